Background: an optimization exercise with open tools, aiming at small area, a short achievable clock period and few clock cycles. Do not read the settings as production practice. RTL that was checked went through simulation tests only; none was proved equivalent to the original. Order is by start time. A run may have started before the one above it ended, and the first run may already hold edits. Some runs may be left out. An edit can pass the tests and still lose a function that they never use. The RTL of runs 2 to 25 was laid out without a check of its function.

--- flow/constraint.sdc ---
create_clock -name core_clock -period 9.0 [get_ports {clk}]
set_input_delay 1.8000 -clock core_clock [delete_from_list [all_inputs] [get_ports {clk}]]
set_output_delay 1.8000 -clock core_clock [all_outputs]
set_load 0.01 [all_outputs]
--- flow/config.mk ---
export PLATFORM = sky130hd
export DESIGN_NAME = blind_frame_rx
export DESIGN_NICKNAME = blind_frame_rx
export VERILOG_FILES = /design/flow/design.v
export SDC_FILE = /design/flow/constraint.sdc
export NUM_CORES = 4
export LEC_CHECK = 0
export CAP_MARGIN = 20
export CORE_MARGIN = 2
export CORE_UTILIZATION = 40
export SLEW_MARGIN = 20
--- flow/run.sh ---
#!/bin/bash
# synth_recipe.tcl (not shown) runs the flow's synth.tcl, then flattens the netlist and writes it again
# the make line also repeats each setting of config.mk as NAME=value (left out here)
make -C /OpenROAD-flow-scripts/flow DESIGN_CONFIG=/design/flow/config.mk WORK_HOME=/design/flow/orfs CLKGATE_MAP_FILE= SYNTH_SCRIPT=/design/flow/synth_recipe.tcl finish
--- flow/design.v ---
module blind_frame_rx (
    input  wire       clk,
    input  wire       rst,         
    input  wire       in_valid,
    input  wire [7:0] in_data,
    output wire       in_ready,
    output reg        evt_valid,
    output reg  [1:0] evt_code,    
    output reg  [7:0] evt_arg0,
    output reg  [7:0] evt_arg1,
    output wire       pay_valid,
    output wire [7:0] pay_data,
    output wire       pay_last,
    input  wire       pay_ready
);
    localparam [1:0] EV_NOISE    = 2'd0;
    localparam [1:0] EV_OVERFLOW = 2'd1;
    localparam [1:0] EV_FRAME    = 2'd2;
    localparam [1:0] EV_CRC_ERR  = 2'd3;
    function [7:0] crc8_step;
        input [7:0] a;
        input [7:0] b;
        integer i;
        reg [7:0] c;
        begin
            c = a ^ b;
            for (i = 0; i < 8; i = i + 1)
                c = c[7] ? ((c << 1) ^ 8'h07) : (c << 1);
            crc8_step = c;
        end
    endfunction
    reg [7:0] rxbuf [0:255];
    reg [8:0] rx_len;
    reg [7:0] crc_acc;      
    reg       draining;
    reg [7:0] rd_ptr;
    reg [7:0] rd_last;
    wire       in_fire  = in_valid && in_ready;
    wire [7:0] len_byte = rxbuf[2];
    wire [7:0] id_byte  = rxbuf[1];
    wire is_noise    = (rx_len == 9'd0) && (in_data != 8'hAA);
    wire is_overflow = (rx_len == 9'd256);
    wire store       = !is_noise && !is_overflow;
    wire is_last     = (rx_len >= 9'd3) && (rx_len == {1'b0, len_byte} + 9'd3);
    wire crc_ok      = (crc_acc == in_data);
    assign in_ready  = !draining;
    assign pay_valid = draining;
    assign pay_data  = rxbuf[rd_ptr];
    assign pay_last  = (rd_ptr == rd_last);
    always @(posedge clk) begin
        if (in_fire && store)
            rxbuf[rx_len[7:0]] <= in_data;
    end
    always @(posedge clk) begin
        if (rst) begin
            rx_len    <= 9'd0;
            crc_acc   <= 8'h00;
            draining  <= 1'b0;
            rd_ptr    <= 8'd0;
            rd_last   <= 8'd0;
            evt_valid <= 1'b0;
            evt_code  <= 2'd0;
            evt_arg0  <= 8'h00;
            evt_arg1  <= 8'h00;
        end else begin
            evt_valid <= 1'b0;
            if (draining && pay_ready) begin
                rd_ptr <= rd_ptr + 8'd1;
                if (rd_ptr == rd_last)
                    draining <= 1'b0;
            end
            if (in_fire) begin
                if (is_noise) begin
                    evt_valid <= 1'b1;
                    evt_code  <= EV_NOISE;
                    evt_arg0  <= in_data;
                    evt_arg1  <= 8'h00;
                end else if (is_overflow) begin
                    rx_len    <= 9'd0;
                    evt_valid <= 1'b1;
                    evt_code  <= EV_OVERFLOW;
                    evt_arg0  <= in_data;
                    evt_arg1  <= 8'h00;
                end else if (is_last) begin
                    rx_len    <= 9'd0;
                    crc_acc   <= 8'h00;
                    evt_valid <= 1'b1;
                    if (crc_ok) begin
                        evt_code <= EV_FRAME;
                        evt_arg0 <= id_byte;
                        evt_arg1 <= len_byte;
                        if (len_byte != 8'd0) begin
                            draining <= 1'b1;
                            rd_ptr   <= 8'd3;
                            rd_last  <= len_byte + 8'd2;
                        end
                    end else begin
                        evt_code <= EV_CRC_ERR;
                        evt_arg0 <= crc_acc;
                        evt_arg1 <= in_data;
                    end
                end else begin
                    rx_len <= rx_len + 9'd1;
                    if (rx_len == 9'd0)
                        crc_acc <= 8'h00;
                    else
                        crc_acc <= crc8_step(crc_acc, in_data);
                end
            end
        end
    end
endmodule
==> results of run 1 <==
metal layers:
metal	vias up	global-route usage [%]	part of all wire, %	wire length, um
met5	-	0	0	0
met4	0	5.96	2.8	6230
met3	329	4.89	8.8	20000
met2	2000	33.0	47	106000
met1	22777	29.9	41	93800
li1	17465	-	-	-
cell type report:
type | count | share of cell area [%]
Clock buffer | 272 | 5.98
Timing Repair Buffer | 160 | 1.59
Antenna cell | 5 | 0.0134
Tap cell | 2805 | 3.76
Inverter | 15 | 0.0656
Clock inverter | 115 | 0.941
Sequential cell | 2101 | 67.0
Multi-Input combinational cell | 1794 | 20.6
flip-flops by register name (all words and copies together), names as in the netlist:
signal and count:
rd_ptr 8, draining 1, rd_last 8, evt_code 2
evt_valid 1, rxbuf 2048, evt_arg1 8, rx_len 9
crc_acc 8, evt_arg0 8
path summary, 6_finish.rpt:
check | cells past startpoint | startpoint | slack, ps | end
min reg2reg | 1 | evt_arg1[0]$_SDFFE_PP0P_ | 470 | evt_arg1[0]$_SDFFE_PP0P_
max reg2reg | 11 | rx_len[0]$_SDFFE_PP0P_ | 3710 | rxbuf[176][2]$_DFFE_PP_
min | 1 | evt_arg1[0]$_SDFFE_PP0P_ | 470 | evt_arg1[0]$_SDFFE_PP0P_
max | 9 | rd_ptr[2]$_SDFF_PP0_ | 1350 | pay_data[4]
through the flow:
step | instances | instance area [sq um] | utilization (%) | setup WS [ps]
floorplan | 4169 | 83800 | - | 4700
global placement | 6874 | 86900 | 41.6 | 2340
global route | 7263 | 93400 | 44.7 | 1260
detailed placement | 6875 | 86900 | 41.6 | 2360
CTS | 7262 | 93400 | 44.7 | 1420
finish | 7267 | 93400 | 44.7 | 1350
cells in the final DEF (no fill, tap or decap), drive strengths merged, types with 6 or more instances in the layout:
cell           instances
a211oi                35
buf                  123
and2                  12
xor2                  16
a221o                 19
a22oi                 53
nor2b                 17
nand4                 11
inv                   22
or3                    9
nand2b                 7
o2111ai                7
ha                    12
o221ai                 7
a2111oi               16
o22ai                 15
nor2                 343
o31ai                  6
a21oi                 58
o2bb2ai                8
edfxtp              2048
clkdlybuf4s50         32
nor3                  42
clkbuf               277
a221oi                53
nor4                  13
dfxtp                 53
mux2i                266
o21ai                 50
mux4                 439
nand3                 44
mux2                  18
bufinv                 7
xnor2                 37
a31oi                 13
nand2                101
clkinv                97
cells by family after synthesis:
kind of cell | after synthesis
flip-flops | 2101
multiplexers | 723
buffers and inverters | 274
AND/OR/NAND/NOR | 626
XOR/XNOR | 53
AO/OA/AOI/OAI | 380
adder cells (fa/ha/maj) | 12
critical path, cell delays in order (launching register included):
cell and delay [ps]:
dfxtp_4 910, buf_4 570, nor2b_4 260, buf_4 640
a221oi_1 260, o21ai_0 280, a21oi_1 140, nor4_1 840
o31ai_1 420, clkdlybuf4s50_1 580
==> qor.yml, run 1 <==
run_status: "complete, no violations"
setup-tns-final_ps: 0
end_kind: "output port"
rows: 168
drt_first_pass_iters: 6
tightest_slew_ps: 1130
maxCapViolations: 0
grt_pass1_vias: 42256
synth_ff_type: "edfxtp_1"
synth_seq_cells: 2101
worst_slew_margin_rel_pct: 24.5
hold_slack_ps: 467
pin_count: 42
synth_edf_count: 2048
period_minus_slack_ps: 7650
grt_max_degree: 101
synth.mux.area_fraction_pct: 15.5
clockBufferDepth: 3
fillers: 17686
ant_nets: 0
yosysTopAreaCell: "edfxtp_1"
core_area_sq_mm: 0.209
crit_fanout: 54
drc: 0
routabilityCongestion: 0.861
drt_iter0_markers: 5495
drive_gt1_share_pct: 19.3
fin_crit_sh_pct: 85.0
synth_fa_ha_area_share_pct: 0.179
grt_pass1_wl_um: 321000
multi_input_area_sq_mm: 0.0193
worstSetupPathType: "flip-flop to output port"
rsz0062_at_grt: "no"
synthToLayoutAreaGrowth_pct: 11.5
yosysWarnings: 1
cts_setup_buffers: 0
synth_area_leaders: "edfxtp_1, mux4_2, mux2i_1, mux4_1, nor2_1"
synth_top_area_share_pct: 73.4
critPathRequiredTime_ps: 7200
clock_latency_ps: 850
drv_slew: 0
synth_xor_area_share_pct: 0.554
start_util_pct: 40.1
clock-sinks: 2101
antenna_found_initial: 12
fin_nets: 4308
syn_inst: 4169
vias_per_cell: 5.86
synthTopCellsByCount: "edfxtp_1, mux4_2, nor2_1"
die_w_um: 462
die_y_um: 462
cts_buffers: 212
path_clk_slew_ps: 60
synth.cell_area_sq_mm: 0.0838
wl_per_cell_um: 31.1
cts.hold.buffers_added: 0
gr-total-overflow: 0
clock_skew_ps: 42.1
setup_viol: 0
register_area_sq_mm: 0.0626
hold_class: "flip-flop to flip-flop"
synth.avg_cell_area_sq_um: 20.1
report.final.hold_viol_count: 0
fmax_mhz: 131
num_vias: 42571
seq_area_frac_synth_pct: 74.7
port_buffers: 41
cts_resized: 0
yosysUniqueCellTypes: 82
dieArea_sq_mm: 0.213
clock-root-buffer: "clkbuf_16"
htree_num_levels: 4
synth_comb_area_leader: "multiplexers"
track_usage_pct: 21.2
hpwlAfterDp_um: 139000
arrival_ps: 5850
syn-num-nets: 4193
wirelength_um: 226000
synth_compound_area_share_pct: 3.40
async_flop_share_pct: 0
cts_tree: "done"
synth_simple_gate_area_share_pct: 3.28
start_kind: "flip-flop"
yosysMostFrequentCell: "edfxtp_1"
Testbench counts, summed over its fixed seeds: cycles 90,567.
Power of run 1 is not shown: the default activity estimate is doubtful for this run.
==> inputs of run 2 (changes only) <==
==> flow/design.v (replaced) <==
module blind_frame_rx (
    input  wire       clk,
    input  wire       rst,         
    input  wire       in_valid,
    input  wire [7:0] in_data,
    output reg        in_ready,
    output reg        evt_valid,
    output reg  [1:0] evt_code,    
    output reg  [7:0] evt_arg0,
    output reg  [7:0] evt_arg1,
    output reg        pay_valid,
    output reg  [7:0] pay_data,
    output reg        pay_last,
    input  wire       pay_ready
);
    localparam [1:0] EV_NOISE    = 2'd0;
    localparam [1:0] EV_OVERFLOW = 2'd1;
    localparam [1:0] EV_FRAME    = 2'd2;
    localparam [1:0] EV_CRC_ERR  = 2'd3;
    localparam KW = 5;                  
    localparam KR = 5;                  
    localparam NW = 256 >> KW;
    localparam NR = 256 >> KR;
    function [7:0] crc8_step;
        input [7:0] a;
        input [7:0] b;
        integer i;
        reg [7:0] c;
        begin
            c = a ^ b;
            for (i = 0; i < 8; i = i + 1)
                c = c[7] ? ((c << 1) ^ 8'h07) : (c << 1);
            crc8_step = c;
        end
    endfunction
    reg       a_v, b_v;
    reg [7:0] a_d, b_d;
    wire      push = in_valid && in_ready;
    wire      pop;
    always @(posedge clk) begin
        if (rst) begin
            a_v      <= 1'b0;
            b_v      <= 1'b0;
            in_ready <= 1'b1;
        end else begin
            if (!a_v || pop) begin
                a_v <= b_v || push;
                a_d <= b_v ? b_d : in_data;
                b_v <= b_v && push;       
                in_ready <= 1'b1;
            end else if (push) begin
                b_v <= 1'b1;
                b_d <= in_data;
                in_ready <= 1'b0;
            end
        end
    end
    reg  [7:0] ph;                      
    reg  [7:0] ring [0:255];
    wire [NW-1:0] wsel;
    reg  [7:0] wdata;
    genvar g;
    generate
        for (g = 0; g < 256; g = g + 1) begin : st
            if ((g % (1 << KW)) == 1) begin : wt
                always @(posedge clk)
                    ring[g] <= wsel[g >> KW] ? wdata : ring[g - 1];
            end else begin : sh
                always @(posedge clk)
                    ring[g] <= ring[(g + 255) % 256];
            end
        end
    endgenerate
    reg  [8:0] w, c, fs, r;             
    reg  [8:0] n;                       
    reg  [7:0] len, id, crc;
    reg        big;                     
    wire       w_al   = (ph[KW-1:0] == w[KW-1:0]);
    wire       w_full = (w[8] != r[8]) && (w[7:0] == r[7:0]);
    assign     pop    = a_v && w_al && !w_full;
    wire [7-KW:0] wtap = ph[7:KW] - w[7:KW];
    genvar j;
    generate
        for (j = 0; j < NW; j = j + 1) begin : ws
            assign wsel[j] = pop && (wtap == j);
        end
    endgenerate
    wire [7:0] b        = a_d;
    wire       st_noise = (n == 9'd0) && (b != 8'hAA);
    wire       st_start = (n == 9'd0) && (b == 8'hAA);
    wire       st_id    = (n == 9'd1);
    wire       st_len   = (n == 9'd2);
    wire       st_ovf   = n[8];
    wire       st_end   = !big && (n[7:0] == len + 8'd3) && (n >= 9'd3) && !n[8];
    wire       st_pay   = (n >= 9'd3) && !n[8] && !st_end;
    wire       crc_ok   = (crc == b);
    wire       len_big  = (b > 8'd252);
    always @(*) begin
        wdata = 8'h00;
        if (st_len && !len_big)
            wdata = b;
        else if (st_pay && !big)
            wdata = b;
    end
    always @(posedge clk) begin
        if (rst) begin
            ph        <= 8'd0;
            w         <= 9'd0;
            c         <= 9'd0;
            fs        <= 9'd0;
            n         <= 9'd0;
            big       <= 1'b0;
            evt_valid <= 1'b0;
        end else begin
            ph        <= ph + 8'd1;
            evt_valid <= 1'b0;
            if (pop) begin
                w <= w + 9'd1;
                if (st_noise) begin
                    c         <= w + 9'd1;
                    evt_valid <= 1'b1;
                    evt_code  <= EV_NOISE;
                    evt_arg0  <= b;
                    evt_arg1  <= 8'h00;
                end else if (st_ovf) begin
                    c         <= w + 9'd1;
                    n         <= 9'd0;
                    evt_valid <= 1'b1;
                    evt_code  <= EV_OVERFLOW;
                    evt_arg0  <= b;
                    evt_arg1  <= 8'h00;
                end else if (st_end) begin
                    n         <= 9'd0;
                    evt_valid <= 1'b1;
                    if (crc_ok) begin
                        c        <= w + 9'd1;
                        evt_code <= EV_FRAME;
                        evt_arg0 <= id;
                        evt_arg1 <= len;
                    end else begin
                        w        <= fs;
                        evt_code <= EV_CRC_ERR;
                        evt_arg0 <= crc;
                        evt_arg1 <= b;
                    end
                end else begin
                    n <= n + 9'd1;
                    if (st_start || st_id) begin
                        c <= w + 9'd1;
                    end
                    if (st_id) begin
                        id  <= b;
                        crc <= crc8_step(8'h00, b);
                    end
                    if (st_len) begin
                        len <= b;
                        big <= len_big;
                        fs  <= w;
                        if (len_big) c <= w + 9'd1;
                    end
                    if (st_len || st_pay)
                        crc <= crc8_step(crc, b);
                    if (st_pay && big)
                        c <= w + 9'd1;
                end
            end
        end
    end
    reg  [7:0] rem;                     
    wire       r_al   = (ph[KR-1:0] == r[KR-1:0]);
    wire [7-KR:0] rtap   = ph[7:KR] - r[7:KR];
    wire [7:0] rdata  = ring[{rtap, {KR{1'b0}}}];
    wire       r_avail = (r != c) && r_al;
    wire       out_free = !pay_valid || pay_ready;
    wire       rd_hdr = r_avail && (rem == 8'd0);
    wire       rd_pay = r_avail && (rem != 8'd0) && out_free;
    always @(posedge clk) begin
        if (rst) begin
            r         <= 9'd0;
            rem       <= 8'd0;
            pay_valid <= 1'b0;
        end else begin
            if (pay_valid && pay_ready)
                pay_valid <= 1'b0;
            if (rd_hdr) begin
                r   <= r + 9'd1;
                rem <= rdata;
            end else if (rd_pay) begin
                r         <= r + 9'd1;
                rem       <= rem - 8'd1;
                pay_valid <= 1'b1;
                pay_data  <= rdata;
                pay_last  <= (rem == 8'd1);
            end
        end
    end
endmodule
==> run 2 against run 1 <==
  * Clock-buffer cell count decreased by 8
  * Critical endpoint is now evt_arg1[2]$_SDFFCE_PN0P_
  * Via count decreased by 52%
  * Die area decreased by 40%
  * Critical path depth decreased by 1
  * Final cell count decreased by 31%
  * Highest routed layer is now met5
  * Flip-flop and latch count increased by 81
  * Critical path type is now flip-flop to flip-flop
==> qor.yml, run 2 <==
cts_setup_buffers: 0
yosysUniqueCellTypes: 72
crit_fanout: 26
worstHoldPathCells: 0
worst_slew_margin_rel_pct: 32.1
seq_area_frac_synth_pct: 89.2
fin_crit_sh_pct: 42.4
die_y_um: 357
multi_input_area_sq_mm: 0.00502
routabilityCongestion: 0.806
clock-root-buffer: "clkbuf_16"
die_w_um: 357
drive_gt1_share_pct: 11.3
clockBufferDepth: 3
synthTopCellsByCount: "dfxtp_1, nand2_1, nor2_1, o21ai_0, edfxtp_1"
port_buffers: 41
drv_slew: 0
hpwlAfterDp_um: 41500
critPathRequiredTime_ps: 9400
wl_per_cell_um: 13.7
run_status: "complete, no violations"
htree_num_levels: 4
drc: 0
rows: 129
crit_chain: "clkinv_1, ha_1, nor2b_1, a21boi_0, and2_1, or2_2, a21o_4, nor2b_2"
synth.cell_area_sq_mm: 0.0497
start_util_pct: 40.3
drt_iter0_markers: 1249
clock-sinks: 2182
syn-num-nets: 3070
gr-total-overflow: 0
critical_path.max_stage_delay_ps: 750
grt_pass1_vias: 19541
ant_nets: 0
layout.cells.most_common: "dfxtp_1"
track_usage_pct: 11.0
synth.avg_cell_area_sq_um: 16.4
fin_nets: 3236
synth_area_leaders: "dfxtp_1, edfxtp_1, nand2_1, xnor2_1, mux2i_1"
yosysWarnings: 2
r2r_cells: 8
worstSetupPathType: "flip-flop to flip-flop"
final_cell_mix: "dfxtp_1, clkbuf_16, nand2_1"
synthToLayoutAreaGrowth_pct: 17.9
synth_edf_count: 67
setup_viol: 0
maxCapViolations: 0
end_kind: "flip-flop"
rsz0062_at_grt: "no"
drt_first_pass_iters: 5
fmax_mhz: 262
tightest_slew_ps: 1020
vias_per_cell: 4.09
pin_count: 42
hold_class: "flip-flop to flip-flop"
largest_register_ffs: 2048
num_vias: 20411
report.final.hold_viol_count: 0
crit_slowest_cell: "nor2b_2"
wl_met3_um: 3420
cp_num_cells: 8
wirelength_um: 68500
fillers: 10431
synth_ff_type: "dfxtp_1"
syn_inst: 3035
dr_wl_met2_um: 26800
grt_max_degree: 65
path_delay_family: "simple AND/OR/NAND/NOR gates"
cts_resized: 0
cts_buffers: 189
synth_seq_cells: 2182
arrival_ps: 4210
async_flop_share_pct: 0
clock_skew_ps: 60.3
synth_top_area_share_pct: 85.2
crit_buf_inv: 1
core_area_sq_mm: 0.123
yosysMostFrequentCell: "dfxtp_1"
setup-tns-final_ps: 0
path_clk_slew_ps: 70
period_minus_slack_ps: 3820
dieArea_sq_mm: 0.127
cts.hold.buffers_added: 0
yosysTopAreaCell: "dfxtp_1"
antenna_found_initial: 3
register_area_sq_mm: 0.0444
start_kind: "flip-flop"
clock_latency_ps: 790
cts_tree: "done"
top_layer: "met5"
wirelength_met1_um: 36100
grt_pass1_wl_um: 107000
==> run 2: worst paths after layout <==
path / slack [ps] / startpoint / endpoint
hold / removal: 290 / ring[127][1]$_DFF_P_ / ring[128][1]$_DFF_P_
setup / recovery: 5180 / a_d[4]$_DFFE_PP_ / evt_arg1[2]$_SDFFCE_PN0P_
hold reg to reg: 290 / ring[127][1]$_DFF_P_ / ring[128][1]$_DFF_P_
setup reg to reg: 5180 / a_d[4]$_DFFE_PP_ / evt_arg1[2]$_SDFFCE_PN0P_
==> run 2: area by class of cell <==
type / count / share of cell area, %
repair buffers: 51 / 0.820
clock buffers: 264 / 9.48
inverters: 22 / 0.141
clock inverters: 79 / 1.81
diodes: 5 / 0.0213
multi-input cells: 755 / 8.57
well taps: 1637 / 3.49
flip-flops and latches: 2182 / 75.7
==> run 2: cells by family after synthesis <==
| logic type | share of synthesized area (%) |
|---|---|
| flip-flops | 89.2 |
| AND/OR/NAND/NOR | 3.65 |
| AO/OA/AOI/OAI | 2.28 |
| XOR/XNOR | 1.79 |
| buffers and inverters | 0.793 |
| multiplexers | 1.67 |
| adder cells (fa/ha/maj) | 0.609 |
==> run 2: metrics by stage <==
stage	cell area [sq um]	hold slack (ps)	worst slack (ps)	cells	util [%]
after global routing	58600	285	4880	4990	47.5
after CTS	58600	281	5180	4990	47.4
after detailed placement	52000	312	5130	4647	42.1
final	58600	290	5180	4995	47.5
after global placement	52000	309	5150	4647	42.1
after floorplan	49700	310	5500	3035	-
==> run 2: worst reg2reg max path: cells and delay by family (launching register included) <==
family,cells,cell delay [ps]
AOI/OAI and AO/OA,2,590
adders and majority gates,1,330
buffers and inverters,1,420
DFF,1,580
and+or+nand+nor,4,1520
==> run 2: layer usage <==
metal  track usage, %  up-vias
met1             16.2     9672
met5                0        -
met4             5.22        2
li1                 -    10161
met3             2.88      149
met2             14.8      427
Power of run 2 is not shown: the default activity estimate is doubtful for this run.
==> inputs of run 3 (changes only) <==
==> flow/design.v (replaced) <==
module blind_frame_rx (
    input  wire       clk,
    input  wire       rst,         
    input  wire       in_valid,
    input  wire [7:0] in_data,
    output reg        in_ready,
    output reg        evt_valid,
    output reg  [1:0] evt_code,    
    output reg  [7:0] evt_arg0,
    output reg  [7:0] evt_arg1,
    output reg        pay_valid,
    output reg  [7:0] pay_data,
    output reg        pay_last,
    input  wire       pay_ready
);
    localparam [1:0] EV_NOISE    = 2'd0;
    localparam [1:0] EV_OVERFLOW = 2'd1;
    localparam [1:0] EV_FRAME    = 2'd2;
    localparam [1:0] EV_CRC_ERR  = 2'd3;
    localparam K  = 5;                  
    localparam NT = 256 >> K;
    function [7:0] crc8_step;
        input [7:0] a;
        input [7:0] b;
        integer i;
        reg [7:0] c;
        begin
            c = a ^ b;
            for (i = 0; i < 8; i = i + 1)
                c = c[7] ? ((c << 1) ^ 8'h07) : (c << 1);
            crc8_step = c;
        end
    endfunction
    reg       a_v, b_v;
    reg [7:0] a_d, b_d;
    wire      push = in_valid && in_ready;
    wire      pop;
    always @(posedge clk) begin
        if (rst) begin
            a_v      <= 1'b0;
            b_v      <= 1'b0;
            in_ready <= 1'b1;
        end else begin
            if (!a_v || pop) begin
                a_v      <= b_v || push;
                b_v      <= 1'b0;
                in_ready <= 1'b1;
            end else if (push) begin
                b_v      <= 1'b1;
                in_ready <= 1'b0;
            end
        end
    end
    always @(posedge clk) begin
        if (!a_v || pop)
            a_d <= b_v ? b_d : in_data;
        if (in_ready)
            b_d <= in_data;
    end
    reg  [7:0] ring [0:255];
    reg  [7:0] wd, rd, fsd;             
    wire [NT-1:0] wsel;
    reg  [7:0] wdata;
    genvar g;
    generate
        for (g = 0; g < 256; g = g + 1) begin : st
            if ((g % (1 << K)) == 1) begin : wt
                always @(posedge clk)
                    ring[g] <= wsel[g >> K] ? wdata : ring[g - 1];
            end else begin : sh
                always @(posedge clk)
                    ring[g] <= ring[(g + 255) % 256];
            end
        end
    endgenerate
    localparam S0 = 0, S1 = 1, S2 = 2, SP = 3, SE = 4, SO = 5;
    reg  [5:0] s;                       
    reg  [8:0] w, c, fs, r;             
    reg  [7:0] k;                       
    reg        k1;                      
    reg        big;                     
    reg  [7:0] len, id, crc;
    reg  [7:0] rem;                     
    reg        rem0, rem1;              
    reg        sp_v;                    
    wire       w_al    = (wd[K-1:0] == 0);
    wire       full    = (w[7:0] == r[7:0]) && (w[8] != r[8]);
    wire       avail   = (r != c);
    wire       r_al    = (rd[K-1:0] == 0);
    wire       consume = r_al && avail && (rem0 || !sp_v);
    assign     pop     = a_v && w_al && (!full || consume);
    wire [7-K:0] wtap = wd[7:K];
    genvar j;
    generate
        for (j = 0; j < NT; j = j + 1) begin : ws
            assign wsel[j] = pop && (wtap == j);
        end
    endgenerate
    wire [7:0] b        = a_d;
    wire       is_aa    = (b == 8'hAA);
    wire       len_big  = (b[7:2] == 6'h3f) && (b[1:0] != 2'b00);
    wire       crc_ok   = (crc == b);
    wire       commit   = s[S0] || s[S1] || (s[S2] && len_big) || (s[SP] && big) ||
                          (s[SE] && crc_ok) || s[SO];
    wire       rewind   = s[SE] && !crc_ok;
    always @(*) begin
        wdata = 8'h00;
        if ((s[S2] && !len_big) || (s[SP] && !big))
            wdata = b;
    end
    always @(posedge clk) begin
        evt_code <= s[SE] ? (crc_ok ? EV_FRAME : EV_CRC_ERR) :
                    s[SO] ? EV_OVERFLOW : EV_NOISE;
        evt_arg0 <= s[SE] ? (crc_ok ? id : crc) : b;
        evt_arg1 <= s[SE] ? (crc_ok ? len : b) : 8'h00;
        if (pop) begin
            if (s[S1]) id <= b;
            if (s[S2]) len <= b;
            if (s[S1])
                crc <= crc8_step(8'h00, b);
            else if (s[S2] || (s[SP] && !big))
                crc <= crc8_step(crc, b);
        end
    end
    always @(posedge clk) begin
        if (rst) begin
            s         <= 6'b000001;
            w         <= 9'd0;
            c         <= 9'd0;
            fs        <= 9'd0;
            wd        <= 8'd0;
            fsd       <= 8'd0;
            big       <= 1'b0;
            k         <= 8'd0;
            k1        <= 1'b0;
            evt_valid <= 1'b0;
        end else begin
            evt_valid <= pop && ((s[S0] && !is_aa) || s[SE] || s[SO]);
            fsd       <= fsd + 8'd1;
            if (!pop) begin
                wd <= wd + 8'd1;
            end else begin
                w <= w + 9'd1;
                if (commit) c <= w + 9'd1;
                if (rewind) begin
                    w  <= fs;
                    wd <= fsd + 8'd1;
                end
                s <= 6'b0;
                if (s[S0]) s[is_aa ? S1 : S0] <= 1'b1;
                if (s[S1]) s[S2] <= 1'b1;
                if (s[S2]) begin
                    fs  <= w;
                    fsd <= wd + 8'd1;
                    big <= len_big;
                    k   <= len_big ? 8'd253 : b;
                    k1  <= (b == 8'd1);
                    s[(b == 8'd0) ? SE : SP] <= 1'b1;
                end
                if (s[SP]) begin
                    k  <= k - 8'd1;
                    k1 <= (k == 8'd2);
                    s[!k1 ? SP : big ? SO : SE] <= 1'b1;
                end
                if (s[SE] || s[SO]) s[S0] <= 1'b1;
            end
        end
    end
    wire [7-K:0] rtap  = rd[7:K];
    wire [7:0]   rdata = ring[{rtap, {K{1'b0}}}];
    wire         main_free = !pay_valid || pay_ready;
    reg  [7:0]   sp_d;
    reg          sp_l;
    always @(posedge clk) begin
        if (rst) begin
            r    <= 9'd0;
            rd   <= 8'd0;
            rem  <= 8'd0;
            rem0 <= 1'b1;
            rem1 <= 1'b0;
        end else if (consume) begin
            r <= r + 9'd1;
            if (rem0) begin
                rem  <= rdata;
                rem0 <= (rdata == 8'd0);
                rem1 <= (rdata == 8'd1);
            end else begin
                rem  <= rem - 8'd1;
                rem0 <= rem1;
                rem1 <= (rem == 8'd2);
            end
        end else begin
            rd <= rd + 8'd1;
        end
    end
    wire out_push = consume && !rem0;
    always @(posedge clk) begin
        if (rst) begin
            pay_valid <= 1'b0;
            sp_v      <= 1'b0;
        end else begin
            if (main_free) begin
                pay_valid <= sp_v || out_push;
                sp_v      <= 1'b0;
            end else if (out_push) begin
                sp_v      <= 1'b1;
            end
        end
    end
    always @(posedge clk) begin
        if (main_free) begin
            pay_data <= sp_v ? sp_d : rdata;
            pay_last <= sp_v ? sp_l : rem1;
        end
        if (!sp_v) begin
            sp_d <= rdata;
            sp_l <= rem1;
        end
    end
endmodule
--- a/flow/config.mk
+++ b/flow/config.mk
@@ -6,6 +6,8 @@
 export NUM_CORES = 4
 export LEC_CHECK = 0
+export ABC_CLOCK_PERIOD_IN_PS = 2500
 export CAP_MARGIN = 20
 export CORE_MARGIN = 2
 export CORE_UTILIZATION = 40
+export SETUP_SLACK_MARGIN = 5
 export SLEW_MARGIN = 20
==> run 3 against run 2 <==
  * Synthesized cell count up 1.1%
  * Clock-buffer cell count up 14
  * Register-to-register slack better by 640 ps
==> qor.yml, run 3 <==
run_status: "complete, no violations"
maxCapViolations: 0
grt_pass1_vias: 19783
synth.cell_area_sq_mm: 0.0503
htree_num_levels: 4
drc: 0
drv_slew: 0
final_area_sq_mm: 0.0590
track_usage_pct: 11.1
cts_setup_buffers: 0
setup_viol: 0
arrival_ps: 2020
vias_per_cell: 4.08
crit_fanout: 11
final_util_pct: 47.1
cts_buffers: 188
antenna_found_initial: 11
num_vias: 20616
async_flop_share_pct: 0
drt_first_pass_iters: 9
clock_skew_ps: 44.9
path_clk_slew_ps: 60
yosysWarnings: 2
report.final.hold_viol_count: 0
clockBufferDepth: 3
synth.avg_cell_area_sq_um: 16.4
wirelength_um: 70800
ant_nets: 0
start_util_pct: 40.2
grt_max_degree: 84
crit_slowest_cell: "clkdlybuf4s50_1"
period_minus_slack_ps: 3820
grt_pass1_wl_um: 109000
syn-num-nets: 3104
cts_resized: 0
place_ws_ps: 5780
crit_buf_inv: 1
fin_crit_sh_pct: 42.4
yosysMostFrequentCell: "dfxtp_1"
dieArea_sq_mm: 0.129
die_w_um: 359
hold_class: "flip-flop to flip-flop"
yosysTopAreaCell: "dfxtp_1"
worst_slew_margin_rel_pct: 34.8
rsz0062_at_grt: "no"
post_dp_cell_area_sq_mm: 0.0526
tightest_slew_ps: 976
path_delay_family: "buffers and inverters"
routabilityCongestion: 0.858
final_cell_mix: "dfxtp_1, clkbuf_16, nand2_1"
largest_register_ffs: 2048
synthTopCellsByCount: "dfxtp_1, nand2_1, nor2_1"
wl_per_cell_um: 14.0
cts_tree: "done"
critical_path.max_stage_delay_ps: 630
core_area_sq_mm: 0.125
rows: 130
synth_edf_count: 49
die_y_um: 359
worstSetupPathType: "flip-flop to output port"
start_kind: "flip-flop"
setup-tns-final_ps: 0
crit_chain: "clkdlybuf4s50_1"
clock-root-buffer: "clkbuf_16"
clock_latency_ps: 770
drt_iter0_markers: 1215
synth_area_leaders: "dfxtp_1, edfxtp_1, xnor2_1, mux2i_1, nand2_1"
synth_seq_cells: 2216
drive_gt1_share_pct: 10.8
end_kind: "output port"
fmax_mhz: 262
critPathRequiredTime_ps: 7200
gr-total-overflow: 0
hpwlAfterDp_um: 43400
worst_slack_ps: 5180
layout.cells.most_common: "dfxtp_1"
fillers: 10595
synth_top_area_share_pct: 86.2
pin_count: 42
clock-sinks: 2216
cts.hold.buffers_added: 0
synthToLayoutAreaGrowth_pct: 17.3
fin_nets: 3277
synth_ff_type: "dfxtp_1"
port_buffers: 41
yosysUniqueCellTypes: 79
seq_area_frac_synth_pct: 89.1
syn_inst: 3069
==> run 3: cell types whose count changed after synthesis, moves of 18 or more <==
cell | previous run | this run
edfxtp_1 | 67 | 49
o31ai_1 | 26 | 3
nand2_1 | 173 | 109
clkbuf_1 | 62 | 39
nor2_1 | 72 | 98
a211oi_1 | 6 | 30
dfxtp_1 | 2115 | 2167
==> run 3: layout make-up <==
cell class / count / area (sq um) / share of cell area, %
timing repair buffer: 52 / 488 / 0.827
multi-input combinational: 756 / 5050 / 8.56
clock inverter: 68 / 941 / 1.59
antenna: 4 / 10.0 / 0.0170
inverter: 28 / 106 / 0.180
tap: 1650 / 2060 / 3.50
clock buffer: 278 / 5510 / 9.34
sequential: 2216 / 44900 / 76.0
==> run 3: final timing paths <==
path	startpoint	end	slack, ps	depth (start not counted)
setup / recovery	in_ready$_SDFFE_PP1P_	in_ready	5180	1
hold / removal	ring[188][2]$_DFF_P_	ring[189][2]$_DFF_P_	280	0
setup reg to reg	rd[0]$_SDFFE_PP0N_	crc[6]$_DFFE_PP_	5820	8
hold reg to reg	ring[188][2]$_DFF_P_	ring[189][2]$_DFF_P_	280	0
==> run 3: kinds of logic (layout without fill, tap and decap cells) <==
| family | Yosys count | count (layout) | synth area share (%) |
|---|---|---|---|
| other | 0 | 4 | 0 |
| and+or+nand+nor | 340 | 340 | 3.20 |
| adders and majority gates | 23 | 23 | 0.572 |
| muxes | 86 | 86 | 1.81 |
| buffers and inverters | 97 | 426 | 0.863 |
| AOI/OAI and AO/OA | 220 | 220 | 2.92 |
| DFF | 2216 | 2216 | 89.1 |
| xor gates and xnor gates | 87 | 87 | 1.51 |
==> run 3: metal layers <==
| layer | track usage, % | part of all wire (%) | vias to the layer above | wire [um] |
|---|---|---|---|---|
| li1 | - | - | 10309 | - |
| met1 | 15.5 | 49 | 9716 | 34800 |
| met2 | 15.8 | 41 | 430 | 29400 |
| met3 | 3.38 | 6.5 | 155 | 4600 |
| met4 | 4.99 | 2.8 | 6 | 1990 |
| met5 | 0 | 0.048 | - | 34 |
==> run 3: stage by stage <==
stage / instances / hold slack, ps
after detailed placement: 4702 / 312
final: 5052 / 283
after floorplan: 3069 / 310
after global routing: 5048 / 278
after global placement: 4702 / 309
after CTS: 5048 / 273
Power of run 3 is not shown: the default activity estimate is doubtful for this run.
==> inputs of run 4 (changes only) <==
--- a/flow/config.mk
+++ b/flow/config.mk
@@ -9,5 +9,7 @@
 export CAP_MARGIN = 20
 export CORE_MARGIN = 2
-export CORE_UTILIZATION = 40
+export CORE_UTILIZATION = 65
+export CTS_BUF_LIST = sky130_fd_sc_hd__clkbuf_8
+export CTS_CLUSTER_SIZE = 30
 export SETUP_SLACK_MARGIN = 5
 export SLEW_MARGIN = 20
==> run 4 against run 3 <==
  * First-iteration DRC count rose by 2.9%
  * Die area fell by 38%
  * Synthesized cell count unchanged
  * Via count up 5.3%
  * Clock-buffer cell count increased by 133
  * Sequential share of layout area is 1.3 points higher
  * Wire length up 19%
  * Largest cell class unchanged
  * Highest routed layer unchanged
==> qor.yml, run 4 <==
num_vias: 21715
die_y_um: 282
rows: 102
setup-tns-final_ps: 0
fin_nets: 3402
maxCapViolations: 0
final_cell_mix: "dfxtp_1, clkbuf_8, nand2_1"
layout.cells.most_common: "dfxtp_1"
gr-total-overflow: 0
end_kind: "output port"
start_kind: "flip-flop"
clock_latency_ps: 950
grt_max_degree: 52
syn_inst: 3069
critical_path.max_stage_delay_ps: 590
routabilityCongestion: 0.912
setup_viol: 0
htree_num_levels: 5
critPathRequiredTime_ps: 7200
arrival_ps: 1910
synth_top_area_share_pct: 86.2
worst_slew_margin_rel_pct: 30.3
drv_slew: 0
drive_gt1_share_pct: 14.3
core_area_sq_mm: 0.0771
crit_chain: "clkdlybuf4s50_1"
cts_tree: "done"
worstHoldPathCells: 0
drt_first_pass_iters: 7
crit_slowest_cell: "clkdlybuf4s50_1"
synth.avg_cell_area_sq_um: 16.4
startpoint: "in_ready$_SDFFE_PP1P_"
clock_skew_ps: 119
yosysMostFrequentCell: "dfxtp_1"
vias_per_cell: 4.70
yosysTopAreaCell: "dfxtp_1"
drt_iter0_markers: 1250
fin_crit_sh_pct: 41.2
hpwlAfterDp_um: 45900
cts.hold.buffers_added: 0
synth.cell_area_sq_mm: 0.0503
clock-root-buffer: "clkbuf_8"
run_status: "complete, no violations"
start_util_pct: 65.3
synth_edf_count: 49
crit_fanout: 11
synthTopCellsByCount: "dfxtp_1, nand2_1, nor2_1"
die_w_um: 282
antenna_found_initial: 7
path_delay_family: "buffers and inverters"
multi_input_area_sq_mm: 0.00505
syn-num-nets: 3104
clock-sinks: 2216
track_usage_pct: 21.8
synth_area_leaders: "dfxtp_1, edfxtp_1, xnor2_1, mux2i_1, nand2_1"
seq_area_frac_synth_pct: 89.1
r2r_cells: 6
period_minus_slack_ps: 3710
ff2ff_setup_slack_ps: 5800
yosysUniqueCellTypes: 79
path_clk_slew_ps: 60
worstSetupPathType: "flip-flop to output port"
report.final.hold_viol_count: 0
hold_class: "flip-flop to flip-flop"
grt_pass1_vias: 23131
pin_count: 42
grt_pass1_wl_um: 131000
drc: 0
r2r-start: "rd[5]$_SDFFE_PP0N_"
synth_ff_type: "dfxtp_1"
rsz0062_at_grt: "no"
fillers: 4124
r2r_end: "rem1$_SDFFE_PP0P_"
endpoint: "in_ready"
port_buffers: 41
async_flop_share_pct: 0
register_area_sq_mm: 0.0449
tightest_slew_ps: 1040
synth_seq_cells: 2216
largest_register_ffs: 2048
clockBufferDepth: 4
dieArea_sq_mm: 0.0797
wirelength_um: 84000
yosysWarnings: 2
fmax_mhz: 270
cp_num_cells: 1
wl_per_cell_um: 18.2
cts_buffers: 316
ant_nets: 0
crit_buf_inv: 1
synthToLayoutAreaGrowth_pct: 15.3
==> run 4: cell counts after synthesis <==
Identical to the previous run, type by type.
==> run 4: worst min-delay path by stage <==
stage / slack (ps) / startpoint / endpoint
floorplan: 310 / ring[255][0]$_DFF_P_ / ring[0][0]$_DFF_P_
global placement: 310 / ring[186][2]$_DFF_P_ / ring[187][2]$_DFF_P_
detailed placement: 310 / ring[121][1]$_DFF_P_ / ring[122][1]$_DFF_P_
CTS: 240 / ring[38][5]$_DFF_P_ / ring[39][5]$_DFF_P_
global route: 250 / ring[38][5]$_DFF_P_ / ring[39][5]$_DFF_P_
finish: 260 / ring[38][5]$_DFF_P_ / ring[39][5]$_DFF_P_
==> run 4: routing by layer <==
layer	track usage, %	part of all wire, %
met4	8.32	2.3
met2	35.9	49
met1	28.1	45
met3	5.11	4.3
met5	0	0.015
==> run 4: repair_timing <==
item / in CTS / in global routing
setup endpoints to repair: 0 / 1
resized for setup: 0 / 1
setup buffers: 0 / 0
==> run 4: cell families (layout without fill, tap and decap cells) <==
group	Yosys count	in the layout	share of synthesized area, %
DFF	2216	2216	89.1
adders and majority gates	23	23	0.572
other	0	2	0
muxes	86	86	1.81
and+or+nand+nor	340	340	3.20
buffers and inverters	97	606	0.863
xor gates and xnor gates	87	87	1.51
AOI/OAI and AO/OA	220	220	2.92
==> run 4: per-stage QoR <==
stage	area (sq um)	worst slack [ps]	util, %	std cells	hold slack, ps
after floorplan	50300	6150	-	3069	310
after global placement	51800	5530	67.2	4089	309
after detailed placement	51800	5500	67.2	4089	312
after CTS	58000	5030	75.3	4618	242
after global routing	58000	5180	75.3	4619	246
final	58000	5290	75.3	4620	260
==> run 4: area by class of cell <==
cell class / instances / share of cell area, %
antenna: 2 / 0.00863
clock buffer: 411 / 9.75
clock inverter: 118 / 1.00
inverter: 28 / 0.183
multi-input combinational: 756 / 8.71
sequential: 2216 / 77.3
tap: 1040 / 2.24
timing repair buffer: 49 / 0.802
Power of run 4 is not shown: the default activity estimate is doubtful for this run.
==> inputs of run 5 (changes only) <==
--- a/flow/design.v
+++ b/flow/design.v
@@ -84,9 +84,13 @@
     reg        rem0, rem1;              
     reg        sp_v;                    
+    reg  [8:0] bq;                      
+    reg        bq_v;
+    reg        skip;                    
     wire       w_al    = (wd[K-1:0] == 0);
     wire       full    = (w[7:0] == r[7:0]) && (w[8] != r[8]);
     wire       avail   = (r != c);
     wire       r_al    = (rd[K-1:0] == 0);
-    wire       consume = r_al && avail && (rem0 || !sp_v);
+    wire       consume = r_al && avail && (rem0 || skip || !sp_v);
+    wire       idle    = !a_v && s[S0] && (r == w);
     assign     pop     = a_v && w_al && (!full || consume);
     wire [7-K:0] wtap = wd[7:K];
@@ -101,7 +105,8 @@
     wire       len_big  = (b[7:2] == 6'h3f) && (b[1:0] != 2'b00);
     wire       crc_ok   = (crc == b);
+    wire       mark     = s[SE] && !crc_ok && !bq_v && (len != 8'd0);
     wire       commit   = s[S0] || s[S1] || (s[S2] && len_big) || (s[SP] && big) ||
-                          (s[SE] && crc_ok) || s[SO];
-    wire       rewind   = s[SE] && !crc_ok;
+                          (s[SE] && (crc_ok || len == 8'd0)) || mark || s[SO];
+    wire       rewind   = s[SE] && !crc_ok && !commit;
     always @(*) begin
         wdata = 8'h00;
@@ -137,7 +142,11 @@
         end else begin
             evt_valid <= pop && ((s[S0] && !is_aa) || s[SE] || s[SO]);
+            if (idle) c <= w + 9'd1;
             fsd       <= fsd + 8'd1;
             if (!pop) begin
-                wd <= wd + 8'd1;
+                if (idle)
+                    w <= w + 9'd1;
+                else
+                    wd <= wd + 8'd1;
             end else begin
                 w <= w + 9'd1;
@@ -179,7 +188,11 @@
             rem0 <= 1'b1;
             rem1 <= 1'b0;
+            skip <= 1'b0;
+        end else if (idle) begin
+            r <= r + 9'd1;
         end else if (consume) begin
             r <= r + 9'd1;
             if (rem0) begin
+                skip <= bq_v && (bq == r);
                 rem  <= rdata;
                 rem0 <= (rdata == 8'd0);
@@ -194,5 +207,17 @@
         end
     end
-    wire out_push = consume && !rem0;
+    wire out_push = consume && !rem0 && !skip;
+    always @(posedge clk) begin
+        if (rst) begin
+            bq_v <= 1'b0;
+        end else begin
+            if (consume && rem0 && bq == r)
+                bq_v <= 1'b0;
+            if (pop && mark) begin
+                bq_v <= 1'b1;
+                bq   <= fs;
+            end
+        end
+    end
     always @(posedge clk) begin
         if (rst) begin
==> flow/flow/run.sh (new file) <==
#!/bin/bash
set -euo pipefail
bash standard.sh \
    "BUFFER_PORTS_ARGS=-buffer_cell sky130_fd_sc_hd__buf_4" \
    SETUP_SLACK_MARGIN=6 \
    finish > make_finish.log 2>&1
==> flow/standard.sh (new file) <==
#!/bin/bash
# synth_recipe.tcl (not shown) runs the flow's synth.tcl, then flattens the netlist and writes it again
# the make line also repeats each setting of config.mk as NAME=value (left out here)
make -C /OpenROAD-flow-scripts/flow DESIGN_CONFIG=/design/flow/config.mk WORK_HOME=/design/flow/orfs CLKGATE_MAP_FILE= SYNTH_SCRIPT=/design/flow/synth_recipe.tcl "${@:-finish}"
--- a/flow/config.mk
+++ b/flow/config.mk
@@ -9,7 +9,4 @@
 export CAP_MARGIN = 20
 export CORE_MARGIN = 2
-export CORE_UTILIZATION = 65
-export CTS_BUF_LIST = sky130_fd_sc_hd__clkbuf_8
-export CTS_CLUSTER_SIZE = 30
-export SETUP_SLACK_MARGIN = 5
+export CORE_UTILIZATION = 55
 export SLEW_MARGIN = 20
removed: flow/run.sh
==> run 5 against run 4 <==
  * Synthesized cell count rose by 0.29%
  * Highest routed layer is now met4
  * Final area rose by 3.1%
  * Maximum frequency rose by 21%
  * Worst hold slack improved by 39 ps
  * Sequential share of layout area fell by 1.8 points
  * Clock skew fell by 88 ps
  * Register-to-register slack improved by 310 ps
  * Critical path depth did not move
  * Via count fell by 3.3%
  * Clock-buffer cell count fell by 124
==> qor.yml, run 5 <==
run_status: "complete, no violations"
crit_chain: "buf_6"
rows: 111
place_ws_ps: 5500
yosysUniqueCellTypes: 74
hpwlAfterDp_um: 45900
track_usage_pct: 16.1
synth_fa_ha_area_share_pct: 0.564
core_area_sq_mm: 0.0918
clock_skew_ps: 30.5
htree_num_levels: 4
final_util_pct: 65.2
vias_per_cell: 4.48
gr-total-overflow: 0
num_vias: 20995
worstSetupPathType: "flip-flop to output port"
port_buffers: 41
worstHoldPathCells: 0
final_cell_mix: "dfxtp_1, clkbuf_16, nor2_1"
rsz0062_at_grt: "yes"
die_w_um: 309
arrival_ps: 1260
tightest_slew_ps: 1020
synth_edf_count: 58
drv_slew: 0
synth_area_leaders: "dfxtp_1, edfxtp_1, mux2_2, xnor2_1, mux2i_1"
critical_path.max_stage_delay_ps: 390
cts.hold.buffers_added: 0
synth_simple_gate_area_share_pct: 3.09
r2r-start: "w[7]$_SDFFE_PP0P_"
die_y_um: 309
cts_buffers: 191
ff2ff_setup_slack_ps: 6110
drt_iter0_markers: 1256
min_to: "ring[35][4]$_DFF_P_"
setup_viol: 0
cp_num_cells: 1
final_area_sq_mm: 0.0598
clock_latency_ps: 760
drt_first_pass_iters: 5
pin_count: 42
syn-num-nets: 3113
syn_inst: 3078
fin_nets: 3313
fin_crit_sh_pct: 34.0
post_dp_cell_area_sq_mm: 0.0527
synth_seq_cells: 2227
routabilityCongestion: 0.841
crit_slowest_cell: "edfxtp_1"
hold_start: "ring[34][4]$_DFF_P_"
synthToLayoutAreaGrowth_pct: 17.3
r2r_end: "ring[193][2]$_DFF_P_"
grt_max_degree: 47
fmax_mhz: 327
crit_buf_inv: 1
clockBufferDepth: 3
synth_compound_area_share_pct: 2.57
cts_tree: "done"
critPathRequiredTime_ps: 7200
drive_gt1_share_pct: 15.6
start_kind: "flip-flop"
r2r_cells: 7
crit_fanout: 1
yosysWarnings: 2
yosysTopAreaCell: "dfxtp_1"
end_kind: "output port"
clock-root-buffer: "clkbuf_16"
period_minus_slack_ps: 3060
worst_slack_ps: 5940
antenna_found_initial: 8
synth.avg_cell_area_sq_um: 16.6
synth_xor_area_share_pct: 1.75
synthTopCellsByCount: "dfxtp_1, nor2_1, mux2_2"
wl_per_cell_um: 16.0
synth_comb_area_leader: "simple AND/OR/NAND/NOR gates"
path_clk_slew_ps: 60
start_util_pct: 55.6
synth.mux.area_fraction_pct: 2.71
grt_pass1_wl_um: 117000
path_delay_family: "flip-flops"
drc: 0
ant_nets: 0
seq_area_frac_synth_pct: 88.5
synth_ff_type: "dfxtp_1"
async_flop_share_pct: 0
setup-tns-final_ps: 0
synth_top_area_share_pct: 85.1
synth.cell_area_sq_mm: 0.0510
largest_register_ffs: 2048
hold_class: "flip-flop to flip-flop"
yosysMostFrequentCell: "dfxtp_1"
maxCapViolations: 0
report.final.hold_viol_count: 0
wirelength_um: 74700
dieArea_sq_mm: 0.0952
grt_pass1_vias: 21337
clock-sinks: 2227
layout.cells.most_common: "dfxtp_1"
worst_slew_margin_rel_pct: 31.6
run 5: changes by cell type in the layout (fill, tap and decap cells not counted), moves of 42 or more:
cell,before,now
buf_4,8,51
clkbuf_1,0,42
clkbuf_16,0,198
clkbuf_8,411,47
inv_1,107,22
mux2_2,30,79
nand2_1,109,50
run 5: area by class of cell:
class / count / area, sq um
multi-input combinational: 746 / 5570
fill: 6454 / 32000
tap: 1243 / 1560
inverter: 27 / 109
sequential: 2227 / 45200
clock inverter: 65 / 850
clock buffer: 287 / 5760
timing repair buffer: 85 / 801
antenna: 4 / 10.0
run 5: worst max path at each step:
stage | from | endpoint | slack, ps
global placement | wd[0]$_SDFFE_PP0P_ | ring[193][6]$_DFF_P_ | 5650
finish | pay_data[6]$_DFFE_PP_ | pay_data[6] | 5940
CTS | pay_data[6]$_DFFE_PP_ | pay_data[6] | 5860
global route | pay_data[6]$_DFFE_PP_ | pay_data[6] | 5870
floorplan | wd[0]$_SDFFE_PP0P_ | bq[0]$_DFFE_PP_ | 6060
detailed placement | a_d[7]$_DFFE_PP_ | c[3]$_SDFF_PP0_ | 5500
run 5: layer usage:
layer	up-vias	share of wire (%)	track usage, %
met5	-	0	0
met1	9928	50	23.1
met3	155	4.7	3.75
met4	0	2.8	6.97
li1	10475	-	-
met2	437	42	23.5
run 5: kinds of logic (layout without fill, tap and decap cells):
kind of cell             after synthesis  count (layout)
flip-flops                          2227            2227
adder cells (fa/ha/maj)               23              23
other                                  0               4
AO/OA/AOI/OAI                        191             191
XOR/XNOR                             102             102
AND/OR/NAND/NOR                      309             309
buffers and inverters                105             464
multiplexers                         121             121
run 5: stage by stage:
| stage | hold WS [ps] | cells |
|---|---|---|
| 6_report | 300 | 4684 |
| 5_1_grt | 318 | 4680 |
| 4_1_cts | 303 | 4662 |
| 3_5_place_dp | 312 | 4296 |
| 3_3_place_gp | 309 | 4296 |
| 2_1_floorplan | 310 | 3078 |
run 5: worst register-to-register path: stages, from the launching register on:
cell and delay, ps:
dfxtp_1 510, xnor2_1 190, nand4_1 290, o31ai_2 620, nand2_2 380, nand4b_1 220
buf_4 210, mux2_2 370
run 5: what timing repair did:
action | CTS | global route
gates resized for setup | 56 | 22
pin swaps | 7 | 3
endpoints found under the setup margin | 133 | 124
setup buffers | 14 | 18
Power of run 5 is not shown: the default activity estimate is doubtful for this run.
==> inputs of run 6 (changes only) <==
--- a/flow/design.v
+++ b/flow/design.v
@@ -87,10 +87,13 @@
     reg        bq_v;
     reg        skip;                    
-    wire       w_al    = (wd[K-1:0] == 0);
-    wire       full    = (w[7:0] == r[7:0]) && (w[8] != r[8]);
-    wire       avail   = (r != c);
-    wire       r_al    = (rd[K-1:0] == 0);
-    wire       consume = r_al && avail && (rem0 || skip || !sp_v);
+    reg        w_al, r_al, d256, d255, cr1, cr2;
+    reg        pop_q, con_q, rew_q;
+    wire       consume;
+    wire       full    = !rew_q && ((d256 && (pop_q == con_q)) || (d255 && pop_q && !con_q));
+    wire       avail   = con_q ? cr2 : cr1;         
+    assign     consume = r_al && avail && (rem0 || skip || !sp_v);
     wire       idle    = !a_v && s[S0] && (r == w);
+    wire [8:0] wr      = w - r;
+    wire [8:0] cr      = c - r;
     assign     pop     = a_v && w_al && (!full || consume);
     wire [7-K:0] wtap = wd[7:K];
@@ -137,4 +140,13 @@
             fsd       <= 8'd0;
             big       <= 1'b0;
+            pop_q     <= 1'b0;
+            con_q     <= 1'b0;
+            rew_q     <= 1'b0;
+            d256      <= 1'b0;
+            d255      <= 1'b0;
+            cr1       <= 1'b0;
+            cr2       <= 1'b0;
+            w_al      <= 1'b1;
+            r_al      <= 1'b1;
             k         <= 8'd0;
             k1        <= 1'b0;
@@ -142,4 +154,15 @@
         end else begin
             evt_valid <= pop && ((s[S0] && !is_aa) || s[SE] || s[SO]);
+            pop_q     <= pop;
+            con_q     <= consume;
+            rew_q     <= pop && rewind;
+            d256      <= (wr == 9'd256);
+            d255      <= (wr == 9'd255);
+            cr1       <= (cr != 9'd0);
+            cr2       <= (cr[8:1] != 8'd0);
+            w_al      <= pop ? (!rewind || (fsd[K-1:0] == {K{1'b1}})) :
+                         idle ? w_al : (wd[K-1:0] == {K{1'b1}});
+            r_al      <= consume ? 1'b1 :
+                         idle ? r_al : (rd[K-1:0] == {K{1'b1}});
             if (idle) c <= w + 9'd1;
             fsd       <= fsd + 8'd1;
--- a/flow/config.mk
+++ b/flow/config.mk
@@ -10,3 +10,5 @@
 export CORE_MARGIN = 2
 export CORE_UTILIZATION = 55
+export CTS_CLUSTER_DIAMETER = 60
+export CTS_CLUSTER_SIZE = 30
 export SLEW_MARGIN = 20
==> run 6 against run 5 <==
  * Still clean on timing, DRC and antenna
  * Via count up 0.33%
  * Final cell count decreased by 1.0%
  * Die area rose by 1.2%
  * Wire length decreased by 0.93%
  * Clock-buffer cell count decreased by 161
  * First-iteration DRC count shrank 4.8%
  * Sequential share of layout area increased by 2.6 points
  * Critical path type unchanged
==> qor.yml, run 6 <==
run_status: "complete, no violations"
track_usage_pct: 15.7
drt_iter0_markers: 1196
hold_class: "flip-flop to flip-flop"
clock_skew_ps: 37.2
worstSetupPathType: "flip-flop to output port"
layout.cells.most_common: "dfxtp_1"
synth_fa_ha_area_share_pct: 1.05
dieArea_sq_mm: 0.0963
ant_nets: 0
synth_top_area_share_pct: 84.5
drive_gt1_share_pct: 12.8
wl_per_cell_um: 16.0
crit_buf_inv: 1
seq_area_frac_synth_pct: 87.8
path_clk_slew_ps: 100
critical_path.max_stage_delay_ps: 400
wirelength_um: 74000
die_y_um: 310
r2r-start: "w[0]$_SDFFE_PP0P_"
port_buffers: 41
ff2ff_setup_slack_ps: 6160
drt_first_pass_iters: 5
core_area_sq_mm: 0.0932
start_util_pct: 55.4
cts_buffers: 116
syn-num-nets: 3196
grt_max_degree: 55
tightest_slew_ps: 1070
period_minus_slack_ps: 3050
routabilityCongestion: 0.814
fillers: 6827
hold_start: "ring[139][2]$_DFF_P_"
end_kind: "output port"
synthToLayoutAreaGrowth_pct: 12.5
report.final.hold_viol_count: 0
gr-total-overflow: 0
async_flop_share_pct: 0
crit_chain: "buf_6"
grt_pass1_wl_um: 116000
synth_area_leaders: "dfxtp_1, edfxtp_1, mux2_2, xnor2_1, ha_1"
yosysUniqueCellTypes: 77
yosysWarnings: 2
critPathRequiredTime_ps: 7200
vias_per_cell: 4.54
worst_slew_margin_rel_pct: 28.3
yosysTopAreaCell: "dfxtp_1"
grt_pass1_vias: 20706
fin_crit_sh_pct: 33.9
largest_register_ffs: 2048
yosysMostFrequentCell: "dfxtp_1"
synth.mux.area_fraction_pct: 2.76
clock-root-buffer: "clkbuf_16"
rows: 112
synth_seq_cells: 2236
hpwlAfterDp_um: 46500
synth.avg_cell_area_sq_um: 16.4
synth_simple_gate_area_share_pct: 3.22
synth_xor_area_share_pct: 1.49
clock_latency_ps: 730
synth_compound_area_share_pct: 2.83
crit_slowest_cell: "edfxtp_1"
drv_slew: 0
crit_fanout: 1
arrival_ps: 1250
num_vias: 21064
startpoint: "pay_data[0]$_DFFE_PP_"
final_cell_mix: "dfxtp_1, clkbuf_16, nor2_1"
fmax_mhz: 328
path_delay_family: "flip-flops"
pin_count: 42
start_kind: "flip-flop"
setup-tns-final_ps: 0
clockBufferDepth: 3
setup_viol: 0
synth_edf_count: 58
synth_comb_area_leader: "simple AND/OR/NAND/NOR gates"
cts_tree: "done"
synthTopCellsByCount: "dfxtp_1, nor2_1, nand2_1"
die_w_um: 310
clock-sinks: 2236
syn_inst: 3142
drc: 0
maxCapViolations: 0
rsz0062_at_grt: "yes"
fin_nets: 3335
antenna_found_initial: 1
synth_ff_type: "dfxtp_1"
htree_num_levels: 3
synth.cell_area_sq_mm: 0.0516
[run 6: cell families after synthesis]
group	count (synthesis)
AO/OA/AOI/OAI	217
XOR/XNOR	88
adder cells (fa/ha/maj)	42
buffers and inverters	96
flip-flops	2236
multiplexers	127
AND/OR/NAND/NOR	336
[run 6: area by class of cell]
cell class / count / area [sq um] / area share (%)
Tap cell: 1254 / 1570 / 2.70
Sequential cell: 2236 / 45400 / 78.1
Antenna cell: 1 / 2.50 / 0.00431
Clock buffer: 126 / 2990 / 5.15
Clock inverter: 91 / 1340 / 2.30
Inverter: 40 / 155 / 0.267
Timing Repair Buffer: 77 / 733 / 1.26
Multi-Input combinational cell: 810 / 5930 / 10.2
[run 6: metal layers]
layer	part of all wire (%)	GRT usage [%]	vias up
met5	0	0	-
met4	2.2	5.31	0
met3	3.6	2.72	112
met2	43	23.9	300
met1	51	22.8	10123
li1	-	-	10529
[run 6: timing repair]
action	in CTS	in global routing
hold buffers	0	0
resized for setup	56	10
pin swaps	4	2
gates cloned	0	0
endpoints found under the setup margin	110	136
setup buffers	4	21
[run 6: metrics by stage]
step	util, %	area, sq um	hold slack (ps)	setup WS [ps]	cells
after floorplan	-	51600	310	6140	3142
after global placement	57.2	53300	309	5290	4392
after detailed placement	57.2	53300	312	5260	4392
after CTS	62.1	57900	315	5880	4613
after global routing	62.3	58100	311	5880	4634
final	62.3	58100	310	5950	4635
[run 6: path summary, 6_finish.rpt]
path                            cells past startpoint                    to
worst min-delay path                                0  ring[140][2]$_DFF_P_
worst min register to register                      0  ring[140][2]$_DFF_P_
worst max-delay path                                1           pay_data[0]
worst max register to register                     10       d256$_SDFF_PP0_
Power of run 6 is not shown: the default activity estimate is doubtful for this run.
==> inputs of run 7 (changes only) <==
--- a/flow/config.mk
+++ b/flow/config.mk
@@ -10,5 +10,5 @@
 export CORE_MARGIN = 2
 export CORE_UTILIZATION = 55
-export CTS_CLUSTER_DIAMETER = 60
-export CTS_CLUSTER_SIZE = 30
+export CTS_CLUSTER_DIAMETER = 45
+export CTS_CLUSTER_SIZE = 24
 export SLEW_MARGIN = 20
==> run 7 against run 6 <==
  * Still clean
  * Final cell count is 1.2% higher
  * Synthesized cell count stayed put
  * Core utilization is 1.2 points higher
  * Maximum frequency is 0.61% lower
==> qor.yml, run 7 <==
run_status: "complete, no violations"
period_minus_slack_ps: 3070
synthTopCellsByCount: "dfxtp_1, nor2_1, nand2_1"
clock-root-buffer: "clkbuf_16"
crit_chain: "buf_6"
clock_latency_ps: 750
crit_buf_inv: 1
tightest_slew_ps: 1070
setup_viol: 0
critPathRequiredTime_ps: 7200
cts_buffers: 153
hold_class: "flip-flop to flip-flop"
synth.cell_area_sq_mm: 0.0516
clock-sinks: 2236
wirelength_um: 75100
cts_tree: "done"
drv_slew: 0
synth_top_area_share_pct: 84.5
synthToLayoutAreaGrowth_pct: 14.7
drt_iter0_markers: 1225
crit_slowest_cell: "edfxtp_1"
worst_slack_ps: 5930
grt_max_degree: 55
worst_slew_margin_rel_pct: 28.1
yosysMostFrequentCell: "dfxtp_1"
die_w_um: 310
ff2ff_setup_slack_ps: 6170
gr-total-overflow: 0
yosysUniqueCellTypes: 77
drc: 0
yosysWarnings: 2
start_kind: "flip-flop"
die_y_um: 310
start_util_pct: 55.4
synth_edf_count: 58
clockBufferDepth: 3
antenna_found_initial: 2
worstSetupPathType: "flip-flop to output port"
yosysTopAreaCell: "dfxtp_1"
seq_area_frac_synth_pct: 87.8
grt_pass1_wl_um: 117000
track_usage_pct: 16.0
synth_ff_type: "dfxtp_1"
ant_nets: 0
drive_gt1_share_pct: 14.1
report.final.hold_viol_count: 0
grt_pass1_vias: 21353
wl_per_cell_um: 16.0
clock_skew_ps: 41.1
synth_seq_cells: 2236
num_vias: 21336
synth.avg_cell_area_sq_um: 16.4
largest_register_ffs: 2048
synth_area_leaders: "dfxtp_1, edfxtp_1, mux2_2, xnor2_1, ha_1"
fin_crit_sh_pct: 34.1
drt_first_pass_iters: 5
layout.cells.most_common: "dfxtp_1"
fin_nets: 3369
htree_num_levels: 4
hpwlAfterDp_um: 46500
critical_path.max_stage_delay_ps: 400
fmax_mhz: 326
routabilityCongestion: 0.814
pin_count: 42
crit_fanout: 1
async_flop_share_pct: 0
dieArea_sq_mm: 0.0963
setup-tns-final_ps: 0
core_area_sq_mm: 0.0932
path_clk_slew_ps: 80
arrival_ps: 1270
place_ws_ps: 5260
syn_inst: 3142
end_kind: "output port"
syn-num-nets: 3196
port_buffers: 41
vias_per_cell: 4.55
maxCapViolations: 0
cts.hold.buffers_added: 0
path_delay_family: "flip-flops"
rsz0062_at_grt: "yes"
final_cell_mix: "dfxtp_1, clkbuf_16, nor2_1"
rows: 112
## run 7: cell counts after synthesis
No cell type changed its count.
## run 7: worst paths after layout
path	from	cells past startpoint	to
worst max register to register	rem0$_SDFFE_PP1P_	8	ring[161][1]$_DFF_P_
worst max-delay path	pay_data[1]$_DFFE_PP_	1	pay_data[1]
worst min-delay path	ring[110][5]$_DFF_P_	0	ring[111][5]$_DFF_P_
worst min register to register	ring[110][5]$_DFF_P_	0	ring[111][5]$_DFF_P_
## run 7: metrics by stage
stage	area [sq um]	utilization, %	hold WS [ps]	std cells
CTS	59000	63.3	301	4668
global placement	53300	57.2	309	4392
detailed placement	53300	57.2	312	4392
floorplan	51600	-	310	3142
finish	59200	63.5	300	4689
global route	59200	63.5	302	4686
## run 7: repair_timing
item / CTS / global route
resized for setup: 57 / 8
setup endpoints to repair: 112 / 131
setup buffers: 4 / 18
pin swaps: 4 / 2
## run 7: logic make-up (layout without fill, tap and decap cells)
logic type	count (synthesis)	after routing	synth area share, %
buffers and inverters	96	386	0.819
DFF	2236	2236	87.8
xor gates and xnor gates	88	88	1.49
adders and majority gates	42	42	1.05
other	0	3	0
muxes	127	127	2.76
and+or+nand+nor	336	336	3.22
AOI/OAI and AO/OA	217	217	2.83
## run 7: layout make-up
cell class	count	area [sq um]
flip-flops and latches	2236	45400
repair buffers	74	711
clock inverters	96	1270
diodes	3	7.51
clock buffers	176	4170
fillers	6705	34000
multi-input cells	810	5940
well taps	1254	1570
inverters	40	155
## run 7: layer usage
metal  GRT usage, %  wire length, um  up-vias  part of all wire (%)
met4           6.94             2370        0                   3.2
met5              0                0        -                     0
met3           3.69             3240      149                   4.3
met1           22.6            37400    10188                    50
met2           23.8            32100      366                    43
li1               -                -    10633                     -
Power of run 7 is not shown: the default activity estimate is doubtful for this run.
==> inputs of run 8 (changes only) <==
==> flow/design.v (replaced) <==
module blind_frame_rx (
    input  wire       clk,
    input  wire       rst,         
    input  wire       in_valid,
    input  wire [7:0] in_data,
    output reg        in_ready,
    output reg        evt_valid,
    output reg  [1:0] evt_code,    
    output reg  [7:0] evt_arg0,
    output reg  [7:0] evt_arg1,
    output reg        pay_valid,
    output reg  [7:0] pay_data,
    output reg        pay_last,
    input  wire       pay_ready
);
    localparam [1:0] EV_NOISE    = 2'd0;
    localparam [1:0] EV_OVERFLOW = 2'd1;
    localparam [1:0] EV_FRAME    = 2'd2;
    localparam [1:0] EV_CRC_ERR  = 2'd3;
    localparam KW = 8;                  
    localparam KR = 8;                  
    localparam NW = 256 >> KW;
    localparam NR = 256 >> KR;
    function [7:0] crc8_step;
        input [7:0] a;
        input [7:0] b;
        integer i;
        reg [7:0] c;
        begin
            c = a ^ b;
            for (i = 0; i < 8; i = i + 1)
                c = c[7] ? ((c << 1) ^ 8'h07) : (c << 1);
            crc8_step = c;
        end
    endfunction
    reg       a_v, b_v;
    reg [7:0] a_d, b_d;
    wire      push = in_valid && in_ready;
    wire      pop;
    always @(posedge clk) begin
        if (rst) begin
            a_v      <= 1'b0;
            b_v      <= 1'b0;
            in_ready <= 1'b1;
        end else begin
            if (!a_v || pop) begin
                a_v      <= b_v || push;
                b_v      <= 1'b0;
                in_ready <= 1'b1;
            end else if (push) begin
                b_v      <= 1'b1;
                in_ready <= 1'b0;
            end
        end
    end
    always @(posedge clk) begin
        if (!a_v || pop)
            a_d <= b_v ? b_d : in_data;
        if (in_ready)
            b_d <= in_data;
    end
    reg  [7:0] ring [0:255];
    wire [NW-1:0] wsel;
    reg  [7:0] wdata;
    genvar g;
    generate
        for (g = 0; g < 256; g = g + 1) begin : st
            if ((g % (1 << KW)) == 1) begin : wt
                always @(posedge clk)
                    ring[g] <= wsel[g >> KW] ? wdata : ring[g - 1];
            end else begin : sh
                always @(posedge clk)
                    ring[g] <= ring[(g + 255) % 256];
            end
        end
    endgenerate
    localparam S0 = 0, S1 = 1, S2 = 2, SP = 3, SE = 4, SO = 5;
    reg  [5:0] s;                       
    reg  [7:0] wd, rd, fsd;             
    reg  [7:0] bqd0, bqd1;              
    reg  [8:0] occ;                     
    reg  [8:0] ac;                      
    reg        w_al, r_al;              
    reg  [7:0] k;                       
    reg        k1;                      
    reg        big;                     
    reg  [7:0] len, id, crc;
    reg  [7:0] rem;                     
    reg        rem0, rem1;              
    reg        skip;                    
    reg        bq_v0, bq_v1;            
    reg        sp_v;                    
    wire       consume = r_al && (ac != 9'd0) && (rem0 || skip || !sp_v);
    assign     pop     = a_v && w_al && (!occ[8] || consume);
    wire       idle    = !a_v && s[S0] && (occ == 9'd0);
    genvar j;
    generate
        if (NW == 1) begin : ws1
            assign wsel = pop;
        end else begin : wsn
            wire [7-KW:0] wtap = wd[7:KW];
            for (j = 0; j < NW; j = j + 1) begin : ws
                assign wsel[j] = pop && (wtap == j);
            end
        end
    endgenerate
    wire [7:0] b        = a_d;
    wire       is_aa    = (b == 8'hAA);
    wire       len_big  = (b[7:2] == 6'h3f) && (b[1:0] != 2'b00);
    wire       crc_ok   = (crc == b);
    wire       mark     = s[SE] && !crc_ok && !bq_v1 && (len != 8'd0);
    wire       commit   = s[S0] || s[S1] || (s[S2] && len_big) || (s[SP] && big) ||
                          (s[SE] && (crc_ok || len == 8'd0)) || mark || s[SO];
    wire       rewind   = s[SE] && !crc_ok && !commit;
    wire       bq_at    = bq_v0 && (bqd0 == rd);
    wire       bq_hit   = consume && rem0 && bq_at;
    always @(*) begin
        wdata = 8'h00;
        if ((s[S2] && !len_big) || (s[SP] && !big))
            wdata = b;
    end
    always @(posedge clk) begin
        evt_code <= s[SE] ? (crc_ok ? EV_FRAME : EV_CRC_ERR) :
                    s[SO] ? EV_OVERFLOW : EV_NOISE;
        evt_arg0 <= s[SE] ? (crc_ok ? id : crc) : b;
        evt_arg1 <= s[SE] ? (crc_ok ? len : b) : 8'h00;
        if (pop) begin
            if (s[S1]) id <= b;
            if (s[S2]) len <= b;
            if (s[S1])
                crc <= crc8_step(8'h00, b);
            else if (s[S2] || (s[SP] && !big))
                crc <= crc8_step(crc, b);
        end
        fsd <= (pop && s[S2]) ? wd + 8'd1 : fsd + 8'd1;
        bqd0 <= (bq_hit ? bqd1 : bqd0) + 8'd1;
        bqd1 <= bqd1 + 8'd1;
        if (pop && mark) begin
            if (bq_hit ? !bq_v1 : !bq_v0)
                bqd0 <= fsd + 8'd1;
            else
                bqd1 <= fsd + 8'd1;
        end
    end
    always @(posedge clk) begin
        if (rst) begin
            s         <= 6'b000001;
            wd        <= 8'd0;
            rd        <= 8'd0;
            occ       <= 9'd0;
            ac        <= 9'd0;
            w_al      <= 1'b1;
            r_al      <= 1'b1;
            big       <= 1'b0;
            k         <= 8'd0;
            k1        <= 1'b0;
            bq_v0     <= 1'b0;
            bq_v1     <= 1'b0;
            evt_valid <= 1'b0;
        end else begin
            evt_valid <= pop && ((s[S0] && !is_aa) || s[SE] || s[SO]);
            if (!idle) begin
                wd <= (pop && !rewind) ? wd : (pop ? fsd : wd) + 8'd1;
                rd <= consume ? rd : rd + 8'd1;
            end
            w_al <= pop ? (!rewind || (fsd[KW-1:0] == {KW{1'b1}})) :
                    idle ? w_al : (wd[KW-1:0] == {KW{1'b1}});
            r_al <= consume ? 1'b1 :
                    idle ? r_al : (rd[KR-1:0] == {KR{1'b1}});
            occ <= (pop ? (rewind ? {1'b0, rd - fsd} : occ + 9'd1) : occ) - {8'd0, consume};
            ac  <= ((pop && commit) ? occ + 9'd1 : ac) - {8'd0, consume};
            if (bq_hit) begin
                bq_v0 <= bq_v1;
                bq_v1 <= 1'b0;
            end
            if (pop && mark) begin
                if (bq_hit ? !bq_v1 : !bq_v0)
                    bq_v0 <= 1'b1;
                else
                    bq_v1 <= 1'b1;
            end
            if (pop) begin
                s <= 6'b0;
                if (s[S0]) s[is_aa ? S1 : S0] <= 1'b1;
                if (s[S1]) s[S2] <= 1'b1;
                if (s[S2]) begin
                    big <= len_big;
                    k   <= len_big ? 8'd253 : b;
                    k1  <= (b == 8'd1);
                    s[(b == 8'd0) ? SE : SP] <= 1'b1;
                end
                if (s[SP]) begin
                    k  <= k - 8'd1;
                    k1 <= (k == 8'd2);
                    s[!k1 ? SP : big ? SO : SE] <= 1'b1;
                end
                if (s[SE] || s[SO]) s[S0] <= 1'b1;
            end
        end
    end
    wire [7:0]    rdata;
    generate
        if (NR == 1) begin : rs1
            assign rdata = ring[0];
        end else begin : rsn
            wire [7-KR:0] rtap = rd[7:KR];
            assign rdata = ring[{rtap, {KR{1'b0}}}];
        end
    endgenerate
    always @(posedge clk) begin
        if (rst) begin
            rem  <= 8'd0;
            rem0 <= 1'b1;
            rem1 <= 1'b0;
            skip <= 1'b0;
        end else if (consume) begin
            if (rem0) begin
                skip <= bq_at;
                rem  <= rdata;
                rem0 <= (rdata == 8'd0);
                rem1 <= (rdata == 8'd1);
            end else begin
                rem  <= rem - 8'd1;
                rem0 <= rem1;
                rem1 <= (rem == 8'd2);
            end
        end
    end
    wire       main_free = !pay_valid || pay_ready;
    wire       out_push  = consume && !rem0 && !skip;
    reg  [7:0] sp_d;
    reg        sp_l;
    always @(posedge clk) begin
        if (rst) begin
            pay_valid <= 1'b0;
            sp_v      <= 1'b0;
        end else begin
            if (main_free) begin
                pay_valid <= sp_v || out_push;
                sp_v      <= 1'b0;
            end else if (out_push) begin
                sp_v      <= 1'b1;
            end
        end
    end
    always @(posedge clk) begin
        if (main_free) begin
            pay_data <= sp_v ? sp_d : rdata;
            pay_last <= sp_v ? sp_l : rem1;
        end
        if (!sp_v) begin
            sp_d <= rdata;
            sp_l <= rem1;
        end
    end
endmodule
--- a/flow/config.mk
+++ b/flow/config.mk
@@ -10,5 +10,5 @@
 export CORE_MARGIN = 2
 export CORE_UTILIZATION = 55
-export CTS_CLUSTER_DIAMETER = 45
-export CTS_CLUSTER_SIZE = 24
+export CTS_CLUSTER_DIAMETER = 60
+export CTS_CLUSTER_SIZE = 30
 export SLEW_MARGIN = 20
==> run 8 against run 7 <==
  * Still clean on timing, DRC and antenna
  * Register-to-register slack lost 380 ps
  * Flip-flop and latch count shrank 17
  * Worst hold slack lost 0.79 ps
  * Wire length shrank 11%
  * Clock-buffer cell count shrank 61
  * First-iteration DRC count shrank 12%
  * Final area shrank 4.2%
  * Core utilization shrank 0.71 points
  * Final cell count shrank 4.4%
  * Global-route usage shrank 1.5 points
  * Critical path depth grew 12
  * Synthesized cell count shrank 2.5%
==> qor.yml, run 8 <==
cts.hold.buffers_added: 0
die_w_um: 306
cts_tree: "done"
wl_per_cell_um: 15.0
synthToLayoutAreaGrowth_pct: 12.9
syn-num-nets: 3113
antenna_found_initial: 6
layout.cells.most_common: "dfxtp_1"
drt_first_pass_iters: 5
wirelength_um: 67100
synth_seq_cells: 2219
place_ws_ps: 4470
gr-total-overflow: 0
htree_num_levels: 3
pin_count: 42
setup_viol: 0
multi_input_area_sq_mm: 0.00528
setup-tns-final_ps: 0
worstSetupPathType: "flip-flop to flip-flop"
grt_max_degree: 64
clock_latency_ps: 720
drv_slew: 0
grt_pass1_vias: 20532
start_kind: "flip-flop"
register_area_sq_mm: 0.0450
synthTopCellsByCount: "dfxtp_1, nor2_1, nand2_1"
clock_skew_ps: 34.5
critPathRequiredTime_ps: 9630
drt_iter0_markers: 1084
period_minus_slack_ps: 3210
hold_class: "flip-flop to flip-flop"
post_dp_cell_area_sq_mm: 0.0519
rows: 110
synth.avg_cell_area_sq_um: 16.4
clockBufferDepth: 3
grt_pass1_wl_um: 110000
run_status: "complete, no violations"
routabilityCongestion: 0.781
yosysUniqueCellTypes: 74
synth_top_area_share_pct: 86.4
synth_edf_count: 49
synth.cell_area_sq_mm: 0.0503
core_area_sq_mm: 0.0903
drive_gt1_share_pct: 12.1
crit_fanout: 4
synth_ff_type: "dfxtp_1"
fin_nets: 3270
ant_nets: 0
tightest_slew_ps: 789
largest_register_ffs: 2048
worst_slack_ps: 5790
port_buffers: 41
report.final.hold_viol_count: 0
end_kind: "flip-flop"
cts_buffers: 107
clock-root-buffer: "clkbuf_16"
n_antenna_cell: 0
rsz0062_at_grt: "yes"
start_util_pct: 55.7
die_y_um: 306
fin_crit_sh_pct: 35.7
track_usage_pct: 14.5
drc: 0
yosysMostFrequentCell: "dfxtp_1"
fillers: 6562
path_clk_slew_ps: 100
seq_area_frac_synth_pct: 89.4
arrival_ps: 3850
syn_inst: 3065
vias_per_cell: 4.51
final_util_pct: 62.8
num_vias: 20212
worst_slew_margin_rel_pct: 47.0
dieArea_sq_mm: 0.0938
yosysWarnings: 2
async_flop_share_pct: 0
hpwlAfterDp_um: 36700
maxCapViolations: 0
synth_area_leaders: "dfxtp_1, edfxtp_1, xnor2_1, nor2_1, ha_1"
final_area_sq_mm: 0.0567
fmax_mhz: 311
final_cell_mix: "dfxtp_1, nor2_1, clkbuf_16"
clock-sinks: 2219
yosysTopAreaCell: "dfxtp_1"
[run 8: changes by cell type after synthesis, moves of 10 or more]
cell	before	now
nor2_1	104	120
nand3_1	26	40
o21ai_0	35	62
nand2_1	93	83
mux2_2	82	27
a211oi_1	20	8
[run 8: per-layer routing]
metal	global-route usage [%]	up-vias	wire, um	share of wire [%]
li1	-	10171	-	-
met1	21.8	9602	35200	52
met2	20.9	313	27300	41
met3	2.92	124	2720	4.0
met4	5.32	2	1950	2.9
met5	0	-	11	0.016
[run 8: cell type report]
class                           instances  share of cell area [%]
Sequential cell                      2219                    79.3
Inverter                               33                   0.240
Multi-Input combinational cell        758                    9.31
Timing Repair Buffer                  103                    1.68
Clock inverter                         77                    2.04
Clock buffer                          115                    4.86
Tap cell                             1176                    2.59
[run 8: final timing paths]
check | from | cells after the start | end | slack [ps]
max | a_d[6]$_DFFE_PP_ | 13 | occ[7]$_SDFF_PP0_ | 5790
min | ring[40][3]$_DFF_P_ | 0 | ring[41][3]$_DFF_P_ | 300
max reg2reg | a_d[6]$_DFFE_PP_ | 13 | occ[7]$_SDFF_PP0_ | 5790
min reg2reg | ring[40][3]$_DFF_P_ | 0 | ring[41][3]$_DFF_P_ | 300
[run 8: cells by family (layout without fill, tap and decap cells)]
logic type	count (synthesis)	in the layout	share of synthesized area [%]
mux	67	67	1.41
buf+inv	89	328	0.712
flops	2219	2219	89.4
simple gates	347	348	3.25
fa+ha+maj	36	36	0.911
xor+xnor	99	99	1.73
compound gates	208	208	2.62
[run 8: metrics by stage]
stage	instances	hold WS [ps]
detailed placement	4232	312
global route	4481	316
global placement	4232	310
floorplan	3065	310
CTS	4471	302
finish	4481	300
[run 8: repair_timing]
action / CTS / global route
pin swaps: 16 / 12
gates cloned: 1 / 1
resized for setup: 102 / 22
setup endpoints to repair: 97 / 44
endpoints found under the hold margin: 0 / 0
setup buffers: 46 / 9
[run 8: worst max-delay path, stage by stage, from the launching register on]
cell	delay, ps
edfxtp_1	460
buf_6	160
xnor2_2	120
ha_2	190
nand3_4	70
nor3_4	50
buf_12	150
buf_4	140
o31ai_1	560
o41ai_4	190
a22o_1	230
buf_4	150
or4_4	530
a21oi_2	130
Power of run 8 is not shown: the default activity estimate is doubtful for this run.
==> inputs of run 9 (changes only) <==
--- a/flow/config.mk
+++ b/flow/config.mk
@@ -9,6 +9,6 @@
 export CAP_MARGIN = 20
 export CORE_MARGIN = 2
-export CORE_UTILIZATION = 55
-export CTS_CLUSTER_DIAMETER = 60
-export CTS_CLUSTER_SIZE = 30
+export CORE_UTILIZATION = 60
+export CTS_CLUSTER_DIAMETER = 80
+export CTS_CLUSTER_SIZE = 36
 export SLEW_MARGIN = 20
==> run 9 against run 8 <==
  * Setup slack worse by 11 ps
  * Register-to-register slack barely moved
  * Final area decreased by 3.1%
  * Critical endpoint is now occ[8]$_SDFF_PP0_
  * Still clean
==> qor.yml, run 9 <==
run_status: "complete, no violations"
rsz0062_at_grt: "yes"
synthTopCellsByCount: "dfxtp_1, nor2_1, nand2_1"
async_flop_share_pct: 0
synth_top_area_share_pct: 86.4
track_usage_pct: 15.7
htree_num_levels: 3
crit_buf_inv: 2
clock-sinks: 2219
final_cell_mix: "dfxtp_1, nor2_1, buf_4"
setup-tns-final_ps: 0
tightest_slew_ps: 767
setup_viol: 0
report.final.hold_viol_count: 0
n_antenna_cell: 0
grt_pass1_wl_um: 108000
drt_first_pass_iters: 5
crit_fanout: 4
yosysMostFrequentCell: "dfxtp_1"
critPathRequiredTime_ps: 9560
synth_ff_type: "dfxtp_1"
num_vias: 19934
drc: 0
start_util_pct: 60.3
synth.cell_area_sq_mm: 0.0503
synthToLayoutAreaGrowth_pct: 9.33
path_delay_family: "simple AND/OR/NAND/NOR gates"
maxCapViolations: 0
die_y_um: 293
crit_chain: "xnor2_2, ha_2, nand3_4, nor3_4, buf_12, or3_4, mux2_4, a21oi_4, ha_4, inv_4, a31oi_4, and4bb_2, nor3b_4, mux2i_1"
synth.avg_cell_area_sq_um: 16.4
grt_pass1_vias: 20220
cts_buffers: 76
syn_inst: 3065
cts_tree: "done"
syn-num-nets: 3113
start_kind: "flip-flop"
clock-root-buffer: "clkbuf_16"
yosysTopAreaCell: "dfxtp_1"
fillers: 5761
worst_slack_ps: 5780
yosysUniqueCellTypes: 74
hold_slack_ps: 295
drive_gt1_share_pct: 9.16
worstSetupPathType: "flip-flop to flip-flop"
ant_nets: 0
fin_nets: 3246
rows: 106
wirelength_um: 66400
place_ws_ps: 4500
core_area_sq_mm: 0.0833
drv_slew: 0
pin_count: 42
port_buffers: 41
hold_class: "flip-flop to flip-flop"
clock_skew_ps: 59.4
dieArea_sq_mm: 0.0861
die_w_um: 293
synth_edf_count: 49
crit_slowest_cell: "edfxtp_1"
synth_seq_cells: 2219
grt_max_degree: 64
clock_latency_ps: 670
placed_cells_incl_taps: 4136
layout.cells.most_common: "dfxtp_1"
path_clk_slew_ps: 120
antenna_found_initial: 3
fin_crit_sh_pct: 35.8
arrival_ps: 3780
vias_per_cell: 4.64
fmax_mhz: 310
worst_slew_margin_rel_pct: 48.4
routabilityCongestion: 0.809
wl_per_cell_um: 15.4
yosysWarnings: 2
synth_area_leaders: "dfxtp_1, edfxtp_1, xnor2_1, nor2_1, ha_1"
period_minus_slack_ps: 3220
largest_register_ffs: 2048
seq_area_frac_synth_pct: 89.4
critical_path.max_stage_delay_ps: 500
end_kind: "flip-flop"
finalNonFillerCells: 4299
gr-total-overflow: 0
hpwlAfterDp_um: 36800
clockBufferDepth: 3
drt_iter0_markers: 925
run 9: cell counts after synthesis:
Identical to the previous run, type by type.
run 9: repair_timing:
item                                    4_1_cts  5_1_grt
resized for setup                            47       32
hold buffers                                  0        0
hold endpoints to repair                      0        0
pin swaps                                    17       15
setup buffers                                45       16
endpoints found under the setup margin       81       38
gates cloned                                  3        0
run 9: worst register-to-register path: cells and delay by family, from the launching register on:
kind	cells	cell delay [ps]
and+or+nand+nor	5	1020
xor gates and xnor gates	1	180
buffers and inverters	2	180
muxes	2	550
adders and majority gates	2	370
DFF	1	500
AOI/OAI and AO/OA	2	310
run 9: layer usage:
layer	vias up	track usage, %	share of wire, %
li1	10043	-	-
met1	9499	23.6	52
met2	282	22.9	42
met3	110	3.15	4.6
met4	0	4.87	2.3
met5	-	0	0
run 9: final cells by class:
cell class / count / area (sq um) / area share, %
well taps: 1080 / 1350 / 2.46
inverters: 33 / 134 / 0.244
clock inverters: 16 / 338 / 0.615
multi-input cells: 758 / 5240 / 9.54
repair buffers: 110 / 977 / 1.78
clock buffers: 83 / 1970 / 3.59
flip-flops and latches: 2219 / 44900 / 81.8
run 9: logic make-up after synthesis:
| family | Yosys count | share of synthesized area (%) |
|---|---|---|
| XOR/XNOR | 99 | 1.73 |
| buffers and inverters | 89 | 0.712 |
| flip-flops | 2219 | 89.4 |
| AND/OR/NAND/NOR | 347 | 3.25 |
| AO/OA/AOI/OAI | 208 | 2.62 |
| multiplexers | 67 | 1.41 |
| adder cells (fa/ha/maj) | 36 | 0.911 |
run 9: worst paths after layout:
kind | from | endpoint | slack [ps] | depth (start not counted)
setup / recovery | a_d[7]$_DFFE_PP_ | occ[8]$_SDFF_PP0_ | 5780 | 14
setup reg to reg | a_d[7]$_DFFE_PP_ | occ[8]$_SDFF_PP0_ | 5780 | 14
hold reg to reg | ring[249][4]$_DFF_P_ | ring[250][4]$_DFF_P_ | 300 | 0
hold / removal | ring[249][4]$_DFF_P_ | ring[250][4]$_DFF_P_ | 300 | 0
run 9: through the flow:
| step | util (%) | instance area [sq um] |
|---|---|---|
| 2_1_floorplan | - | 50400 |
| 3_3_place_gp | 62.2 | 51800 |
| 3_5_place_dp | 62.2 | 51800 |
| 4_1_cts | 65.7 | 54700 |
| 5_1_grt | 66.0 | 54900 |
| 6_report | 66.0 | 54900 |
Power of run 9 is not shown: the default activity estimate is doubtful for this run.
==> inputs of run 10 (changes only) <==
--- a/flow/design.v
+++ b/flow/design.v
@@ -94,4 +94,9 @@
     assign     pop     = a_v && w_al && (!occ[8] || consume);
     wire       idle    = !a_v && s[S0] && (occ == 9'd0);
+    wire [8:0] occ_keep = consume ? occ - 9'd1 : occ;
+    wire [8:0] occ_inc  = consume ? occ : occ + 9'd1;
+    wire [7:0] fs_r     = rd - fsd;                        
+    wire [8:0] occ_rew  = {1'b0, consume ? fs_r - 8'd1 : fs_r};
+    wire [8:0] ac_keep  = consume ? ac - 9'd1 : ac;
     genvar j;
     generate
@@ -168,6 +173,6 @@
             r_al <= consume ? 1'b1 :
                     idle ? r_al : (rd[KR-1:0] == {KR{1'b1}});
-            occ <= (pop ? (rewind ? {1'b0, rd - fsd} : occ + 9'd1) : occ) - {8'd0, consume};
-            ac  <= ((pop && commit) ? occ + 9'd1 : ac) - {8'd0, consume};
+            occ <= !pop ? occ_keep : rewind ? occ_rew : occ_inc;
+            ac  <= (pop && commit) ? occ_inc : ac_keep;
             if (bq_hit) begin
                 bq_v0 <= bq_v1;
--- a/flow/config.mk
+++ b/flow/config.mk
@@ -9,6 +9,6 @@
 export CAP_MARGIN = 20
 export CORE_MARGIN = 2
-export CORE_UTILIZATION = 60
-export CTS_CLUSTER_DIAMETER = 80
-export CTS_CLUSTER_SIZE = 36
+export CORE_UTILIZATION = 55
+export CTS_CLUSTER_DIAMETER = 60
+export CTS_CLUSTER_SIZE = 30
 export SLEW_MARGIN = 20
==> run 10 against run 9 <==
  * Final area up 1.8%
  * Worst hold slack better by 27 ps
  * Register-to-register slack better by 260 ps
  * Synthesized cell count about the same
  * Flip-flop and latch count unchanged
  * Largest cell class unchanged
==> qor.yml, run 10 <==
path_clk_slew_ps: 100
fin_crit_sh_pct: 35.3
final_area_sq_mm: 0.0560
num_vias: 20209
synth_top_area_share_pct: 86.3
vias_per_cell: 4.55
cts_buffers: 105
critPathRequiredTime_ps: 7200
synth_ff_type: "dfxtp_1"
yosysMostFrequentCell: "dfxtp_1"
run_status: "complete, no violations"
rows: 110
yosysUniqueCellTypes: 84
end_kind: "output port"
drc: 0
wirelength_um: 67000
post_dp_cell_area_sq_mm: 0.0519
synth_xor_area_share_pct: 1.77
fmax_mhz: 315
grt_max_degree: 66
tightest_slew_ps: 872
die_w_um: 306
seq_area_frac_synth_pct: 89.3
synth_simple_gate_area_share_pct: 3.37
synthTopCellsByCount: "dfxtp_1, nand2_1, nor2_1"
dieArea_sq_mm: 0.0939
worst_slack_ps: 5820
synth_comb_area_leader: "simple AND/OR/NAND/NOR gates"
routabilityCongestion: 0.799
hpwlAfterDp_um: 37000
async_flop_share_pct: 0
synth.avg_cell_area_sq_um: 16.4
report.final.hold_viol_count: 0
drt_iter0_markers: 1273
setup-tns-final_ps: 0
start_kind: "flip-flop"
synthToLayoutAreaGrowth_pct: 11.2
period_minus_slack_ps: 3180
synth.mux.area_fraction_pct: 0.721
ant_nets: 0
port_buffers: 41
clockBufferDepth: 3
clock_skew_ps: 29.0
synth_seq_cells: 2219
fin_nets: 3250
n_antenna_cell: 0
syn_inst: 3067
drive_gt1_share_pct: 9.89
pin_count: 42
clock-root-buffer: "clkbuf_16"
crit_chain: "buf_6"
synth_compound_area_share_pct: 3.16
grt_pass1_vias: 20261
core_area_sq_mm: 0.0903
drv_slew: 0
setup_viol: 0
gr-total-overflow: 0
clock_latency_ps: 700
track_usage_pct: 14.5
critical_path.max_stage_delay_ps: 510
crit_slowest_cell: "edfxtp_1"
largest_register_ffs: 2048
clock-sinks: 2219
htree_num_levels: 3
synth_fa_ha_area_share_pct: 0.910
wl_per_cell_um: 15.1
yosysWarnings: 2
grt_pass1_wl_um: 110000
drt_first_pass_iters: 5
synth_area_leaders: "dfxtp_1, edfxtp_1, xnor2_1, ha_1, nand2_1"
arrival_ps: 1380
worstSetupPathType: "flip-flop to output port"
worst_slew_margin_rel_pct: 41.7
cts_tree: "done"
maxCapViolations: 0
synth_edf_count: 49
start_util_pct: 55.7
synth.cell_area_sq_mm: 0.0503
final_cell_mix: "dfxtp_1, clkbuf_16, nand2_1, nor2_1, xnor2_1"
yosysTopAreaCell: "dfxtp_1"
syn-num-nets: 3115
die_y_um: 306
antenna_found_initial: 0
hold_slack_ps: 323
crit_buf_inv: 1
layout.cells.most_common: "dfxtp_1"
rsz0062_at_grt: "yes"
place_ws_ps: 5180
cts.hold.buffers_added: 0
path_delay_family: "flip-flops"
hold_class: "flip-flop to flip-flop"
crit_fanout: 1
run 10: cell types whose count changed after synthesis, moves of 8 or more:
cell / previous run / this run
a211oi_1: 8 / 18
a21oi_1: 72 / 59
a22o_1: 1 / 15
inv_1: 31 / 39
mux2_2: 27 / 18
mux2i_1: 39 / 12
nand2_1: 83 / 95
nor2_1: 120 / 95
nor3_1: 23 / 32
o21ai_0: 62 / 53
o21ai_1: 0 / 10
run 10: what timing repair did:
item                                    CTS  global route
endpoints found under the setup margin  125            32
cloned                                    2             1
endpoints found under the hold margin     0             0
pin swaps                                 4             5
gates resized for setup                  33            21
setup buffers                            18            19
run 10: per-stage QoR:
step / util [%] / cells
2_1_floorplan: - / 3067
3_3_place_gp: 57.4 / 4231
3_5_place_dp: 57.4 / 4231
4_1_cts: 61.7 / 4423
5_1_grt: 62.0 / 4443
6_report: 62.0 / 4443
run 10: layer usage:
metal	wire length, um	GRT usage (%)	vias to the layer above
met3	2990	3.05	119
met5	0	0	-
met4	1860	4.84	0
met2	26100	19.9	361
li1	-	-	10170
met1	36100	22.6	9559
run 10: final timing paths:
path                         end  depth (start not counted)                 from  slack [ps]
max                     pay_last                          1   pay_last$_DFFE_PP_        5820
min          ring[66][0]$_DFF_P_                          0  ring[65][0]$_DFF_P_         320
max reg2reg   wd[6]$_SDFFE_PP0P_                         13   ac[1]$_SDFFE_PP0P_        6040
min reg2reg  ring[66][0]$_DFF_P_                          0  ring[65][0]$_DFF_P_         320
run 10: layout make-up:
type	count	area, sq um
clock buffers	111	2690
clock inverters	61	923
fillers	6596	34300
inverters	39	146
multi-input cells	756	5100
flip-flops and latches	2219	44900
well taps	1176	1470
repair buffers	81	694
run 10: logic make-up (layout without fill, tap and decap cells):
logic type               count (synthesis)  in the layout
AO/OA/AOI/OAI                          237            240
XOR/XNOR                               101            101
flip-flops                            2219           2219
adder cells (fa/ha/maj)                 36             36
AND/OR/NAND/NOR                        346            346
buffers and inverters                   95            292
multiplexers                            33             33
Power of run 10 is not shown: the default activity estimate is doubtful for this run.
==> inputs of run 11 (changes only) <==
--- a/flow/design.v
+++ b/flow/design.v
@@ -90,6 +90,7 @@
     reg        skip;                    
     reg        bq_v0, bq_v1;            
-    reg        sp_v;                    
-    wire       consume = r_al && (ac != 9'd0) && (rem0 || skip || !sp_v);
+    wire       main_free = !pay_valid || pay_ready;
+    wire       consume   = r_al && (ac != 9'd0) && (rem0 || skip || main_free);
+    wire       out_push  = consume && !rem0 && !skip;
     assign     pop     = a_v && w_al && (!occ[8] || consume);
     wire       idle    = !a_v && s[S0] && (occ == 9'd0);
@@ -232,29 +233,14 @@
         end
     end
-    wire       main_free = !pay_valid || pay_ready;
-    wire       out_push  = consume && !rem0 && !skip;
-    reg  [7:0] sp_d;
-    reg        sp_l;
-    always @(posedge clk) begin
-        if (rst) begin
+    always @(posedge clk) begin
+        if (rst)
             pay_valid <= 1'b0;
-            sp_v      <= 1'b0;
-        end else begin
-            if (main_free) begin
-                pay_valid <= sp_v || out_push;
-                sp_v      <= 1'b0;
-            end else if (out_push) begin
-                sp_v      <= 1'b1;
-            end
-        end
+        else if (main_free)
+            pay_valid <= out_push;
     end
     always @(posedge clk) begin
         if (main_free) begin
-            pay_data <= sp_v ? sp_d : rdata;
-            pay_last <= sp_v ? sp_l : rem1;
-        end
-        if (!sp_v) begin
-            sp_d <= rdata;
-            sp_l <= rem1;
+            pay_data <= rdata;
+            pay_last <= rem1;
         end
     end
==> run 11 against run 10 <==
  * Still clean on timing, DRC and antenna
  * Synthesized cell count down 1.3%
  * Sequential share of layout area down 1.4 points
  * Global-route usage up 0.25 points
  * Wire length up 1.0%
  * Largest cell class unchanged
  * Flip-flop and latch count down 10
  * Worst hold slack worse by 10 ps
  * Die area down 0.69%
  * Clock skew down 4.9 ps
  * First-iteration DRC count down 11%
  * Non-clock buffer count up 31
  * Final area up 1.3%
  * Synthesized area down 0.70%
==> qor.yml, run 11 <==
worst_slew_margin_rel_pct: 38.9
synth_top_area_share_pct: 86.5
setup_viol: 0
drc: 0
seq_area_frac_synth_pct: 89.5
synth.avg_cell_area_sq_um: 16.5
crit_fanout: 6
die_w_um: 305
fin_crit_sh_pct: 34.8
pin_count: 42
wirelength_um: 67700
path_delay_family: "compound AO/OA/AOI/OAI gates"
crit_slowest_cell: "a211o_1"
synthToLayoutAreaGrowth_pct: 13.5
synthTopCellsByCount: "dfxtp_1, nor2_1, nand2_1"
syn_inst: 3027
end_kind: "flip-flop"
routabilityCongestion: 0.771
yosysUniqueCellTypes: 69
clock-sinks: 2209
fillers: 6526
run_status: "complete, no violations"
path_clk_slew_ps: 100
tightest_slew_ps: 917
vias_per_cell: 4.55
cts_buffers: 112
drv_slew: 0
yosysMostFrequentCell: "dfxtp_1"
crit_path_frequent_cell: "buf_12"
fmax_mhz: 319
syn-num-nets: 3075
gr-total-overflow: 0
critPathRequiredTime_ps: 9590
synth_ff_type: "dfxtp_1"
clock-root-buffer: "clkbuf_16"
die_y_um: 305
placed_cells_incl_taps: 4195
synth_seq_cells: 2209
crit_chain: "buf_8, nor4b_4, a211o_1, buf_12, a21o_4, buf_12, buf_6, o21ai_4, ha_4, buf_4, a21oi_1, a311o_1"
antenna_found_initial: 1
synth_edf_count: 49
ant_nets: 0
synth_area_leaders: "dfxtp_1, edfxtp_1, xnor2_1, ha_1, mux2i_1"
yosysTopAreaCell: "dfxtp_1"
post_dp_cell_area_sq_mm: 0.0517
hold_class: "flip-flop to flip-flop"
final_cell_mix: "dfxtp_1, clkbuf_16, buf_4"
setup-tns-final_ps: 0
final_area_sq_mm: 0.0567
drt_first_pass_iters: 5
clock_skew_ps: 24.1
critical_path.max_stage_delay_ps: 340
start_kind: "primary input"
yosysWarnings: 2
layout.cells.most_common: "dfxtp_1"
wl_per_cell_um: 15.2
cts.hold.buffers_added: 0
rows: 110
htree_num_levels: 3
fin_nets: 3245
async_flop_share_pct: 0
track_usage_pct: 14.7
largest_register_ffs: 2048
core_area_sq_mm: 0.0900
grt_pass1_wl_um: 110000
synth.cell_area_sq_mm: 0.0500
clockBufferDepth: 3
period_minus_slack_ps: 3130
grt_max_degree: 70
finalNonFillerCells: 4465
cts_tree: "done"
hpwlAfterDp_um: 36300
num_vias: 20324
clock_latency_ps: 700
dieArea_sq_mm: 0.0933
rsz0062_at_grt: "yes"
port_buffers: 41
report.final.hold_viol_count: 0
arrival_ps: 3720
maxCapViolations: 0
drt_iter0_markers: 1133
start_util_pct: 55.5
crit_buf_inv: 5
worstSetupPathType: "primary input to flip-flop"
drive_gt1_share_pct: 11.9
grt_pass1_vias: 20451
run 11: cells by family (layout without fill, tap and decap cells):
family	Yosys count	after routing	share of synthesized area [%]
other	0	1	0
xor gates and xnor gates	105	105	1.84
and+or+nand+nor	331	332	3.29
muxes	54	54	1.13
buffers and inverters	93	352	0.744
AOI/OAI and AO/OA	199	200	2.60
adders and majority gates	36	36	0.916
DFF	2209	2209	89.5
run 11: through the flow:
stage / hold WS [ps] / util (%) / worst slack [ps]
finish: 312 / 63.0 / 5870
global route: 318 / 63.0 / 5810
CTS: 308 / 62.6 / 5840
detailed placement: 312 / 57.4 / 3960
global placement: 310 / 57.4 / 3990
floorplan: 310 / - / 5200
run 11: worst paths after layout:
kind | slack (ps) | cells past startpoint | start | end
worst max register to register | 6110 | 11 | a_d[3]$_DFFE_PP_ | wd[6]$_SDFFE_PP0P_
worst max-delay path | 5870 | 12 | pay_ready | wd[6]$_SDFFE_PP0P_
worst min-delay path | 310 | 0 | ring[72][3]$_DFF_P_ | ring[73][3]$_DFF_P_
worst min register to register | 310 | 0 | ring[72][3]$_DFF_P_ | ring[73][3]$_DFF_P_
run 11: worst reg2reg max path, stage by stage, from the launching register on:
cell and delay (ps):
edfxtp_1 530, xnor2_1 220, ha_1 170, nand3_1 120, nor3_2 170, buf_4 310, nand4b_1 160, buf_4 340
o21ai_0 130, a22o_1 190, and4b_1 190, a311o_1 250
run 11: timing repair:
item / 4_1_cts / 5_1_grt
gates resized for setup: 47 / 29
setup buffers: 37 / 20
pin swaps: 12 / 15
gates cloned: 5 / 2
endpoints found under the setup margin: 114 / 44
run 11: area by class of cell:
| type | instances | area [sq um] | area share (%) |
|---|---|---|---|
| sequential | 2209 | 44700 | 78.9 |
| multi-input combinational | 727 | 5170 | 9.11 |
| clock buffer | 119 | 2870 | 5.06 |
| tap | 1176 | 1470 | 2.59 |
| clock inverter | 86 | 1220 | 2.15 |
| timing repair buffer | 112 | 1120 | 1.98 |
| inverter | 35 | 134 | 0.236 |
| antenna | 1 | 2.50 | 0.00441 |
run 11: per-layer routing:
| layer | GRT usage, % | part of all wire, % | vias up | wire length (um) |
|---|---|---|---|---|
| li1 | - | - | 10145 | - |
| met1 | 22.2 | 52 | 9675 | 35300 |
| met2 | 21.3 | 41 | 354 | 27800 |
| met3 | 2.71 | 3.8 | 150 | 2540 |
| met4 | 5.14 | 3.0 | 0 | 2040 |
| met5 | 0 | 0 | - | 0 |
Power of run 11 is not shown: the default activity estimate is doubtful for this run.
==> inputs of run 12 (changes only) <==
--- a/flow/design.v
+++ b/flow/design.v
@@ -90,9 +90,9 @@
     reg        skip;                    
     reg        bq_v0, bq_v1;            
-    wire       main_free = !pay_valid || pay_ready;
-    wire       consume   = r_al && (ac != 9'd0) && (rem0 || skip || main_free);
-    wire       out_push  = consume && !rem0 && !skip;
+    reg        sp_v;                    
+    reg        ac_nz, occ_z;            
+    wire       consume = r_al && ac_nz && (rem0 || skip || !sp_v);
     assign     pop     = a_v && w_al && (!occ[8] || consume);
-    wire       idle    = !a_v && s[S0] && (occ == 9'd0);
+    wire       idle    = !a_v && s[S0] && occ_z;
     wire [8:0] occ_keep = consume ? occ - 9'd1 : occ;
     wire [8:0] occ_inc  = consume ? occ : occ + 9'd1;
@@ -156,4 +156,6 @@
             occ       <= 9'd0;
             ac        <= 9'd0;
+            ac_nz     <= 1'b0;
+            occ_z     <= 1'b1;
             w_al      <= 1'b1;
             r_al      <= 1'b1;
@@ -176,4 +178,7 @@
             occ <= !pop ? occ_keep : rewind ? occ_rew : occ_inc;
             ac  <= (pop && commit) ? occ_inc : ac_keep;
+            ac_nz <= (pop && commit) || (ac_nz && !(consume && ac == 9'd1));
+            occ_z <= !pop ? (consume ? (occ == 9'd1) : occ_z) :
+                     rewind && (fs_r == {7'd0, consume});
             if (bq_hit) begin
                 bq_v0 <= bq_v1;
@@ -233,14 +238,31 @@
         end
     end
-    always @(posedge clk) begin
-        if (rst)
+    wire       main_free = !pay_valid || pay_ready;
+    wire       out_push  = consume && !rem0 && !skip;
+    reg  [7:0] sp_d;
+    reg        sp_l;
+    always @(posedge clk) begin
+        if (rst) begin
             pay_valid <= 1'b0;
-        else if (main_free)
-            pay_valid <= out_push;
-    end
-    always @(posedge clk) begin
-        if (main_free) begin
-            pay_data <= rdata;
-            pay_last <= rem1;
+            sp_v      <= 1'b0;
+        end else begin
+            if (main_free) begin
+                pay_valid <= sp_v || out_push;
+                sp_v      <= 1'b0;
+            end else if (out_push) begin
+                sp_v      <= 1'b1;
+            end
+        end
+    end
+    reg  [7:0] pd_q;
+    reg        pl_q;
+    always @(posedge clk) begin
+        pd_q     <= main_free ? (sp_v ? sp_d : rdata) : pay_data;
+        pl_q     <= main_free ? (sp_v ? sp_l : rem1) : pay_last;
+        pay_data <= main_free ? (sp_v ? sp_d : rdata) : pd_q;
+        pay_last <= main_free ? (sp_v ? sp_l : rem1) : pl_q;
+        if (!sp_v) begin
+            sp_d <= rdata;
+            sp_l <= rem1;
         end
     end
==> run 12 against run 11 <==
  * Still clean on timing, DRC and antenna
  * Sequential share of layout area grew 0.96 points
  * Setup slack better by 110 ps
  * Synthesized cell count up 2.0%
  * Non-clock buffer count down 41
  * Final area decreased by 0.37%
  * Critical endpoint is now pay_data[3]
==> qor.yml, run 12 <==
run_status: "complete, no violations"
drc: 0
port_buffers: 41
hold_class: "flip-flop to flip-flop"
clock-root-buffer: "clkbuf_16"
end_kind: "output port"
arrival_ps: 1230
worst_slew_margin_rel_pct: 27.6
yosysTopAreaCell: "dfxtp_1"
final_util_pct: 61.8
grt_max_degree: 76
fmax_mhz: 330
clockBufferDepth: 3
yosysWarnings: 2
synth_seq_cells: 2230
path_clk_slew_ps: 90
async_flop_share_pct: 0
grt_pass1_vias: 20230
wirelength_um: 66800
htree_num_levels: 3
final_cell_mix: "dfxtp_1, clkbuf_16, nor2_1"
dieArea_sq_mm: 0.0944
synth.avg_cell_area_sq_um: 16.4
synth.cell_area_sq_mm: 0.0506
layout.cells.most_common: "dfxtp_1"
ant_nets: 0
die_y_um: 307
gr-total-overflow: 0
die_w_um: 307
report.final.hold_viol_count: 0
track_usage_pct: 14.4
drive_gt1_share_pct: 10.3
drt_iter0_markers: 1197
clock-sinks: 2230
cts_tree: "done"
hold_slack_ps: 320
path_delay_family: "flip-flops"
yosysUniqueCellTypes: 75
clock_skew_ps: 26.2
setup_viol: 0
routabilityCongestion: 0.789
rows: 111
yosysMostFrequentCell: "dfxtp_1"
antenna_found_initial: 0
hpwlAfterDp_um: 36900
core_area_sq_mm: 0.0914
synthToLayoutAreaGrowth_pct: 11.8
synth_ff_type: "dfxtp_1"
synthTopCellsByCount: "dfxtp_1, nor2_1, nand2_1"
crit_chain: "buf_6"
worstSetupPathType: "flip-flop to output port"
crit_slowest_cell: "dfxtp_4"
drt_first_pass_iters: 5
synth_top_area_share_pct: 86.7
grt_pass1_wl_um: 110000
syn_inst: 3088
start_util_pct: 55.3
tightest_slew_ps: 1090
setup-tns-final_ps: 0
n_antenna_cell: 0
crit_buf_inv: 1
num_vias: 20183
syn-num-nets: 3136
period_minus_slack_ps: 3030
fin_nets: 3259
drv_slew: 0
vias_per_cell: 4.50
cts_buffers: 109
rsz0062_at_grt: "yes"
fin_crit_sh_pct: 33.6
seq_area_frac_synth_pct: 89.1
synth_area_leaders: "dfxtp_1, edfxtp_1, xnor2_1, ha_1, nor2_1"
wl_per_cell_um: 14.9
placed_cells_incl_taps: 4262
crit_fanout: 2
largest_register_ffs: 2048
cts.hold.buffers_added: 0
clock_latency_ps: 720
critical_path.max_stage_delay_ps: 410
pin_count: 42
critPathRequiredTime_ps: 7200
start_kind: "flip-flop"
maxCapViolations: 0
finalNonFillerCells: 4481
synth_edf_count: 40
## run 12: changes by cell type in the layout (fill, tap and decap cells not counted), moves of 11 or more
| cell | change |
|---|---|
| a21oi_1 | +17 |
| buf_4 | -45 |
| buf_6 | +19 |
| dfxtp_2 | +23 |
| inv_6 | -12 |
| nand2_1 | +19 |
| nor2_1 | +16 |
| o21a_1 | +14 |
| xnor2_1 | +11 |
## run 12: metal layers
layer	wire [um]	GRT usage (%)	vias to the layer above	part of all wire, %
met2	26600	20.1	287	40
li1	-	-	10209	-
met1	36100	22.6	9574	54
met3	2500	2.57	113	3.7
met5	0	0	-	0
met4	1570	5.01	0	2.3
## run 12: cell families after synthesis
| kind of cell | Yosys count | share of synthesized area [%] |
|---|---|---|
| XOR/XNOR | 112 | 1.98 |
| multiplexers | 49 | 1.03 |
| adder cells (fa/ha/maj) | 36 | 0.906 |
| AND/OR/NAND/NOR | 351 | 3.39 |
| flip-flops | 2230 | 89.1 |
| AO/OA/AOI/OAI | 218 | 2.88 |
| buffers and inverters | 92 | 0.725 |
## run 12: final timing paths
check                      start                 end  slack [ps]  cells after the start
max reg2reg     a_d[2]$_DFFE_PP_  wd[2]$_SDFFE_PP0P_        6160                     11
min           ring[5][5]$_DFF_P_  ring[6][5]$_DFF_P_         320                      0
max          pay_data[3]$_DFF_P_         pay_data[3]        5970                      1
min reg2reg   ring[5][5]$_DFF_P_  ring[6][5]$_DFF_P_         320                      0
## run 12: per-stage QoR
stage | area [sq um] | worst slack [ps]
finish | 56500 | 5970
global placement | 52200 | 5420
detailed placement | 52200 | 5300
CTS | 56500 | 5910
global route | 56500 | 5910
floorplan | 50600 | 6220
## run 12: cell type report
type / instances / area [sq um]
Multi-Input combinational cell: 766 / 5190
Clock inverter: 73 / 1070
Inverter: 33 / 124
Clock buffer: 122 / 2890
Timing Repair Buffer: 71 / 649
Tap cell: 1186 / 1480
Sequential cell: 2230 / 45100
Fill cell: 6718 / 34900
## run 12: repair_timing
action                                 in CTS  in global routing
setup buffers                              22                  2
endpoints found under the hold margin       0                  0
gates resized for setup                    75                  6
pin swaps                                   1                  0
setup endpoints to repair                  81                 33
Power of run 12 is not shown: the default activity estimate is doubtful for this run.
==> inputs of run 13 (changes only) <==
--- a/flow/design.v
+++ b/flow/design.v
@@ -18,8 +18,14 @@
     localparam [1:0] EV_FRAME    = 2'd2;
     localparam [1:0] EV_CRC_ERR  = 2'd3;
-    localparam KW = 8;                  
-    localparam KR = 8;                  
-    localparam NW = 256 >> KW;
-    localparam NR = 256 >> KR;
+    localparam N = 254;                 
+    function [7:0] inc;
+        input [7:0] x;
+        inc = (x == N - 1) ? 8'd0 : x + 8'd1;
+    endfunction
+    function [7:0] subn;
+        input [7:0] x;
+        input [7:0] y;
+        subn = (x < y) ? x - y - (8'd256 - N) : x - y;
+    endfunction
     function [7:0] crc8_step;
         input [7:0] a;
@@ -60,16 +66,15 @@
             b_d <= in_data;
     end
-    reg  [7:0] ring [0:255];
-    wire [NW-1:0] wsel;
+    reg  [7:0] ring [0:N-1];
     reg  [7:0] wdata;
     genvar g;
     generate
-        for (g = 0; g < 256; g = g + 1) begin : st
-            if ((g % (1 << KW)) == 1) begin : wt
+        for (g = 0; g < N; g = g + 1) begin : st
+            if (g == 1) begin : wt
                 always @(posedge clk)
-                    ring[g] <= wsel[g >> KW] ? wdata : ring[g - 1];
+                    ring[g] <= pop ? wdata : ring[g - 1];
             end else begin : sh
                 always @(posedge clk)
-                    ring[g] <= ring[(g + 255) % 256];
+                    ring[g] <= ring[(g + N - 1) % N];
             end
         end
@@ -79,6 +84,7 @@
     reg  [7:0] wd, rd, fsd;             
     reg  [7:0] bqd0, bqd1;              
-    reg  [8:0] occ;                     
-    reg  [8:0] ac;                      
+    reg  [7:0] occ;                     
+    reg  [7:0] ac;                      
+    reg        full;                    
     reg        w_al, r_al;              
     reg  [7:0] k;                       
@@ -93,22 +99,11 @@
     reg        ac_nz, occ_z;            
     wire       consume = r_al && ac_nz && (rem0 || skip || !sp_v);
-    assign     pop     = a_v && w_al && (!occ[8] || consume);
+    assign     pop     = a_v && w_al && (!full || consume);
     wire       idle    = !a_v && s[S0] && occ_z;
-    wire [8:0] occ_keep = consume ? occ - 9'd1 : occ;
-    wire [8:0] occ_inc  = consume ? occ : occ + 9'd1;
-    wire [7:0] fs_r     = rd - fsd;                        
-    wire [8:0] occ_rew  = {1'b0, consume ? fs_r - 8'd1 : fs_r};
-    wire [8:0] ac_keep  = consume ? ac - 9'd1 : ac;
-    genvar j;
-    generate
-        if (NW == 1) begin : ws1
-            assign wsel = pop;
-        end else begin : wsn
-            wire [7-KW:0] wtap = wd[7:KW];
-            for (j = 0; j < NW; j = j + 1) begin : ws
-                assign wsel[j] = pop && (wtap == j);
-            end
-        end
-    endgenerate
+    wire [7:0] occ_keep = consume ? occ - 8'd1 : occ;
+    wire [7:0] occ_inc  = consume ? occ : occ + 8'd1;
+    wire [7:0] fs_r     = subn(rd, fsd);                   
+    wire [7:0] occ_rew  = consume ? fs_r - 8'd1 : fs_r;
+    wire [7:0] ac_keep  = consume ? ac - 8'd1 : ac;
     wire [7:0] b        = a_d;
     wire       is_aa    = (b == 8'hAA);
@@ -139,12 +134,12 @@
                 crc <= crc8_step(crc, b);
         end
-        fsd <= (pop && s[S2]) ? wd + 8'd1 : fsd + 8'd1;
-        bqd0 <= (bq_hit ? bqd1 : bqd0) + 8'd1;
-        bqd1 <= bqd1 + 8'd1;
+        fsd <= inc((pop && s[S2]) ? wd : fsd);
+        bqd0 <= inc(bq_hit ? bqd1 : bqd0);
+        bqd1 <= inc(bqd1);
         if (pop && mark) begin
             if (bq_hit ? !bq_v1 : !bq_v0)
-                bqd0 <= fsd + 8'd1;
+                bqd0 <= inc(fsd);
             else
-                bqd1 <= fsd + 8'd1;
+                bqd1 <= inc(fsd);
         end
     end
@@ -154,6 +149,7 @@
             wd        <= 8'd0;
             rd        <= 8'd0;
-            occ       <= 9'd0;
-            ac        <= 9'd0;
+            occ       <= 8'd0;
+            ac        <= 8'd0;
+            full      <= 1'b0;
             ac_nz     <= 1'b0;
             occ_z     <= 1'b1;
@@ -169,16 +165,18 @@
             evt_valid <= pop && ((s[S0] && !is_aa) || s[SE] || s[SO]);
             if (!idle) begin
-                wd <= (pop && !rewind) ? wd : (pop ? fsd : wd) + 8'd1;
-                rd <= consume ? rd : rd + 8'd1;
-            end
-            w_al <= pop ? (!rewind || (fsd[KW-1:0] == {KW{1'b1}})) :
-                    idle ? w_al : (wd[KW-1:0] == {KW{1'b1}});
+                wd <= (pop && !rewind) ? wd : inc(pop ? fsd : wd);
+                rd <= consume ? rd : inc(rd);
+            end
+            w_al <= pop ? (!rewind || (fsd == N - 1)) :
+                    idle ? w_al : (wd == N - 1);
             r_al <= consume ? 1'b1 :
-                    idle ? r_al : (rd[KR-1:0] == {KR{1'b1}});
+                    idle ? r_al : (rd == N - 1);
             occ <= !pop ? occ_keep : rewind ? occ_rew : occ_inc;
             ac  <= (pop && commit) ? occ_inc : ac_keep;
-            ac_nz <= (pop && commit) || (ac_nz && !(consume && ac == 9'd1));
-            occ_z <= !pop ? (consume ? (occ == 9'd1) : occ_z) :
+            ac_nz <= (pop && commit) || (ac_nz && !(consume && ac == 8'd1));
+            occ_z <= !pop ? (consume ? (occ == 8'd1) : occ_z) :
                      rewind && (fs_r == {7'd0, consume});
+            full  <= !pop ? (full && !consume) :
+                     !rewind && (consume ? full : (occ == N - 1));
             if (bq_hit) begin
                 bq_v0 <= bq_v1;
@@ -210,13 +208,5 @@
         end
     end
-    wire [7:0]    rdata;
-    generate
-        if (NR == 1) begin : rs1
-            assign rdata = ring[0];
-        end else begin : rsn
-            wire [7-KR:0] rtap = rd[7:KR];
-            assign rdata = ring[{rtap, {KR{1'b0}}}];
-        end
-    endgenerate
+    wire [7:0] rdata = ring[0];
     always @(posedge clk) begin
         if (rst) begin
==> run 13 against run 12 <==
  * Global-route usage shrank 0.55 points
  * Worst hold slack lost 21 ps
  * Register-to-register slack lost 120 ps
  * Critical path depth is the same
  * First-iteration DRC count shrank 3.8%
==> qor.yml, run 13 <==
dieArea_sq_mm: 0.0945
cts.hold.buffers_added: 0
async_flop_share_pct: 0
synth_seq_cells: 2213
register_area_sq_mm: 0.0448
synth_edf_count: 40
synth_ff_type: "dfxtp_1"
die_y_um: 307
grt_pass1_wl_um: 107000
synthToLayoutAreaGrowth_pct: 11.7
rows: 111
wirelength_um: 64400
crit_fanout: 2
fmax_mhz: 335
drt_iter0_markers: 1151
synth_area_leaders: "dfxtp_1, edfxtp_1, xnor2_1, ha_1, nor2_1"
arrival_ps: 1180
ant_nets: 0
port_buffers: 41
cts_buffers: 107
clock-sinks: 2213
fillers: 6763
fin_crit_sh_pct: 33.1
fin_nets: 3345
cts_tree: "done"
clock-root-buffer: "clkbuf_16"
final_util_pct: 61.9
report.final.hold_viol_count: 0
yosysWarnings: 3
yosysUniqueCellTypes: 76
crit_slowest_cell: "dfxtp_4"
setup_viol: 0
clock_latency_ps: 700
syn-num-nets: 3213
final_cell_mix: "dfxtp_1, nor2_1, clkbuf_16"
setup-tns-final_ps: 0
grt_max_degree: 66
routabilityCongestion: 0.800
drv_slew: 0
synth_comb_area_leader: "simple AND/OR/NAND/NOR gates"
critical_path.max_stage_delay_ps: 370
clock_skew_ps: 36.5
drt_first_pass_iters: 5
wl_per_cell_um: 14.1
run_status: "complete, no violations"
grt_pass1_vias: 20774
worst_slack_ps: 6020
synth.avg_cell_area_sq_um: 16.0
start_util_pct: 55.4
critPathRequiredTime_ps: 7200
path_clk_slew_ps: 100
track_usage_pct: 13.9
worst_slew_margin_rel_pct: 42.7
synth.cell_area_sq_mm: 0.0506
drive_gt1_share_pct: 10.7
antenna_found_initial: 4
htree_num_levels: 3
synth_top_area_share_pct: 85.9
hpwlAfterDp_um: 36100
synth_xor_area_share_pct: 2.01
synth_compound_area_share_pct: 3.01
worstSetupPathType: "flip-flop to output port"
crit_buf_inv: 1
tightest_slew_ps: 859
multi_input_area_sq_mm: 0.00569
path_delay_family: "flip-flops"
largest_register_ffs: 2032
period_minus_slack_ps: 2980
syn_inst: 3157
startpoint: "pay_valid$_SDFFE_PP0N_"
yosysMostFrequentCell: "dfxtp_1"
synth_simple_gate_area_share_pct: 3.62
layout.cells.most_common: "dfxtp_1"
die_w_um: 307
place_ws_ps: 5130
pin_count: 42
synth.mux.area_fraction_pct: 1.10
core_area_sq_mm: 0.0914
rsz0062_at_grt: "yes"
crit_chain: "buf_6"
end_kind: "output port"
start_kind: "flip-flop"
gr-total-overflow: 0
synthTopCellsByCount: "dfxtp_1, nor2_1, nand2_1"
hold_start: "ring[11][1]$_DFF_P_"
synth_fa_ha_area_share_pct: 1.10
n_antenna_cell: 0
yosysTopAreaCell: "dfxtp_1"
r2r-start: "rd[0]$_SDFFE_PP0P_"
hold_class: "flip-flop to flip-flop"
seq_area_frac_synth_pct: 88.3
drc: 0
maxCapViolations: 0
hold_slack_ps: 300
num_vias: 20542
clockBufferDepth: 3
vias_per_cell: 4.51
==> run 13: cell count changes in the layout (fill, tap and decap cells not counted), sizes merged, moves of 9 or more <==
cell / before / now
inv: 58 / 86
nor2: 103 / 121
dfxtp: 2190 / 2173
nand2: 91 / 107
o21ai: 38 / 52
buf: 71 / 81
and3: 11 / 2
clkinv: 38 / 29
==> run 13: through the flow <==
step | instances | instance area, sq um
after floorplan | 3157 | 50600
after global placement | 4331 | 52200
after detailed placement | 4331 | 52200
after CTS | 4545 | 56300
after global routing | 4557 | 56600
final | 4557 | 56600
==> run 13: kinds of logic after synthesis <==
logic type | after synthesis
AO/OA/AOI/OAI | 236
XOR/XNOR | 114
adder cells (fa/ha/maj) | 44
buffers and inverters | 110
flip-flops | 2213
multiplexers | 53
AND/OR/NAND/NOR | 387
==> run 13: final timing paths <==
| path | endpoint | slack, ps | depth (start not counted) |
|---|---|---|---|
| min | ring[12][1]$_DFF_P_ | 300 | 0 |
| max reg2reg | occ[4]$_SDFFE_PP0P_ | 6040 | 14 |
| min reg2reg | ring[12][1]$_DFF_P_ | 300 | 0 |
| max | pay_valid | 6020 | 1 |
==> run 13: per-layer routing <==
metal | GRT usage [%] | routed length [um] | part of all wire, % | vias to the layer above
met4 | 4.38 | 1560 | 2.4 | 2
met5 | 0 | 13 | 0.020 | -
met2 | 20.0 | 26200 | 41 | 354
met1 | 20.6 | 33200 | 51 | 9647
li1 | - | - | - | 10416
met3 | 3.49 | 3480 | 5.4 | 123
==> run 13: layout make-up <==
| type | count | share of cell area [%] |
|---|---|---|
| clock buffer | 116 | 4.90 |
| clock inverter | 75 | 1.67 |
| inverter | 52 | 0.350 |
| multi-input combinational | 834 | 10.1 |
| sequential | 2213 | 79.1 |
| tap | 1186 | 2.62 |
| timing repair buffer | 81 | 1.27 |
==> run 13: repair_timing <==
action / 4_1_cts / 5_1_grt
pin swaps: 6 / 17
endpoints found under the hold margin: 0 / 0
setup endpoints to repair: 78 / 52
gates resized for setup: 66 / 38
setup buffers: 23 / 12
Power of run 13 is not shown: the default activity estimate is doubtful for this run.
==> inputs of run 14 (changes only) <==
--- a/flow/design.v
+++ b/flow/design.v
@@ -156,7 +156,4 @@
             w_al      <= 1'b1;
             r_al      <= 1'b1;
-            big       <= 1'b0;
-            k         <= 8'd0;
-            k1        <= 1'b0;
             bq_v0     <= 1'b0;
             bq_v1     <= 1'b0;
@@ -211,8 +208,5 @@
     always @(posedge clk) begin
         if (rst) begin
-            rem  <= 8'd0;
             rem0 <= 1'b1;
-            rem1 <= 1'b0;
-            skip <= 1'b0;
         end else if (consume) begin
             if (rem0) begin
==> run 14 against run 13 <==
  * Synthesized cell count is 0.95% lower
  * Wire length increased by 4.5%
  * Sequential share of layout area fell by 0.11 points
  * Still clean on timing, DRC and antenna
  * Clock skew grew 14 ps
  * Flip-flop and latch count unchanged
  * Critical path depth is the same
  * Synthesized area is 0.30% higher
  * Maximum frequency rose by 0.21%
==> qor.yml, run 14 <==
r2r_end: "occ[5]$_SDFFE_PP0P_"
rows: 111
worst_slew_margin_rel_pct: 39.6
synthTopCellsByCount: "dfxtp_1, nor2_1, nand2_1"
ff2ff_setup_slack_ps: 6060
port_buffers: 41
wl_per_cell_um: 14.8
yosysTopAreaCell: "dfxtp_1"
clockBufferDepth: 3
fin_nets: 3332
hold_class: "flip-flop to flip-flop"
synth_seq_cells: 2213
syn-num-nets: 3183
setup_viol: 0
die_y_um: 308
drt_first_pass_iters: 5
ant_nets: 0
endpoint: "pay_data[6]"
yosysWarnings: 3
arrival_ps: 1180
crit_chain: "buf_6"
fin_crit_sh_pct: 33.1
cts_tree: "done"
n_antenna_cell: 0
die_w_um: 308
seq_area_frac_synth_pct: 88.4
async_flop_share_pct: 0
maxCapViolations: 0
routabilityCongestion: 0.806
pin_count: 42
finalNonFillerCells: 4538
startpoint: "pay_data[6]$_DFF_P_"
r2r_cells: 11
period_minus_slack_ps: 2980
clock_latency_ps: 710
fmax_mhz: 336
crit_slowest_cell: "dfxtp_2"
critical_path.max_stage_delay_ps: 350
layout.cells.most_common: "dfxtp_1"
critPathRequiredTime_ps: 7200
syn_inst: 3127
clock-root-buffer: "clkbuf_16"
grt_pass1_wl_um: 110000
core_area_sq_mm: 0.0915
rsz0062_at_grt: "yes"
yosysMostFrequentCell: "dfxtp_1"
synth_ff_type: "dfxtp_1"
worstSetupPathType: "flip-flop to output port"
clock_skew_ps: 50.5
start_kind: "flip-flop"
report.final.hold_viol_count: 0
gr-total-overflow: 0
drt_iter0_markers: 1242
synth_top_area_share_pct: 84.9
largest_register_ffs: 2032
hold_slack_ps: 300
grt_max_degree: 44
tightest_slew_ps: 903
track_usage_pct: 14.4
placed_cells_incl_taps: 4309
synth_area_leaders: "dfxtp_1, edfxtp_1, xnor2_1, ha_1, nor2_1"
synthToLayoutAreaGrowth_pct: 12.1
cp_num_cells: 1
hpwlAfterDp_um: 38100
final_cell_mix: "dfxtp_1, nor2_1, clkbuf_16"
path_delay_family: "flip-flops"
synth.cell_area_sq_mm: 0.0508
wirelength_um: 67300
htree_num_levels: 3
vias_per_cell: 4.49
end_kind: "output port"
cts_buffers: 108
grt_pass1_vias: 20444
drc: 0
start_util_pct: 55.5
path_clk_slew_ps: 90
setup-tns-final_ps: 0
yosysUniqueCellTypes: 78
dieArea_sq_mm: 0.0948
drv_slew: 0
num_vias: 20398
synth_edf_count: 60
cts.hold.buffers_added: 0
synth.avg_cell_area_sq_um: 16.2
crit_buf_inv: 1
r2r-start: "fsd[0]$_SDFF_PN0_"
drive_gt1_share_pct: 11.5
antenna_found_initial: 1
clock-sinks: 2213
run_status: "complete, no violations"
crit_fanout: 2
run 14: kinds of logic after synthesis:
| group | synth area share, % |
|---|---|
| and+or+nand+nor | 3.78 |
| buffers and inverters | 0.766 |
| AOI/OAI and AO/OA | 2.69 |
| muxes | 1.05 |
| xor gates and xnor gates | 2.20 |
| DFF | 88.4 |
| adders and majority gates | 1.10 |
run 14: routing by layer:
layer / track usage, % / up-vias / part of all wire, %
li1: - / 10377 / -
met1: 22.3 / 9608 / 54
met2: 20.0 / 295 / 39
met3: 2.78 / 118 / 4.0
met4: 4.84 / 0 / 2.3
met5: 0 / - / 0
run 14: timing repair:
item | CTS | global route
cloned | 0 | 1
endpoints found under the setup margin | 80 | 53
pin swaps | 4 | 12
setup buffers | 23 | 19
gates resized for setup | 77 | 45
run 14: final cells by class:
cell class	count	area [sq um]
Sequential cell	2213	45000
Fill cell	6694	34600
Multi-Input combinational cell	819	5750
Clock buffer	118	2810
Tap cell	1186	1480
Clock inverter	68	913
Timing Repair Buffer	90	810
Inverter	44	168
run 14: worst min-delay path by stage:
stage	from	end	slack, ps	cells past startpoint
finish	ring[13][0]$_DFF_P_	ring[14][0]$_DFF_P_	300	0
global route	ring[224][3]$_DFF_P_	ring[225][3]$_DFF_P_	300	0
CTS	ring[13][0]$_DFF_P_	ring[14][0]$_DFF_P_	300	0
detailed placement	ring[253][0]$_DFF_P_	ring[0][0]$_DFF_P_	310	0
global placement	ring[80][0]$_DFF_P_	ring[81][0]$_DFF_P_	310	0
floorplan	ring[253][0]$_DFF_P_	ring[0][0]$_DFF_P_	310	0
run 14: metrics by stage:
stage	setup slack (ps)	utilization (%)	cell area, sq um
finish	6020	62.2	56900
global route	5960	62.2	56900
CTS	5960	61.8	56600
detailed placement	5240	57.3	52400
global placement	5290	57.3	52400
floorplan	6010	-	50800
Power of run 14 is not shown: the default activity estimate is doubtful for this run.
==> inputs of run 15 (changes only) <==
--- a/flow/config.mk
+++ b/flow/config.mk
@@ -9,6 +9,6 @@
 export CAP_MARGIN = 20
 export CORE_MARGIN = 2
-export CORE_UTILIZATION = 55
+export CORE_UTILIZATION = 50
 export CTS_CLUSTER_DIAMETER = 60
-export CTS_CLUSTER_SIZE = 30
+export CTS_CLUSTER_SIZE = 34
 export SLEW_MARGIN = 20
==> run 15 against run 14 <==
  * Still clean
  * Critical path type unchanged
  * Synthesized cell count did not move
  * Synthesized area unchanged
  * Setup slack lost 1.2 ps
  * Global-route usage shrank 1.0 points
==> qor.yml, run 15 <==
run_status: "complete, no violations"
die_w_um: 323
wl_per_cell_um: 14.3
worst_slew_margin_rel_pct: 31.0
crit_buf_inv: 1
clockBufferDepth: 3
synth_comb_area_leader: "simple AND/OR/NAND/NOR gates"
worstSetupPathType: "flip-flop to output port"
hpwlAfterDp_um: 38200
drv_slew: 0
yosysWarnings: 3
path_clk_slew_ps: 90
synth.cell_area_sq_mm: 0.0508
die_y_um: 323
largest_register_ffs: 2032
vias_per_cell: 4.32
synth_ff_type: "dfxtp_1"
synth.avg_cell_area_sq_um: 16.2
pin_count: 42
htree_num_levels: 3
rsz0062_at_grt: "yes"
syn_inst: 3127
port_buffers: 41
report.final.hold_viol_count: 0
cts_buffers: 112
crit_slowest_cell: "dfxtp_2"
async_flop_share_pct: 0
yosysTopAreaCell: "dfxtp_1"
rows: 116
synth_compound_area_share_pct: 2.69
clock-sinks: 2213
final_cell_mix: "dfxtp_1, nor2_1, clkbuf_16"
layout.cells.most_common: "dfxtp_1"
syn-num-nets: 3183
synth_edf_count: 60
setup_viol: 0
yosysUniqueCellTypes: 78
fmax_mhz: 336
clock-root-buffer: "clkbuf_16"
clock_latency_ps: 710
synthToLayoutAreaGrowth_pct: 13.4
synthTopCellsByCount: "dfxtp_1, nor2_1, nand2_1"
drt_first_pass_iters: 5
fin_crit_sh_pct: 33.1
num_vias: 20438
critPathRequiredTime_ps: 7200
critical_path.max_stage_delay_ps: 370
synth_top_area_share_pct: 84.9
start_kind: "flip-flop"
grt_max_degree: 44
fin_nets: 3331
tightest_slew_ps: 1030
path_delay_family: "flip-flops"
grt_pass1_vias: 20989
period_minus_slack_ps: 2980
seq_area_frac_synth_pct: 88.4
drive_gt1_share_pct: 11.9
synth.mux.area_fraction_pct: 1.05
gr-total-overflow: 0
hold_class: "flip-flop to flip-flop"
drt_iter0_markers: 1135
arrival_ps: 1180
ant_nets: 0
grt_pass1_wl_um: 112000
track_usage_pct: 13.3
dieArea_sq_mm: 0.104
drc: 0
maxCapViolations: 0
synth_area_leaders: "dfxtp_1, edfxtp_1, xnor2_1, ha_1, nor2_1"
setup-tns-final_ps: 0
crit_fanout: 2
routabilityCongestion: 0.783
synth_fa_ha_area_share_pct: 1.10
fillers: 7736
core_area_sq_mm: 0.100
clock_skew_ps: 54.4
cts_tree: "done"
yosysMostFrequentCell: "dfxtp_1"
synth_seq_cells: 2213
crit_chain: "buf_12"
start_util_pct: 50.6
synth_simple_gate_area_share_pct: 3.78
end_kind: "output port"
wirelength_um: 67500
synth_xor_area_share_pct: 2.20
n_antenna_cell: 0
antenna_found_initial: 0
==> run 15: cell type report <==
type	instances	area, sq um	area share, %
clock inverters	88	1340	2.32
flip-flops and latches	2213	45000	78.0
repair buffers	86	773	1.34
multi-input cells	818	5740	9.97
clock buffers	122	2920	5.07
well taps	1357	1700	2.95
inverters	44	174	0.302
==> run 15: repair_timing <==
| item | 4_1_cts | 5_1_grt |
|---|---|---|
| hold buffers | 0 | 0 |
| setup buffers | 26 | 13 |
| endpoints found under the setup margin | 75 | 43 |
| pin swaps | 7 | 16 |
| cloned | 0 | 0 |
| resized for setup | 80 | 42 |
==> run 15: kinds of logic (layout without fill, tap and decap cells) <==
group	after synthesis	in the layout
AO/OA/AOI/OAI	205	205
adder cells (fa/ha/maj)	44	44
AND/OR/NAND/NOR	394	394
buffers and inverters	96	340
multiplexers	50	50
flip-flops	2213	2213
XOR/XNOR	125	125
==> run 15: stage by stage <==
step	area (sq um)	hold WS [ps]	std cells	worst slack, ps	utilization, %
3_5_place_dp	52600	312	4479	5260	52.4
5_1_grt	57600	283	4728	5900	57.4
2_1_floorplan	50800	310	3127	6010	-
4_1_cts	57300	276	4715	5940	57.1
6_report	57600	286	4728	6020	57.4
3_3_place_gp	52600	310	4479	5420	52.4
==> run 15: routing by layer <==
layer	global-route usage, %	part of all wire (%)
met3	2.99	4.6
met4	4.55	2.3
met1	19.9	53
met2	19.1	40
met5	0	0
==> run 15: path summary, 6_finish.rpt <==
| kind | startpoint | to | cells after the start | slack [ps] |
|---|---|---|---|---|
| setup / recovery | pay_data[6]$_DFF_P_ | pay_data[6] | 1 | 6020 |
| hold / removal | ring[16][0]$_DFF_P_ | ring[17][0]$_DFF_P_ | 0 | 290 |
| setup reg to reg | rd[0]$_SDFFE_PP0P_ | occ[4]$_SDFFE_PP0P_ | 13 | 6030 |
| hold reg to reg | ring[16][0]$_DFF_P_ | ring[17][0]$_DFF_P_ | 0 | 290 |
Power of run 15 is not shown: the default activity estimate is doubtful for this run.
==> inputs of run 16 (changes only) <==
--- a/flow/config.mk
+++ b/flow/config.mk
@@ -9,6 +9,7 @@
 export CAP_MARGIN = 20
 export CORE_MARGIN = 2
-export CORE_UTILIZATION = 50
+export CORE_UTILIZATION = 55
 export CTS_CLUSTER_DIAMETER = 60
-export CTS_CLUSTER_SIZE = 34
+export CTS_CLUSTER_SIZE = 30
 export SLEW_MARGIN = 20
+export TNS_END_PERCENT = 5
==> run 16 against run 15 <==
  * Critical path depth unchanged
  * Final cell count down 4.5%
  * Clock skew down 3.4 ps
  * Final area down 2.0%
  * Non-clock buffer count down 18
  * Synthesized area unchanged
  * Worst hold slack better by 12 ps
  * Die area down 9.0%
  * Flip-flop and latch count unchanged
  * Sequential share of layout area up 1.5 points
  * Highest routed layer unchanged
==> qor.yml, run 16 <==
async_flop_share_pct: 0
synth.cell_area_sq_mm: 0.0508
die_w_um: 308
drt_iter0_markers: 1191
drive_gt1_share_pct: 9.55
clock_skew_ps: 51.1
num_vias: 20200
drv_slew: 0
place_ws_ps: 5240
synthToLayoutAreaGrowth_pct: 11.1
period_minus_slack_ps: 3120
report.final.hold_viol_count: 0
fmax_mhz: 321
core_area_sq_mm: 0.0915
layout.cells.most_common: "dfxtp_1"
clock-sinks: 2213
syn_inst: 3127
crit_buf_inv: 1
hold_class: "flip-flop to flip-flop"
crit_fanout: 11
synthTopCellsByCount: "dfxtp_1, nor2_1, nand2_1"
synth_area_leaders: "dfxtp_1, edfxtp_1, xnor2_1, ha_1, nor2_1"
fin_crit_sh_pct: 34.6
tightest_slew_ps: 894
drc: 0
synth.avg_cell_area_sq_um: 16.2
path_delay_family: "flip-flops"
crit_slowest_cell: "dfxtp_2"
clock_latency_ps: 710
run_status: "complete, no violations"
grt_pass1_vias: 20365
pin_count: 42
drt_first_pass_iters: 4
port_buffers: 41
fin_nets: 3309
vias_per_cell: 4.47
rsz0062_at_grt: "yes"
synth_ff_type: "dfxtp_1"
path_clk_slew_ps: 90
dieArea_sq_mm: 0.0948
maxCapViolations: 0
clockBufferDepth: 3
crit_chain: "buf_4"
worst_slack_ps: 5880
wl_per_cell_um: 14.8
start_util_pct: 55.5
start_kind: "flip-flop"
grt_pass1_wl_um: 109000
yosysWarnings: 3
critPathRequiredTime_ps: 7200
track_usage_pct: 14.3
antenna_found_initial: 1
critical_path.max_stage_delay_ps: 470
grt_max_degree: 44
worstSetupPathType: "flip-flop to output port"
yosysMostFrequentCell: "dfxtp_1"
syn-num-nets: 3183
cts_tree: "done"
final_cell_mix: "dfxtp_1, nor2_1, clkbuf_16"
synth_seq_cells: 2213
fillers: 6745
clock-root-buffer: "clkbuf_16"
ant_nets: 0
cts_buffers: 108
routabilityCongestion: 0.806
seq_area_frac_synth_pct: 88.4
rows: 111
synth_edf_count: 60
die_y_um: 308
worst_slew_margin_rel_pct: 40.2
htree_num_levels: 3
wirelength_um: 66700
arrival_ps: 1320
gr-total-overflow: 0
hpwlAfterDp_um: 38100
largest_register_ffs: 2032
setup-tns-final_ps: 0
n_antenna_cell: 0
setup_viol: 0
synth_top_area_share_pct: 84.9
yosysUniqueCellTypes: 78
yosysTopAreaCell: "dfxtp_1"
end_kind: "output port"
run 16: cell types whose count changed in the layout (fill, tap and decap cells not counted), moves of 7 or more:
cell and delta:
dfxtp_1 +21, clkinv_16 -9, dfxtp_2 -14, buf_6 -21, inv_1 +7, inv_6 +7
inv_8 -13, dfxtp_4 -7
run 16: worst paths after layout:
kind | start | endpoint | slack (ps) | cells past startpoint
max | in_ready$_SDFFE_PP1P_ | in_ready | 5880 | 1
min | ring[13][0]$_DFF_P_ | ring[14][0]$_DFF_P_ | 300 | 0
max reg2reg | a_d[6]$_DFFE_PP_ | occ[0]$_SDFFE_PP0P_ | 5980 | 10
min reg2reg | ring[13][0]$_DFF_P_ | ring[14][0]$_DFF_P_ | 300 | 0
run 16: repair_timing:
action / 4_1_cts / 5_1_grt
gates resized for setup: 12 / 21
setup buffers: 16 / 4
gates cloned: 0 / 0
endpoints found under the setup margin: 80 / 79
hold buffers: 0 / 0
pin swaps: 2 / 3
run 16: metrics by stage:
stage	std cells	cell area, sq um	hold slack, ps	utilization (%)
finish	4515	56400	298	61.7
global route	4515	56400	304	61.7
CTS	4511	56300	297	61.5
detailed placement	4309	52400	312	57.3
global placement	4309	52400	310	57.3
floorplan	3127	50800	310	-
run 16: cell type report:
cell class / instances / area [sq um] / share of cell area (%)
sequential: 2213 / 44900 / 79.6
multi-input combinational: 818 / 5600 / 9.93
clock buffer: 118 / 2810 / 4.98
tap: 1186 / 1480 / 2.63
clock inverter: 68 / 913 / 1.62
timing repair buffer: 68 / 539 / 0.956
inverter: 44 / 165 / 0.293
run 16: routing by layer:
metal  part of all wire, %  vias to the layer above  track usage [%]
met1                    55                     9517             22.3
met5                     0                        -                0
met2                    39                      258             19.8
li1                      -                    10319                -
met4                   2.3                        0             4.87
met3                   3.7                      106             2.75
run 16: cells by family after synthesis:
kind of cell / count (synthesis) / synth area share, %
mux: 50 / 1.05
simple gates: 394 / 3.78
buf+inv: 96 / 0.766
compound gates: 205 / 2.69
xor+xnor: 125 / 2.20
flops: 2213 / 88.4
fa+ha+maj: 44 / 1.10
Power of run 16 is not shown: the default activity estimate is doubtful for this run.
==> inputs of run 17 (changes only) <==
==> flow/flow/run.sh (replaced) <==
#!/bin/bash
set -euo pipefail
bash standard.sh \
    "BUFFER_PORTS_ARGS=-buffer_cell sky130_fd_sc_hd__buf_4" \
    SETUP_SLACK_MARGIN=6.3 \
    finish > make_finish.log 2>&1
==> run 17 against run 16 <==
  * Final cell count is 0.40% higher
  * Synthesized area stayed put
  * Critical path type is now flip-flop to flip-flop
  * First-iteration DRC count is 5.9% lower
  * Sequential share of layout area is 0.79 points lower
  * Critical endpoint is now occ[5]$_SDFFE_PP0P_
  * Maximum frequency is 2.9% higher
==> qor.yml, run 17 <==
antenna_found_initial: 2
ff2ff_setup_slack_ps: 5970
path_clk_slew_ps: 100
critPathRequiredTime_ps: 9570
hold_class: "flip-flop to flip-flop"
setup-tns-final_ps: 0
drive_gt1_share_pct: 11.1
synth_area_leaders: "dfxtp_1, edfxtp_1, xnor2_1, ha_1, nor2_1"
yosysUniqueCellTypes: 78
largest_register_ffs: 2032
crit_path_frequent_cell: "inv_2"
rsz0062_at_grt: "yes"
synthToLayoutAreaGrowth_pct: 12.4
arrival_ps: 3600
fmax_mhz: 330
worst_slew_margin_rel_pct: 32.7
yosysMostFrequentCell: "dfxtp_1"
fin_nets: 3324
wirelength_um: 66000
start_kind: "flip-flop"
drt_first_pass_iters: 5
seq_area_frac_synth_pct: 88.4
yosysWarnings: 3
synth.avg_cell_area_sq_um: 16.2
die_w_um: 308
crit_slowest_cell: "fa_2"
synth_top_area_share_pct: 84.9
period_minus_slack_ps: 3030
start_util_pct: 55.5
run_status: "complete, no violations"
synth_seq_cells: 2213
port_buffers: 41
crit_buf_inv: 3
drv_slew: 0
async_flop_share_pct: 0
clockBufferDepth: 3
clock-sinks: 2213
place_ws_ps: 5220
synth.cell_area_sq_mm: 0.0508
critical_path.max_stage_delay_ps: 550
fillers: 6682
cts_buffers: 109
crit_fanout: 7
gr-total-overflow: 0
dieArea_sq_mm: 0.0948
drc: 0
cts.hold.buffers_added: 0
clock_latency_ps: 710
cts_tree: "done"
htree_num_levels: 3
synth_edf_count: 60
pin_count: 42
fin_crit_sh_pct: 33.7
maxCapViolations: 0
syn_inst: 3127
grt_max_degree: 44
n_antenna_cell: 0
hpwlAfterDp_um: 36700
layout.cells.most_common: "dfxtp_1"
track_usage_pct: 14.2
grt_pass1_vias: 20246
end_kind: "flip-flop"
yosysTopAreaCell: "dfxtp_1"
path_delay_family: "adder cells"
wl_per_cell_um: 14.6
vias_per_cell: 4.51
clock_skew_ps: 44.0
tightest_slew_ps: 1010
worstSetupPathType: "flip-flop to flip-flop"
report.final.hold_viol_count: 0
syn-num-nets: 3183
worst_slack_ps: 5970
die_y_um: 308
synth_ff_type: "dfxtp_1"
core_area_sq_mm: 0.0915
num_vias: 20423
clock-root-buffer: "clkbuf_16"
synthTopCellsByCount: "dfxtp_1, nor2_1, nand2_1"
rows: 111
final_cell_mix: "dfxtp_1, nor2_1, clkbuf_16"
ant_nets: 0
crit_chain: "inv_2, ha_4, inv_1, fa_2, inv_2, ha_1, or3b_4, o22ai_4, nand3_4, or3_4, a31oi_4, a21oi_1"
grt_pass1_wl_um: 108000
setup_viol: 0
drt_iter0_markers: 1121
routabilityCongestion: 0.761
-- run 17: worst paths after layout --
check | cells after the start | start | end
setup / recovery | 12 | rd[0]$_SDFFE_PP0P_ | occ[5]$_SDFFE_PP0P_
hold / removal | 0 | ring[47][1]$_DFF_P_ | ring[48][1]$_DFF_P_
setup reg to reg | 12 | rd[0]$_SDFFE_PP0P_ | occ[5]$_SDFFE_PP0P_
hold reg to reg | 0 | ring[47][1]$_DFF_P_ | ring[48][1]$_DFF_P_
-- run 17: final cells by class --
class	count	area, sq um	share of cell area, %
Sequential cell	2213	45000	78.8
Multi-Input combinational cell	819	5760	10.1
Clock buffer	116	2830	4.95
Tap cell	1186	1480	2.60
Clock inverter	74	1180	2.07
Timing Repair Buffer	81	669	1.17
Inverter	44	173	0.303
-- run 17: worst reg2reg max path, stage by stage, from the launching register on --
cell and delay (ps):
dfxtp_4 380, inv_2 80, ha_4 130, inv_1 50, fa_2 550, inv_2 60
ha_1 260, or3b_4 410, o22ai_4 190, nand3_4 110, or3_4 410, a31oi_4 220
a21oi_1 90
-- run 17: routing by layer --
| metal | wire length (um) | vias to the layer above | track usage [%] |
|---|---|---|---|
| met3 | 2530 | 140 | 3.05 |
| li1 | - | 10339 | - |
| met2 | 26700 | 317 | 20.0 |
| met1 | 34700 | 9625 | 21.4 |
| met4 | 2000 | 2 | 5.07 |
| met5 | 13 | - | 0 |
-- run 17: cell families (layout without fill, tap and decap cells) --
group,Yosys count,in the layout,synth area share (%)
buffers and inverters,96,315,0.766
AOI/OAI and AO/OA,205,205,2.69
muxes,50,50,1.05
adders and majority gates,44,44,1.10
DFF,2213,2213,88.4
and+or+nand+nor,394,395,3.78
xor gates and xnor gates,125,125,2.20
-- run 17: what timing repair did --
| item | 4_1_cts | 5_1_grt |
|---|---|---|
| pin swaps | 6 | 8 |
| gates cloned | 1 | 0 |
| setup endpoints to repair | 136 | 97 |
| setup buffers | 29 | 7 |
| resized for setup | 61 | 39 |
| endpoints found under the hold margin | 0 | 0 |
-- run 17: stage by stage --
stage	util, %	hold WS [ps]	instance area (sq um)	cells
2_1_floorplan	-	310	50800	3127
3_3_place_gp	57.3	310	52400	4306
3_5_place_dp	57.3	312	52400	4306
4_1_cts	62.1	299	56800	4526
5_1_grt	62.3	305	57100	4533
6_report	62.3	302	57100	4533
Power of run 17 is not shown: the default activity estimate is doubtful for this run.
==> inputs of run 18 (changes only) <==
--- a/flow/design.v
+++ b/flow/design.v
@@ -23,9 +23,4 @@
         inc = (x == N - 1) ? 8'd0 : x + 8'd1;
     endfunction
-    function [7:0] subn;
-        input [7:0] x;
-        input [7:0] y;
-        subn = (x < y) ? x - y - (8'd256 - N) : x - y;
-    endfunction
     function [7:0] crc8_step;
         input [7:0] a;
@@ -103,5 +98,5 @@
     wire [7:0] occ_keep = consume ? occ - 8'd1 : occ;
     wire [7:0] occ_inc  = consume ? occ : occ + 8'd1;
-    wire [7:0] fs_r     = subn(rd, fsd);                   
+    reg  [7:0] fs_r;                                       
     wire [7:0] occ_rew  = consume ? fs_r - 8'd1 : fs_r;
     wire [7:0] ac_keep  = consume ? ac - 8'd1 : ac;
@@ -135,4 +130,14 @@
         end
         fsd <= inc((pop && s[S2]) ? wd : fsd);
+        fs_r <= (pop && s[S2]) ? occ_keep : occ_rew;
+        if (pop && s[S2]) begin
+            big <= len_big;
+            k   <= len_big ? 8'd253 : b;
+            k1  <= (b == 8'd1);
+        end
+        if (pop && s[SP]) begin
+            k  <= k - 8'd1;
+            k1 <= (k == 8'd2);
+        end
         bqd0 <= inc(bq_hit ? bqd1 : bqd0);
         bqd1 <= inc(bqd1);
@@ -190,15 +195,6 @@
                 if (s[S0]) s[is_aa ? S1 : S0] <= 1'b1;
                 if (s[S1]) s[S2] <= 1'b1;
-                if (s[S2]) begin
-                    big <= len_big;
-                    k   <= len_big ? 8'd253 : b;
-                    k1  <= (b == 8'd1);
-                    s[(b == 8'd0) ? SE : SP] <= 1'b1;
-                end
-                if (s[SP]) begin
-                    k  <= k - 8'd1;
-                    k1 <= (k == 8'd2);
-                    s[!k1 ? SP : big ? SO : SE] <= 1'b1;
-                end
+                if (s[S2]) s[(b == 8'd0) ? SE : SP] <= 1'b1;
+                if (s[SP]) s[!k1 ? SP : big ? SO : SE] <= 1'b1;
                 if (s[SE] || s[SO]) s[S0] <= 1'b1;
             end
==> flow/flow/run.sh (replaced) <==
#!/bin/bash
set -euo pipefail
bash standard.sh \
    "BUFFER_PORTS_ARGS=-buffer_cell sky130_fd_sc_hd__buf_4" \
    SETUP_SLACK_MARGIN=6 \
    finish > make_finish.log 2>&1
--- a/flow/config.mk
+++ b/flow/config.mk
@@ -13,3 +13,2 @@
 export CTS_CLUSTER_SIZE = 30
 export SLEW_MARGIN = 20
-export TNS_END_PERCENT = 5
==> run 18 against run 17 <==
  * Critical path depth decreased by 11
  * Flip-flop and latch count increased by 8
  * Via count shrank 2.0%
  * Non-clock buffer count decreased by 7
  * Final area is 1.6% lower
  * Critical endpoint is now pay_valid
==> qor.yml, run 18 <==
arrival_ps: 1210
clock_latency_ps: 720
synth.cell_area_sq_mm: 0.0505
clock_skew_ps: 53.6
layout.cells.most_common: "dfxtp_1"
final_cell_mix: "dfxtp_1, clkbuf_16, nor2_1"
synthToLayoutAreaGrowth_pct: 11.2
synth_seq_cells: 2221
critical_path.max_stage_delay_ps: 390
fin_nets: 3229
grt_max_degree: 34
synthTopCellsByCount: "dfxtp_1, nor2_1, nand2_1"
drive_gt1_share_pct: 9.98
die_w_um: 307
grt_pass1_wl_um: 111000
dieArea_sq_mm: 0.0942
clock-root-buffer: "clkbuf_16"
gr-total-overflow: 0
synth.avg_cell_area_sq_um: 16.5
fin_crit_sh_pct: 33.5
worstHoldPathCells: 0
synth_top_area_share_pct: 85.7
period_minus_slack_ps: 3010
htree_num_levels: 3
fmax_mhz: 332
seq_area_frac_synth_pct: 89.3
crit_buf_inv: 1
start_util_pct: 55.3
synth_edf_count: 60
hpwlAfterDp_um: 39600
drv_slew: 0
vias_per_cell: 4.52
crit_fanout: 2
cts_tree: "done"
path_delay_family: "flip-flops"
core_area_sq_mm: 0.0912
port_buffers: 41
report.final.hold_viol_count: 0
clockBufferDepth: 3
worstSetupPathType: "flip-flop to output port"
r2r_cells: 11
hold_start: "ring[124][6]$_DFF_P_"
num_vias: 20015
yosysTopAreaCell: "dfxtp_1"
cts_buffers: 104
largest_register_ffs: 2032
drt_first_pass_iters: 5
fillers: 6607
r2r-start: "rem0$_SDFFE_PP1N_"
start_kind: "flip-flop"
ff2ff_setup_slack_ps: 6160
worst_slew_margin_rel_pct: 25.5
setup-tns-final_ps: 0
run_status: "complete, no violations"
crit_slowest_cell: "dfxtp_4"
ant_nets: 0
yosysWarnings: 2
drt_iter0_markers: 1056
clock-sinks: 2221
syn_inst: 3057
async_flop_share_pct: 0
grt_pass1_vias: 20212
die_y_um: 307
path_clk_slew_ps: 100
tightest_slew_ps: 1110
routabilityCongestion: 0.804
cts.hold.buffers_added: 0
syn-num-nets: 3103
r2r_end: "wd[5]$_SDFFE_PP0P_"
drc: 0
n_antenna_cell: 0
antenna_found_initial: 2
rsz0062_at_grt: "yes"
wirelength_um: 68300
setup_viol: 0
yosysMostFrequentCell: "dfxtp_1"
min_to: "ring[125][6]$_DFF_P_"
critPathRequiredTime_ps: 7200
crit_chain: "buf_6"
wl_per_cell_um: 15.4
yosysUniqueCellTypes: 74
maxCapViolations: 0
track_usage_pct: 14.7
end_kind: "output port"
hold_class: "flip-flop to flip-flop"
synth_ff_type: "dfxtp_1"
rows: 111
pin_count: 42
synth_area_leaders: "dfxtp_1, edfxtp_1, xnor2_1, ha_1, xor2_1"
==> run 18: kinds of logic (layout without fill, tap and decap cells) <==
| group | after synthesis | in the layout | synth area share, % |
|---|---|---|---|
| muxes | 61 | 61 | 1.28 |
| AOI/OAI and AO/OA | 197 | 197 | 2.52 |
| DFF | 2221 | 2221 | 89.3 |
| adders and majority gates | 34 | 34 | 0.843 |
| and+or+nand+nor | 343 | 343 | 3.40 |
| buffers and inverters | 91 | 280 | 0.731 |
| xor gates and xnor gates | 110 | 110 | 1.92 |
==> run 18: what timing repair did <==
action,CTS,global route
endpoints found under the hold margin,0,0
resized for setup,71,11
cloned,0,0
setup buffers,10,15
setup endpoints to repair,69,59
pin swaps,0,1
==> run 18: area by class of cell <==
class,instances,area (sq um),share of cell area [%]
Sequential cell,2221,45100,80.4
Multi-Input combinational cell,745,5070,9.04
Clock buffer,111,2700,4.81
Tap cell,1186,1480,2.64
Clock inverter,58,913,1.63
Timing Repair Buffer,74,701,1.25
Inverter,37,143,0.254
==> run 18: how the worst max path moves through the flow <==
| stage | slack [ps] | to | from | cells after the start |
|---|---|---|---|---|
| final | 5990 | pay_valid | pay_valid$_SDFFE_PP0N_ | 1 |
| after global routing | 5920 | evt_valid | evt_valid$_SDFF_PP0_ | 1 |
| after CTS | 5920 | evt_valid | evt_valid$_SDFF_PP0_ | 1 |
| after detailed placement | 5590 | fsd[2]$_SDFF_PN0_ | sp_v$_SDFFE_PP0P_ | 11 |
| after global placement | 5580 | fsd[5]$_SDFF_PN0_ | rem0$_SDFFE_PP1N_ | 10 |
| after floorplan | 6120 | bqd0[5]$_DFF_P_ | rd[2]$_SDFFE_PP0P_ | 12 |
==> run 18: stage by stage <==
stage / hold slack, ps / worst slack (ps) / util, % / cell area, sq um / instances
floorplan: 310 / 6120 / - / 50500 / 3057
global route: 309 / 5920 / 61.5 / 56100 / 4432
finish: 302 / 5990 / 61.5 / 56100 / 4432
global placement: 309 / 5580 / 57.1 / 52100 / 4238
detailed placement: 312 / 5590 / 57.1 / 52100 / 4238
CTS: 306 / 5920 / 61.3 / 56000 / 4417
==> run 18: layer usage <==
| metal | GRT usage, % | vias to the layer above | wire (um) |
|---|---|---|---|
| met4 | 6.14 | 0 | 2170 |
| met5 | 0 | - | 0 |
| li1 | - | 10091 | - |
| met3 | 3.09 | 116 | 2950 |
| met2 | 20.9 | 297 | 27800 |
| met1 | 21.9 | 9511 | 35400 |
Power of run 18 is not shown: the default activity estimate is doubtful for this run.
==> inputs of run 19 (changes only) <==
==> flow/flow/run.sh (replaced) <==
#!/bin/bash
set -euo pipefail
bash standard.sh \
    "BUFFER_PORTS_ARGS=-buffer_cell sky130_fd_sc_hd__buf_4" \
    SETUP_SLACK_MARGIN=6.3 \
    finish > make_finish.log 2>&1
==> run 19 against run 18 <==
  * Still clean on timing, DRC and antenna
  * Global-route usage fell by 0.60 points
  * Core utilization rose by 0.40 points
  * Maximum frequency fell by 0.62%
  * Via count fell by 0.83%
  * Wire length fell by 4.2%
  * Critical path type unchanged
==> qor.yml, run 19 <==
setup_viol: 0
grt_pass1_wl_um: 107000
synth_seq_cells: 2221
synth.cell_area_sq_mm: 0.0505
grtUsageMet1_pct: 21.5
synth_area_leaders: "dfxtp_1, edfxtp_1, xnor2_1, ha_1, xor2_1"
yosysWarnings: 2
end_kind: "output port"
start_kind: "flip-flop"
grt_max_degree: 34
routabilityCongestion: 0.793
fin_crit_sh_pct: 33.7
htree_num_levels: 3
wirelength_um: 65400
die_y_um: 307
crit_buf_inv: 1
synth_simple_gate_area_share_pct: 3.40
syn-num-nets: 3103
yosysTopAreaCell: "dfxtp_1"
rows: 111
run_status: "complete, no violations"
grt_use_met3_pct: 3.04
synthTopCellsByCount: "dfxtp_1, nor2_1, nand2_1"
start_util_pct: 55.3
yosysMostFrequentCell: "dfxtp_1"
maxCapViolations: 0
drt_iter0_markers: 976
wl_per_cell_um: 14.7
arrival_ps: 1230
port_buffers: 41
crit_chain: "buf_6"
synth_fa_ha_area_share_pct: 0.843
drt_first_pass_iters: 5
largest_register_ffs: 2032
cts_tree: "done"
layout.cells.most_common: "dfxtp_1"
final_cell_mix: "dfxtp_1, clkbuf_16, nor2_1"
period_minus_slack_ps: 3030
clock_skew_ps: 37.5
core_area_sq_mm: 0.0912
pin_count: 42
synth.avg_cell_area_sq_um: 16.5
synth_compound_area_share_pct: 2.52
ant_nets: 0
critPathRequiredTime_ps: 7200
gr-usage-met2_pct: 19.8
num_vias: 19848
drive_gt1_share_pct: 11.5
drv_slew: 0
gr-total-overflow: 0
path_clk_slew_ps: 100
worst_slew_margin_rel_pct: 42.4
yosysUniqueCellTypes: 74
synth_comb_area_leader: "simple AND/OR/NAND/NOR gates"
drc: 0
path_delay_family: "flip-flops"
vias_per_cell: 4.45
synth_xor_area_share_pct: 1.92
busiest_layer: "met1"
dieArea_sq_mm: 0.0942
critical_path.max_stage_delay_ps: 410
clock_latency_ps: 710
synth_edf_count: 60
grt_pass1_vias: 19928
track_usage_pct: 14.1
syn_inst: 3057
seq_area_frac_synth_pct: 89.3
report.final.hold_viol_count: 0
cts_buffers: 109
hpwlAfterDp_um: 36600
async_flop_share_pct: 0
fin_nets: 3236
crit_slowest_cell: "dfxtp_4"
die_w_um: 307
crit_fanout: 2
clock-sinks: 2221
synth.mux.area_fraction_pct: 1.28
synth_ff_type: "dfxtp_1"
synthToLayoutAreaGrowth_pct: 12.0
rsz0062_at_grt: "yes"
fmax_mhz: 330
clockBufferDepth: 3
synth_top_area_share_pct: 85.7
hold_class: "flip-flop to flip-flop"
clock-root-buffer: "clkbuf_16"
setup-tns-final_ps: 0
antenna_found_initial: 0
n_antenna_cell: 0
tightest_slew_ps: 861
worstSetupPathType: "flip-flop to output port"
[run 19: path summary, 6_finish.rpt]
path	from	slack (ps)	cells after the start	end
max reg2reg	skip$_DFFE_PP_	6390	11	wd[5]$_SDFFE_PP0P_
min	ring[237][5]$_DFF_P_	320	0	ring[238][5]$_DFF_P_
max	pay_valid$_SDFFE_PP0N_	5970	1	pay_valid
min reg2reg	ring[237][5]$_DFF_P_	320	0	ring[238][5]$_DFF_P_
[run 19: timing repair]
action,4_1_cts,5_1_grt
hold buffers,0,0
gates cloned,1,0
endpoints found under the setup margin,96,77
setup buffers,20,8
pin swaps,3,7
gates resized for setup,89,29
[run 19: area by class of cell]
cell class,instances,area (sq um)
clock buffers,118,2800
clock inverters,75,991
fillers,6681,34700
inverters,37,143
multi-input cells,745,5200
flip-flops and latches,2221,45100
well taps,1186,1480
repair buffers,76,746
[run 19: stage by stage]
stage               worst slack (ps)  hold WS [ps]  utilization, %  instance area [sq um]  instances
floorplan                       6190           310               -                  50500       3057
global placement                5740           310            57.1                  52100       4236
detailed placement              5600           312            57.1                  52100       4236
CTS                             5920           309            61.7                  56300       4450
global route                    5920           316            61.9                  56500       4458
finish                          5970           317            61.9                  56500       4458
[run 19: routing by layer]
layer  vias to the layer above  wire length [um]  part of all wire, %
met5                         -                 0                    0
met4                         0              1640                  2.5
met3                       120              2890                  4.4
met2                       287             26100                   40
met1                      9310             34700                   53
li1                      10131                 -                    -
[run 19: worst register-to-register path, cell delays in order, from the launching register on]
cell and delay (ps):
edfxtp_1 430, nand4bb_4 290, and3_4 210, buf_8 160
nand2_1 110, nand2_1 90, ha_2 200, nand2_1 80
o21ai_2 90, o41a_1 400, or3_4 360, o2bb2ai_2 140
[run 19: logic make-up (layout without fill, tap and decap cells)]
family / count (synthesis) / in the layout
AO/OA/AOI/OAI: 197 / 197
AND/OR/NAND/NOR: 343 / 343
adder cells (fa/ha/maj): 34 / 34
flip-flops: 2221 / 2221
XOR/XNOR: 110 / 110
buffers and inverters: 91 / 306
multiplexers: 61 / 61
Power of run 19 is not shown: the default activity estimate is doubtful for this run.
==> inputs of run 20 (changes only) <==
--- a/flow/design.v
+++ b/flow/design.v
@@ -77,6 +77,6 @@
     localparam S0 = 0, S1 = 1, S2 = 2, SP = 3, SE = 4, SO = 5;
     reg  [5:0] s;                       
-    reg  [7:0] wd, rd, fsd;             
-    reg  [7:0] bqd0, bqd1;              
+    reg  [7:0] wd, rd;                  
+    reg  [7:0] bq0, bq1;                
     reg  [7:0] occ;                     
     reg  [7:0] ac;                      
@@ -94,10 +94,11 @@
     reg        ac_nz, occ_z;            
     wire       consume = r_al && ac_nz && (rem0 || skip || !sp_v);
-    assign     pop     = a_v && w_al && (!full || consume);
+    wire       wait_bq;                 
+    assign     pop     = a_v && w_al && (!full || consume) && !wait_bq;
     wire       idle    = !a_v && s[S0] && occ_z;
     wire [7:0] occ_keep = consume ? occ - 8'd1 : occ;
     wire [7:0] occ_inc  = consume ? occ : occ + 8'd1;
-    reg  [7:0] fs_r;                                       
-    wire [7:0] occ_rew  = consume ? fs_r - 8'd1 : fs_r;
+    reg  [7:0] fs_r;                    
+    wire [7:0] fs_rn    = consume ? fs_r - 8'd1 : fs_r;
     wire [7:0] ac_keep  = consume ? ac - 8'd1 : ac;
     wire [7:0] b        = a_d;
@@ -105,9 +106,9 @@
     wire       len_big  = (b[7:2] == 6'h3f) && (b[1:0] != 2'b00);
     wire       crc_ok   = (crc == b);
-    wire       mark     = s[SE] && !crc_ok && !bq_v1 && (len != 8'd0);
+    wire       mark     = s[SE] && !crc_ok && (len != 8'd0);
+    assign     wait_bq  = mark && bq_v1;
     wire       commit   = s[S0] || s[S1] || (s[S2] && len_big) || (s[SP] && big) ||
-                          (s[SE] && (crc_ok || len == 8'd0)) || mark || s[SO];
-    wire       rewind   = s[SE] && !crc_ok && !commit;
-    wire       bq_at    = bq_v0 && (bqd0 == rd);
+                          s[SE] || s[SO];
+    wire       bq_at    = bq_v0 && (bq0 == 8'd0);
     wire       bq_hit   = consume && rem0 && bq_at;
     always @(*) begin
@@ -129,6 +130,5 @@
                 crc <= crc8_step(crc, b);
         end
-        fsd <= inc((pop && s[S2]) ? wd : fsd);
-        fs_r <= (pop && s[S2]) ? occ_keep : occ_rew;
+        fs_r <= (pop && s[S2]) ? occ_keep : fs_rn;
         if (pop && s[S2]) begin
             big <= len_big;
@@ -140,11 +140,11 @@
             k1 <= (k == 8'd2);
         end
-        bqd0 <= inc(bq_hit ? bqd1 : bqd0);
-        bqd1 <= inc(bqd1);
+        bq0 <= (bq_hit ? bq1 : bq0) - {7'd0, consume};
+        bq1 <= bq1 - {7'd0, consume};
         if (pop && mark) begin
             if (bq_hit ? !bq_v1 : !bq_v0)
-                bqd0 <= inc(fsd);
+                bq0 <= fs_rn;
             else
-                bqd1 <= inc(fsd);
+                bq1 <= fs_rn;
         end
     end
@@ -167,18 +167,16 @@
             evt_valid <= pop && ((s[S0] && !is_aa) || s[SE] || s[SO]);
             if (!idle) begin
-                wd <= (pop && !rewind) ? wd : inc(pop ? fsd : wd);
+                wd <= pop ? wd : inc(wd);
                 rd <= consume ? rd : inc(rd);
             end
-            w_al <= pop ? (!rewind || (fsd == N - 1)) :
+            w_al <= pop ? 1'b1 :
                     idle ? w_al : (wd == N - 1);
             r_al <= consume ? 1'b1 :
                     idle ? r_al : (rd == N - 1);
-            occ <= !pop ? occ_keep : rewind ? occ_rew : occ_inc;
+            occ <= pop ? occ_inc : occ_keep;
             ac  <= (pop && commit) ? occ_inc : ac_keep;
             ac_nz <= (pop && commit) || (ac_nz && !(consume && ac == 8'd1));
-            occ_z <= !pop ? (consume ? (occ == 8'd1) : occ_z) :
-                     rewind && (fs_r == {7'd0, consume});
-            full  <= !pop ? (full && !consume) :
-                     !rewind && (consume ? full : (occ == N - 1));
+            occ_z <= !pop && (consume ? (occ == 8'd1) : occ_z);
+            full  <= !pop ? (full && !consume) : (consume ? full : (occ == N - 1));
             if (bq_hit) begin
                 bq_v0 <= bq_v1;
==> flow/flow/run.sh (replaced) <==
#!/bin/bash
set -euo pipefail
bash standard.sh \
    "BUFFER_PORTS_ARGS=-buffer_cell sky130_fd_sc_hd__buf_4" \
    SETUP_SLACK_MARGIN=6 \
    finish > make_finish.log 2>&1
==> run 20 against run 19 <==
  * Via count decreased by 4.4%
  * First-iteration DRC count fell by 8.0%
  * Core utilization up 0.23 points
  * Critical path depth is the same
  * Still clean on timing, DRC and antenna
  * Die area fell by 1.8%
==> qor.yml, run 20 <==
yosysUniqueCellTypes: 65
gr-total-overflow: 0
ant_nets: 0
setup_viol: 0
drt_first_pass_iters: 5
critPathRequiredTime_ps: 7200
drv_slew: 0
path_clk_slew_ps: 90
n_antenna_cell: 0
final_cell_mix: "dfxtp_1, clkbuf_16, nor2_1"
hold_class: "flip-flop to flip-flop"
multi_input_area_sq_mm: 0.00434
hpwlAfterDp_um: 33400
cts_tree: "done"
cts.hold.buffers_added: 0
grt_pass1_vias: 19373
clock_latency_ps: 710
wl_per_cell_um: 14.0
end_kind: "output port"
clock-sinks: 2213
port_buffers: 41
fin_nets: 3116
core_area_sq_mm: 0.0896
clock-root-buffer: "clkbuf_16"
vias_per_cell: 4.38
die_w_um: 304
path_delay_family: "flip-flops"
synth.cell_area_sq_mm: 0.0495
pin_count: 42
yosysMostFrequentCell: "dfxtp_1"
report.final.hold_viol_count: 0
drc: 0
run_status: "complete, no violations"
arrival_ps: 1300
crit_fanout: 11
grt_max_degree: 47
synth_seq_cells: 2213
fin_crit_sh_pct: 34.5
routabilityCongestion: 0.724
synth_ff_type: "dfxtp_1"
ff2ff_setup_slack_ps: 6200
dieArea_sq_mm: 0.0925
clockBufferDepth: 3
crit_slowest_cell: "dfxtp_4"
fmax_mhz: 322
worstSetupPathType: "flip-flop to output port"
crit_chain: "buf_4"
die_y_um: 304
synth_area_leaders: "dfxtp_1, edfxtp_1, xnor2_1, ha_1, mux2i_1"
synth_top_area_share_pct: 87.0
crit_buf_inv: 1
wirelength_um: 60600
fillers: 6520
worst_slew_margin_rel_pct: 42.4
rows: 110
synthTopCellsByCount: "dfxtp_1, nor2_1, nand2_1"
period_minus_slack_ps: 3100
num_vias: 18973
async_flop_share_pct: 0
start_kind: "flip-flop"
htree_num_levels: 3
tightest_slew_ps: 861
start_util_pct: 55.3
seq_area_frac_synth_pct: 90.6
critical_path.max_stage_delay_ps: 450
antenna_found_initial: 0
maxCapViolations: 0
drt_iter0_markers: 898
yosysTopAreaCell: "dfxtp_1"
synth.avg_cell_area_sq_um: 16.9
yosysWarnings: 2
grt_pass1_wl_um: 101000
synthToLayoutAreaGrowth_pct: 12.4
setup-tns-final_ps: 0
rsz0062_at_grt: "yes"
syn_inst: 2931
track_usage_pct: 13.3
drive_gt1_share_pct: 10.9
layout.cells.most_common: "dfxtp_1"
synth_edf_count: 60
largest_register_ffs: 2032
cts_buffers: 112
clock_skew_ps: 49.4
syn-num-nets: 2974
register_area_sq_mm: 0.0449
## run 20: cell types whose count changed after synthesis, moves of 6 or more
cell,delta
o31ai_1,-10
o21ai_0,-6
nand3_1,-6
nor3_1,-10
nand4_1,-12
o22ai_1,-7
and2_1,-6
xor2_1,-15
o211ai_1,-7
dfxtp_1,-8
mux2_2,-9
a22o_1,-14
clkbuf_1,-8
nand2_1,-8
## run 20: layout make-up
cell class / instances / share of cell area [%]
inverters: 38 / 0.276
clock inverters: 81 / 2.28
well taps: 1176 / 2.64
repair buffers: 71 / 1.13
multi-input cells: 637 / 7.80
flip-flops and latches: 2213 / 80.7
clock buffers: 116 / 5.15
## run 20: per-layer routing
metal / up-vias / global-route usage (%) / wire (um)
met1: 8961 / 20.2 / 32600
met5: - / 0 / 0
met4: 0 / 4.63 / 1630
li1: 9671 / - / -
met3: 111 / 2.80 / 1990
met2: 230 / 19.0 / 24400
## run 20: final timing paths
check / endpoint / from / cells after the start
hold / removal: ring[4][1]$_DFF_P_ / ring[3][1]$_DFF_P_ / 0
hold reg to reg: ring[4][1]$_DFF_P_ / ring[3][1]$_DFF_P_ / 0
setup reg to reg: bq0[5]$_DFF_P_ / sp_v$_SDFFE_PP0P_ / 10
setup / recovery: in_ready / in_ready$_SDFFE_PP1P_ / 1
## run 20: metrics by stage
step | area [sq um] | hold WS, ps | setup slack [ps] | util [%] | instances
final | 55700 | 299 | 5900 | 62.1 | 4332
after global routing | 55700 | 297 | 5830 | 62.1 | 4332
after CTS | 55500 | 302 | 5750 | 62.0 | 4314
after detailed placement | 51100 | 312 | 5570 | 57.1 | 4105
after global placement | 51100 | 312 | 5650 | 57.1 | 4105
after floorplan | 49500 | 310 | 6030 | - | 2931
## run 20: repair_timing
| action | 4_1_cts | 5_1_grt |
|---|---|---|
| endpoints found under the setup margin | 93 | 68 |
| setup buffers | 12 | 17 |
| pin swaps | 3 | 2 |
| resized for setup | 56 | 11 |
| gates cloned | 0 | 1 |
## run 20: worst reg2reg max path, delay by kind of cell (launching register included)
kind	cells	cell delay, ps
buf+inv	1	180
fa+ha+maj	1	150
simple gates	6	1720
flops	1	420
compound gates	2	210
## run 20: cell families (layout without fill, tap and decap cells)
| logic type | count (synthesis) | count (layout) | synth area share (%) |
|---|---|---|---|
| flops | 2213 | 2213 | 90.6 |
| simple gates | 312 | 313 | 3.22 |
| compound gates | 142 | 142 | 1.77 |
| xor+xnor | 92 | 92 | 1.63 |
| buf+inv | 82 | 306 | 0.710 |
| mux | 58 | 58 | 1.24 |
| fa+ha+maj | 32 | 32 | 0.803 |
Power of run 20 is not shown: the default activity estimate is doubtful for this run.
==> inputs of run 21 (changes only) <==
--- a/flow/config.mk
+++ b/flow/config.mk
@@ -6,5 +6,5 @@
 export NUM_CORES = 4
 export LEC_CHECK = 0
-export ABC_CLOCK_PERIOD_IN_PS = 2500
+export ABC_CLOCK_PERIOD_IN_PS = 2000
 export CAP_MARGIN = 20
 export CORE_MARGIN = 2
==> run 21 against run 20 <==
  * Still clean on timing, DRC and antenna
  * Maximum frequency stayed put
  * Final area stayed put
  * Clock-buffer cell count stayed put
  * Setup slack stayed put
  * Die area stayed put
  * Flip-flop and latch count stayed put
  * Clock skew stayed put
  * Largest cell class unchanged
==> qor.yml, run 21 <==
crit_buf_inv: 1
start_util_pct: 55.3
clockBufferDepth: 3
die_y_um: 304
synthTopCellsByCount: "dfxtp_1, nor2_1, nand2_1"
register_area_sq_mm: 0.0449
post_dp_cell_area_sq_mm: 0.0511
clock-sinks: 2213
clock_skew_ps: 49.4
synth_comb_area_leader: "simple AND/OR/NAND/NOR gates"
synth_simple_gate_area_share_pct: 3.22
synth_compound_area_share_pct: 1.77
synth_seq_cells: 2213
maxCapViolations: 0
tightest_slew_ps: 861
cts_buffers: 112
synth_fa_ha_area_share_pct: 0.803
fin_crit_sh_pct: 34.5
hpwlAfterDp_um: 33400
fmax_mhz: 322
largest_register_ffs: 2032
gr-total-overflow: 0
seq_area_frac_synth_pct: 90.6
synth_top_area_share_pct: 87.0
cts.hold.buffers_added: 0
ant_nets: 0
yosysMostFrequentCell: "dfxtp_1"
worst_slew_margin_rel_pct: 42.4
core_area_sq_mm: 0.0896
antenna_found_initial: 0
fin_nets: 3116
syn_inst: 2931
final_cell_mix: "dfxtp_1, clkbuf_16, nor2_1"
synth.mux.area_fraction_pct: 1.24
multi_input_area_sq_mm: 0.00434
report.final.hold_viol_count: 0
synth_xor_area_share_pct: 1.63
layout.cells.most_common: "dfxtp_1"
die_w_um: 304
synth_ff_type: "dfxtp_1"
drv_slew: 0
rsz0062_at_grt: "yes"
yosysUniqueCellTypes: 65
fillers: 6520
wirelength_um: 60600
setup_viol: 0
rows: 110
start_kind: "flip-flop"
yosysTopAreaCell: "dfxtp_1"
syn-num-nets: 2974
grt_max_degree: 47
cp_num_cells: 1
synthToLayoutAreaGrowth_pct: 12.4
port_buffers: 41
hold_class: "flip-flop to flip-flop"
vias_per_cell: 4.38
synth.cell_area_sq_mm: 0.0495
drt_first_pass_iters: 5
synth_area_leaders: "dfxtp_1, edfxtp_1, xnor2_1, ha_1, mux2i_1"
worstSetupPathType: "flip-flop to output port"
drive_gt1_share_pct: 10.9
run_status: "complete, no violations"
n_antenna_cell: 0
arrival_ps: 1300
clock_latency_ps: 710
synth.avg_cell_area_sq_um: 16.9
period_minus_slack_ps: 3100
async_flop_share_pct: 0
ff2ff_setup_slack_ps: 6200
clock-root-buffer: "clkbuf_16"
r2r_cells: 10
num_vias: 18973
path_clk_slew_ps: 90
drt_iter0_markers: 898
routabilityCongestion: 0.724
htree_num_levels: 3
cts_tree: "done"
end_kind: "output port"
final_area_sq_mm: 0.0557
dieArea_sq_mm: 0.0925
worstHoldPathCells: 0
yosysWarnings: 2
critical_path.max_stage_delay_ps: 450
crit_chain: "buf_4"
path_delay_family: "flip-flops"
setup-tns-final_ps: 0
grt_pass1_wl_um: 101000
drc: 0
track_usage_pct: 13.3
critPathRequiredTime_ps: 7200
grt_pass1_vias: 19373
synth_edf_count: 60
wl_per_cell_um: 14.0
crit_fanout: 11
pin_count: 42
crit_slowest_cell: "dfxtp_4"
==> run 21: cell counts in the layout (fill, tap and decap cells not counted) <==
Identical to the previous run, type by type.
==> run 21: logic make-up (layout without fill, tap and decap cells) <==
kind of cell | count (synthesis) | count (layout)
XOR/XNOR | 92 | 92
flip-flops | 2213 | 2213
AND/OR/NAND/NOR | 312 | 313
AO/OA/AOI/OAI | 142 | 142
multiplexers | 58 | 58
buffers and inverters | 82 | 306
adder cells (fa/ha/maj) | 32 | 32
==> run 21: final cells by class <==
cell class	count	share of cell area, %
flip-flops and latches	2213	80.7
multi-input cells	637	7.80
clock buffers	116	5.15
well taps	1176	2.64
clock inverters	81	2.28
repair buffers	71	1.13
inverters	38	0.276
==> run 21: metal layers <==
metal / up-vias / global-route usage [%] / share of wire [%]
li1: 9671 / - / -
met1: 8961 / 20.2 / 54
met2: 230 / 19.0 / 40
met3: 111 / 2.80 / 3.3
met4: 0 / 4.63 / 2.7
met5: - / 0 / 0
==> run 21: repair_timing <==
item,4_1_cts,5_1_grt
cloned,0,1
setup buffers,12,17
setup endpoints to repair,93,68
pin swaps,3,2
endpoints found under the hold margin,0,0
resized for setup,56,11
==> run 21: per-stage QoR <==
step / instances / utilization (%) / hold WS (ps) / setup slack, ps
after floorplan: 2931 / - / 310 / 6030
after global placement: 4105 / 57.1 / 312 / 5650
after detailed placement: 4105 / 57.1 / 312 / 5570
after CTS: 4314 / 62.0 / 302 / 5750
after global routing: 4332 / 62.1 / 297 / 5830
final: 4332 / 62.1 / 299 / 5900
==> run 21: path summary, 6_finish.rpt <==
path / startpoint / to
max: in_ready$_SDFFE_PP1P_ / in_ready
min: ring[3][1]$_DFF_P_ / ring[4][1]$_DFF_P_
max reg2reg: sp_v$_SDFFE_PP0P_ / bq0[5]$_DFF_P_
min reg2reg: ring[3][1]$_DFF_P_ / ring[4][1]$_DFF_P_
==> run 21: worst reg2reg max path: cells and delay by family (launching register included) <==
kind / cells / cell delay, ps
compound gates: 2 / 210
fa+ha+maj: 1 / 150
buf+inv: 1 / 180
flops: 1 / 420
simple gates: 6 / 1720
Power of run 21 is not shown: the default activity estimate is doubtful for this run.
==> inputs of run 22 (changes only) <==
--- a/flow/design.v
+++ b/flow/design.v
@@ -77,8 +77,7 @@
     localparam S0 = 0, S1 = 1, S2 = 2, SP = 3, SE = 4, SO = 5;
     reg  [5:0] s;                       
-    reg  [7:0] wd, rd;                  
+    reg  [7:0] wd;                      
     reg  [7:0] bq0, bq1;                
     reg  [7:0] occ;                     
-    reg  [7:0] ac;                      
     reg        full;                    
     reg        w_al, r_al;              
@@ -91,15 +90,17 @@
     reg        skip;                    
     reg        bq_v0, bq_v1;            
-    reg        sp_v;                    
-    reg        ac_nz, occ_z;            
-    wire       consume = r_al && ac_nz && (rem0 || skip || !sp_v);
+    reg        occ_z, fs_nz;            
+    wire       in_frame = s[SE] || (s[SP] && !big);
+    wire       ac_nz    = in_frame ? fs_nz : !occ_z;
+    wire       main_free = !pay_valid || pay_ready;      
+    wire       consume  = r_al && ac_nz && (rem0 || skip || main_free);
     wire       wait_bq;                 
     assign     pop     = a_v && w_al && (!full || consume) && !wait_bq;
     wire       idle    = !a_v && s[S0] && occ_z;
+    wire [8:0] rd_sum  = {1'b0, wd} + {1'b0, occ};         
     wire [7:0] occ_keep = consume ? occ - 8'd1 : occ;
     wire [7:0] occ_inc  = consume ? occ : occ + 8'd1;
     reg  [7:0] fs_r;                    
     wire [7:0] fs_rn    = consume ? fs_r - 8'd1 : fs_r;
-    wire [7:0] ac_keep  = consume ? ac - 8'd1 : ac;
     wire [7:0] b        = a_d;
     wire       is_aa    = (b == 8'hAA);
@@ -108,6 +109,4 @@
     wire       mark     = s[SE] && !crc_ok && (len != 8'd0);
     assign     wait_bq  = mark && bq_v1;
-    wire       commit   = s[S0] || s[S1] || (s[S2] && len_big) || (s[SP] && big) ||
-                          s[SE] || s[SO];
     wire       bq_at    = bq_v0 && (bq0 == 8'd0);
     wire       bq_hit   = consume && rem0 && bq_at;
@@ -131,4 +130,6 @@
         end
         fs_r <= (pop && s[S2]) ? occ_keep : fs_rn;
+        fs_nz <= (pop && s[S2]) ? (consume ? (occ != 8'd1) : !occ_z) :
+                 (fs_nz && !(consume && fs_r == 8'd1));
         if (pop && s[S2]) begin
             big <= len_big;
@@ -153,9 +154,6 @@
             s         <= 6'b000001;
             wd        <= 8'd0;
-            rd        <= 8'd0;
             occ       <= 8'd0;
-            ac        <= 8'd0;
             full      <= 1'b0;
-            ac_nz     <= 1'b0;
             occ_z     <= 1'b1;
             w_al      <= 1'b1;
@@ -166,15 +164,11 @@
         end else begin
             evt_valid <= pop && ((s[S0] && !is_aa) || s[SE] || s[SO]);
-            if (!idle) begin
-                wd <= pop ? wd : inc(wd);
-                rd <= consume ? rd : inc(rd);
-            end
+            if (!idle && !pop)
+                wd <= inc(wd);
             w_al <= pop ? 1'b1 :
                     idle ? w_al : (wd == N - 1);
             r_al <= consume ? 1'b1 :
-                    idle ? r_al : (rd == N - 1);
+                    idle ? r_al : (rd_sum == N - 1) || (rd_sum == 2 * N - 1);
             occ <= pop ? occ_inc : occ_keep;
-            ac  <= (pop && commit) ? occ_inc : ac_keep;
-            ac_nz <= (pop && commit) || (ac_nz && !(consume && ac == 8'd1));
             occ_z <= !pop && (consume ? (occ == 8'd1) : occ_z);
             full  <= !pop ? (full && !consume) : (consume ? full : (occ == N - 1));
@@ -216,32 +210,18 @@
         end
     end
-    wire       main_free = !pay_valid || pay_ready;
     wire       out_push  = consume && !rem0 && !skip;
-    reg  [7:0] sp_d;
-    reg        sp_l;
-    always @(posedge clk) begin
-        if (rst) begin
+    always @(posedge clk) begin
+        if (rst)
             pay_valid <= 1'b0;
-            sp_v      <= 1'b0;
-        end else begin
-            if (main_free) begin
-                pay_valid <= sp_v || out_push;
-                sp_v      <= 1'b0;
-            end else if (out_push) begin
-                sp_v      <= 1'b1;
-            end
-        end
+        else if (main_free)
+            pay_valid <= out_push;
     end
     reg  [7:0] pd_q;
     reg        pl_q;
     always @(posedge clk) begin
-        pd_q     <= main_free ? (sp_v ? sp_d : rdata) : pay_data;
-        pl_q     <= main_free ? (sp_v ? sp_l : rem1) : pay_last;
-        pay_data <= main_free ? (sp_v ? sp_d : rdata) : pd_q;
-        pay_last <= main_free ? (sp_v ? sp_l : rem1) : pl_q;
-        if (!sp_v) begin
-            sp_d <= rdata;
-            sp_l <= rem1;
-        end
+        pd_q     <= main_free ? rdata : pay_data;
+        pl_q     <= main_free ? rem1 : pay_last;
+        pay_data <= main_free ? rdata : pd_q;
+        pay_last <= main_free ? rem1 : pl_q;
     end
 endmodule
--- a/flow/config.mk
+++ b/flow/config.mk
@@ -6,9 +6,8 @@
 export NUM_CORES = 4
 export LEC_CHECK = 0
-export ABC_CLOCK_PERIOD_IN_PS = 2000
 export CAP_MARGIN = 20
 export CORE_MARGIN = 2
 export CORE_UTILIZATION = 55
-export CTS_CLUSTER_DIAMETER = 60
-export CTS_CLUSTER_SIZE = 30
+export CTS_CLUSTER_DIAMETER = 80
+export CTS_CLUSTER_SIZE = 34
 export SLEW_MARGIN = 20
==> run 22 against run 21 <==
  * Still clean
  * Synthesized area decreased by 1.6%
  * Critical path depth increased by 11
  * Clock skew decreased by 26 ps
  * Clock-buffer cell count decreased by 34
  * Setup slack got worse by 440 ps
  * Non-clock buffer count increased by 15
  * Worst hold slack improved by 24 ps
  * Wire length decreased by 3.6%
  * Final cell count decreased by 3.7%
  * Critical path type is now primary input to flip-flop
  * Critical endpoint is now bq0[7]$_DFF_P_
  * Largest cell class unchanged
  * Highest routed layer unchanged
==> qor.yml, run 22 <==
run_status: "complete, no violations"
dieArea_sq_mm: 0.0911
hold_class: "flip-flop to flip-flop"
port_buffers: 41
final_area_sq_mm: 0.0534
largest_register_ffs: 2032
cts_buffers: 77
clock_latency_ps: 660
fmax_mhz: 282
drive_gt1_share_pct: 8.79
rsz0062_at_grt: "yes"
maxCapViolations: 0
end_kind: "flip-flop"
wl_per_cell_um: 14.0
synth_area_leaders: "dfxtp_1, edfxtp_1, xnor2_1, nand2_1, ha_1"
drt_first_pass_iters: 5
report.final.hold_viol_count: 0
layout.cells.most_common: "dfxtp_1"
start_kind: "primary input"
r2r-start: "big$_DFFE_PP_"
critPathRequiredTime_ps: 9510
synth_edf_count: 60
cts.hold.buffers_added: 0
yosysUniqueCellTypes: 74
cts_tree: "done"
synth_ff_type: "dfxtp_1"
ant_nets: 0
htree_num_levels: 3
syn_inst: 2865
seq_area_frac_synth_pct: 91.0
setup-tns-final_ps: 0
start_util_pct: 55.3
fin_crit_sh_pct: 39.3
gr-total-overflow: 0
worstSetupPathType: "primary input to flip-flop"
synth_top_area_share_pct: 87.3
yosysMostFrequentCell: "dfxtp_1"
synth.avg_cell_area_sq_um: 17.0
synthTopCellsByCount: "dfxtp_1, nand2_1, nor2_1"
synthToLayoutAreaGrowth_pct: 9.49
startpoint: "pay_ready"
worstHoldPathCells: 0
clock-root-buffer: "clkbuf_16"
rows: 109
routabilityCongestion: 0.745
min_to: "ring[87][1]$_DFF_P_"
synth.cell_area_sq_mm: 0.0488
crit_fanout: 3
grt_max_degree: 39
pin_count: 42
tightest_slew_ps: 753
core_area_sq_mm: 0.0881
syn-num-nets: 2914
post_dp_cell_area_sq_mm: 0.0504
synth_seq_cells: 2187
drv_slew: 0
ff2ff_setup_slack_ps: 5620
hpwlAfterDp_um: 32000
clock_skew_ps: 23.1
wirelength_um: 58500
worst_slew_margin_rel_pct: 49.6
r2r_cells: 11
period_minus_slack_ps: 3540
r2r_end: "bq0[7]$_DFF_P_"
drt_iter0_markers: 772
num_vias: 18279
antenna_found_initial: 0
drc: 0
finalNonFillerCells: 4170
path_clk_slew_ps: 110
async_flop_share_pct: 0
clockBufferDepth: 3
die_w_um: 302
placed_cells_incl_taps: 4029
fin_nets: 3037
vias_per_cell: 4.38
n_antenna_cell: 0
final_cell_mix: "dfxtp_1, nand2_1, clkbuf_16"
yosysTopAreaCell: "dfxtp_1"
grt_pass1_wl_um: 95700
hold_start: "ring[86][1]$_DFF_P_"
track_usage_pct: 12.9
grt_pass1_vias: 18233
setup_viol: 0
arrival_ps: 4050
die_y_um: 302
clock-sinks: 2187
yosysWarnings: 2
run 22: cell count changes in the layout (fill, tap and decap cells not counted), moves of 13 or more:
cell	delta
nand2_1	+43
clkbuf_16	-34
nor2_1	-33
buf_4	+18
inv_6	-17
o21a_1	-15
a21boi_0	+14
dfxtp_2	-14
dfxtp_1	-13
run 22: cells by family after synthesis:
family	count (synthesis)	synth area share, %
buffers and inverters	73	0.672
AND/OR/NAND/NOR	314	3.13
AO/OA/AOI/OAI	138	1.96
flip-flops	2187	91.0
multiplexers	38	0.831
XOR/XNOR	78	1.42
adder cells (fa/ha/maj)	37	0.965
run 22: repair_timing:
item,in CTS,in global routing
pin swaps,5,16
setup endpoints to repair,120,77
gates cloned,2,0
resized for setup,52,34
setup buffers,23,20
hold endpoints to repair,0,0
run 22: worst max path at each step:
stage / slack, ps / end
CTS: 5560 / bq0[7]$_DFF_P_
finish: 5460 / bq0[7]$_DFF_P_
detailed placement: 4030 / bq0[7]$_DFF_P_
global route: 5450 / bq0[7]$_DFF_P_
floorplan: 4710 / bq0[7]$_DFF_P_
global placement: 3960 / bq0[7]$_DFF_P_
run 22: per-stage QoR:
step | utilization [%] | hold slack (ps) | setup slack, ps
6_report | 60.6 | 324 | 5460
5_1_grt | 60.6 | 326 | 5450
4_1_cts | 60.2 | 319 | 5560
3_5_place_dp | 57.2 | 312 | 4030
3_3_place_gp | 57.2 | 309 | 3960
2_1_floorplan | - | 310 | 4710
run 22: area by class of cell:
cell class,count,area (sq um)
fill,6555,34700
clock buffer,82,1990
tap,1165,1460
timing repair buffer,86,763
clock inverter,14,270
timing repair inverter,1,6.26
inverter,29,121
multi-input combinational,606,4370
sequential,2187,44400
run 22: worst max-delay path: stages:
cell and delay (ps):
buf_6 70, nand2b_4 110, o31a_1 200, o21ai_4 110, inv_8 70, ha_4 100, or3b_4 370, or3_4 340
or3_4 390, and3_4 190, a211oi_2 200, mux2i_1 100
run 22: metal layers:
metal	vias up	global-route usage [%]	share of wire [%]
met5	-	0	0
met3	94	3.09	4.6
met2	191	18.0	39
met1	8672	20.1	54
li1	9322	-	-
met4	0	3.78	1.9
Power of run 22 is not shown: the default activity estimate is doubtful for this run.
==> inputs of run 23 (changes only) <==
--- a/flow/config.mk
+++ b/flow/config.mk
@@ -9,4 +9,5 @@
 export CORE_MARGIN = 2
 export CORE_UTILIZATION = 55
+export CTS_BUF_LIST = sky130_fd_sc_hd__clkbuf_16 sky130_fd_sc_hd__clkbuf_8 sky130_fd_sc_hd__clkbuf_4
 export CTS_CLUSTER_DIAMETER = 80
 export CTS_CLUSTER_SIZE = 34
==> run 23 against run 22 <==
  * Clock skew grew 1.1 ps
  * Non-clock buffer count stayed put
  * Sequential share of layout area hardly changed
  * Register-to-register slack about the same
  * Global-route usage unchanged
  * Critical endpoint unchanged
==> qor.yml, run 23 <==
setup_viol: 0
period_minus_slack_ps: 3540
htree_num_levels: 3
largest_register_ffs: 2032
crit_buf_inv: 2
vias_per_cell: 4.38
critPathRequiredTime_ps: 9510
grt_max_degree: 39
yosysTopAreaCell: "dfxtp_1"
crit_chain: "buf_6, nand2b_4, o31a_1, o21ai_4, inv_8, ha_4, or3b_4, or3_4, or3_4, and3_4, a211oi_2, mux2i_1"
routabilityCongestion: 0.745
clock-root-buffer: "clkbuf_16"
n_antenna_cell: 0
port_buffers: 41
run_status: "complete, no violations"
maxCapViolations: 0
grt_pass1_vias: 18233
hold_class: "flip-flop to flip-flop"
worstHoldPathCells: 0
synth.cell_area_sq_mm: 0.0488
end_kind: "flip-flop"
start_util_pct: 55.3
drv_slew: 0
rows: 109
crit_path_frequent_cell: "or3_4"
layout.cells.most_common: "dfxtp_1"
async_flop_share_pct: 0
setup-tns-final_ps: 0
fin_crit_sh_pct: 39.3
fmax_mhz: 282
cp_num_cells: 12
core_area_sq_mm: 0.0881
rsz0062_at_grt: "yes"
synth_top_area_share_pct: 87.3
drive_gt1_share_pct: 8.89
yosysUniqueCellTypes: 74
hpwlAfterDp_um: 32000
clock-sinks: 2187
wl_per_cell_um: 14.0
seq_area_frac_synth_pct: 91.0
synthTopCellsByCount: "dfxtp_1, nand2_1, nor2_1"
clock_skew_ps: 24.2
worst_slew_margin_rel_pct: 49.6
final_util_pct: 60.6
pin_count: 42
ant_nets: 0
worstSetupPathType: "primary input to flip-flop"
r2r_cells: 11
crit_slowest_cell: "or3_4"
die_y_um: 302
track_usage_pct: 12.9
drc: 0
drt_iter0_markers: 772
hold_slack_ps: 324
cts_buffers: 77
clockBufferDepth: 3
yosysMostFrequentCell: "dfxtp_1"
wirelength_um: 58500
start_kind: "primary input"
synth.avg_cell_area_sq_um: 17.0
synthToLayoutAreaGrowth_pct: 9.52
drt_first_pass_iters: 5
gr-total-overflow: 0
synth_edf_count: 60
yosysWarnings: 2
synth_area_leaders: "dfxtp_1, edfxtp_1, xnor2_1, nand2_1, ha_1"
tightest_slew_ps: 753
antenna_found_initial: 0
synth_seq_cells: 2187
critical_path.max_stage_delay_ps: 390
cts_tree: "done"
arrival_ps: 4050
dieArea_sq_mm: 0.0911
clock_latency_ps: 660
num_vias: 18278
syn-num-nets: 2914
path_clk_slew_ps: 110
crit_fanout: 3
syn_inst: 2865
path_delay_family: "simple AND/OR/NAND/NOR gates"
report.final.hold_viol_count: 0
final_cell_mix: "dfxtp_1, nand2_1, clkbuf_16"
die_w_um: 302
synth_ff_type: "dfxtp_1"
grt_pass1_wl_um: 95700
fin_nets: 3037
-- run 23: cell counts after synthesis --
No cell type changed its count.
-- run 23: kinds of logic (layout without fill, tap and decap cells) --
| logic type | count (synthesis) | after routing | synth area share (%) |
|---|---|---|---|
| multiplexers | 38 | 38 | 0.831 |
| AND/OR/NAND/NOR | 314 | 314 | 3.13 |
| XOR/XNOR | 78 | 78 | 1.42 |
| adder cells (fa/ha/maj) | 37 | 37 | 0.965 |
| buffers and inverters | 73 | 212 | 0.672 |
| AO/OA/AOI/OAI | 138 | 139 | 1.96 |
| flip-flops | 2187 | 2187 | 91.0 |
-- run 23: final cells by class --
class,count,area [sq um]
Inverter,29,121
Fill cell,6554,34700
Clock inverter,14,270
Multi-Input combinational cell,606,4370
Timing Repair inverter,1,6.26
Clock buffer,82,2000
Tap cell,1165,1460
Sequential cell,2187,44400
Timing Repair Buffer,86,763
-- run 23: layer usage --
metal | global-route usage [%] | share of wire (%) | up-vias
met5 | 0 | 0 | -
met4 | 3.78 | 1.9 | 0
li1 | - | - | 9321
met2 | 18.0 | 39 | 196
met3 | 3.09 | 4.6 | 94
met1 | 20.1 | 54 | 8667
-- run 23: final timing paths --
| path | start | end | slack [ps] |
|---|---|---|---|
| min | ring[39][1]$_DFF_P_ | ring[40][1]$_DFF_P_ | 320 |
| max | pay_ready | bq0[7]$_DFF_P_ | 5460 |
| max reg2reg | big$_DFFE_PP_ | bq0[7]$_DFF_P_ | 5620 |
| min reg2reg | ring[39][1]$_DFF_P_ | ring[40][1]$_DFF_P_ | 320 |
-- run 23: repair_timing --
item                                    4_1_cts  5_1_grt
gates cloned                                  2        0
hold endpoints to repair                      0        0
resized for setup                            52       34
hold buffers                                  0        0
pin swaps                                     5       16
endpoints found under the setup margin      120       77
setup buffers                                23       20
-- run 23: stage by stage --
step,instances,setup WS (ps),area [sq um]
final,4170,5460,53400
after global routing,4170,5450,53400
after CTS,4150,5560,53000
after detailed placement,4029,4030,50400
after global placement,4029,3960,50400
after floorplan,2865,4710,48900
Power of run 23 is not shown: the default activity estimate is doubtful for this run.
==> inputs of run 24 (changes only) <==
--- a/flow/design.v
+++ b/flow/design.v
@@ -141,6 +141,6 @@
             k1 <= (k == 8'd2);
         end
-        bq0 <= (bq_hit ? bq1 : bq0) - {7'd0, consume};
-        bq1 <= bq1 - {7'd0, consume};
+        bq0 <= bq_hit ? bq1 - 8'd1 : consume ? bq0 - 8'd1 : bq0;
+        bq1 <= consume ? bq1 - 8'd1 : bq1;
         if (pop && mark) begin
             if (bq_hit ? !bq_v1 : !bq_v0)
--- a/flow/config.mk
+++ b/flow/config.mk
@@ -9,5 +9,4 @@
 export CORE_MARGIN = 2
 export CORE_UTILIZATION = 55
-export CTS_BUF_LIST = sky130_fd_sc_hd__clkbuf_16 sky130_fd_sc_hd__clkbuf_8 sky130_fd_sc_hd__clkbuf_4
 export CTS_CLUSTER_DIAMETER = 80
 export CTS_CLUSTER_SIZE = 34
==> run 24 against run 23 <==
  * Final cell count increased by 0.70%
  * Global-route usage increased by 0.90 points
  * Critical path type unchanged
  * Non-clock buffer count increased by 1
  * Final area increased by 0.71%
  * Synthesized area increased by 0.33%
  * Largest cell class unchanged
  * Maximum frequency increased by 18%
  * Flip-flop and latch count unchanged
  * Via count increased by 0.86%
  * First-iteration DRC count decreased by 3.1%
  * Clock-buffer cell count increased by 3
==> qor.yml, run 24 <==
run_status: "complete, no violations"
drt_first_pass_iters: 4
grt_max_degree: 35
crit_chain: "buf_6, or4b_4, nand2_8, a21o_4, buf_12, nand2_8, o31a_1, mux2_4"
register_area_sq_mm: 0.0444
path_clk_slew_ps: 110
cts_tree: "done"
synth_ff_type: "dfxtp_1"
fillers: 6381
final_cell_mix: "dfxtp_1, nand2_1, clkbuf_16"
final_area_sq_mm: 0.0538
routabilityCongestion: 0.738
crit_path_frequent_cell: "nand2_8"
async_flop_share_pct: 0
worstSetupPathType: "primary input to flip-flop"
vias_per_cell: 4.39
start_kind: "primary input"
worst_slew_margin_rel_pct: 25.9
track_usage_pct: 13.8
finalNonFillerCells: 4199
yosysUniqueCellTypes: 80
core_area_sq_mm: 0.0882
period_minus_slack_ps: 3000
drv_slew: 0
die_y_um: 302
report.final.hold_viol_count: 0
rsz0062_at_grt: "yes"
port_buffers: 41
ff2ff_setup_slack_ps: 6120
end_kind: "flip-flop"
htree_num_levels: 3
critPathRequiredTime_ps: 9520
gr-total-overflow: 0
cp_num_cells: 8
multi_input_area_sq_mm: 0.00438
post_dp_cell_area_sq_mm: 0.0506
clock_latency_ps: 680
antenna_found_initial: 0
drc: 0
fmax_mhz: 333
r2r-start: "crc[2]$_DFFE_PP_"
yosysMostFrequentCell: "dfxtp_1"
r2r_end: "occ[3]$_SDFFE_PP0P_"
synth_area_leaders: "dfxtp_1, edfxtp_1, xnor2_1, ha_1, nand2_1"
clock-root-buffer: "clkbuf_16"
drive_gt1_share_pct: 8.70
dieArea_sq_mm: 0.0913
path_delay_family: "simple AND/OR/NAND/NOR gates"
start_util_pct: 55.4
largest_register_ffs: 2032
crit_buf_inv: 2
endpoint: "occ[6]$_SDFFE_PP0P_"
synth_edf_count: 60
fin_nets: 3061
critical_path.max_stage_delay_ps: 540
yosysWarnings: 2
rows: 109
syn_inst: 2884
synth_seq_cells: 2187
pin_count: 42
clock-sinks: 2187
synth.avg_cell_area_sq_um: 17.0
fin_crit_sh_pct: 33.4
setup-tns-final_ps: 0
synthToLayoutAreaGrowth_pct: 9.93
tightest_slew_ps: 1110
synth_top_area_share_pct: 87.0
clock_skew_ps: 58.2
wirelength_um: 62900
synthTopCellsByCount: "dfxtp_1, nand2_1, nor2_1"
syn-num-nets: 2931
cts_buffers: 82
r2r_cells: 9
n_antenna_cell: 0
grt_pass1_vias: 18403
setup_viol: 0
clockBufferDepth: 3
hold_class: "flip-flop to flip-flop"
drt_iter0_markers: 748
grt_pass1_wl_um: 101000
seq_area_frac_synth_pct: 90.7
maxCapViolations: 0
startpoint: "pay_ready"
placed_cells_incl_taps: 4051
yosysTopAreaCell: "dfxtp_1"
arrival_ps: 3520
num_vias: 18435
die_w_um: 302
hpwlAfterDp_um: 34700
layout.cells.most_common: "dfxtp_1"
crit_slowest_cell: "or4b_4"
crit_fanout: 6
ant_nets: 0
synth.cell_area_sq_mm: 0.0489
wl_per_cell_um: 15.0
## run 24: cells by family after synthesis
group                    Yosys count  share of synthesized area [%]
flip-flops                      2187                           90.7
buffers and inverters             80                          0.757
XOR/XNOR                          90                           1.61
adder cells (fa/ha/maj)           35                          0.911
AO/OA/AOI/OAI                    150                           2.05
AND/OR/NAND/NOR                  301                           3.07
multiplexers                      41                          0.872
## run 24: stage by stage
stage	setup slack (ps)	util [%]	hold slack, ps
finish	6000	60.9	302
global placement	4800	57.3	311
detailed placement	4820	57.3	312
floorplan	5610	-	310
CTS	5970	60.6	301
global route	5950	60.9	309
## run 24: routing by layer
layer | wire, um | vias up | global-route usage, %
li1 | - | 9389 | -
met1 | 33100 | 8779 | 20.8
met2 | 26100 | 186 | 20.4
met3 | 2370 | 81 | 2.79
met4 | 1250 | 0 | 4.01
met5 | 0 | - | 0
## run 24: area by class of cell
class	count	share of cell area [%]
inverter	37	0.272
multi-input combinational	619	8.14
tap	1165	2.71
timing repair buffer	87	1.51
clock buffer	85	3.96
clock inverter	19	0.819
sequential	2187	82.6
## run 24: worst min path at each step
stage	from	endpoint	slack, ps	depth (start not counted)
after floorplan	ring[253][0]$_DFF_P_	ring[0][0]$_DFF_P_	310	0
after global placement	ring[50][3]$_DFF_P_	ring[51][3]$_DFF_P_	310	0
after detailed placement	ring[117][4]$_DFF_P_	ring[118][4]$_DFF_P_	310	0
after CTS	ring[56][7]$_DFF_P_	ring[57][7]$_DFF_P_	300	0
after global routing	ring[253][5]$_DFF_P_	ring[0][5]$_DFF_P_	310	0
final	ring[253][5]$_DFF_P_	ring[0][5]$_DFF_P_	300	0
## run 24: what timing repair did
action	CTS	global route
hold buffers	0	0
cloned	2	0
pin swaps	2	6
gates resized for setup	43	17
setup buffers	23	19
setup endpoints to repair	122	55
Power of run 24 is not shown: the default activity estimate is doubtful for this run.
==> inputs of run 25 (changes only) <==
--- a/flow/design.v
+++ b/flow/design.v
@@ -90,9 +90,9 @@
     reg        skip;                    
     reg        bq_v0, bq_v1;            
+    reg        sp_v;                    
     reg        occ_z, fs_nz;            
     wire       in_frame = s[SE] || (s[SP] && !big);
     wire       ac_nz    = in_frame ? fs_nz : !occ_z;
-    wire       main_free = !pay_valid || pay_ready;      
-    wire       consume  = r_al && ac_nz && (rem0 || skip || main_free);
+    wire       consume  = r_al && ac_nz && (rem0 || skip || !sp_v);
     wire       wait_bq;                 
     assign     pop     = a_v && w_al && (!full || consume) && !wait_bq;
@@ -210,18 +210,32 @@
         end
     end
+    wire       main_free = !pay_valid || pay_ready;
     wire       out_push  = consume && !rem0 && !skip;
-    always @(posedge clk) begin
-        if (rst)
+    reg  [7:0] sp_d;
+    reg        sp_l;
+    always @(posedge clk) begin
+        if (rst) begin
             pay_valid <= 1'b0;
-        else if (main_free)
-            pay_valid <= out_push;
+            sp_v      <= 1'b0;
+        end else begin
+            if (main_free) begin
+                pay_valid <= sp_v || out_push;
+                sp_v      <= 1'b0;
+            end else if (out_push) begin
+                sp_v      <= 1'b1;
+            end
+        end
     end
     reg  [7:0] pd_q;
     reg        pl_q;
     always @(posedge clk) begin
-        pd_q     <= main_free ? rdata : pay_data;
-        pl_q     <= main_free ? rem1 : pay_last;
-        pay_data <= main_free ? rdata : pd_q;
-        pay_last <= main_free ? rem1 : pl_q;
+        pd_q     <= main_free ? (sp_v ? sp_d : rdata) : pay_data;
+        pl_q     <= main_free ? (sp_v ? sp_l : rem1) : pay_last;
+        pay_data <= main_free ? (sp_v ? sp_d : rdata) : pd_q;
+        pay_last <= main_free ? (sp_v ? sp_l : rem1) : pl_q;
+        if (!sp_v) begin
+            sp_d <= rdata;
+            sp_l <= rem1;
+        end
     end
 endmodule
==> run 25 against run 24 <==
  * Still clean on timing, DRC and antenna
  * Final area fell by 0.71%
  * Critical path depth down 7
  * Setup slack improved by 34 ps
  * Clock skew decreased by 3.6 ps
==> qor.yml, run 25 <==
synth_edf_count: 60
clock_latency_ps: 680
synthToLayoutAreaGrowth_pct: 8.60
wirelength_um: 60000
critical_path.max_stage_delay_ps: 380
yosysTopAreaCell: "dfxtp_1"
worst_slew_margin_rel_pct: 33.9
crit_buf_inv: 1
end_kind: "output port"
period_minus_slack_ps: 2970
routabilityCongestion: 0.755
report.final.hold_viol_count: 0
wl_per_cell_um: 14.4
finalNonFillerCells: 4172
gr-total-overflow: 0
num_vias: 18313
clock-root-buffer: "clkbuf_16"
fin_crit_sh_pct: 33.0
synth.avg_cell_area_sq_um: 17.0
drc: 0
port_buffers: 41
grtUsageMet1_pct: 20.1
drt_iter0_markers: 966
antenna_found_initial: 1
rsz0062_at_grt: "yes"
arrival_ps: 1170
yosysMostFrequentCell: "dfxtp_1"
path_delay_family: "flip-flops"
die_w_um: 303
crit_fanout: 2
start_util_pct: 55.6
drt_first_pass_iters: 21
die_y_um: 303
clockBufferDepth: 3
synth_ff_type: "dfxtp_1"
placed_cells_incl_taps: 4055
grt_use_met3_pct: 2.66
pin_count: 42
seq_area_frac_synth_pct: 90.7
vias_per_cell: 4.39
grt_max_degree: 36
yosysUniqueCellTypes: 74
synthTopCellsByCount: "dfxtp_1, nor2_1, xnor2_1"
track_usage_pct: 13.3
cts_tree: "done"
critPathRequiredTime_ps: 7200
final_cell_mix: "dfxtp_1, nor2_1, clkbuf_16"
synth_seq_cells: 2197
path_clk_slew_ps: 110
drive_gt1_share_pct: 7.52
setup-tns-final_ps: 0
worstHoldPathCells: 0
fmax_mhz: 337
drv_slew: 0
synth.cell_area_sq_mm: 0.0492
cts_buffers: 78
async_flop_share_pct: 0
grt_pass1_wl_um: 97800
tightest_slew_ps: 991
yosysWarnings: 2
syn_inst: 2886
rows: 109
cts.hold.buffers_added: 0
hpwlAfterDp_um: 33900
fin_nets: 3030
largest_register_ffs: 2032
htree_num_levels: 3
hold_class: "flip-flop to flip-flop"
synth_area_leaders: "dfxtp_1, edfxtp_1, xnor2_1, ha_1, mux2i_1"
run_status: "complete, no violations"
maxCapViolations: 0
r2r_cells: 10
start_kind: "flip-flop"
clock_skew_ps: 54.7
synth_top_area_share_pct: 87.0
syn-num-nets: 2933
layout.cells.most_common: "dfxtp_1"
cp_num_cells: 1
dieArea_sq_mm: 0.0918
setup_viol: 0
core_area_sq_mm: 0.0885
crit_chain: "buf_6"
crit_slowest_cell: "dfxtp_4"
busiest_layer: "met1"
gr-usage-met2_pct: 19.2
clock-sinks: 2197
worstSetupPathType: "flip-flop to output port"
ant_nets: 0
grt_pass1_vias: 18516
[run 25: changes by cell type after synthesis, sizes merged, moves of 6 or more]
cell / before / now
nand2: 110 / 59
o21a: 3 / 22
nor2b: 15 / 4
dfxtp: 2127 / 2137
nand2b: 6 / 16
nor2: 72 / 82
a21oi: 54 / 45
xnor2: 58 / 65
xor2: 32 / 25
nand3: 23 / 29
[run 25: layout make-up]
cell class / instances / area [sq um]
timing repair buffer: 59 / 504
clock inverter: 19 / 392
sequential: 2197 / 44600
clock buffer: 83 / 1990
antenna: 2 / 5.00
inverter: 40 / 150
fill: 6504 / 35100
tap: 1165 / 1460
multi-input combinational: 607 / 4290
[run 25: worst paths after layout]
path	startpoint	to	slack, ps
min reg2reg	ring[114][4]$_DFF_P_	ring[115][4]$_DFF_P_	300
max reg2reg	crc[4]$_DFFE_PP_	wd[1]$_SDFFE_PP0P_	6240
min	ring[114][4]$_DFF_P_	ring[115][4]$_DFF_P_	300
max	pay_data[4]$_DFF_P_	pay_data[4]	6030
[run 25: cell families (layout without fill, tap and decap cells)]
family,after synthesis,in the layout,synth area share [%]
buf+inv,82,201,0.720
compound gates,165,165,2.35
simple gates,268,268,2.69
xor+xnor,90,90,1.62
other cells,0,2,0
fa+ha+maj,35,35,0.906
flops,2197,2197,90.7
mux,49,49,1.04
[run 25: per-layer routing]
metal  vias up  routed length, um
met5         -                  0
li1       9327                  -
met2       175              24400
met3       100               1990
met4         0               1590
met1      8711              31900
[run 25: timing repair]
item                                    CTS  global route
pin swaps                                 1             1
gates resized for setup                  28            12
endpoints found under the setup margin  129           116
setup buffers                             8             5
[run 25: per-stage QoR]
step           utilization (%)  worst slack (ps)  hold WS (ps)  instance area (sq um)
2_1_floorplan                -              6020           310                  49200
3_3_place_gp              57.4              5160           309                  50800
3_5_place_dp              57.4              5100           312                  50800
4_1_cts                   60.2              5950           297                  53300
5_1_grt                   60.3              5950           299                  53400
6_report                  60.3              6030           301                  53400
Power of run 25 is not shown: the default activity estimate is doubtful for this run.

-- static timing again, ports no longer ideal --
Ports are ideal in the flow. The routed layouts listed here were re-timed in OpenROAD.
Step 1: set_driving_cell puts a clkbuf_16 on clk and a buf_2 on each other input, an assumption about the parent block.
Step 2 times the ports against the registers' clock, not the clock port: input delays grow and output delays shrink by t, the midpoint of the rising clock arrivals with the driver on.
a / b / c = ideal ports / drivers / drivers and shift; a / b = the first two.
| run | shift t [ns] | slack for setup (ns) | worst setup path at the end | pins driven straight from the clock port |
|---|---|---|---|---|
| run 1 | 0.918 | 1.351 / 1.265 / 2.183 | register to output | 1 |
| run 2 | 0.833 | 5.183 / 5.183 / 5.036 | input to register | 1 |
| run 3 | 0.824 | 5.181 / 5.114 / 5.745 | input to register | 1 |
| run 4 | 0.948 | 5.291 / 5.222 / 5.480 | input to register | 1 |
| run 5 | 0.810 | 5.939 / 5.876 / 5.601 | input to register | 1 |
| run 6 | 0.773 | 5.952 / 5.890 / 5.454 | input to register | 1 |
| run 7 | 0.790 | 5.934 / 5.871 / 5.443 | input to register | 1 |
| run 8 | 0.756 | 5.788 / 5.788 / 5.788 | register to register | 1 |
| run 9 | 0.707 | 5.776 / 5.776 / 5.776 | register to register | 1 |
| run 10 | 0.758 | 5.822 / 5.748 / 5.498 | input to register | 1 |
| run 11 | 0.748 | 5.865 / 5.842 / 5.115 | input to register | 1 |
| run 12 | 0.774 | 5.972 / 5.902 / 5.721 | input to register | 1 |
| run 13 | 0.742 | 6.017 / 5.958 / 5.770 | input to register | 1 |
| run 14 | 0.748 | 6.023 / 5.960 / 5.552 | input to register | 1 |
| run 15 | 0.750 | 6.022 / 5.958 / 5.579 | input to register | 1 |
| run 16 | 0.747 | 5.883 / 5.820 / 5.378 | input to register | 1 |
| run 17 | 0.763 | 5.971 / 5.919 / 5.732 | input to register | 1 |
| run 18 | 0.766 | 5.988 / 5.919 / 5.656 | input to register | 1 |
| run 19 | 0.751 | 5.969 / 5.907 / 5.681 | input to register | 1 |
| run 20 | 0.744 | 5.899 / 5.839 / 5.642 | input to register | 1 |
| run 21 | 0.744 | 5.899 / 5.839 / 5.642 | input to register | 1 |
| run 22 | 0.707 | 5.460 / 5.412 / 4.705 | input to register | 1 |
| run 23 | 0.708 | 5.460 / 5.412 / 4.704 | input to register | 1 |
| run 24 | 0.711 | 5.995 / 5.974 / 5.276 | input to register | 1 |
| run 25 | 0.715 | 6.029 / 5.970 / 5.778 | input to register | 1 |
After both steps setup and hold are still met in every run listed. For run 23, which loses most, drivers alone change the setup slack by -0.048 ns; drivers and shift together by -0.756 ns.
